Context: an optimization exercise on an open-source flow, tuned for small area, a short achievable clock period and few clock cycles per item. The choices shown serve that exercise and are no tape-out recipe.
Only simulation tests tie the RTL to the original design; equivalence was not proved.
Order is by start time. A run may have started before the one above it ended, and the first run may already hold edits.
Not every run is shown, and edits may drop behaviour that the tests do not exercise.

==> flow/run.sh <==
#!/bin/bash
# synth_recipe.tcl (not shown) runs the flow's synth.tcl, then flattens the netlist and writes it again
# the make line also repeats each setting of config.mk as NAME=value (left out here)
make -C /OpenROAD-flow-scripts/flow DESIGN_CONFIG=/design/flow/config.mk WORK_HOME=/design/flow/orfs CLKGATE_MAP_FILE= SYNTH_SCRIPT=/design/flow/synth_recipe.tcl finish
==> flow/config.mk <==
export PLATFORM = sky130hd
export DESIGN_NAME = sixel_color_conv
export DESIGN_NICKNAME = sixel_color_conv
export VERILOG_FILES = /design/flow/design.v
export SDC_FILE = /design/flow/constraint.sdc
export NUM_CORES = 4
export LEC_CHECK = 0
export CAP_MARGIN = 20
export CORE_MARGIN = 2
export CORE_UTILIZATION = 40
export SLEW_MARGIN = 20
==> flow/constraint.sdc <==
create_clock -name core_clock -period 32.0 [get_ports {clk}]
set_input_delay 6.4000 -clock core_clock [delete_from_list [all_inputs] [get_ports {clk}]]
set_output_delay 6.4000 -clock core_clock [all_outputs]
set_load 0.01 [all_outputs]
==> flow/design.v <==
module color_converter_rgb (
    input  wire [6:0]  r,
    input  wire [6:0]  g,
    input  wire [6:0]  b,
    output wire [31:0] color
);
    wire [14:0] r_scaled = r * 15'd255 + 15'd50;
    wire [14:0] g_scaled = g * 15'd255 + 15'd50;
    wire [14:0] b_scaled = b * 15'd255 + 15'd50;
    wire [14:0] r_byte = r_scaled / 15'd100;
    wire [14:0] g_byte = g_scaled / 15'd100;
    wire [14:0] b_byte = b_scaled / 15'd100;
    assign color = {8'hFF, b_byte[7:0], g_byte[7:0], r_byte[7:0]};
endmodule
module hls_channel (
    input  wire signed [10:0] c,
    input  wire        [13:0] t1,
    input  wire        [13:0] t2,
    output wire        [7:0]  value
);
    reg signed [10:0] cw;
    always @(*) begin
        cw = c;
        if (cw < 0)
            cw = cw + 11'sd360;
        if (cw > 11'sd360)
            cw = cw - 11'sd360;
    end
    reg [6:0] k;
    always @(*) begin
        if (cw < 11'sd60)
            k = cw[6:0];                        
        else if (cw < 11'sd180)
            k = 7'd60;                          
        else if (cw < 11'sd240)
            k = 7'd240 - cw[7:0];               
        else
            k = 7'd0;                           
    end
    wire [13:0] d   = t1 - t2;
    wire [19:0] num = 20'd60 * t2 + d * k;      
    wire [24:0] scaled = 25'd17 * num + 25'd20000;
    wire [24:0] byte_q = scaled / 25'd40000;
    assign value = byte_q[7:0];
endmodule
module color_converter_hls (
    input  wire [8:0]  h,
    input  wire [6:0]  l,
    input  wire [6:0]  s,
    output wire [31:0] color
);
    wire [9:0] h_sum = h + 10'd240;
    wire [9:0] h_rot = (h_sum >= 10'd360) ? h_sum - 10'd360 : h_sum;
    reg [13:0] t1;
    always @(*) begin
        if (l < 7'd50)
            t1 = l * (14'd100 + s);
        else
            t1 = l * (14'd100 - s) + 14'd100 * s;
    end
    wire [14:0] two_l = 15'd200 * l;
    wire [13:0] t2    = two_l - t1;
    wire signed [10:0] hue   = $signed({1'b0, h_rot});
    wire        [7:0]  red, green, blue;
    hls_channel u_red   (.c(hue + 11'sd120), .t1(t1), .t2(t2), .value(red));
    hls_channel u_green (.c(hue),            .t1(t1), .t2(t2), .value(green));
    hls_channel u_blue  (.c(hue - 11'sd120), .t1(t1), .t2(t2), .value(blue));
    wire [31:0] gray;
    color_converter_rgb u_gray (.r(l), .g(l), .b(l), .color(gray));
    assign color = (s == 7'd0) ? gray : {8'hFF, blue, green, red};
endmodule
module sixel_color_conv (
    input  wire        clk,
    input  wire        rst,
    input  wire        in_valid,
    output wire        in_ready,
    input  wire        in_space,
    input  wire [8:0]  in_p0,
    input  wire [6:0]  in_p1,
    input  wire [6:0]  in_p2,
    output reg         out_valid,
    input  wire        out_ready,
    output reg  [31:0] out_color
);
    wire [31:0] hls_color;
    wire [31:0] rgb_color;
    color_converter_hls u_hls (
        .h(in_p0), .l(in_p1), .s(in_p2), .color(hls_color)
    );
    color_converter_rgb u_rgb (
        .r(in_p0[6:0]), .g(in_p1), .b(in_p2), .color(rgb_color)
    );
    assign in_ready = !out_valid || out_ready;
    always @(posedge clk) begin
        if (rst) begin
            out_valid <= 1'b0;
        end else begin
            if (in_valid && in_ready) begin
                out_valid <= 1'b1;
                out_color <= in_space ? rgb_color : hls_color;
            end else if (out_ready) begin
                out_valid <= 1'b0;
            end
        end
    end
endmodule
==> results of run 1 <==
==> cell usage in the layout, fill, tap and decap left out, types with 24 or more instances in the layout <==
master and n:
o21ai_1 30, xor2_1 106, nor2_1 485, fa_1 407
buf_4 101, a211oi_1 56, o31ai_1 32, edfxtp_1 24
and3_1 26, nor2b_1 49, o211ai_1 61, inv_1 686
mux2_2 35, and2_1 87, nand3_1 94, a21oi_1 300
mux2i_1 40, o21a_1 59, nand4_1 30, or3_1 40
ha_1 489, a21o_1 89, nor4_1 34, nand2_1 439
o21ai_0 195, xnor2_1 274, nor3_1 118, a31oi_1 68
clkdlybuf4s50_1 52, nand2b_1 58, or2_2 49, o21bai_1 74
==> metrics by stage <==
stage,setup WS [ns],area (um^2),util [%]
floorplan,3.55,40700,-
global placement,0.619,43100,42.9
detailed placement,0.0680,43100,43.0
CTS,0.357,43200,43.0
global route,0.0489,43400,43.2
finish,1.67,43400,43.2
==> logic make-up (layout without fill, tap and decap cells) <==
| family | count (synthesis) | count (layout) | share of synthesized area, % |
|---|---|---|---|
| buffers and inverters | 816 | 848 | 7.78 |
| XOR/XNOR | 395 | 395 | 8.70 |
| adder cells (fa/ha/maj) | 917 | 917 | 35.6 |
| flip-flops | 25 | 25 | 1.82 |
| other | 1 | 8 | 0.00922 |
| AO/OA/AOI/OAI | 1371 | 1371 | 24.0 |
| AND/OR/NAND/NOR | 1644 | 1644 | 19.8 |
| multiplexers | 83 | 83 | 2.23 |
==> how the worst max path moves through the flow <==
| stage | startpoint | to | slack, ns | depth (start not counted) |
|---|---|---|---|---|
| floorplan | in_p2[2] | out_color[8] | 3.55 | 82 |
| global placement | in_p2[2] | out_color[0] | 0.62 | 83 |
| detailed placement | in_p2[2] | out_color[0] | 0.07 | 84 |
| CTS | in_p2[2] | out_color[0] | 0.36 | 83 |
| global route | in_p2[3] | out_color[16] | 0.05 | 89 |
| finish | in_p0[4] | out_color[0] | 1.67 | 81 |
==> what timing repair did <==
item / 4_1_cts / 5_1_grt
setup buffers: 0 / 1
resized for setup: 0 / 32
setup endpoints to repair: 0 / 7
==> worst max-delay path, delay by kind of cell <==
kind	cells	cell delay [ns]
buffers and inverters	7	1.43
and+or+nand+nor	16	3.76
adders and majority gates	11	4.68
muxes	3	1.32
AOI/OAI and AO/OA	41	12.11
xor gates and xnor gates	3	0.66
==> synthesized netlist by cell type (all sizes together) (59+ instances only) <==
library cell  count  area (um^2)
o21a             60          450
xor2            108          946
clkbuf           87          327
nand3            96          490
or2              60          375
nor2            488         1840
nand2           440         1660
a21o             89          668
nor3            131          728
o211ai           68          554
fa              407         8150
ha              489         6120
nand2b           59          372
a31oi            71          472
xnor2           283         2500
and2             90          564
a211oi           65          518
a21oi           315         1640
inv             689         2590
o21ai           233         1190
o21bai           74          556
==> routing by layer <==
layer	up-vias	global-route usage, %
met2	851	38.5
li1	18500	-
met1	18000	30.2
met3	131	2.08
met5	-	0
met4	2	6.08
==> sequential cells by signal, summed over array words and instances, names as in the netlist <==
| register | cells |
|---|---|
| out_valid | 1 |
| out_color | 24 |
==> cell type report <==
type	instances	area, um^2
Tap cell	1357	1700
Timing Repair Buffer	154	1290
Clock inverter	1	7.51
Clock buffer	3	75.1
Multi-Input combinational cell	4418	37000
Sequential cell	25	741
Inverter	690	2600
Fill cell	10300	57000
==> results.json, run 1 <==
{
  "critPathKind": "primary input to register",
  "grt_antenna_before_repair": 1,
  "wl_met2_mm": 54.4,
  "worstReg2RegEnd": "out_color[23]",
  "top_layer_used": "met5",
  "synth-edff-count": 24,
  "grt_use_total_pct": 22.5,
  "drive_gt1_share_pct": 6.65,
  "routed_wl_mm": 117,
  "fmax_mhz": 33.0,
  "syn-instance-count": 5252,
  "crit_path_end_kind": "register",
  "grt_max_degree": 28,
  "slew_viol_final": 0,
  "core_area_um2": 100000,
  "fin_setup_tns_ns": 0,
  "finalWorstPathRequiredPeriod_ns": 30.33,
  "postSynthAreaPerCell_um2": 7.75,
  "crit-reg2reg-launch": "out_valid",
  "wl_met1_mm": 53.8,
  "grt_pass1_vias": 36800,
  "path_max_fanout": 19,
  "reg2reg_depth": 3,
  "timing.final.crit_share_pct": 94.8,
  "place_hpwl_mm": 97.7,
  "io_buffers": 53,
  "rows": 116,
  "root_buffer": "clkbuf_16",
  "synthFlopType": "edfxtp_1",
  "hold_violations": 0,
  "wl_per_cell_um": 17.6,
  "r2r_slack_ns": 30.52,
  "die_h_um": 323,
  "first_iter_violations": 2559,
  "fin_skew_ns": 0.00524,
  "hold_path_class": "register to register",
  "cts.sinks": 25,
  "synth_seq_cells": 25,
  "hold_path.startpoint": "out_valid",
  "area_delta_synth_final_pct": 6.64,
  "cap_viol_max_count": 0,
  "slew_headroom_pct": 26.4,
  "dr.pass1.iters": 8,
  "drtAntennaViolNets": 0,
  "route.vias.total": 37500,
  "gr-total-overflow": 0,
  "dp.cells": 6643,
  "path_common_cell": "ha_1",
  "io_pins": 62,
  "place_congestion": 0.930,
  "ctsHtreeMaxLevel": 1,
  "fin_nets": 6216,
  "cp-start-kind": "primary input",
  "die-width_um": 323,
  "worstPathArrival_ns": 30.39,
  "grt_setup_unrepaired": "false",
  "max_stage_delay_ns": 0.72,
  "ys_warn_count": 4,
  "setup_viol": 0,
  "die-area_um2": 104000,
  "tightest_slew_ns": 1.10,
  "ys_seq_area_share_pct": 1.82,
  "required_ns": 32.06,
  "hold-path-cell-count": 3,
  "layout.cells.non_filler": 6648,
  "cts_tree": "done",
  "holdPathEnd": "out_valid",
  "clock_path_buffers": 2,
  "cp_slowest_cell": "clkdlybuf4s50_1",
  "clock_latency_ns": 0.32,
  "synthArstFlopShare_pct": 0,
  "synth.distinct_cells": 147,
  "fin_hold_ws_ns": 0.639,
  "clk_pin_slew_ns": 0.11,
  "routed-wl-met3_mm": 5.23,
  "cts_buffers": 3,
  "insertedDiodeCount": 0,
  "grt_pass1_wl_mm": 193,
  "status": "finished clean",
  "start_util_pct": 40.5,
  "synth.cell_area_um2": 40700,
  "drc": 0,
  "routed_via_density": 5.64,
  "cts_hold_buf": 0
}
Testbench counts, summed over its fixed seeds: cycles 16,008, items 16,000.
Power of run 1 is not shown: default switching activity piles up to over one toggle a cycle in this logic, so the estimate is an artifact.
==> run 2: changes to the inputs <==
==> flow/design.v (replaced) <==
module color_converter_rgb (
    input  wire [6:0] c,
    output wire [7:0] byte_o
);
    wire [8:0]  c3;
    wire        co0, co1, co2;
    radd #(9)  u3 (.a({2'b0, c}), .b({1'b0, c, 1'b0}), .ci(1'b0), .s(c3), .co(co0));
    wire [12:0] c51;
    radd #(13) u51 (.a({4'b0, c3}), .b({c3, 4'b0}), .ci(1'b0), .s(c51), .co(co1));
    wire [12:0] x;
    radd #(13) u10 (.a(c51), .b(13'd10), .ci(1'b0), .s(x), .co(co2));
    wire [2:0]  r;
    cdiv8 #(4, 4'd5) ud (.x(x[12:2]), .q(byte_o), .r(r));
endmodule
module radd #(parameter W = 8) (
    input  wire [W-1:0] a,
    input  wire [W-1:0] b,
    input  wire         ci,
    output wire [W-1:0] s,
    output wire         co
);
    wire [W:0] c;
    assign c[0] = ci;
    genvar i;
    generate for (i = 0; i < W; i = i + 1) begin : g
        assign s[i]   = a[i] ^ b[i] ^ c[i];
        assign c[i+1] = (a[i] & b[i]) | (c[i] & (a[i] ^ b[i]));
    end endgenerate
    assign co = c[W];
endmodule
module csub #(parameter W = 8, parameter [W-1:0] K = 0) (
    input  wire [W-1:0] a,
    output wire [W-1:0] d,
    output wire         ge
);
    radd #(W) u (.a(a), .b(~K), .ci(1'b1), .s(d), .co(ge));
endmodule
module umul #(parameter WA = 8, parameter WB = 4) (
    input  wire [WA-1:0]    a,
    input  wire [WB-1:0]    b,
    output wire [WA+WB-1:0] p
);
    wire [WA:0] acc [0:WB-1];
    assign acc[0] = {1'b0, a & {WA{b[0]}}};
    assign p[0] = acc[0][0];
    genvar i;
    generate for (i = 1; i < WB; i = i + 1) begin : row
        wire [WA-1:0] s;
        wire          co;
        radd #(WA) u (.a(acc[i-1][WA:1]), .b(a & {WA{b[i]}}), .ci(1'b0), .s(s), .co(co));
        assign acc[i] = {co, s};
        assign p[i] = s[0];
    end endgenerate
    assign p[WA+WB-1:WB] = acc[WB-1][WA:1];
endmodule
module dstep #(parameter W = 8, parameter [W-1:0] D = 1) (
    input  wire [W-1:0] a,
    output wire         q,
    output wire [W-2:0] r
);
    wire [W:0] c;    
    assign c[0] = 1'b1;
    genvar i;
    generate for (i = 0; i < W; i = i + 1) begin : g
        if (D[i]) begin : one
            assign c[i+1] = a[i] & c[i];
            if (i < W-1) begin : rb
                assign r[i] = a[i] ^ (q & c[i]);
            end
        end else begin : zero
            assign c[i+1] = a[i] | c[i];
            if (i < W-1) begin : rb
                assign r[i] = a[i] ^ (q & ~c[i]);
            end
        end
    end endgenerate
    assign q = c[W];
endmodule
module cdiv8 #(parameter W = 8, parameter [W-1:0] D = 1) (
    input  wire [W+6:0] x,
    output wire [7:0]   q,
    output wire [W-2:0] r
);
    wire [W-2:0] rr [0:8];
    dstep #(W, D) s7 (.a(x[W+6:7]), .q(q[7]), .r(rr[7]));
    genvar i;
    generate for (i = 6; i >= 0; i = i - 1) begin : st
        dstep #(W, D) s (.a({rr[i+1], x[i]}), .q(q[i]), .r(rr[i]));
    end endgenerate
    assign r = rr[0];
endmodule
module hls_front (
    input  wire        sp,
    input  wire [6:0]  l,
    input  wire [6:0]  s,
    output wire [12:0] C
);
    wire [6:0] lm;  wire ge50;
    csub #(7, 7'd50) u50 (.a(l), .d(lm), .ge(ge50));
    wire [6:0] l100; wire co_a;
    radd #(7) u100 (.a(7'd100), .b(~l), .ci(1'b1), .s(l100), .co(co_a));
    wire [5:0] m  = ge50 ? l100[5:0] : l[5:0];
    wire [6:0] se = sp ? 7'd0 : s;
    umul #(7, 6) umc (.a(se), .b(m), .p(C));
endmodule
module hls_mid (
    input  wire [8:0]  h,
    input  wire [6:0]  l,
    input  wire [12:0] C,
    output wire [18:0] N1,
    output wire [22:0] Nm,
    output wire [2:0]  n
);
    wire [8:0] h1; wire b2;
    csub #(9, 9'd240) uh2 (.a(h), .d(h1), .ge(b2));
    wire [7:0] ha = b2 ? h1[7:0] : h[7:0];
    wire [7:0] h2; wire b1;
    csub #(8, 8'd120) uh1 (.a(ha), .d(h2), .ge(b1));
    wire [6:0] hb = b1 ? h2[6:0] : ha[6:0];
    wire [6:0] h3; wire b0;
    csub #(7, 7'd60) uh0 (.a(hb), .d(h3), .ge(b0));
    wire [5:0] u = b0 ? h3[5:0] : hb[5:0];
    assign n = {b2, b1, b0};
    wire [5:0] u60; wire co_h;
    radd #(6) uu60 (.a(6'd60), .b(~u), .ci(1'b1), .s(u60), .co(co_h));
    wire [5:0] kp = b0 ? u : u60;
    wire [8:0]  l3;  wire co_b;
    radd #(9) ul3 (.a({2'b0, l}), .b({1'b0, l, 1'b0}), .ci(1'b0), .s(l3), .co(co_b));
    wire [13:0] tb;  wire co_c;
    radd #(14) utb (.a({1'b0, C}), .b({5'b0, l, 2'b0}), .ci(1'b0), .s(tb), .co(co_c));
    wire [13:0] t1p; wire co_d;
    radd #(14) ut1 (.a(tb), .b({l3, 5'd19}), .ci(1'b0), .s(t1p), .co(co_d));
    wire [14:0] t3;  wire co_e;
    radd #(15) ut3 (.a({1'b0, t1p}), .b({t1p, 1'b0}), .ci(1'b1), .s(t3), .co(co_e));
    wire co_f;
    radd #(19) un1 (.a({4'b0, t3}), .b({t3, 4'd14}), .ci(1'b0), .s(N1), .co(co_f));
    wire [18:0] CK;
    umul #(13, 6) umk (.a(C), .b(kp), .p(CK));
    wire [18:0] W30; wire co_i;
    radd #(19) uw (.a({t1p, 5'd18}), .b(~{4'b0, t1p, 1'b0}), .ci(1'b1), .s(W30), .co(co_i));
    wire [18:0] V; wire co_j;
    radd #(19) uv (.a(W30), .b(~CK), .ci(1'b1), .s(V), .co(co_j));
    wire co_k;
    radd #(23) uv17 (.a({4'b0, V}), .b({V, 4'd4}), .ci(1'b0), .s(Nm), .co(co_k));
endmodule
module hls_back (
    input  wire [6:0]  l,
    input  wire [18:0] N1,
    input  wire [17:0] Xm,       
    output wire [7:0]  bmax,
    output wire [7:0]  bmid,
    output wire [7:0]  bmin
);
    wire [7:0] q1; wire [6:0] rm1;
    cdiv8 #(8, 8'd125) udmax (.x(N1[18:4]), .q(q1), .r(rm1));
    wire [10:0] r1 = {rm1, N1[3:0]};
    assign bmax = q1;
    wire [9:0] rmm;
    cdiv8 #(11, 11'd625) udmid (.x(Xm), .q(bmid), .r(rmm));
    wire [6:0] la; wire d3;
    csub #(7, 7'd80) ud3 (.a(l), .d(la), .ge(d3));
    wire [6:0] lb0 = d3 ? la : l;
    wire [6:0] lb; wire d2;
    csub #(7, 7'd40) ud2 (.a(lb0), .d(lb), .ge(d2));
    wire [5:0] lc0 = d2 ? lb[5:0] : lb0[5:0];
    wire [5:0] lc; wire d1;
    csub #(6, 6'd20) ud1 (.a(lc0), .d(lc), .ge(d1));
    wire [4:0] ld0 = d1 ? lc[4:0] : lc0[4:0];
    wire [4:0] ld; wire dd0;
    csub #(5, 5'd10) ud0 (.a(ld0), .d(ld), .ge(dd0));
    wire [3:0] m10 = dd0 ? ld[3:0] : ld0[3:0];
    wire [3:0] d10 = {d3, d2, d1, dd0};
    reg  [7:0] g25;
    always @(*) begin
        case (m10)
            4'd0: g25 = 8'd0;    4'd1: g25 = 8'd25;   4'd2: g25 = 8'd50;
            4'd3: g25 = 8'd75;   4'd4: g25 = 8'd100;  4'd5: g25 = 8'd125;
            4'd6: g25 = 8'd150;  4'd7: g25 = 8'd175;  4'd8: g25 = 8'd200;
            default: g25 = 8'd225;
        endcase
    end
    wire [7:0] gsum; wire gt;
    radd #(8) ugt (.a(r1[10:3]), .b(~g25), .ci(|r1[2:0]), .s(gsum), .co(gt));
    wire [7:0] l5; wire co_m;
    radd #(8) ul5 (.a({l[5:0], 2'b0}), .b({1'b0, l}), .ci(1'b1), .s(l5), .co(co_m));
    wire [7:0] F; wire co_n;
    radd #(8) uf (.a(l5), .b({4'b0, d10}), .ci(1'b0), .s(F), .co(co_n));
    wire co_o;
    radd #(8) umin (.a(F), .b(~q1), .ci(~gt), .s(bmin), .co(co_o));
endmodule
module sixel_color_conv (
    input  wire        clk,
    input  wire        rst,
    input  wire        in_valid,
    output wire        in_ready,
    input  wire        in_space,
    input  wire [8:0]  in_p0,
    input  wire [6:0]  in_p1,
    input  wire [6:0]  in_p2,
    output reg         out_valid,
    input  wire        out_ready,
    output wire [31:0] out_color
);
    wire stall = out_valid && !out_ready;
    assign in_ready = !stall;
    wire [12:0] c_C;
    hls_front u_front (.sp(in_space), .l(in_p1), .s(in_p2), .C(c_C));
    reg        v1;
    reg        s1_sp;
    reg [8:0]  s1_h;
    reg [6:0]  s1_l, s1_s;
    reg [12:0] s1_C;
    always @(posedge clk) begin
        if (rst)         v1 <= 1'b0;
        else if (!stall) v1 <= in_valid;
        if (!stall) begin
            s1_sp <= in_space;
            s1_h  <= in_p0;
            s1_l  <= in_p1;
            s1_s  <= in_p2;
            s1_C  <= c_C;
        end
    end
    wire [18:0] c_N1;
    wire [22:0] c_Nm;
    wire [2:0]  c_n;
    hls_mid u_mid (.h(s1_h), .l(s1_l), .C(s1_C), .N1(c_N1), .Nm(c_Nm), .n(c_n));
    reg        v2;
    reg        s2_sp;
    reg [6:0]  s2_l;
    reg [2:0]  s2_n;
    reg [18:0] s2_N1;
    reg [17:0] s2_X;         
    always @(posedge clk) begin
        if (rst)         v2 <= 1'b0;
        else if (!stall) v2 <= v1;
        if (!stall) begin
            s2_sp <= s1_sp;
            s2_l  <= s1_l;
            s2_n  <= c_n;
            s2_N1 <= c_N1;
            s2_X  <= s1_sp ? {4'b0, s1_h[6:0], s1_s} : c_Nm[22:5];
        end
    end
    wire [7:0] bmax, bmid, bmin, cr, cb;
    hls_back u_back (.l(s2_l), .N1(s2_N1), .Xm(s2_X), .bmax(bmax), .bmid(bmid), .bmin(bmin));
    color_converter_rgb u_r (.c(s2_X[13:7]), .byte_o(cr));
    color_converter_rgb u_b (.c(s2_X[6:0]),  .byte_o(cb));
    reg [7:0] R, G, B;
    always @(*) begin
        case (s2_n)
            3'd1:    begin R = bmax; G = bmin; B = bmid; end
            3'd2:    begin R = bmax; G = bmid; B = bmin; end
            3'd3:    begin R = bmid; G = bmax; B = bmin; end
            3'd4:    begin R = bmin; G = bmax; B = bmid; end
            3'd5:    begin R = bmin; G = bmid; B = bmax; end
            default: begin R = bmid; G = bmin; B = bmax; end
        endcase
        if (s2_sp) begin
            R = cr; G = bmax; B = cb;
        end
    end
    reg [23:0] oc;
    assign out_color = {8'hFF, oc};
    always @(posedge clk) begin
        if (rst)         out_valid <= 1'b0;
        else if (!stall) out_valid <= v2;
        if (!stall) oc <= {B, G, R};
    end
endmodule
--- a/flow/config.mk
+++ b/flow/config.mk
@@ -7,2 +7,3 @@
 export LEC_CHECK = 0
+export ABC_AREA = 1
 export CAP_MARGIN = 20
==> results.json, run 2 <==
{
  "worstPathArrival_ns": 16.06,
  "synthArstFlopShare_pct": 0,
  "postSynthAreaPerCell_um2": 8.84,
  "finalWorstPathRequiredPeriod_ns": 15.95,
  "setup_viol": 0,
  "slew_headroom_pct": 36.3,
  "synth-edff-count": 109,
  "drive_gt1_share_pct": 8.75,
  "cts_resized": 0,
  "place_congestion": 0.859,
  "hold_path_class": "register to register",
  "regMostFlops": "oc",
  "hold_path.startpoint": "v2",
  "synth_seq_cells": 112,
  "ctsHtreeMaxLevel": 3,
  "clock_path_buffers": 2,
  "crit_path_end_kind": "register",
  "final_common_cell": "inv_1",
  "largest_reg_flops": 24,
  "grt_antenna_before_repair": 0,
  "synthTopCellsByArea": "fa_1 (27%), edfxtp_1 (21%), ha_1 (11%)",
  "ys_seq_area_share_pct": 21.7,
  "root_buffer": "clkbuf_16",
  "io_pins": 62,
  "synthFlopType": "edfxtp_1",
  "place_hpwl_mm": 27.2,
  "max_stage_delay_ns": 0.52,
  "fin_skew_ns": 0.00856,
  "post_cts.repair.setup_buffers": 0,
  "ys_warn_count": 7,
  "die-width_um": 200,
  "clock_latency_ns": 0.38,
  "timing.final.crit_share_pct": 49.9,
  "path_common_cell": "fa_1",
  "io_buffers": 53,
  "cts_buffers": 9,
  "cp-startpoint": "s1_h[4]",
  "crit-reg2reg-launch": "s1_h[4]",
  "cts.sinks": 112,
  "fin_nets": 2148,
  "synthMostInstantiatedCell": "inv_1",
  "required_ns": 32.11,
  "reg_top3": "oc: 24 flops, s2_N1: 19 flops, s2_X: 18 flops",
  "slew_viol_final": 0,
  "fin_setup_tns_ns": 0,
  "critPathKind": "register to register",
  "cp-start-kind": "register",
  "cap_viol_max_count": 0,
  "insertedDiodeCount": 0,
  "clk_pin_slew_ns": 0.08,
  "grt_setup_unrepaired": "false",
  "die_h_um": 200,
  "cp_slowest_cell": "fa_1",
  "cts_tree": "done",
  "synth_top_area_share_pct": 26.8,
  "drc": 0,
  "first_iter_violations": 493,
  "routed_via_density": 4.73,
  "start_util_pct": 40.7,
  "grt_use_total_pct": 17.2,
  "rows": 71,
  "final_cell_mix": "inv_1 (362), nand2_1 (281), fa_1 (205), nor2_1 (181), ha_1 (138)",
  "dr.pass1.iters": 5,
  "cts_hold_buf": 0,
  "fmax_mhz": 62.7,
  "wl_per_cell_um": 13.8,
  "route.vias.total": 10800,
  "synth_top_area_cell": "fa_1",
  "grt_pass1_vias": 11100,
  "tightest_slew_ns": 0.955,
  "synthTopCellsByCount": "inv_1 (363), nand2_1 (281), fa_1 (205), nor2_1 (181), ha_1 (138)",
  "grt_max_degree": 75,
  "gr-total-overflow": 0,
  "routed_wl_mm": 31.7,
  "syn-instance-count": 1734,
  "hold_violations": 0,
  "synth.cell_area_um2": 15300,
  "status": "finished clean",
  "r2r_slack_ns": 16.05,
  "synth.distinct_cells": 54,
  "die-area_um2": 39900,
  "grt_pass1_wl_mm": 53.7,
  "path_max_fanout": 9,
  "core_area_um2": 37700,
  "area_delta_synth_final_pct": 8.38,
  "drtAntennaViolNets": 0
}
## run 2: area by class of cell
class | count | area [um^2]
Clock inverter | 7 | 45.0
Multi-Input combinational cell | 1219 | 10400
Timing Repair Buffer | 54 | 538
Clock buffer | 9 | 225
Sequential cell | 112 | 3330
Fill cell | 3774 | 21000
Inverter | 381 | 1440
Tap cell | 511 | 639
## run 2: routing by layer
| layer | GRT usage [%] | vias to the layer above | wire (um) |
|---|---|---|---|
| met2 | 31.2 | 164 | 16100 |
| met4 | 5.57 | 0 | 699 |
| met3 | 1.80 | 30 | 948 |
| met1 | 21.3 | 5198 | 14000 |
| met5 | 0 | - | 0 |
| li1 | - | 5451 | - |
## run 2: final timing paths
path / endpoint / cells after the start
worst min-delay path: v2 / 2
worst max register to register: s2_X[17] / 54
worst min register to register: v2 / 2
worst max-delay path: s2_X[17] / 54
## run 2: stage by stage
stage	instances	util [%]	hold slack (ns)	setup WS [ns]	instance area (um^2)
finish	2293	44.1	0.471	16.05	16600
global route	2293	44.1	0.494	15.20	16600
CTS	2293	44.1	0.476	16.02	16600
detailed placement	2277	43.4	0.458	16.04	16300
global placement	2277	43.4	0.439	16.59	16300
floorplan	1741	-	0.426	16.94	15400
## run 2: logic make-up (layout without fill, tap and decap cells)
group	after synthesis	count (layout)	share of synthesized area, %
compound gates	172	172	6.62
xor+xnor	67	67	3.92
fa+ha+maj	343	343	38.0
buf+inv	410	451	10.6
flops	112	112	21.7
mux	16	16	1.14
other cells	1	8	0.0245
simple gates	613	613	17.9
## run 2: worst max-delay path, delay by kind of cell (launching register included)
family          cells  cell delay (ns)
fa+ha+maj          36            12.45
simple gates        5             1.11
xor+xnor            3             0.57
compound gates      3             0.56
buf+inv             7             0.55
flops               1             0.45
Testbench counts for the RTL of run 2, summed over its fixed seeds: cycles 16,024, items 16,000.
Power of run 2 is left out for the same reason.
==> run 3: changes to the inputs <==
--- a/flow/design.v
+++ b/flow/design.v
@@ -5,10 +5,8 @@
     wire [8:0]  c3;
-    wire        co0, co1, co2;
+    wire        co0, co1;
     radd #(9)  u3 (.a({2'b0, c}), .b({1'b0, c, 1'b0}), .ci(1'b0), .s(c3), .co(co0));
-    wire [12:0] c51;
-    radd #(13) u51 (.a({4'b0, c3}), .b({c3, 4'b0}), .ci(1'b0), .s(c51), .co(co1));
     wire [12:0] x;
-    radd #(13) u10 (.a(c51), .b(13'd10), .ci(1'b0), .s(x), .co(co2));
+    radd #(13) u51 (.a({4'b0, c3}), .b({c3, 4'd10}), .ci(1'b0), .s(x), .co(co1));
     wire [2:0]  r;
-    cdiv8 #(4, 4'd5) ud (.x(x[12:2]), .q(byte_o), .r(r));
+    dsteps #(4, 4'd5, 8) ud (.ri(x[12:10]), .x(x[9:2]), .q(byte_o), .ro(r));
 endmodule
@@ -78,20 +76,24 @@
 endmodule
-module cdiv8 #(parameter W = 8, parameter [W-1:0] D = 1) (
-    input  wire [W+6:0] x,
-    output wire [7:0]   q,
-    output wire [W-2:0] r
+module dsteps #(parameter W = 8, parameter [W-1:0] D = 1, parameter N = 8) (
+    input  wire [W-2:0] ri,
+    input  wire [N-1:0] x,
+    output wire [N-1:0] q,
+    output wire [W-2:0] ro
 );
-    wire [W-2:0] rr [0:8];
-    dstep #(W, D) s7 (.a(x[W+6:7]), .q(q[7]), .r(rr[7]));
+    wire [W-2:0] rr [0:N];
+    assign rr[N] = ri;
     genvar i;
-    generate for (i = 6; i >= 0; i = i - 1) begin : st
+    generate for (i = N-1; i >= 0; i = i - 1) begin : st
         dstep #(W, D) s (.a({rr[i+1], x[i]}), .q(q[i]), .r(rr[i]));
     end endgenerate
-    assign r = rr[0];
+    assign ro = rr[0];
 endmodule
-module hls_front (
+module hls_a (
     input  wire        sp,
+    input  wire [8:0]  h,
     input  wire [6:0]  l,
     input  wire [6:0]  s,
-    output wire [12:0] C
+    output wire [12:0] C,
+    output wire [2:0]  n,
+    output wire [5:0]  kp
 );
@@ -101,14 +103,4 @@
     radd #(7) u100 (.a(7'd100), .b(~l), .ci(1'b1), .s(l100), .co(co_a));
-    wire [5:0] m  = ge50 ? l100[5:0] : l[5:0];
-    wire [6:0] se = sp ? 7'd0 : s;
-    umul #(7, 6) umc (.a(se), .b(m), .p(C));
-endmodule
-module hls_mid (
-    input  wire [8:0]  h,
-    input  wire [6:0]  l,
-    input  wire [12:0] C,
-    output wire [18:0] N1,
-    output wire [22:0] Nm,
-    output wire [2:0]  n
-);
+    wire [5:0] m = sp ? 6'd1 : ge50 ? l100[5:0] : l[5:0];
+    umul #(7, 6) umc (.a(s), .b(m), .p(C));
     wire [8:0] h1; wire b2;
@@ -125,3 +117,11 @@
     radd #(6) uu60 (.a(6'd60), .b(~u), .ci(1'b1), .s(u60), .co(co_h));
-    wire [5:0] kp = b0 ? u : u60;
+    assign kp = b0 ? u : u60;
+endmodule
+module hls_b (
+    input  wire [6:0]  l,
+    input  wire [12:0] C,
+    input  wire [5:0]  kp,
+    output wire [18:0] N1,
+    output wire [18:0] V
+);
     wire [8:0]  l3;  wire co_b;
@@ -140,21 +140,23 @@
     radd #(19) uw (.a({t1p, 5'd18}), .b(~{4'b0, t1p, 1'b0}), .ci(1'b1), .s(W30), .co(co_i));
-    wire [18:0] V; wire co_j;
+    wire co_j;
     radd #(19) uv (.a(W30), .b(~CK), .ci(1'b1), .s(V), .co(co_j));
-    wire co_k;
-    radd #(23) uv17 (.a({4'b0, V}), .b({V, 4'd4}), .ci(1'b0), .s(Nm), .co(co_k));
 endmodule
-module hls_back (
+module hls_c (
     input  wire [6:0]  l,
     input  wire [18:0] N1,
-    input  wire [17:0] Xm,       
-    output wire [7:0]  bmax,
-    output wire [7:0]  bmid,
-    output wire [7:0]  bmin
+    input  wire [18:0] V,
+    output wire [7:0]  q1,
+    output wire        gt,
+    output wire [3:0]  qmh,      
+    output wire [9:0]  rmh,      
+    output wire [3:0]  xml,      
+    output wire [7:0]  F         
 );
-    wire [7:0] q1; wire [6:0] rm1;
-    cdiv8 #(8, 8'd125) udmax (.x(N1[18:4]), .q(q1), .r(rm1));
+    wire [22:0] Nm; wire co_k;
+    radd #(23) uv17 (.a({4'b0, V}), .b({V, 4'd4}), .ci(1'b0), .s(Nm), .co(co_k));
+    dsteps #(11, 11'd625, 4) udm (.ri(Nm[22:13]), .x(Nm[12:9]), .q(qmh), .ro(rmh));
+    assign xml = Nm[8:5];
+    wire [6:0] rm1;
+    dsteps #(8, 8'd125, 8) udmax (.ri(N1[18:12]), .x(N1[11:4]), .q(q1), .ro(rm1));
     wire [10:0] r1 = {rm1, N1[3:0]};
-    assign bmax = q1;
-    wire [9:0] rmm;
-    cdiv8 #(11, 11'd625) udmid (.x(Xm), .q(bmid), .r(rmm));
     wire [6:0] la; wire d3;
@@ -172,2 +174,6 @@
     wire [3:0] d10 = {d3, d2, d1, dd0};
+    wire [7:0] l5; wire co_m;
+    radd #(8) ul5 (.a({l[5:0], 2'b0}), .b({1'b0, l}), .ci(1'b1), .s(l5), .co(co_m));
+    wire co_n;
+    radd #(8) uf (.a(l5), .b({4'b0, d10}), .ci(1'b0), .s(F), .co(co_n));
     reg  [7:0] g25;
@@ -181,8 +187,18 @@
     end
-    wire [7:0] gsum; wire gt;
+    wire [7:0] gsum;
     radd #(8) ugt (.a(r1[10:3]), .b(~g25), .ci(|r1[2:0]), .s(gsum), .co(gt));
-    wire [7:0] l5; wire co_m;
-    radd #(8) ul5 (.a({l[5:0], 2'b0}), .b({1'b0, l}), .ci(1'b1), .s(l5), .co(co_m));
-    wire [7:0] F; wire co_n;
-    radd #(8) uf (.a(l5), .b({4'b0, d10}), .ci(1'b0), .s(F), .co(co_n));
+endmodule
+module hls_d (
+    input  wire [7:0]  F,
+    input  wire [7:0]  q1,
+    input  wire        gt,
+    input  wire [3:0]  qmh,
+    input  wire [9:0]  rmh,
+    input  wire [3:0]  xml,
+    output wire [7:0]  bmid,
+    output wire [7:0]  bmin
+);
+    wire [9:0] rml;
+    dsteps #(11, 11'd625, 4) udm (.ri(rmh), .x(xml), .q(bmid[3:0]), .ro(rml));
+    assign bmid[7:4] = qmh;
     wire co_o;
@@ -204,25 +220,47 @@
     wire stall = out_valid && !out_ready;
-    assign in_ready = !stall;
-    wire [12:0] c_C;
-    hls_front u_front (.sp(in_space), .l(in_p1), .s(in_p2), .C(c_C));
+    reg        skv;
+    reg [23:0] skid;
+    assign in_ready = !skv;
+    wire [23:0] in_ops = {in_space, in_p0, in_p1, in_p2};
+    reg        v0;
+    reg [23:0] s0;
+    always @(posedge clk) begin
+        if (rst) begin
+            skv <= 1'b0;
+            v0  <= 1'b0;
+        end else if (!stall) begin
+            skv <= 1'b0;
+            v0  <= skv || in_valid;
+        end else if (in_valid) begin
+            skv <= 1'b1;
+        end
+        if (!skv)   skid <= in_ops;
+        if (!stall) s0 <= skv ? skid : in_ops;
+    end
+    wire       s0_sp = s0[23];
+    wire [8:0] s0_h  = s0[22:14];
+    wire [6:0] s0_l  = s0[13:7];
+    wire [6:0] s0_s  = s0[6:0];
+    wire [12:0] a_C;
+    wire [2:0]  a_n;
+    wire [5:0]  a_kp;
+    hls_a u_a (.sp(s0_sp), .h(s0_h), .l(s0_l), .s(s0_s), .C(a_C), .n(a_n), .kp(a_kp));
     reg        v1;
     reg        s1_sp;
-    reg [8:0]  s1_h;
-    reg [6:0]  s1_l, s1_s;
+    reg [6:0]  s1_l;
     reg [12:0] s1_C;
+    reg [8:0]  s1_kn;
     always @(posedge clk) begin
         if (rst)         v1 <= 1'b0;
-        else if (!stall) v1 <= in_valid;
+        else if (!stall) v1 <= v0;
         if (!stall) begin
-            s1_sp <= in_space;
-            s1_h  <= in_p0;
-            s1_l  <= in_p1;
-            s1_s  <= in_p2;
-            s1_C  <= c_C;
+            s1_sp <= s0_sp;
+            s1_l  <= s0_l;
+            s1_C  <= a_C;
+            s1_kn <= s0_sp ? {2'b0, s0_h[6:0]} : {a_n, a_kp};
         end
     end
-    wire [18:0] c_N1;
-    wire [22:0] c_Nm;
-    wire [2:0]  c_n;
-    hls_mid u_mid (.h(s1_h), .l(s1_l), .C(s1_C), .N1(c_N1), .Nm(c_Nm), .n(c_n));
+    wire [12:0] b_C = s1_sp ? 13'd0 : s1_C;
+    wire [18:0] b_N1, b_V;
+    hls_b u_b (.l(s1_l), .C(b_C), .kp(s1_kn[5:0]), .N1(b_N1), .V(b_V));
     reg        v2;
@@ -231,4 +269,3 @@
     reg [2:0]  s2_n;
-    reg [18:0] s2_N1;
-    reg [17:0] s2_X;         
+    reg [18:0] s2_N1, s2_V;
     always @(posedge clk) begin
@@ -239,14 +276,41 @@
             s2_l  <= s1_l;
-            s2_n  <= c_n;
-            s2_N1 <= c_N1;
-            s2_X  <= s1_sp ? {4'b0, s1_h[6:0], s1_s} : c_Nm[22:5];
+            s2_n  <= s1_kn[8:6];
+            s2_N1 <= b_N1;
+            s2_V  <= s1_sp ? {5'b0, s1_kn[6:0], s1_C[6:0]} : b_V;
+        end
+    end
+    wire [7:0] c_q1, c_F;
+    wire       c_gt;
+    wire [3:0] c_qmh, c_xml;
+    wire [9:0] c_rmh;
+    hls_c u_c (.l(s2_l), .N1(s2_N1), .V(s2_V), .q1(c_q1), .gt(c_gt),
+               .qmh(c_qmh), .rmh(c_rmh), .xml(c_xml), .F(c_F));
+    wire [7:0] c_r, c_b;
+    color_converter_rgb u_cr (.c(s2_V[13:7]), .byte_o(c_r));
+    color_converter_rgb u_cb (.c(s2_V[6:0]),  .byte_o(c_b));
+    reg        v3;
+    reg        s3_sp;
+    reg [2:0]  s3_n;
+    reg [7:0]  s3_q1, s3_F;
+    reg        s3_gt;
+    reg [17:0] s3_m;
+    always @(posedge clk) begin
+        if (rst)         v3 <= 1'b0;
+        else if (!stall) v3 <= v2;
+        if (!stall) begin
+            s3_sp <= s2_sp;
+            s3_n  <= s2_n;
+            s3_q1 <= c_q1;
+            s3_F  <= c_F;
+            s3_gt <= c_gt;
+            s3_m  <= s2_sp ? {2'b0, c_b, c_r} : {c_qmh, c_rmh, c_xml};
         end
     end
-    wire [7:0] bmax, bmid, bmin, cr, cb;
-    hls_back u_back (.l(s2_l), .N1(s2_N1), .Xm(s2_X), .bmax(bmax), .bmid(bmid), .bmin(bmin));
-    color_converter_rgb u_r (.c(s2_X[13:7]), .byte_o(cr));
-    color_converter_rgb u_b (.c(s2_X[6:0]),  .byte_o(cb));
+    wire [7:0] bmid, bmin;
+    hls_d u_d (.F(s3_F), .q1(s3_q1), .gt(s3_gt), .qmh(s3_m[17:14]), .rmh(s3_m[13:4]),
+               .xml(s3_m[3:0]), .bmid(bmid), .bmin(bmin));
+    wire [7:0] bmax = s3_q1;
     reg [7:0] R, G, B;
     always @(*) begin
-        case (s2_n)
+        case (s3_n)
             3'd1:    begin R = bmax; G = bmin; B = bmid; end
@@ -258,4 +322,4 @@
         endcase
-        if (s2_sp) begin
-            R = cr; G = bmax; B = cb;
+        if (s3_sp) begin
+            R = s3_m[7:0]; G = bmax; B = s3_m[15:8];
         end
@@ -266,3 +330,3 @@
         if (rst)         out_valid <= 1'b0;
-        else if (!stall) out_valid <= v2;
+        else if (!stall) out_valid <= v3;
         if (!stall) oc <= {B, G, R};
==> results.json, run 3 <==
{
  "insertedDiodeCount": 0,
  "synth.distinct_cells": 46,
  "cts_tree": "done",
  "root_buffer": "clkbuf_16",
  "setup_viol": 0,
  "synthTopCellsByArea": "edfxtp_1 (28%), fa_1 (24%), nand2_1 (8.9%)",
  "tightest_slew_ns": 0.964,
  "syn-instance-count": 1917,
  "path_max_fanout": 32,
  "critical_path_buf_inv_count": 6,
  "drive_gt1_share_pct": 4.89,
  "required_ns": 32.19,
  "status": "finished clean",
  "synthTopCellsByCount": "nand2_1 (416), inv_1 (377), fa_1 (207), nor2_1 (173), edfxtp_1 (166)",
  "fin_setup_tns_ns": 0,
  "slew_viol_final": 0,
  "place_congestion": 0.868,
  "ys_warn_count": 7,
  "clock_latency_ns": 0.45,
  "slew_headroom_pct": 35.8,
  "ys_seq_area_share_pct": 31.8,
  "synthArstFlopShare_pct": 0,
  "start_util_pct": 40.6,
  "worstPathArrival_ns": 11.57,
  "route.vias.total": 12200,
  "post_cts.repair.setup_buffers": 0,
  "regArea_um2": 5590,
  "fin_skew_ns": 0.0154,
  "drtAntennaViolNets": 0,
  "routed_wl_mm": 34.9,
  "first_iter_violations": 468,
  "cts_buffers": 17,
  "reg_top3": "oc: 24 flops, s0: 24 flops, skid: 24 flops",
  "timing.final.crit_share_pct": 35.5,
  "grt_antenna_before_repair": 0,
  "cts_hold_buf": 0,
  "clock_path_buffers": 2,
  "final_common_cell": "nand2_1",
  "cp-start-kind": "register",
  "cts.sinks": 196,
  "hold_path_class": "register to register",
  "crit_path_end_kind": "register",
  "synthFlopType": "edfxtp_1",
  "die-width_um": 213,
  "core_area_um2": 43200,
  "clk_pin_slew_ns": 0.07,
  "synth-edff-count": 166,
  "grt_use_total_pct": 16.7,
  "synth_seq_cells": 196,
  "routed_via_density": 4.73,
  "synth_top_area_cell": "edfxtp_1",
  "drc": 0,
  "path_common_cell": "fa_1",
  "fmax_mhz": 87.9,
  "wl_per_cell_um": 13.6,
  "ctsHtreeMaxLevel": 4,
  "grt_pass1_wl_mm": 60.3,
  "cp_slowest_cell": "nor2_1",
  "io_buffers": 53,
  "max_stage_delay_ns": 0.49,
  "synth.cell_area_um2": 17500,
  "cts_resized": 0,
  "rows": 76,
  "dp.cells": 2536,
  "grt_setup_unrepaired": "false",
  "area_delta_synth_final_pct": 10.0,
  "die-area_um2": 45600,
  "io_pins": 62,
  "postSynthAreaPerCell_um2": 9.15,
  "multi_input_area_um2": 10400,
  "grt_max_degree": 107,
  "synthMostInstantiatedCell": "nand2_1",
  "path_delay_family": "adder cells",
  "filler_cell_count": 4227,
  "synth_top_area_share_pct": 28.4,
  "place_hpwl_mm": 29.3,
  "final_cell_mix": "nand2_1 (416), inv_1 (376), fa_1 (207), nor2_1 (173), edfxtp_1 (166)",
  "layout.cells.non_filler": 2568,
  "dr.pass1.iters": 5,
  "cap_viol_max_count": 0,
  "grt_pass1_vias": 12700,
  "hold_violations": 0,
  "fin_nets": 2323,
  "gr-total-overflow": 0,
  "die_h_um": 213,
  "finalWorstPathRequiredPeriod_ns": 11.37,
  "critPathKind": "register to register"
}
run 3: cell count changes after synthesis, sizes merged, moves of 8 or more:
| cell | previous run | this run |
|---|---|---|
| mux2 | 12 | 0 |
| nand2 | 344 | 436 |
| edfxtp | 109 | 166 |
| nor2 | 191 | 183 |
| dfxtp | 3 | 30 |
| inv | 376 | 385 |
| o21ai | 60 | 96 |
| a21oi | 65 | 53 |
| ha | 138 | 118 |
run 3: path summary, 6_finish.rpt:
| check | from | slack, ns | cells after the start | to |
|---|---|---|---|---|
| setup / recovery | s1_sp | 20.63 | 33 | s2_V[18] |
| hold / removal | s2_n[0] | 0.43 | 0 | s3_n[0] |
| setup reg to reg | s1_sp | 20.63 | 33 | s2_V[18] |
| hold reg to reg | s2_n[0] | 0.43 | 0 | s3_n[0] |
run 3: final cells by class:
| type | count | area share, % |
|---|---|---|
| Clock buffer | 23 | 2.59 |
| Inverter | 393 | 7.67 |
| Tap cell | 585 | 3.79 |
| Sequential cell | 196 | 28.9 |
| Timing Repair Buffer | 55 | 2.83 |
| Multi-Input combinational cell | 1307 | 53.7 |
| Clock inverter | 9 | 0.454 |
run 3: kinds of logic (layout without fill, tap and decap cells):
family | after synthesis | in the layout | synth area share, %
flops | 196 | 196 | 31.8
simple gates | 698 | 698 | 16.7
compound gates | 207 | 207 | 6.79
other cells | 1 | 8 | 0.0214
buf+inv | 421 | 480 | 9.18
mux | 3 | 3 | 0.171
fa+ha+maj | 325 | 325 | 32.0
xor+xnor | 66 | 66 | 3.29
run 3: per-stage QoR:
step	setup WS [ns]	hold slack, ns	utilization [%]	cell area [um^2]
4_1_cts	20.59	0.426	44.7	19300
5_1_grt	19.98	0.445	44.7	19300
3_5_place_dp	20.61	0.409	43.4	18700
2_1_floorplan	21.29	0.400	-	17600
3_3_place_gp	20.75	0.416	43.4	18700
6_report	20.63	0.431	44.7	19300
run 3: layer usage:
| metal | track usage (%) | vias up | routed length (um) |
|---|---|---|---|
| li1 | - | 6093 | - |
| met1 | 19.7 | 5867 | 14900 |
| met2 | 31.7 | 157 | 18400 |
| met3 | 2.42 | 40 | 929 |
| met4 | 4.29 | 0 | 641 |
| met5 | 0 | - | 0 |
Testbench counts for the RTL of run 3, summed over its fixed seeds: cycles 16,040, items 16,000.
Power of run 3 is left out for the same reason.
==> run 4: changes to the inputs <==
--- a/flow/design.v
+++ b/flow/design.v
@@ -90,2 +90,40 @@
 endmodule
+module padd #(parameter W = 8) (
+    input  wire [W-1:0] a,
+    input  wire [W-1:0] b,
+    input  wire         ci,
+    output wire [W-1:0] s
+);
+    localparam L = (W <= 2) ? 1 : (W <= 4) ? 2 : (W <= 8) ? 3 : (W <= 16) ? 4 : (W <= 32) ? 5 : 6;
+    wire [W-1:0] p = a ^ b;
+    wire [W-1:0] g = a & b;
+    wire [W-1:0] G [0:L];
+    wire [W-1:0] P [0:L];
+    assign G[0] = {g[W-1:1], g[0] | (p[0] & ci)};
+    assign P[0] = p;
+    genvar k, i;
+    generate for (k = 0; k < L; k = k + 1) begin : lev
+        for (i = 0; i < W; i = i + 1) begin : bit_
+            if ((i >> k) & 1) begin : comb
+                localparam integer J = ((i >> k) << k) - 1;
+                assign G[k+1][i] = G[k][i] | (P[k][i] & G[k][J]);
+                assign P[k+1][i] = P[k][i] & P[k][J];
+            end else begin : pass
+                assign G[k+1][i] = G[k][i];
+                assign P[k+1][i] = P[k][i];
+            end
+        end
+    end endgenerate
+    assign s = p ^ {G[L][W-2:0], ci};
+endmodule
+module csa #(parameter W = 8) (
+    input  wire [W-1:0] x,
+    input  wire [W-1:0] y,
+    input  wire [W-1:0] z,
+    output wire [W-1:0] s,
+    output wire [W-1:0] c
+);
+    assign s = x ^ y ^ z;
+    assign c = {(x[W-2:0] & y[W-2:0]) | (z[W-2:0] & (x[W-2:0] ^ y[W-2:0])), 1'b0};
+endmodule
 module hls_a (
@@ -126,18 +164,25 @@
 );
-    wire [8:0]  l3;  wire co_b;
-    radd #(9) ul3 (.a({2'b0, l}), .b({1'b0, l, 1'b0}), .ci(1'b0), .s(l3), .co(co_b));
-    wire [13:0] tb;  wire co_c;
-    radd #(14) utb (.a({1'b0, C}), .b({5'b0, l, 2'b0}), .ci(1'b0), .s(tb), .co(co_c));
-    wire [13:0] t1p; wire co_d;
-    radd #(14) ut1 (.a(tb), .b({l3, 5'd19}), .ci(1'b0), .s(t1p), .co(co_d));
-    wire [14:0] t3;  wire co_e;
-    radd #(15) ut3 (.a({1'b0, t1p}), .b({t1p, 1'b0}), .ci(1'b1), .s(t3), .co(co_e));
-    wire co_f;
-    radd #(19) un1 (.a({4'b0, t3}), .b({t3, 4'd14}), .ci(1'b0), .s(N1), .co(co_f));
-    wire [18:0] CK;
-    umul #(13, 6) umk (.a(C), .b(kp), .p(CK));
-    wire [18:0] W30; wire co_i;
-    radd #(19) uw (.a({t1p, 5'd18}), .b(~{4'b0, t1p, 1'b0}), .ci(1'b1), .s(W30), .co(co_i));
-    wire co_j;
-    radd #(19) uv (.a(W30), .b(~CK), .ci(1'b1), .s(V), .co(co_j));
+    wire [13:0] ts0, tc0, ts1, tc1, t1p;
+    csa #(14) ut0 (.x({1'b0, C}), .y({5'b0, l, 2'b0}), .z({2'b0, l, 5'b0}), .s(ts0), .c(tc0));
+    csa #(14) ut1 (.x(ts0), .y(tc0), .z({1'b0, l, 6'd19}), .s(ts1), .c(tc1));
+    padd #(14) ut (.a(ts1), .b(tc1), .ci(1'b0), .s(t1p));
+    wire [18:0] ns0, nc0, ns1, nc1;
+    csa #(19) un0 (.x({t1p, 5'd31}), .y({1'b0, t1p, 4'd0}), .z({4'b0, t1p, 1'b0}), .s(ns0), .c(nc0));
+    csa #(19) un1 (.x(ns0), .y(nc0), .z({5'b0, t1p}), .s(ns1), .c(nc1));
+    padd #(19) un (.a(ns1), .b(nc1), .ci(1'b0), .s(N1));
+    wire [18:0] pp0 = {6'b0, C & {13{kp[0]}}};
+    wire [18:0] pp1 = {5'b0, C & {13{kp[1]}}, 1'b0};
+    wire [18:0] pp2 = {4'b0, C & {13{kp[2]}}, 2'b0};
+    wire [18:0] pp3 = {3'b0, C & {13{kp[3]}}, 3'b0};
+    wire [18:0] pp4 = {2'b0, C & {13{kp[4]}}, 4'b0};
+    wire [18:0] pp5 = {1'b0, C & {13{kp[5]}}, 5'b0};
+    wire [18:0] ms0, mc0, ms1, mc1, ms2, mc2, ms3, mc3;
+    csa #(19) um0 (.x(pp0), .y(pp1), .z(pp2), .s(ms0), .c(mc0));
+    csa #(19) um1 (.x(pp3), .y(pp4), .z(pp5), .s(ms1), .c(mc1));
+    csa #(19) um2 (.x(ms0), .y(mc0), .z(ms1), .s(ms2), .c(mc2));
+    csa #(19) um3 (.x(ms2), .y(mc2), .z(mc1), .s(ms3), .c(mc3));
+    wire [18:0] vs0, vc0, vs1, vc1;
+    csa #(19) uv0 (.x(~ms3), .y(~mc3), .z({t1p, 5'd21}), .s(vs0), .c(vc0));
+    csa #(19) uv1 (.x(vs0), .y(vc0), .z(~{4'b0, t1p, 1'b0}), .s(vs1), .c(vc1));
+    padd #(19) uv (.a(vs1), .b(vc1), .ci(1'b0), .s(V));
 endmodule
@@ -154,4 +199,4 @@
 );
-    wire [22:0] Nm; wire co_k;
-    radd #(23) uv17 (.a({4'b0, V}), .b({V, 4'd4}), .ci(1'b0), .s(Nm), .co(co_k));
+    wire [22:0] Nm;
+    padd #(23) uv17 (.a({4'b0, V}), .b({V, 4'd4}), .ci(1'b0), .s(Nm));
     dsteps #(11, 11'd625, 4) udm (.ri(Nm[22:13]), .x(Nm[12:9]), .q(qmh), .ro(rmh));
==> results.json, run 4 <==
{
  "top_layer_used": "met4",
  "finalWorstPathRequiredPeriod_ns": 10.20,
  "routed_wl_mm": 39.4,
  "io_buffers": 53,
  "setup_viol": 0,
  "start_util_pct": 40.4,
  "drtAntennaViolNets": 0,
  "tightest_slew_ns": 1.02,
  "clk_pin_slew_ns": 0.07,
  "grt_pass1_vias": 14000,
  "worstPathArrival_ns": 10.41,
  "grt_setup_unrepaired": "false",
  "crit_path_end_kind": "register",
  "hold_violations": 0,
  "synthTopCellsByArea": "edfxtp_1 (26%), fa_1 (19%), ha_1 (12%)",
  "first_iter_violations": 539,
  "die-area_um2": 49700,
  "cap_viol_max_count": 0,
  "max_stage_delay_ns": 0.42,
  "synth_seq_cells": 196,
  "synth.cell_area_um2": 19200,
  "synth-edff-count": 166,
  "route.vias.total": 13900,
  "final_cell_mix": "nand2_1 (490), inv_1 (454), nor2_1 (185), ha_1 (181), fa_1 (179)",
  "cts_tree": "done",
  "hold_path_class": "register to register",
  "fin_setup_tns_ns": 0,
  "synthArstFlopShare_pct": 0,
  "die_h_um": 223,
  "slew_headroom_pct": 31.8,
  "wl_met1_mm": 17.5,
  "postSynthAreaPerCell_um2": 8.64,
  "wl_per_cell_um": 13.6,
  "grt_pass1_wl_mm": 66.5,
  "ys_warn_count": 9,
  "fin_nets": 2659,
  "synthTopCellsByCount": "nand2_1 (490), inv_1 (455), nor2_1 (185), ha_1 (181), fa_1 (179)",
  "reg_top3": "oc: 24 flops, s0: 24 flops, skid: 24 flops",
  "path_max_fanout": 8,
  "grt_max_degree": 110,
  "clock_path_buffers": 2,
  "io_pins": 62,
  "cts_resized": 0,
  "cp-start-kind": "register",
  "fmax_mhz": 98.0,
  "core_area_um2": 47500,
  "insertedDiodeCount": 0,
  "fin_skew_ns": 0.0125,
  "clock_latency_ns": 0.47,
  "final_common_cell": "nand2_1",
  "cts.sinks": 196,
  "place_congestion": 0.878,
  "cp_slowest_cell": "edfxtp_1",
  "root_buffer": "clkbuf_16",
  "slew_viol_final": 0,
  "wl_met2_mm": 20.0,
  "syn-instance-count": 2221,
  "dp.cells": 2867,
  "required_ns": 32.21,
  "cts_buffers": 17,
  "drc": 0,
  "synthFlopType": "edfxtp_1",
  "dr.pass1.iters": 8,
  "drive_gt1_share_pct": 5.56,
  "layout.cells.non_filler": 2899,
  "rows": 80,
  "synth.distinct_cells": 56,
  "place_hpwl_mm": 32.8,
  "critPathKind": "register to register",
  "gr-total-overflow": 0,
  "routed-wl-met3_mm": 1.01,
  "filler_cell_count": 4595,
  "ctsHtreeMaxLevel": 4,
  "die-width_um": 223,
  "grt_use_total_pct": 16.5,
  "path_delay_family": "simple AND/OR/NAND/NOR gates",
  "critical_path_buf_inv_count": 4,
  "timing.final.crit_share_pct": 31.9,
  "area_delta_synth_final_pct": 9.61,
  "cts_hold_buf": 0,
  "grt_antenna_before_repair": 0,
  "synth_top_area_share_pct": 26.0,
  "final_util_pct": 44.2,
  "ys_seq_area_share_pct": 29.1,
  "synthMostInstantiatedCell": "nand2_1",
  "routed_via_density": 4.79,
  "synth_top_area_cell": "edfxtp_1",
  "post_cts.repair.setup_buffers": 0,
  "status": "finished clean",
  "fin_hold_ws_ns": 0.426
}
==> run 4: cell types whose count changed after synthesis, moves of 12 or more <==
cell,before,now
xnor2_1,22,35
a21oi_1,53,84
nand2_1,416,490
ha_1,118,181
fa_1,207,179
inv_1,377,455
xor2_1,44,58
nand2_2,14,28
nor2_1,173,185
==> run 4: worst reg2reg max path: cells and delay by family, from the launching register on <==
kind                       cells  cell delay [ns]
and+or+nand+nor               27             3.58
AOI/OAI and AO/OA             17             3.05
adders and majority gates      9             2.39
DFF                            1             0.42
buffers and inverters          4             0.35
xor gates and xnor gates       1             0.17
==> run 4: cell type report <==
type	instances	area, um^2	share of cell area, %
clock buffers	17	425	2.02
clock inverters	15	215	1.02
inverters	461	1740	8.25
multi-input cells	1537	11700	55.8
flip-flops and latches	196	5590	26.6
well taps	615	769	3.66
repair buffers	58	568	2.70
==> run 4: metal layers <==
| metal | vias up | track usage (%) |
|---|---|---|
| li1 | 7068 | - |
| met2 | 192 | 30.4 |
| met1 | 6571 | 19.8 |
| met4 | 0 | 5.15 |
| met3 | 47 | 2.57 |
| met5 | - | 0 |
==> run 4: path summary, 6_finish.rpt <==
check,start,end,slack [ns],cells past startpoint
max,s2_N1[12],s3_gt,21.80,58
min,s2_n[1],s3_n[1],0.43,0
max reg2reg,s2_N1[12],s3_gt,21.80,58
min reg2reg,s2_n[1],s3_n[1],0.43,0
==> run 4: through the flow <==
stage | setup WS [ns] | cell area (um^2)
floorplan | 21.70 | 19200
global placement | 22.18 | 20400
detailed placement | 21.83 | 20400
CTS | 21.74 | 21000
global route | 20.80 | 21000
finish | 21.80 | 21000
==> run 4: cells by family (layout without fill, tap and decap cells) <==
kind of cell	count (synthesis)	in the layout	share of synthesized area (%)
compound gates	245	245	7.62
xor+xnor	94	94	4.33
fa+ha+maj	360	360	30.5
buf+inv	495	551	9.89
flops	196	196	29.1
mux	4	4	0.209
other cells	1	8	0.0195
simple gates	826	826	18.3
Testbench counts for the RTL of run 4, summed over its fixed seeds: cycles 16,040, items 16,000.
Power of run 4 is left out for the same reason.
==> run 5: changes to the inputs <==
--- a/flow/design.v
+++ b/flow/design.v
@@ -1,4 +1,4 @@
 module color_converter_rgb (
-    input  wire [6:0] c,
-    output wire [7:0] byte_o
+    input  wire [6:0]  c,
+    output wire [10:0] x             
 );
@@ -7,6 +7,12 @@
     radd #(9)  u3 (.a({2'b0, c}), .b({1'b0, c, 1'b0}), .ci(1'b0), .s(c3), .co(co0));
-    wire [12:0] x;
-    radd #(13) u51 (.a({4'b0, c3}), .b({c3, 4'd10}), .ci(1'b0), .s(x), .co(co1));
-    wire [2:0]  r;
-    dsteps #(4, 4'd5, 8) ud (.ri(x[12:10]), .x(x[9:2]), .q(byte_o), .ro(r));
+    wire [12:0] x51;
+    radd #(13) u51 (.a({4'b0, c3}), .b({c3, 4'd10}), .ci(1'b0), .s(x51), .co(co1));
+    assign x = x51[12:2];
+endmodule
+module color_converter_rgb_div (
+    input  wire [10:0] x,
+    output wire [7:0]  byte_o
+);
+    wire [2:0] r;
+    dsteps #(4, 4'd5, 8) ud (.ri(x[10:8]), .x(x[7:0]), .q(byte_o), .ro(r));
 endmodule
@@ -142,3 +148,14 @@
     wire [5:0] m = sp ? 6'd1 : ge50 ? l100[5:0] : l[5:0];
-    umul #(7, 6) umc (.a(s), .b(m), .p(C));
+    wire [12:0] cp0 = {6'b0, s & {7{m[0]}}};
+    wire [12:0] cp1 = {5'b0, s & {7{m[1]}}, 1'b0};
+    wire [12:0] cp2 = {4'b0, s & {7{m[2]}}, 2'b0};
+    wire [12:0] cp3 = {3'b0, s & {7{m[3]}}, 3'b0};
+    wire [12:0] cp4 = {2'b0, s & {7{m[4]}}, 4'b0};
+    wire [12:0] cp5 = {1'b0, s & {7{m[5]}}, 5'b0};
+    wire [12:0] cs0, cc0, cs1, cc1, cs2, cc2, cs3, cc3;
+    csa #(13) uc0 (.x(cp0), .y(cp1), .z(cp2), .s(cs0), .c(cc0));
+    csa #(13) uc1 (.x(cp3), .y(cp4), .z(cp5), .s(cs1), .c(cc1));
+    csa #(13) uc2 (.x(cs0), .y(cc0), .z(cs1), .s(cs2), .c(cc2));
+    csa #(13) uc3 (.x(cs2), .y(cc2), .z(cc1), .s(cs3), .c(cc3));
+    padd #(13) uc (.a(cs3), .b(cc3), .ci(1'b0), .s(C));
     wire [8:0] h1; wire b2;
@@ -161,3 +178,3 @@
     input  wire [5:0]  kp,
-    output wire [18:0] N1,
+    output wire [18:0] M1,       
     output wire [18:0] V
@@ -168,3 +185,3 @@
     padd #(14) ut (.a(ts1), .b(tc1), .ci(1'b0), .s(t1p));
-    wire [18:0] ns0, nc0, ns1, nc1;
+    wire [18:0] ns0, nc0, ns1, nc1, N1;
     csa #(19) un0 (.x({t1p, 5'd31}), .y({1'b0, t1p, 4'd0}), .z({4'b0, t1p, 1'b0}), .s(ns0), .c(nc0));
@@ -172,2 +189,6 @@
     padd #(19) un (.a(ns1), .b(nc1), .ci(1'b0), .s(N1));
+    wire       q17;
+    wire [6:0] r17;
+    dsteps #(8, 8'd125, 1) ud1 (.ri(N1[18:12]), .x(N1[11]), .q(q17), .ro(r17));
+    assign M1 = {q17, r17, N1[10:0]};
     wire [18:0] pp0 = {6'b0, C & {13{kp[0]}}};
@@ -190,6 +211,7 @@
     input  wire [6:0]  l,
-    input  wire [18:0] N1,
+    input  wire [18:0] M1,
     input  wire [18:0] V,
     output wire [7:0]  q1,
-    output wire        gt,
+    output wire [6:0]  rm1,      
+    output wire [6:0]  thr,      
     output wire [3:0]  qmh,      
@@ -203,5 +225,4 @@
     assign xml = Nm[8:5];
-    wire [6:0] rm1;
-    dsteps #(8, 8'd125, 8) udmax (.ri(N1[18:12]), .x(N1[11:4]), .q(q1), .ro(rm1));
-    wire [10:0] r1 = {rm1, N1[3:0]};
+    dsteps #(8, 8'd125, 7) udmax (.ri(M1[17:11]), .x(M1[10:4]), .q(q1[6:0]), .ro(rm1));
+    assign q1[7] = M1[18];
     wire [6:0] la; wire d3;
@@ -223,13 +244,14 @@
     radd #(8) uf (.a(l5), .b({4'b0, d10}), .ci(1'b0), .s(F), .co(co_n));
-    reg  [7:0] g25;
+    reg  [10:0] g200;
     always @(*) begin
         case (m10)
-            4'd0: g25 = 8'd0;    4'd1: g25 = 8'd25;   4'd2: g25 = 8'd50;
-            4'd3: g25 = 8'd75;   4'd4: g25 = 8'd100;  4'd5: g25 = 8'd125;
-            4'd6: g25 = 8'd150;  4'd7: g25 = 8'd175;  4'd8: g25 = 8'd200;
-            default: g25 = 8'd225;
+            4'd0: g200 = 11'd16;    4'd1: g200 = 11'd216;   4'd2: g200 = 11'd416;
+            4'd3: g200 = 11'd616;   4'd4: g200 = 11'd816;   4'd5: g200 = 11'd1016;
+            4'd6: g200 = 11'd1216;  4'd7: g200 = 11'd1416;  4'd8: g200 = 11'd1616;
+            default: g200 = 11'd1816;
         endcase
     end
-    wire [7:0] gsum;
-    radd #(8) ugt (.a(r1[10:3]), .b(~g25), .ci(|r1[2:0]), .s(gsum), .co(gt));
+    wire [10:0] thw; wire co_t;
+    radd #(11) uthr (.a(g200), .b(~{7'b0, M1[3:0]}), .ci(1'b1), .s(thw), .co(co_t));
+    assign thr = thw[10:4];
 endmodule
@@ -238,3 +260,4 @@
     input  wire [7:0]  q1,
-    input  wire        gt,
+    input  wire [6:0]  rm1,
+    input  wire [6:0]  thr,
     input  wire [3:0]  qmh,
@@ -248,2 +271,3 @@
     assign bmid[7:4] = qmh;
+    wire gt = rm1 >= thr;
     wire co_o;
@@ -266,4 +290,5 @@
     reg        skv;
+    reg        rdy;          
     reg [23:0] skid;
-    assign in_ready = !skv;
+    assign in_ready = rdy;
     wire [23:0] in_ops = {in_space, in_p0, in_p1, in_p2};
@@ -274,2 +299,3 @@
             skv <= 1'b0;
+            rdy <= 1'b1;
             v0  <= 1'b0;
@@ -277,2 +303,3 @@
             skv <= 1'b0;
+            rdy <= 1'b1;
             v0  <= skv || in_valid;
@@ -280,2 +307,3 @@
             skv <= 1'b1;
+            rdy <= 1'b0;
         end
@@ -308,4 +336,7 @@
     wire [12:0] b_C = s1_sp ? 13'd0 : s1_C;
-    wire [18:0] b_N1, b_V;
-    hls_b u_b (.l(s1_l), .C(b_C), .kp(s1_kn[5:0]), .N1(b_N1), .V(b_V));
+    wire [18:0] b_M1, b_V;
+    hls_b u_b (.l(s1_l), .C(b_C), .kp(s1_kn[5:0]), .M1(b_M1), .V(b_V));
+    wire [10:0] b_xr, b_xb;
+    color_converter_rgb u_xr (.c(s1_kn[6:0]), .x(b_xr));
+    color_converter_rgb u_xb (.c(s1_C[6:0]),  .x(b_xb));
     reg        v2;
@@ -314,3 +345,3 @@
     reg [2:0]  s2_n;
-    reg [18:0] s2_N1, s2_V;
+    reg [18:0] s2_M1, s2_V;
     always @(posedge clk) begin
@@ -321,5 +352,4 @@
             s2_l  <= s1_l;
-            s2_n  <= s1_kn[8:6];
-            s2_N1 <= b_N1;
-            s2_V  <= s1_sp ? {5'b0, s1_kn[6:0], s1_C[6:0]} : b_V;
+            s2_M1 <= b_M1;
+            {s2_n, s2_V} <= s1_sp ? {b_xr, b_xb} : {s1_kn[8:6], b_V};
         end
@@ -327,10 +357,10 @@
     wire [7:0] c_q1, c_F;
-    wire       c_gt;
+    wire [6:0] c_rm1, c_thr;
     wire [3:0] c_qmh, c_xml;
     wire [9:0] c_rmh;
-    hls_c u_c (.l(s2_l), .N1(s2_N1), .V(s2_V), .q1(c_q1), .gt(c_gt),
+    hls_c u_c (.l(s2_l), .M1(s2_M1), .V(s2_V), .q1(c_q1), .rm1(c_rm1), .thr(c_thr),
                .qmh(c_qmh), .rmh(c_rmh), .xml(c_xml), .F(c_F));
     wire [7:0] c_r, c_b;
-    color_converter_rgb u_cr (.c(s2_V[13:7]), .byte_o(c_r));
-    color_converter_rgb u_cb (.c(s2_V[6:0]),  .byte_o(c_b));
+    color_converter_rgb_div u_cr (.x({s2_n, s2_V[18:11]}), .byte_o(c_r));
+    color_converter_rgb_div u_cb (.x(s2_V[10:0]),          .byte_o(c_b));
     reg        v3;
@@ -339,3 +369,3 @@
     reg [7:0]  s3_q1, s3_F;
-    reg        s3_gt;
+    reg [6:0]  s3_rm1, s3_thr;
     reg [17:0] s3_m;
@@ -349,3 +379,4 @@
             s3_F  <= c_F;
-            s3_gt <= c_gt;
+            s3_rm1 <= c_rm1;
+            s3_thr <= c_thr;
             s3_m  <= s2_sp ? {2'b0, c_b, c_r} : {c_qmh, c_rmh, c_xml};
@@ -354,3 +385,3 @@
     wire [7:0] bmid, bmin;
-    hls_d u_d (.F(s3_F), .q1(s3_q1), .gt(s3_gt), .qmh(s3_m[17:14]), .rmh(s3_m[13:4]),
+    hls_d u_d (.F(s3_F), .q1(s3_q1), .rm1(s3_rm1), .thr(s3_thr), .qmh(s3_m[17:14]), .rmh(s3_m[13:4]),
                .xml(s3_m[3:0]), .bmid(bmid), .bmin(bmin));
==> results.json, run 5 <==
{
  "status": "finished clean",
  "core_area_um2": 49800,
  "synth_top_area_share_pct": 26.8,
  "io_pins": 62,
  "cts_buffers": 24,
  "fin_nets": 2776,
  "path_common_cell": "buf_4",
  "reg2reg_depth": 31,
  "synth_top_area_cell": "edfxtp_1",
  "insertedDiodeCount": 0,
  "syn-instance-count": 2321,
  "max_stage_delay_ns": 0.74,
  "place_hpwl_mm": 33.3,
  "grt_pass1_vias": 14600,
  "worstPathArrival_ns": 8.97,
  "area_delta_synth_final_pct": 9.94,
  "cp_slowest_cell": "buf_4",
  "hold_violations": 0,
  "synthTopCellsByCount": "nand2_1 (502), inv_1 (483), ha_1 (198), nor2_1 (182), edfxtp_1 (179)",
  "io_buffers": 53,
  "crit_path_end_kind": "register",
  "grt_max_degree": 71,
  "synthMostInstantiatedCell": "nand2_1",
  "synth_compound_area_share_pct": 7.66,
  "final_common_cell": "nand2_1",
  "grt_pass1_wl_mm": 69.2,
  "cts_resized": 0,
  "post_cts.repair.setup_buffers": 0,
  "grt_setup_unrepaired": "false",
  "fin_setup_tns_ns": 0,
  "cp-start-kind": "primary input",
  "synth-edff-count": 179,
  "final_util_pct": 44.3,
  "synth.cell_area_um2": 20000,
  "rows": 82,
  "synth-simple-area-share_pct": 17.8,
  "path_delay_family": "buffers and inverters",
  "critPathKind": "primary input to register",
  "ys_seq_area_share_pct": 29.9,
  "root_buffer": "clkbuf_16",
  "hold-path-cell-count": 2,
  "route.vias.total": 14500,
  "synthFlopType": "edfxtp_1",
  "cp-startpoint": "out_ready",
  "fmax_mhz": 114,
  "cp.depth": 5,
  "setup_viol": 0,
  "cts_tree": "done",
  "clock_path_buffers": 3,
  "required_ns": 32.16,
  "path_cells": "clkdlybuf4s50_1 -> nor2_1 -> inv_6 -> buf_4 -> buf_4",
  "drive_gt1_share_pct": 5.14,
  "cts_hold_buf": 0,
  "synth.area.mux_share_pct": 0.250,
  "final_cell_mix": "nand2_1 (502), inv_1 (482), ha_1 (198), nor2_1 (182), edfxtp_1 (179)",
  "wl_per_cell_um": 13.2,
  "hold_path_class": "register to register",
  "timing.final.crit_share_pct": 27.5,
  "synth_fa_ha_area_share_pct": 29.7,
  "drtAntennaViolNets": 0,
  "synth.distinct_cells": 52,
  "synth_xor_area_share_pct": 4.41,
  "gr-total-overflow": 0,
  "dr.pass1.iters": 6,
  "die_h_um": 228,
  "synthArstFlopShare_pct": 0,
  "critical_path_buf_inv_count": 4,
  "slew_headroom_pct": 35.3,
  "tightest_slew_ns": 0.968,
  "drc": 0,
  "postSynthAreaPerCell_um2": 8.63,
  "routed_via_density": 4.74,
  "place_congestion": 0.858,
  "synth_seq_cells": 210,
  "routed_wl_mm": 40.5,
  "grt_antenna_before_repair": 0,
  "ys_warn_count": 10,
  "slew_viol_final": 0,
  "finalWorstPathRequiredPeriod_ns": 8.80,
  "reg_top3": "oc: 24 flops, s0: 24 flops, skid: 24 flops",
  "synthTopCellsByArea": "edfxtp_1 (27%), fa_1 (17%), ha_1 (12%)",
  "cts.sinks": 210,
  "die-area_um2": 51900,
  "hold_path.startpoint": "skid[2]",
  "clock_latency_ns": 0.53,
  "path_max_fanout": 70,
  "cap_viol_max_count": 0,
  "first_iter_violations": 736,
  "fin_skew_ns": 0.0176,
  "crit-reg2reg-launch": "s1_sp",
  "ctsHtreeMaxLevel": 1,
  "start_util_pct": 40.3,
  "filler_cell_count": 4815,
  "clk_pin_slew_ns": 0.06,
  "grt_use_total_pct": 15.9,
  "synth_comb_area_leader": "adder cells",
  "die-width_um": 228
}
[run 5: cell types whose count changed after synthesis, moves of 8 or more]
cell	before	now
or2_2	21	13
edfxtp_1	166	179
o21ai_0	84	98
nand2_1	490	502
a21o_1	3	12
inv_1	455	483
ha_1	181	198
[run 5: per-layer routing]
metal	share of wire, %	global-route usage [%]
met5	0	0
met4	3.0	4.83
met3	3.2	1.91
met2	49	28.4
met1	45	20.1
[run 5: stage by stage]
stage                     std cells  area (um^2)  setup WS [ns]  hold WS [ns]
final                          3066        22000          23.20         0.448
after global routing           3066        22000          22.97         0.465
after CTS                      3065        22000          23.19         0.453
after detailed placement       3021        21300          22.62         0.437
after global placement         3021        21300          22.68         0.431
after floorplan                2328        20100          21.35         0.400
[run 5: worst paths after layout]
kind                to  slack (ns)
min reg2reg    skid[2]        0.45
max          s2_M1[14]       23.20
max reg2reg  s2_M1[17]       24.06
min            skid[2]        0.45
[run 5: layout make-up]
type | count | area [um^2] | area share (%)
Timing Repair Buffer | 59 | 576 | 2.61
Sequential cell | 210 | 6000 | 27.2
Clock buffer | 33 | 697 | 3.16
Multi-Input combinational cell | 1591 | 12000 | 54.6
Inverter | 490 | 1840 | 8.37
Tap cell | 672 | 841 | 3.82
Clock inverter | 11 | 50.0 | 0.227
[run 5: cell families (layout without fill, tap and decap cells)]
logic type,Yosys count,in the layout
DFF,210,210
other,1,8
and+or+nand+nor,843,843
muxes,5,5
adders and majority gates,372,372
xor gates and xnor gates,101,101
buffers and inverters,527,593
AOI/OAI and AO/OA,262,262
[run 5: worst register-to-register path: cells and delay by family, from the launching register on]
family / cells / cell delay [ns]
compound gates: 6 / 1.12
xor+xnor: 1 / 0.14
fa+ha+maj: 8 / 3.79
buf+inv: 5 / 1.09
flops: 1 / 0.35
simple gates: 11 / 1.19
Testbench counts for the RTL of run 5, summed over its fixed seeds: cycles 16,040, items 16,000.
Power of run 5 is left out for the same reason.
==> run 6: changes to the inputs <==
--- a/flow/design.v
+++ b/flow/design.v
@@ -288,3 +288,12 @@
 );
-    wire stall = out_valid && !out_ready;
+    reg  v0, v1, v2, v3;
+    wire full_3 = out_valid && v3;
+    wire full_2 = full_3 && v2;
+    wire full_1 = full_2 && v1;
+    wire full_0 = full_1 && v0;
+    wire en_o = out_ready || !out_valid;
+    wire en_3 = out_ready || !full_3;
+    wire en_2 = out_ready || !full_2;
+    wire en_1 = out_ready || !full_1;
+    wire en_0 = out_ready || !full_0;
     reg        skv;
@@ -294,3 +303,2 @@
     wire [23:0] in_ops = {in_space, in_p0, in_p1, in_p2};
-    reg        v0;
     reg [23:0] s0;
@@ -301,3 +309,3 @@
             v0  <= 1'b0;
-        end else if (!stall) begin
+        end else if (en_0) begin
             skv <= 1'b0;
@@ -310,3 +318,3 @@
         if (!skv)   skid <= in_ops;
-        if (!stall) s0 <= skv ? skid : in_ops;
+        if (en_0)   s0 <= skv ? skid : in_ops;
     end
@@ -320,3 +328,2 @@
     hls_a u_a (.sp(s0_sp), .h(s0_h), .l(s0_l), .s(s0_s), .C(a_C), .n(a_n), .kp(a_kp));
-    reg        v1;
     reg        s1_sp;
@@ -327,4 +334,4 @@
         if (rst)         v1 <= 1'b0;
-        else if (!stall) v1 <= v0;
-        if (!stall) begin
+        else if (en_1) v1 <= v0;
+        if (en_1) begin
             s1_sp <= s0_sp;
@@ -341,3 +348,2 @@
     color_converter_rgb u_xb (.c(s1_C[6:0]),  .x(b_xb));
-    reg        v2;
     reg        s2_sp;
@@ -348,4 +354,4 @@
         if (rst)         v2 <= 1'b0;
-        else if (!stall) v2 <= v1;
-        if (!stall) begin
+        else if (en_2) v2 <= v1;
+        if (en_2) begin
             s2_sp <= s1_sp;
@@ -365,3 +371,2 @@
     color_converter_rgb_div u_cb (.x(s2_V[10:0]),          .byte_o(c_b));
-    reg        v3;
     reg        s3_sp;
@@ -373,4 +378,4 @@
         if (rst)         v3 <= 1'b0;
-        else if (!stall) v3 <= v2;
-        if (!stall) begin
+        else if (en_3) v3 <= v2;
+        if (en_3) begin
             s3_sp <= s2_sp;
@@ -406,4 +411,4 @@
         if (rst)         out_valid <= 1'b0;
-        else if (!stall) out_valid <= v3;
-        if (!stall) oc <= {B, G, R};
+        else if (en_o) out_valid <= v3;
+        if (en_o) oc <= {B, G, R};
     end
==> results.json, run 6 <==
{
  "start_util_pct": 40.4,
  "io_buffers": 53,
  "cts.sinks": 210,
  "slew_headroom_pct": 31.8,
  "grt_max_degree": 55,
  "synth.cell_area_um2": 20100,
  "routed_via_density": 4.76,
  "grt_setup_unrepaired": "false",
  "dr.pass1.iters": 6,
  "die-width_um": 228,
  "reg_top3": "oc: 24 flops, s0: 24 flops, skid: 24 flops",
  "critical_path_buf_inv_count": 9,
  "clock_path_buffers": 3,
  "hold_violations": 0,
  "postSynthAreaPerCell_um2": 8.98,
  "status": "finished clean",
  "root_buffer": "clkbuf_16",
  "cts_buffers": 26,
  "synthMostInstantiatedCell": "inv_1",
  "synth-edff-count": 179,
  "worstPathArrival_ns": 10.37,
  "insertedDiodeCount": 0,
  "post_cts.repair.setup_buffers": 0,
  "critPathKind": "primary input to register",
  "synth_top_area_cell": "edfxtp_1",
  "path_delay_family": "buffers and inverters",
  "area_delta_synth_final_pct": 11.0,
  "first_iter_violations": 754,
  "crit_path_end_kind": "register",
  "routed_wl_mm": 40.1,
  "drtAntennaViolNets": 0,
  "path_common_cell": "nor2_1",
  "busiest_layer": "met2",
  "ctsHtreeMaxLevel": 1,
  "path_max_fanout": 54,
  "die_h_um": 228,
  "place_hpwl_mm": 33.3,
  "filler_cell_count": 4887,
  "fin_nets": 2703,
  "cap_viol_max_count": 0,
  "met3_usage_pct": 2.00,
  "place_congestion": 0.864,
  "grt_antenna_before_repair": 0,
  "grt_pass1_wl_mm": 68.1,
  "max_stage_delay_ns": 0.73,
  "grtUsageMet2_pct": 28.3,
  "synth.distinct_cells": 59,
  "cp_slowest_cell": "nand2_1",
  "path_cells": "clkdlybuf4s50_1 -> inv_1 -> nand2_1 -> nor2_1 -> inv_2 -> buf_4 -> nor2_1 -> inv_2 -> buf_4 -> nor2_1 -> inv_1 -> buf_4 -> nor2_1 -> inv_1",
  "cts_tree": "done",
  "wl_per_cell_um": 13.4,
  "grt_use_total_pct": 15.7,
  "fmax_mhz": 98.0,
  "cp-start-kind": "primary input",
  "synth_seq_cells": 210,
  "finalWorstPathRequiredPeriod_ns": 10.21,
  "synthArstFlopShare_pct": 0,
  "synthTopCellsByCount": "inv_1 (464), nand2_1 (391), ha_1 (198), nor2_1 (184), edfxtp_1 (179)",
  "clk_pin_slew_ns": 0.06,
  "setup_viol": 0,
  "io_pins": 62,
  "cts_resized": 0,
  "cts_hold_buf": 0,
  "fin_skew_ns": 0.0144,
  "gr-total-overflow": 0,
  "synth_top_area_share_pct": 26.7,
  "syn-instance-count": 2242,
  "ys_warn_count": 10,
  "hold_path_class": "register to register",
  "tightest_slew_ns": 1.02,
  "synthFlopType": "edfxtp_1",
  "fin_setup_tns_ns": 0,
  "drive_gt1_share_pct": 8.48,
  "die-area_um2": 52100,
  "timing.final.crit_share_pct": 31.9,
  "drc": 0,
  "grtUsageMet1_pct": 19.8,
  "synthTopCellsByArea": "edfxtp_1 (27%), fa_1 (17%), ha_1 (12%)",
  "final_cell_mix": "inv_1 (462), nand2_1 (391), ha_1 (198), nor2_1 (184), edfxtp_1 (179)",
  "required_ns": 32.16,
  "ys_seq_area_share_pct": 29.8,
  "route.vias.total": 14200,
  "final_common_cell": "inv_1",
  "core_area_um2": 49900,
  "grt_pass1_vias": 14500,
  "rows": 82,
  "clock_latency_ns": 0.54,
  "slew_viol_final": 0
}
==> run 6: changes by cell type in the layout (fill, tap and decap cells not counted), sizes merged, moves of 5 or more <==
cell | previous run | this run
xor2 | 60 | 74
o21a | 11 | 5
bufinv | 0 | 5
inv | 489 | 477
mux2 | 0 | 24
nand2 | 539 | 450
nand4 | 14 | 4
==> run 6: final timing paths <==
kind / depth (start not counted) / from / slack (ns) / end
worst min register to register: 0 / s2_M1[18] / 0.46 / s3_q1[7]
worst max register to register: 31 / s1_sp / 23.74 / s2_M1[15]
worst min-delay path: 0 / s2_M1[18] / 0.46 / s3_q1[7]
worst max-delay path: 14 / out_ready / 21.79 / s0[12]
==> run 6: through the flow <==
| stage | cell area (um^2) | worst slack [ns] | hold slack, ns | std cells | utilization [%] |
|---|---|---|---|---|---|
| 2_1_floorplan | 20200 | 20.97 | 0.400 | 2249 | - |
| 3_3_place_gp | 21400 | 21.19 | 0.452 | 2947 | 42.9 |
| 3_5_place_dp | 21400 | 21.14 | 0.442 | 2947 | 42.9 |
| 4_1_cts | 22300 | 21.71 | 0.457 | 2995 | 44.8 |
| 5_1_grt | 22300 | 21.38 | 0.480 | 2995 | 44.8 |
| 6_report | 22300 | 21.79 | 0.457 | 2995 | 44.8 |
==> run 6: cell type report <==
type | count | area [um^2] | share of cell area [%]
Clock buffer | 32 | 724 | 3.24
Inverter | 475 | 1780 | 7.98
Clock inverter | 16 | 223 | 0.997
Multi-Input combinational cell | 1530 | 12200 | 54.6
Sequential cell | 210 | 6000 | 26.8
Tap cell | 672 | 841 | 3.76
Timing Repair Buffer | 60 | 583 | 2.61
==> run 6: kinds of logic (layout without fill, tap and decap cells) <==
group | count (synthesis) | in the layout | synth area share (%)
AO/OA/AOI/OAI | 261 | 261 | 7.62
buffers and inverters | 509 | 583 | 9.74
adder cells (fa/ha/maj) | 372 | 372 | 29.6
multiplexers | 30 | 30 | 1.64
flip-flops | 210 | 210 | 29.8
XOR/XNOR | 116 | 116 | 5.16
AND/OR/NAND/NOR | 743 | 743 | 16.4
other | 1 | 8 | 0.0186
==> run 6: routing by layer <==
layer / vias up / wire [um]
li1: 7204 / -
met1: 6721 / 18100
met5: - / 0
met3: 70 / 1310
met2: 247 / 19700
met4: 0 / 1010
==> run 6: worst reg2reg max path, delay by kind of cell, from the launching register on <==
family | cells | cell delay (ns)
adder cells (fa/ha/maj) | 8 | 3.66
AND/OR/NAND/NOR | 7 | 1.11
AO/OA/AOI/OAI | 8 | 1.35
buffers and inverters | 6 | 1.16
XOR/XNOR | 2 | 0.38
flip-flops | 1 | 0.35
Testbench counts for the RTL of run 6, summed over its fixed seeds: cycles 16,040, items 16,000.
Power of run 6 is left out for the same reason.
==> run 7: changes to the inputs <==
--- a/flow/config.mk
+++ b/flow/config.mk
@@ -10,3 +10,3 @@
 export CORE_MARGIN = 2
-export CORE_UTILIZATION = 40
+export CORE_UTILIZATION = 65
 export SLEW_MARGIN = 20
==> results.json, run 7 <==
{
  "clk_pin_slew_ns": 0.06,
  "hold_path.startpoint": "skid[5]",
  "drive_gt1_share_pct": 8.29,
  "cp-start-kind": "primary input",
  "timing.final.crit_share_pct": 29.9,
  "routed_wl_mm": 41.0,
  "worstPathArrival_ns": 9.70,
  "gr-total-overflow": 0,
  "hold_path_class": "register to register",
  "slew_headroom_pct": 31.3,
  "core_area_um2": 30500,
  "drc": 0,
  "filler_cell_count": 2374,
  "dp.cells": 2671,
  "route.vias.total": 14500,
  "status": "finished clean",
  "path_max_fanout": 51,
  "synth.cell_area_um2": 20100,
  "drtAntennaViolNets": 0,
  "grt_antenna_before_repair": 1,
  "clock_path_buffers": 3,
  "synthArstFlopShare_pct": 0,
  "final_cell_mix": "inv_1 (461), nand2_1 (390), ha_1 (198), nor2_1 (184), edfxtp_1 (179)",
  "grt_max_degree": 54,
  "fin_nets": 2700,
  "die-area_um2": 32400,
  "ys_warn_count": 10,
  "dp_slack_ns": 21.15,
  "grt_setup_unrepaired": "false",
  "insertedDiodeCount": 0,
  "first_iter_violations": 909,
  "fin_setup_tns_ns": 0,
  "cts_resized": 0,
  "post_cts.repair.setup_buffers": 0,
  "io_pins": 62,
  "slew_viol_final": 0,
  "dr.pass1.iters": 7,
  "root_buffer": "clkbuf_16",
  "cts_hold_buf": 0,
  "critPathKind": "primary input to register",
  "required_ns": 32.13,
  "place_congestion": 0.907,
  "cts_buffers": 23,
  "cp-startpoint": "out_ready",
  "grt_pass1_vias": 14800,
  "layout.cells.non_filler": 2712,
  "wl_per_cell_um": 15.1,
  "synthMostInstantiatedCell": "inv_1",
  "routed_via_density": 5.34,
  "final_common_cell": "inv_1",
  "reg_top3": "oc: 24 flops, s0: 24 flops, skid: 24 flops",
  "place_hpwl_mm": 33.7,
  "synth_top_area_cell": "edfxtp_1",
  "cts.sinks": 210,
  "synth_seq_cells": 210,
  "synth.distinct_cells": 59,
  "synthFlopType": "edfxtp_1",
  "rows": 64,
  "cts_tree": "done",
  "cap_viol_max_count": 0,
  "ctsHtreeMaxLevel": 1,
  "postSynthAreaPerCell_um2": 8.98,
  "grt_use_total_pct": 26.4,
  "die_h_um": 180,
  "ys_seq_area_share_pct": 29.8,
  "fin_skew_ns": 0.00728,
  "tightest_slew_ns": 1.03,
  "syn-instance-count": 2242,
  "worst_slack_ns": 22.43,
  "synthTopCellsByCount": "inv_1 (464), nand2_1 (391), ha_1 (198), nor2_1 (184), edfxtp_1 (179)",
  "clock_latency_ns": 0.51,
  "fmax_mhz": 104,
  "die-width_um": 180,
  "start_util_pct": 66.0,
  "crit-reg2reg-launch": "s1_sp",
  "synth_top_area_share_pct": 26.7,
  "crit_path_end_kind": "register",
  "io_buffers": 53,
  "finalWorstPathRequiredPeriod_ns": 9.57,
  "synth-edff-count": 179,
  "setup_viol": 0,
  "hold_violations": 0,
  "grt_pass1_wl_mm": 70.3,
  "synthTopCellsByArea": "edfxtp_1 (27%), fa_1 (17%), ha_1 (12%)",
  "area_delta_synth_final_pct": 8.31
}
-- run 7: changes by cell type in the layout (fill, tap and decap cells not counted), moves of 2 or more --
cell,delta
clkbuf_16,-3
clkinv_4,-2
bufinv_16,-4
clkinv_2,+2
-- run 7: final timing paths --
kind | to | cells after the start | slack (ns)
min | skid[5] | 1 | 0.47
min reg2reg | skid[5] | 1 | 0.47
max reg2reg | s2_M1[15] | 31 | 23.70
max | s0[15] | 12 | 22.43
-- run 7: layout make-up --
class | instances | area [um^2] | area share [%]
repair buffers | 60 | 583 | 2.67
clock inverters | 12 | 95.1 | 0.436
well taps | 396 | 495 | 2.27
multi-input cells | 1530 | 12200 | 56.0
inverters | 475 | 1780 | 8.18
clock buffers | 29 | 639 | 2.93
flip-flops and latches | 210 | 6000 | 27.5
-- run 7: worst max-delay path, stage by stage --
cell and delay (ns):
clkdlybuf4s50_1 0.46, inv_1 0.05, nand2_2 0.48, nor2_1 0.12, inv_2 0.08, nor2_1 0.04
inv_2 0.04, buf_4 0.52, nor2_1 0.11, inv_2 0.50, nor2_1 0.09, inv_1 0.77
-- run 7: routing by layer --
metal / global-route usage [%] / share of wire, %
met1: 33.3 / 42
met2: 48.4 / 51
met3: 2.19 / 3.8
met4: 7.84 / 3.3
met5: 0 / 0
-- run 7: kinds of logic (layout without fill, tap and decap cells) --
family | count (synthesis) | count (layout) | synth area share (%)
AO/OA/AOI/OAI | 261 | 261 | 7.62
XOR/XNOR | 116 | 116 | 5.16
multiplexers | 30 | 30 | 1.64
adder cells (fa/ha/maj) | 372 | 372 | 29.6
flip-flops | 210 | 210 | 29.8
AND/OR/NAND/NOR | 743 | 743 | 16.4
buffers and inverters | 509 | 576 | 9.74
other | 1 | 8 | 0.0186
-- run 7: through the flow --
stage / utilization (%) / hold WS [ns] / cell area, um^2
floorplan: - / 0.400 / 20200
global placement: 69.0 / 0.452 / 21100
detailed placement: 69.0 / 0.461 / 21100
CTS: 71.4 / 0.475 / 21800
global route: 71.5 / 0.484 / 21800
finish: 71.5 / 0.473 / 21800
Power of run 7 is left out for the same reason.
==> run 8: changes to the inputs <==
--- a/flow/design.v
+++ b/flow/design.v
@@ -1,18 +1,14 @@
 module color_converter_rgb (
-    input  wire [6:0]  c,
-    output wire [10:0] x             
+    input  wire [6:0] c,
+    output wire [7:0] byte_o
 );
-    wire [8:0]  c3;
-    wire        co0, co1;
-    radd #(9)  u3 (.a({2'b0, c}), .b({1'b0, c, 1'b0}), .ci(1'b0), .s(c3), .co(co0));
-    wire [12:0] x51;
-    radd #(13) u51 (.a({4'b0, c3}), .b({c3, 4'd10}), .ci(1'b0), .s(x51), .co(co1));
-    assign x = x51[12:2];
-endmodule
-module color_converter_rgb_div (
-    input  wire [10:0] x,
-    output wire [7:0]  byte_o
-);
-    wire [2:0] r;
-    dsteps #(4, 4'd5, 8) ud (.ri(x[10:8]), .x(x[7:0]), .q(byte_o), .ro(r));
+    wire [2:0] ge = (c >= 7'd90) ? 3'd5 : (c >= 7'd70) ? 3'd4 : (c >= 7'd50) ? 3'd3 :
+                    (c >= 7'd30) ? 3'd2 : (c >= 7'd10) ? 3'd1 : 3'd0;
+    wire [2:0] go = (c >= 7'd80) ? 3'd7 : (c >= 7'd60) ? 3'd6 : (c >= 7'd40) ? 3'd5 :
+                    (c >= 7'd20) ? 3'd4 : 3'd3;
+    wire [2:0] g  = c[0] ? go : ge;
+    wire [7:0] a5;
+    wire       co0, co1;
+    radd #(8) u5 (.a({c[6:1], 2'b0}), .b({2'b0, c[6:1]}), .ci(1'b0), .s(a5), .co(co0));
+    radd #(8) ug (.a(a5), .b({5'b0, g}), .ci(1'b0), .s(byte_o), .co(co1));
 endmodule
@@ -289,11 +285,8 @@
     reg  v0, v1, v2, v3;
-    wire full_3 = out_valid && v3;
-    wire full_2 = full_3 && v2;
-    wire full_1 = full_2 && v1;
-    wire full_0 = full_1 && v0;
+    reg  f0, f1, f2, f3;
     wire en_o = out_ready || !out_valid;
-    wire en_3 = out_ready || !full_3;
-    wire en_2 = out_ready || !full_2;
-    wire en_1 = out_ready || !full_1;
-    wire en_0 = out_ready || !full_0;
+    wire en_3 = out_ready || !f3;
+    wire en_2 = out_ready || !f2;
+    wire en_1 = out_ready || !f1;
+    wire en_0 = out_ready || !f0;
     reg        skv;
@@ -345,5 +338,2 @@
     hls_b u_b (.l(s1_l), .C(b_C), .kp(s1_kn[5:0]), .M1(b_M1), .V(b_V));
-    wire [10:0] b_xr, b_xb;
-    color_converter_rgb u_xr (.c(s1_kn[6:0]), .x(b_xr));
-    color_converter_rgb u_xb (.c(s1_C[6:0]),  .x(b_xb));
     reg        s2_sp;
@@ -359,3 +349,4 @@
             s2_M1 <= b_M1;
-            {s2_n, s2_V} <= s1_sp ? {b_xr, b_xb} : {s1_kn[8:6], b_V};
+            s2_n  <= s1_kn[8:6];
+            s2_V  <= s1_sp ? {5'b0, s1_kn[6:0], s1_C[6:0]} : b_V;
         end
@@ -369,4 +360,4 @@
     wire [7:0] c_r, c_b;
-    color_converter_rgb_div u_cr (.x({s2_n, s2_V[18:11]}), .byte_o(c_r));
-    color_converter_rgb_div u_cb (.x(s2_V[10:0]),          .byte_o(c_b));
+    color_converter_rgb u_cr (.c(s2_V[13:7]), .byte_o(c_r));
+    color_converter_rgb u_cb (.c(s2_V[6:0]),  .byte_o(c_b));
     reg        s3_sp;
@@ -406,2 +397,17 @@
         end
+    end
+    wire nv0 = en_0 ? (skv || in_valid) : v0;
+    wire nv1 = en_1 ? v0 : v1;
+    wire nv2 = en_2 ? v1 : v2;
+    wire nv3 = en_3 ? v2 : v3;
+    wire nvo = en_o ? v3 : out_valid;
+    always @(posedge clk) begin
+        if (rst) begin
+            f0 <= 1'b0; f1 <= 1'b0; f2 <= 1'b0; f3 <= 1'b0;
+        end else begin
+            f3 <= nvo && nv3;
+            f2 <= nvo && nv3 && nv2;
+            f1 <= nvo && nv3 && nv2 && nv1;
+            f0 <= nvo && nv3 && nv2 && nv1 && nv0;
+        end
     end
--- a/flow/config.mk
+++ b/flow/config.mk
@@ -10,3 +10,3 @@
 export CORE_MARGIN = 2
-export CORE_UTILIZATION = 65
+export CORE_UTILIZATION = 40
 export SLEW_MARGIN = 20
==> results.json, run 8 <==
{
  "root_buffer": "clkbuf_16",
  "insertedDiodeCount": 0,
  "cts_resized": 0,
  "synthTopCellsByCount": "nand2_1 (514), inv_1 (440), nor2_1 (187), ha_1 (186), edfxtp_1 (179)",
  "synth_top_area_cell": "edfxtp_1",
  "reg_top3": "oc: 24 flops, s0: 24 flops, skid: 24 flops",
  "synth_xor_area_share_pct": 4.37,
  "cp_slowest_cell": "fa_1",
  "dr.pass1.iters": 5,
  "ctsHtreeMaxLevel": 1,
  "slew_viol_final": 0,
  "synth_seq_cells": 214,
  "finalWorstPathRequiredPeriod_ns": 8.08,
  "ys_seq_area_share_pct": 31.1,
  "route.vias.total": 14300,
  "start_util_pct": 40.3,
  "synthMostInstantiatedCell": "nand2_1",
  "die_h_um": 225,
  "timing.final.crit_share_pct": 25.3,
  "synth.area.mux_share_pct": 0.307,
  "path_max_fanout": 25,
  "crit_path_end_kind": "register",
  "fin_setup_tns_ns": 0,
  "clk_pin_slew_ns": 0.06,
  "first_iter_violations": 792,
  "place_congestion": 0.872,
  "final_common_cell": "nand2_1",
  "multi_input_area_um2": 11600,
  "synth_compound_area_share_pct": 7.22,
  "synth-simple-area-share_pct": 18.8,
  "grt_setup_unrepaired": "false",
  "io_pins": 62,
  "synth.distinct_cells": 62,
  "cap_viol_max_count": 0,
  "rows": 81,
  "grt_use_total_pct": 16.4,
  "regArea_um2": 6080,
  "worstPathArrival_ns": 8.36,
  "routed_wl_mm": 40.5,
  "syn-instance-count": 2252,
  "place_hpwl_mm": 33.3,
  "cts.sinks": 214,
  "synthFlopType": "edfxtp_1",
  "grt_pass1_vias": 14600,
  "cts_tree": "done",
  "clock_latency_ns": 0.53,
  "die-area_um2": 50600,
  "fin_nets": 2688,
  "io_buffers": 53,
  "ys_warn_count": 9,
  "postSynthAreaPerCell_um2": 8.68,
  "synthArstFlopShare_pct": 0,
  "critPathKind": "register to register",
  "routed_via_density": 4.85,
  "final_cell_mix": "nand2_1 (511), inv_1 (440), nor2_1 (187), ha_1 (186), edfxtp_1 (179)",
  "synth-edff-count": 179,
  "design_area_um2": 21600,
  "drtAntennaViolNets": 0,
  "post_cts.repair.setup_buffers": 0,
  "fin_skew_ns": 0.0137,
  "path_common_cell": "nand2_1",
  "synth_fa_ha_area_share_pct": 28.5,
  "layout.cells.non_filler": 2952,
  "wl_per_cell_um": 13.7,
  "synthTopCellsByArea": "edfxtp_1 (28%), fa_1 (17%), ha_1 (12%)",
  "dpl-instance-area_um2": 20800,
  "setup_viol": 0,
  "hold_violations": 0,
  "fmax_mhz": 124,
  "dp.cells": 2906,
  "cts_hold_buf": 0,
  "drive_gt1_share_pct": 6.22,
  "area_delta_synth_final_pct": 10.5,
  "gr-total-overflow": 0,
  "slew_headroom_pct": 37.1,
  "fin_hold_ws_ns": 0.436,
  "grt_max_degree": 55,
  "synth_comb_area_leader": "adder cells",
  "core_area_um2": 48500,
  "grt_pass1_wl_mm": 68.3,
  "clock_path_buffers": 3,
  "synth_top_area_share_pct": 27.5,
  "tightest_slew_ns": 0.943,
  "cts_buffers": 25,
  "grt_antenna_before_repair": 0,
  "die-width_um": 225,
  "cp-start-kind": "register",
  "required_ns": 32.28,
  "hold_path_class": "register to register",
  "max_stage_delay_ns": 0.64,
  "synth.cell_area_um2": 19500,
  "drc": 0,
  "status": "finished clean",
  "filler_cell_count": 4710
}
## run 8: cell count changes in the layout (fill, tap and decap cells not counted), moves of 12 or more
| cell | delta |
|---|---|
| ha_1 | -12 |
| mux2_2 | -24 |
| nand2_1 | +121 |
| fa_1 | -12 |
| inv_1 | -21 |
| o21ai_0 | -19 |
| xor2_1 | -14 |
| nand2_2 | -19 |
## run 8: logic make-up after synthesis
group                      count (synthesis)
DFF                                      214
muxes                                      6
and+or+nand+nor                          857
other                                      1
AOI/OAI and AO/OA                        239
adders and majority gates                348
xor gates and xnor gates                  95
buffers and inverters                    492
## run 8: metal layers
metal	vias to the layer above	part of all wire, %	GRT usage (%)
met5	-	0	0
met4	0	3.2	5.53
met2	265	50	30.1
li1	7216	-	-
met3	85	3.9	2.50
met1	6749	43	19.6
## run 8: critical path, delay by kind of cell (launching register included)
kind / cells / cell delay [ns]
buffers and inverters: 7 / 1.04
XOR/XNOR: 1 / 0.08
AO/OA/AOI/OAI: 8 / 1.29
adder cells (fa/ha/maj): 8 / 3.64
AND/OR/NAND/NOR: 15 / 1.40
flip-flops: 1 / 0.36
## run 8: cell type report
| type | count | area share [%] |
|---|---|---|
| Inverter | 456 | 7.92 |
| Clock inverter | 18 | 0.828 |
| Timing Repair Buffer | 62 | 2.80 |
| Tap cell | 622 | 3.60 |
| Multi-Input combinational cell | 1553 | 53.8 |
| Clock buffer | 27 | 2.93 |
| Sequential cell | 214 | 28.1 |
## run 8: per-stage QoR
stage	setup slack (ns)	utilization [%]
after detailed placement	23.39	42.8
after global routing	23.32	44.5
after CTS	23.85	44.5
after floorplan	23.43	-
after global placement	23.17	42.8
final	23.92	44.5
## run 8: path summary, 6_finish.rpt
check	start	end	slack (ns)	depth (start not counted)
worst min-delay path	s2_n[0]	s3_n[0]	0.44	0
worst max register to register	s1_sp	s2_M1[16]	23.92	39
worst min register to register	s2_n[0]	s3_n[0]	0.44	0
worst max-delay path	s1_sp	s2_M1[16]	23.92	39
Testbench counts for the RTL of run 8, summed over its fixed seeds: cycles 16,040, items 16,000.
Power of run 8 is left out for the same reason.
==> run 9: changes to the inputs <==
--- a/flow/config.mk
+++ b/flow/config.mk
@@ -10,3 +10,3 @@
 export CORE_MARGIN = 2
-export CORE_UTILIZATION = 40
+export CORE_UTILIZATION = 70
 export SLEW_MARGIN = 20
==> results.json, run 9 <==
{
  "worstReg2RegEnd": "s2_M1[16]",
  "design_area_um2": 21300,
  "dp_slack_ns": 23.22,
  "wl_per_cell_um": 14.7,
  "grt_antenna_before_repair": 0,
  "ys_seq_area_share_pct": 31.1,
  "synth.distinct_cells": 62,
  "cp_slowest_cell": "fa_1",
  "place_congestion": 0.910,
  "hold_violations": 0,
  "path_max_fanout": 25,
  "required_ns": 32.26,
  "holdPathEnd": "s3_n[2]",
  "cts_resized": 0,
  "synthArstFlopShare_pct": 0,
  "r2r_slack_ns": 23.76,
  "first_iter_violations": 855,
  "core_area_um2": 27600,
  "die-area_um2": 29300,
  "routed_wl_mm": 39.8,
  "io_buffers": 53,
  "drive_gt1_share_pct": 6.22,
  "cts_tree": "done",
  "multi_input_area_um2": 11600,
  "rows": 61,
  "routed_via_density": 5.36,
  "cts_hold_buf": 0,
  "clock_path_buffers": 3,
  "tightest_slew_ns": 1.05,
  "post_cts.repair.setup_buffers": 0,
  "cap_viol_max_count": 0,
  "reg_top3": "oc: 24 flops, s0: 24 flops, skid: 24 flops",
  "dpl-instance-area_um2": 20500,
  "fin_nets": 2688,
  "clock_latency_ns": 0.52,
  "synth_top_area_cell": "edfxtp_1",
  "area_delta_synth_final_pct": 8.78,
  "io_pins": 62,
  "reg2reg_depth": 39,
  "route.vias.total": 14500,
  "ys_warn_count": 9,
  "grt_setup_unrepaired": "false",
  "dr.pass1.iters": 7,
  "start_util_pct": 70.7,
  "hold_path.startpoint": "s2_n[2]",
  "filler_cell_count": 1947,
  "synth-edff-count": 179,
  "status": "finished clean",
  "root_buffer": "clkbuf_16",
  "insertedDiodeCount": 0,
  "hold-path-cell-count": 0,
  "cp-start-kind": "register",
  "fin_hold_ws_ns": 0.422,
  "cts.sinks": 214,
  "grt_max_degree": 55,
  "worst_slack_ns": 23.76,
  "final_cell_mix": "nand2_1 (510), inv_1 (440), nor2_1 (187), ha_1 (186), edfxtp_1 (179)",
  "fmax_mhz": 121,
  "grt_pass1_wl_mm": 66.7,
  "synthTopCellsByArea": "edfxtp_1 (28%), fa_1 (17%), ha_1 (12%)",
  "finalWorstPathRequiredPeriod_ns": 8.24,
  "drc": 0,
  "hold_path_class": "register to register",
  "postSynthAreaPerCell_um2": 8.68,
  "clk_pin_slew_ns": 0.06,
  "slew_headroom_pct": 30.0,
  "max_stage_delay_ns": 0.68,
  "grt_use_total_pct": 28.5,
  "place_hpwl_mm": 32.0,
  "critPathKind": "register to register",
  "synth_top_area_share_pct": 27.5,
  "setup_viol": 0,
  "fin_skew_ns": 0.0148,
  "ctsHtreeMaxLevel": 1,
  "synth_seq_cells": 214,
  "grt_pass1_vias": 14500,
  "path_common_cell": "nand2_1",
  "drtAntennaViolNets": 0,
  "synth.cell_area_um2": 19500,
  "die-width_um": 171,
  "crit-reg2reg-launch": "s1_sp",
  "final_common_cell": "nand2_1",
  "regArea_um2": 6080,
  "crit_path_end_kind": "register",
  "synthTopCellsByCount": "nand2_1 (514), inv_1 (440), nor2_1 (187), ha_1 (186), edfxtp_1 (179)",
  "syn-instance-count": 2252,
  "synthFlopType": "edfxtp_1",
  "die_h_um": 171,
  "fin_setup_tns_ns": 0,
  "timing.final.crit_share_pct": 25.8,
  "gr-total-overflow": 0,
  "slew_viol_final": 0,
  "synthMostInstantiatedCell": "nand2_1",
  "cts_buffers": 25,
  "worstPathArrival_ns": 8.51
}
-- run 9: cell counts after synthesis --
Identical to the previous run, type by type.
-- run 9: final cells by class --
cell class,count,share of cell area [%]
multi-input cells,1553,54.6
flip-flops and latches,214,28.6
inverters,456,8.05
clock buffers,28,3.04
repair buffers,62,2.81
well taps,378,2.22
clock inverters,17,0.647
-- run 9: how the worst max path moves through the flow --
| stage | from | endpoint | slack (ns) | cells past startpoint |
|---|---|---|---|---|
| 2_1_floorplan | out_ready | f1 | 23.43 | 9 |
| 3_3_place_gp | out_ready | f1 | 23.32 | 11 |
| 3_5_place_dp | out_ready | f1 | 23.22 | 11 |
| 4_1_cts | out_ready | f1 | 23.72 | 11 |
| 5_1_grt | s1_sp | s2_M1[16] | 23.22 | 39 |
| 6_report | s1_sp | s2_M1[16] | 23.76 | 39 |
-- run 9: critical path, delay by kind of cell, from the launching register on --
kind	cells	cell delay, ns
xor gates and xnor gates	1	0.09
DFF	1	0.36
and+or+nand+nor	15	1.46
AOI/OAI and AO/OA	8	1.29
buffers and inverters	7	1.05
adders and majority gates	8	3.72
-- run 9: logic make-up (layout without fill, tap and decap cells) --
family	after synthesis	count (layout)	synth area share, %
muxes	6	6	0.307
DFF	214	214	31.1
other	1	8	0.0192
and+or+nand+nor	857	857	18.8
xor gates and xnor gates	95	95	4.37
buffers and inverters	492	563	9.65
AOI/OAI and AO/OA	239	239	7.22
adders and majority gates	348	348	28.5
-- run 9: per-stage QoR --
step,cells,util (%)
after floorplan,2259,-
after global placement,2663,74.1
after detailed placement,2663,74.1
after CTS,2708,76.9
after global routing,2708,77.0
final,2708,77.0
-- run 9: per-layer routing --
| metal | wire length, um | vias to the layer above | global-route usage [%] |
|---|---|---|---|
| li1 | - | 7222 | - |
| met2 | 20500 | 365 | 52.2 |
| met3 | 1760 | 99 | 3.15 |
| met5 | 0 | - | 0 |
| met1 | 16200 | 6830 | 35.0 |
| met4 | 1330 | 0 | 9.54 |
Power of run 9 is left out for the same reason.
==> run 10: changes to the inputs <==
--- a/flow/design.v
+++ b/flow/design.v
@@ -189,16 +189,30 @@
     assign M1 = {q17, r17, N1[10:0]};
-    wire [18:0] pp0 = {6'b0, C & {13{kp[0]}}};
-    wire [18:0] pp1 = {5'b0, C & {13{kp[1]}}, 1'b0};
-    wire [18:0] pp2 = {4'b0, C & {13{kp[2]}}, 2'b0};
-    wire [18:0] pp3 = {3'b0, C & {13{kp[3]}}, 3'b0};
-    wire [18:0] pp4 = {2'b0, C & {13{kp[4]}}, 4'b0};
-    wire [18:0] pp5 = {1'b0, C & {13{kp[5]}}, 5'b0};
-    wire [18:0] ms0, mc0, ms1, mc1, ms2, mc2, ms3, mc3;
-    csa #(19) um0 (.x(pp0), .y(pp1), .z(pp2), .s(ms0), .c(mc0));
-    csa #(19) um1 (.x(pp3), .y(pp4), .z(pp5), .s(ms1), .c(mc1));
-    csa #(19) um2 (.x(ms0), .y(mc0), .z(ms1), .s(ms2), .c(mc2));
-    csa #(19) um3 (.x(ms2), .y(mc2), .z(mc1), .s(ms3), .c(mc3));
-    wire [18:0] vs0, vc0, vs1, vc1;
-    csa #(19) uv0 (.x(~ms3), .y(~mc3), .z({t1p, 5'd21}), .s(vs0), .c(vc0));
-    csa #(19) uv1 (.x(vs0), .y(vc0), .z(~{4'b0, t1p, 1'b0}), .s(vs1), .c(vc1));
+    wire [6:0] kq = {kp, 1'b0};
+    wire [2:0] one, two, sg;
+    wire [13:0] X0, X1, X2;
+    genvar bi;
+    generate for (bi = 0; bi < 3; bi = bi + 1) begin : be
+        wire b2 = kq[2*bi+2], b1 = kq[2*bi+1], b0 = kq[2*bi];
+        assign one[bi] = b1 ^ b0;
+        assign two[bi] = (b2 & ~b1 & ~b0) | (~b2 & b1 & b0);
+        assign sg[bi]  = ~b2 & (b1 | b0);
+    end endgenerate
+    wire [13:0] C1 = {1'b0, C};
+    wire [13:0] C2 = {C, 1'b0};
+    assign X0 = (({14{one[0]}} & C1) | ({14{two[0]}} & C2)) ^ {14{sg[0]}};
+    assign X1 = (({14{one[1]}} & C1) | ({14{two[1]}} & C2)) ^ {14{sg[1]}};
+    assign X2 = (({14{one[2]}} & C1) | ({14{two[2]}} & C2)) ^ {14{sg[2]}};
+    wire        k5 = kp[5];
+    wire [12:0] X3 = ~C & {13{k5}};
+    wire [18:0] R0 = {1'b0, 1'b1, ~sg[0], sg[0], sg[0], X0};
+    wire [18:0] R1 = {2'b0, ~sg[1], X1, 1'b0, sg[0]};
+    wire [18:0] R2 = {~sg[2], X2, k5, sg[1], 1'b0, 1'b1};
+    wire [18:0] R3 = {X3, k5, sg[2], 4'b1111};
+    wire [18:0] RA = {t1p, k5, k5, 1'b0, 2'b11};
+    wire [18:0] RB = ~{4'b0, t1p, 1'b0};
+    wire [18:0] ms0, mc0, ms1, mc1, vs0, vc0, vs1, vc1;
+    csa #(19) um0 (.x(R0), .y(R1), .z(R2), .s(ms0), .c(mc0));
+    csa #(19) um1 (.x(ms0), .y(mc0), .z(R3), .s(ms1), .c(mc1));
+    csa #(19) uv0 (.x(RA), .y(RB), .z(ms1), .s(vs0), .c(vc0));
+    csa #(19) uv1 (.x(vs0), .y(vc0), .z(mc1), .s(vs1), .c(vc1));
     padd #(19) uv (.a(vs1), .b(vc1), .ci(1'b0), .s(V));
==> results.json, run 10 <==
{
  "status": "finished clean",
  "post_cts.repair.setup_buffers": 0,
  "r2r_slack_ns": 23.30,
  "final_common_cell": "nand2_1",
  "hold-path-cell-count": 0,
  "synthMostInstantiatedCell": "nand2_1",
  "finalWorstPathRequiredPeriod_ns": 8.70,
  "required_ns": 32.27,
  "gr-total-overflow": 0,
  "grt_use_total_pct": 29.3,
  "root_buffer": "clkbuf_16",
  "grt_antenna_before_repair": 0,
  "synth.cell_area_um2": 19400,
  "grt_max_degree": 55,
  "place_congestion": 0.920,
  "synthArstFlopShare_pct": 0,
  "ys_seq_area_share_pct": 31.4,
  "core_area_um2": 27100,
  "postSynthAreaPerCell_um2": 8.71,
  "dr.pass1.iters": 6,
  "top_layer_used": "met4",
  "synthTopCellsByCount": "nand2_1 (473), inv_1 (425), edfxtp_1 (179), ha_1 (179), nor2_1 (169)",
  "syn-instance-count": 2225,
  "wl_met2_mm": 21.2,
  "ctsHtreeMaxLevel": 1,
  "io_buffers": 53,
  "reg2reg_depth": 36,
  "hold_path_class": "register to register",
  "cp_slowest_cell": "edfxtp_1",
  "clock_path_buffers": 3,
  "critPathKind": "register to register",
  "place_hpwl_mm": 32.7,
  "worstPathArrival_ns": 8.97,
  "cts_tree": "done",
  "grt_setup_unrepaired": "false",
  "slew_headroom_pct": 36.6,
  "max_stage_delay_ns": 0.81,
  "drive_gt1_share_pct": 5.83,
  "synth_top_area_share_pct": 27.7,
  "final_cell_mix": "nand2_1 (470), inv_1 (425), ha_1 (179), edfxtp_1 (179), nor2_1 (169)",
  "cts.sinks": 214,
  "path_common_cell": "nand2_1",
  "ys_warn_count": 9,
  "hold_violations": 0,
  "synthFlopType": "edfxtp_1",
  "routed_via_density": 5.50,
  "drtAntennaViolNets": 0,
  "wl_per_cell_um": 15.3,
  "synthTopCellsByArea": "edfxtp_1 (28%), fa_1 (15%), ha_1 (12%)",
  "cts_resized": 0,
  "die_h_um": 170,
  "grt_pass1_vias": 14800,
  "insertedDiodeCount": 0,
  "layout.cells.non_filler": 2669,
  "synth.distinct_cells": 58,
  "crit_path_end_kind": "register",
  "reg_top3": "oc: 24 flops, s0: 24 flops, skid: 24 flops",
  "routed-wl-met3_mm": 1.62,
  "slew_viol_final": 0,
  "io_pins": 62,
  "first_iter_violations": 1075,
  "tightest_slew_ns": 0.947,
  "die-area_um2": 29000,
  "dpl-instance-area_um2": 20300,
  "area_delta_synth_final_pct": 8.78,
  "drc": 0,
  "cts_hold_buf": 0,
  "die-width_um": 170,
  "cap_viol_max_count": 0,
  "cp-start-kind": "register",
  "synth_seq_cells": 214,
  "grt_pass1_wl_mm": 68.4,
  "clock_latency_ns": 0.52,
  "fin_nets": 2636,
  "clk_pin_slew_ns": 0.06,
  "route.vias.total": 14700,
  "setup_viol": 0,
  "routed_wl_mm": 40.9,
  "dp.cells": 2628,
  "fin_skew_ns": 0.0176,
  "synth-edff-count": 179,
  "fin_setup_tns_ns": 0,
  "cts_buffers": 23,
  "start_util_pct": 71.5,
  "fmax_mhz": 115,
  "path_max_fanout": 24,
  "synth_top_area_cell": "edfxtp_1",
  "wl_met1_mm": 16.7,
  "design_area_um2": 21100,
  "timing.final.crit_share_pct": 27.2,
  "final_util_pct": 77.8,
  "rows": 60
}
-- run 10: through the flow --
step	hold WS (ns)	setup WS (ns)
6_report	0.432	23.30
2_1_floorplan	0.400	23.43
3_5_place_dp	0.424	23.40
3_3_place_gp	0.421	23.51
4_1_cts	0.437	23.37
5_1_grt	0.448	22.74
-- run 10: worst max-delay path, delay by kind of cell (launching register included) --
family	cells	cell delay [ns]
adder cells (fa/ha/maj)	8	3.43
XOR/XNOR	2	0.38
buffers and inverters	4	0.77
AO/OA/AOI/OAI	8	1.46
AND/OR/NAND/NOR	14	1.59
flip-flops	1	0.81
-- run 10: final timing paths --
path / to / from
hold reg to reg: s2_n[2] / s1_kn[8]
hold / removal: s2_n[2] / s1_kn[8]
setup reg to reg: s2_M1[15] / s1_sp
setup / recovery: s2_M1[15] / s1_sp
-- run 10: area by class of cell --
| cell class | count | area [um^2] |
|---|---|---|
| Multi-Input combinational cell | 1546 | 11500 |
| Sequential cell | 214 | 6080 |
| Fill cell | 1886 | 6030 |
| Inverter | 434 | 1630 |
| Timing Repair Buffer | 62 | 598 |
| Clock buffer | 25 | 593 |
| Tap cell | 372 | 465 |
| Clock inverter | 16 | 191 |
-- run 10: kinds of logic after synthesis --
| group | count (synthesis) | share of synthesized area (%) |
|---|---|---|
| flip-flops | 214 | 31.4 |
| XOR/XNOR | 129 | 5.91 |
| multiplexers | 4 | 0.207 |
| other | 1 | 0.0194 |
| AO/OA/AOI/OAI | 286 | 8.81 |
| AND/OR/NAND/NOR | 792 | 17.5 |
| buffers and inverters | 472 | 9.35 |
| adder cells (fa/ha/maj) | 327 | 26.9 |
-- run 10: routing by layer --
| metal | up-vias | GRT usage (%) |
|---|---|---|
| met5 | - | 0 |
| met4 | 0 | 9.88 |
| met3 | 104 | 2.49 |
| met2 | 390 | 54.5 |
| met1 | 6971 | 35.8 |
| li1 | 7224 | - |
Testbench counts for the RTL of run 10, summed over its fixed seeds: cycles 16,040, items 16,000.
Power of run 10 is left out for the same reason.
==> run 11: changes to the inputs <==
--- a/flow/design.v
+++ b/flow/design.v
@@ -174,3 +174,3 @@
     input  wire [5:0]  kp,
-    output wire [18:0] M1,       
+    output wire [18:0] N1,
     output wire [18:0] V
@@ -181,3 +181,3 @@
     padd #(14) ut (.a(ts1), .b(tc1), .ci(1'b0), .s(t1p));
-    wire [18:0] ns0, nc0, ns1, nc1, N1;
+    wire [18:0] ns0, nc0, ns1, nc1;
     csa #(19) un0 (.x({t1p, 5'd31}), .y({1'b0, t1p, 4'd0}), .z({4'b0, t1p, 1'b0}), .s(ns0), .c(nc0));
@@ -185,34 +185,16 @@
     padd #(19) un (.a(ns1), .b(nc1), .ci(1'b0), .s(N1));
-    wire       q17;
-    wire [6:0] r17;
-    dsteps #(8, 8'd125, 1) ud1 (.ri(N1[18:12]), .x(N1[11]), .q(q17), .ro(r17));
-    assign M1 = {q17, r17, N1[10:0]};
-    wire [6:0] kq = {kp, 1'b0};
-    wire [2:0] one, two, sg;
-    wire [13:0] X0, X1, X2;
-    genvar bi;
-    generate for (bi = 0; bi < 3; bi = bi + 1) begin : be
-        wire b2 = kq[2*bi+2], b1 = kq[2*bi+1], b0 = kq[2*bi];
-        assign one[bi] = b1 ^ b0;
-        assign two[bi] = (b2 & ~b1 & ~b0) | (~b2 & b1 & b0);
-        assign sg[bi]  = ~b2 & (b1 | b0);
-    end endgenerate
-    wire [13:0] C1 = {1'b0, C};
-    wire [13:0] C2 = {C, 1'b0};
-    assign X0 = (({14{one[0]}} & C1) | ({14{two[0]}} & C2)) ^ {14{sg[0]}};
-    assign X1 = (({14{one[1]}} & C1) | ({14{two[1]}} & C2)) ^ {14{sg[1]}};
-    assign X2 = (({14{one[2]}} & C1) | ({14{two[2]}} & C2)) ^ {14{sg[2]}};
-    wire        k5 = kp[5];
-    wire [12:0] X3 = ~C & {13{k5}};
-    wire [18:0] R0 = {1'b0, 1'b1, ~sg[0], sg[0], sg[0], X0};
-    wire [18:0] R1 = {2'b0, ~sg[1], X1, 1'b0, sg[0]};
-    wire [18:0] R2 = {~sg[2], X2, k5, sg[1], 1'b0, 1'b1};
-    wire [18:0] R3 = {X3, k5, sg[2], 4'b1111};
-    wire [18:0] RA = {t1p, k5, k5, 1'b0, 2'b11};
-    wire [18:0] RB = ~{4'b0, t1p, 1'b0};
-    wire [18:0] ms0, mc0, ms1, mc1, vs0, vc0, vs1, vc1;
-    csa #(19) um0 (.x(R0), .y(R1), .z(R2), .s(ms0), .c(mc0));
-    csa #(19) um1 (.x(ms0), .y(mc0), .z(R3), .s(ms1), .c(mc1));
-    csa #(19) uv0 (.x(RA), .y(RB), .z(ms1), .s(vs0), .c(vc0));
-    csa #(19) uv1 (.x(vs0), .y(vc0), .z(mc1), .s(vs1), .c(vc1));
+    wire [18:0] pp0 = {6'b0, C & {13{kp[0]}}};
+    wire [18:0] pp1 = {5'b0, C & {13{kp[1]}}, 1'b0};
+    wire [18:0] pp2 = {4'b0, C & {13{kp[2]}}, 2'b0};
+    wire [18:0] pp3 = {3'b0, C & {13{kp[3]}}, 3'b0};
+    wire [18:0] pp4 = {2'b0, C & {13{kp[4]}}, 4'b0};
+    wire [18:0] pp5 = {1'b0, C & {13{kp[5]}}, 5'b0};
+    wire [18:0] ms0, mc0, ms1, mc1, ms2, mc2, ms3, mc3;
+    csa #(19) um0 (.x(pp0), .y(pp1), .z(pp2), .s(ms0), .c(mc0));
+    csa #(19) um1 (.x(pp3), .y(pp4), .z(pp5), .s(ms1), .c(mc1));
+    csa #(19) um2 (.x(ms0), .y(mc0), .z(ms1), .s(ms2), .c(mc2));
+    csa #(19) um3 (.x(ms2), .y(mc2), .z(mc1), .s(ms3), .c(mc3));
+    wire [18:0] vs0, vc0, vs1, vc1;
+    csa #(19) uv0 (.x(~ms3), .y(~mc3), .z({t1p, 5'd21}), .s(vs0), .c(vc0));
+    csa #(19) uv1 (.x(vs0), .y(vc0), .z(~{4'b0, t1p, 1'b0}), .s(vs1), .c(vc1));
     padd #(19) uv (.a(vs1), .b(vc1), .ci(1'b0), .s(V));
@@ -221,6 +203,7 @@
     input  wire [6:0]  l,
-    input  wire [18:0] M1,
+    input  wire [18:0] N1,
     input  wire [18:0] V,
-    output wire [7:0]  q1,
-    output wire [6:0]  rm1,      
+    output wire [5:0]  qxh,      
+    output wire [6:0]  rxh,      
+    output wire [1:0]  xxl,      
     output wire [6:0]  thr,      
@@ -235,4 +218,4 @@
     assign xml = Nm[8:5];
-    dsteps #(8, 8'd125, 7) udmax (.ri(M1[17:11]), .x(M1[10:4]), .q(q1[6:0]), .ro(rm1));
-    assign q1[7] = M1[18];
+    dsteps #(8, 8'd125, 6) udmax (.ri(N1[18:12]), .x(N1[11:6]), .q(qxh), .ro(rxh));
+    assign xxl = N1[5:4];
     wire [6:0] la; wire d3;
@@ -264,3 +247,3 @@
     wire [10:0] thw; wire co_t;
-    radd #(11) uthr (.a(g200), .b(~{7'b0, M1[3:0]}), .ci(1'b1), .s(thw), .co(co_t));
+    radd #(11) uthr (.a(g200), .b(~{7'b0, N1[3:0]}), .ci(1'b1), .s(thw), .co(co_t));
     assign thr = thw[10:4];
@@ -269,4 +252,5 @@
     input  wire [7:0]  F,
-    input  wire [7:0]  q1,
-    input  wire [6:0]  rm1,
+    input  wire [5:0]  qxh,
+    input  wire [6:0]  rxh,
+    input  wire [1:0]  xxl,
     input  wire [6:0]  thr,
@@ -275,2 +259,3 @@
     input  wire [3:0]  xml,
+    output wire [7:0]  bmax,
     output wire [7:0]  bmid,
@@ -281,5 +266,8 @@
     assign bmid[7:4] = qmh;
+    wire [6:0] rm1;
+    dsteps #(8, 8'd125, 2) udmax (.ri(rxh), .x(xxl), .q(bmax[1:0]), .ro(rm1));
+    assign bmax[7:2] = qxh;
     wire gt = rm1 >= thr;
     wire co_o;
-    radd #(8) umin (.a(F), .b(~q1), .ci(~gt), .s(bmin), .co(co_o));
+    radd #(8) umin (.a(F), .b(~bmax), .ci(~gt), .s(bmin), .co(co_o));
 endmodule
@@ -300,2 +288,5 @@
     reg  f0, f1, f2, f3;
+    reg  skv;                
+    reg  rdy;                
+    assign in_ready = rdy;
     wire en_o = out_ready || !out_valid;
@@ -305,23 +296,45 @@
     wire en_0 = out_ready || !f0;
-    reg        skv;
-    reg        rdy;          
-    reg [23:0] skid;
-    assign in_ready = rdy;
-    wire [23:0] in_ops = {in_space, in_p0, in_p1, in_p2};
-    reg [23:0] s0;
+    wire in0  = skv || in_valid;                     
+    wire a_o  = v3;
+    wire a_3  = v2;
+    wire a_2  = v1;
+    wire a_1  = v0;
+    wire a_0  = in0;
+    wire b_o  = out_valid || v3;
+    wire b_3  = f3 || v2;
+    wire b_2  = f2 || v1;
+    wire b_1  = f1 || v0;
+    wire b_0  = f0 || in0;
+    wire n_o  = out_ready ? a_o : b_o;
+    wire n_3  = out_ready ? a_3 : b_3;
+    wire n_2  = out_ready ? a_2 : b_2;
+    wire n_1  = out_ready ? a_1 : b_1;
+    wire n_0  = out_ready ? a_0 : b_0;
+    wire nf3  = out_ready ? (a_o && a_3) : (b_o && b_3);
+    wire nf2  = out_ready ? (a_o && a_3 && a_2) : (b_o && b_3 && b_2);
+    wire nf1  = out_ready ? (a_o && a_3 && a_2 && a_1) : (b_o && b_3 && b_2 && b_1);
+    wire nf0  = out_ready ? (a_o && a_3 && a_2 && a_1 && a_0)
+                          : (b_o && b_3 && b_2 && b_1 && b_0);
+    wire nskv = out_ready ? 1'b0 : (f0 && in0);
     always @(posedge clk) begin
         if (rst) begin
+            out_valid <= 1'b0;
+            v3 <= 1'b0; v2 <= 1'b0; v1 <= 1'b0; v0 <= 1'b0;
+            f3 <= 1'b0; f2 <= 1'b0; f1 <= 1'b0; f0 <= 1'b0;
             skv <= 1'b0;
             rdy <= 1'b1;
-            v0  <= 1'b0;
-        end else if (en_0) begin
-            skv <= 1'b0;
-            rdy <= 1'b1;
-            v0  <= skv || in_valid;
-        end else if (in_valid) begin
-            skv <= 1'b1;
-            rdy <= 1'b0;
+        end else begin
+            out_valid <= n_o;
+            v3 <= n_3; v2 <= n_2; v1 <= n_1; v0 <= n_0;
+            f3 <= nf3; f2 <= nf2; f1 <= nf1; f0 <= nf0;
+            skv <= nskv;
+            rdy <= !nskv;
         end
-        if (!skv)   skid <= in_ops;
-        if (en_0)   s0 <= skv ? skid : in_ops;
+    end
+    reg  [23:0] skid;
+    reg  [23:0] s0;
+    wire [23:0] in_ops = {in_space, in_p0, in_p1, in_p2};
+    always @(posedge clk) begin
+        if (!skv) skid <= in_ops;
+        if (en_0) s0 <= skv ? skid : in_ops;
     end
@@ -340,4 +353,2 @@
     always @(posedge clk) begin
-        if (rst)         v1 <= 1'b0;
-        else if (en_1) v1 <= v0;
         if (en_1) begin
@@ -350,4 +361,4 @@
     wire [12:0] b_C = s1_sp ? 13'd0 : s1_C;
-    wire [18:0] b_M1, b_V;
-    hls_b u_b (.l(s1_l), .C(b_C), .kp(s1_kn[5:0]), .M1(b_M1), .V(b_V));
+    wire [18:0] b_N1, b_V;
+    hls_b u_b (.l(s1_l), .C(b_C), .kp(s1_kn[5:0]), .N1(b_N1), .V(b_V));
     reg        s2_sp;
@@ -355,6 +366,4 @@
     reg [2:0]  s2_n;
-    reg [18:0] s2_M1, s2_V;
+    reg [18:0] s2_N1, s2_V;
     always @(posedge clk) begin
-        if (rst)         v2 <= 1'b0;
-        else if (en_2) v2 <= v1;
         if (en_2) begin
@@ -362,4 +371,4 @@
             s2_l  <= s1_l;
-            s2_M1 <= b_M1;
             s2_n  <= s1_kn[8:6];
+            s2_N1 <= b_N1;
             s2_V  <= s1_sp ? {5'b0, s1_kn[6:0], s1_C[6:0]} : b_V;
@@ -367,8 +376,10 @@
     end
-    wire [7:0] c_q1, c_F;
-    wire [6:0] c_rm1, c_thr;
+    wire [5:0] c_qxh;
+    wire [6:0] c_rxh, c_thr;
+    wire [1:0] c_xxl;
+    wire [7:0] c_F;
     wire [3:0] c_qmh, c_xml;
     wire [9:0] c_rmh;
-    hls_c u_c (.l(s2_l), .M1(s2_M1), .V(s2_V), .q1(c_q1), .rm1(c_rm1), .thr(c_thr),
-               .qmh(c_qmh), .rmh(c_rmh), .xml(c_xml), .F(c_F));
+    hls_c u_c (.l(s2_l), .N1(s2_N1), .V(s2_V), .qxh(c_qxh), .rxh(c_rxh), .xxl(c_xxl),
+               .thr(c_thr), .qmh(c_qmh), .rmh(c_rmh), .xml(c_xml), .F(c_F));
     wire [7:0] c_r, c_b;
@@ -378,22 +389,23 @@
     reg [2:0]  s3_n;
-    reg [7:0]  s3_q1, s3_F;
-    reg [6:0]  s3_rm1, s3_thr;
+    reg [5:0]  s3_qxh;
+    reg [6:0]  s3_rxh, s3_thr;
+    reg [1:0]  s3_xxl;
+    reg [7:0]  s3_F;
     reg [17:0] s3_m;
     always @(posedge clk) begin
-        if (rst)         v3 <= 1'b0;
-        else if (en_3) v3 <= v2;
         if (en_3) begin
-            s3_sp <= s2_sp;
-            s3_n  <= s2_n;
-            s3_q1 <= c_q1;
-            s3_F  <= c_F;
-            s3_rm1 <= c_rm1;
+            s3_sp  <= s2_sp;
+            s3_n   <= s2_n;
+            s3_qxh <= c_qxh;
+            s3_rxh <= c_rxh;
+            s3_xxl <= c_xxl;
             s3_thr <= c_thr;
-            s3_m  <= s2_sp ? {2'b0, c_b, c_r} : {c_qmh, c_rmh, c_xml};
+            s3_F   <= c_F;
+            s3_m   <= s2_sp ? {2'b0, c_b, c_r} : {c_qmh, c_rmh, c_xml};
         end
     end
-    wire [7:0] bmid, bmin;
-    hls_d u_d (.F(s3_F), .q1(s3_q1), .rm1(s3_rm1), .thr(s3_thr), .qmh(s3_m[17:14]), .rmh(s3_m[13:4]),
-               .xml(s3_m[3:0]), .bmid(bmid), .bmin(bmin));
-    wire [7:0] bmax = s3_q1;
+    wire [7:0] bmax, bmid, bmin;
+    hls_d u_d (.F(s3_F), .qxh(s3_qxh), .rxh(s3_rxh), .xxl(s3_xxl), .thr(s3_thr),
+               .qmh(s3_m[17:14]), .rmh(s3_m[13:4]), .xml(s3_m[3:0]),
+               .bmax(bmax), .bmid(bmid), .bmin(bmin));
     reg [7:0] R, G, B;
@@ -412,17 +424,2 @@
     end
-    wire nv0 = en_0 ? (skv || in_valid) : v0;
-    wire nv1 = en_1 ? v0 : v1;
-    wire nv2 = en_2 ? v1 : v2;
-    wire nv3 = en_3 ? v2 : v3;
-    wire nvo = en_o ? v3 : out_valid;
-    always @(posedge clk) begin
-        if (rst) begin
-            f0 <= 1'b0; f1 <= 1'b0; f2 <= 1'b0; f3 <= 1'b0;
-        end else begin
-            f3 <= nvo && nv3;
-            f2 <= nvo && nv3 && nv2;
-            f1 <= nvo && nv3 && nv2 && nv1;
-            f0 <= nvo && nv3 && nv2 && nv1 && nv0;
-        end
-    end
     reg [23:0] oc;
@@ -430,4 +427,2 @@
     always @(posedge clk) begin
-        if (rst)         out_valid <= 1'b0;
-        else if (en_o) out_valid <= v3;
         if (en_o) oc <= {B, G, R};
==> flow/flow/run.sh (new file) <==
#!/bin/bash
# The standard layout (standard.sh, unchanged synthesis), with one
# change: the buffers ORFS puts on every input and output port are buf_2
# cells instead of the default pick. The make output goes to flow.log.
set -euo pipefail
bash standard.sh "BUFFER_PORTS_ARGS=-buffer_cell sky130_fd_sc_hd__buf_2" finish > flow.log 2>&1
==> flow/standard.sh (new file) <==
#!/bin/bash
# synth_recipe.tcl (not shown) runs the flow's synth.tcl, then flattens the netlist and writes it again
# the make line also repeats each setting of config.mk as NAME=value (left out here)
make -C /OpenROAD-flow-scripts/flow DESIGN_CONFIG=/design/flow/config.mk WORK_HOME=/design/flow/orfs CLKGATE_MAP_FILE= SYNTH_SCRIPT=/design/flow/synth_recipe.tcl "${@:-finish}"
removed: flow/run.sh
==> results.json, run 11 <==
{
  "r2r_slack_ns": 23.62,
  "grt_pass1_wl_mm": 65.1,
  "cp-start-kind": "register",
  "fmax_mhz": 119,
  "io_buffers": 53,
  "synth.distinct_cells": 64,
  "fin_skew_ns": 0.00870,
  "grt_pass1_vias": 14000,
  "first_iter_violations": 735,
  "synth.cell_area_um2": 19500,
  "postSynthAreaPerCell_um2": 8.71,
  "place_congestion": 0.918,
  "ctsHtreeMaxLevel": 1,
  "drtAntennaViolNets": 0,
  "max_stage_delay_ns": 0.76,
  "start_util_pct": 70.7,
  "ys_warn_count": 9,
  "area_delta_synth_final_pct": 7.30,
  "io_pins": 62,
  "final_cell_mix": "nand2_1 (477), inv_1 (439), ha_1 (187), nor2_1 (185), edfxtp_1 (179)",
  "clock_latency_ns": 0.53,
  "cts_buffers": 25,
  "synth_top_area_cell": "edfxtp_1",
  "status": "finished clean",
  "place_hpwl_mm": 31.7,
  "grt_setup_unrepaired": "false",
  "cp_slowest_cell": "clkinv_1",
  "fin_setup_tns_ns": 0,
  "hold_path_class": "register to register",
  "dp_slack_ns": 23.68,
  "fin_nets": 2668,
  "die_h_um": 171,
  "grt_use_total_pct": 28.0,
  "path_common_cell": "inv_1",
  "cap_viol_max_count": 0,
  "wl_per_cell_um": 14.7,
  "hold_violations": 0,
  "synthArstFlopShare_pct": 0,
  "worst_slack_ns": 23.62,
  "synth_seq_cells": 214,
  "synth_top_area_share_pct": 27.6,
  "gr-total-overflow": 0,
  "crit_path_end_kind": "register",
  "finalWorstPathRequiredPeriod_ns": 8.38,
  "slew_viol_final": 0,
  "grt_max_degree": 54,
  "root_buffer": "clkbuf_16",
  "route.vias.total": 14400,
  "synthFlopType": "edfxtp_1",
  "cts_tree": "done",
  "slew_headroom_pct": 31.3,
  "routed_wl_mm": 39.4,
  "cts_resized": 0,
  "rows": 61,
  "die-width_um": 171,
  "core_area_um2": 27600,
  "insertedDiodeCount": 0,
  "worstPathArrival_ns": 8.78,
  "tightest_slew_ns": 1.03,
  "synthTopCellsByCount": "nand2_1 (481), inv_1 (439), ha_1 (187), nor2_1 (185), edfxtp_1 (179)",
  "synthMostInstantiatedCell": "nand2_1",
  "required_ns": 32.40,
  "ys_seq_area_share_pct": 31.2,
  "routed_via_density": 5.35,
  "grt_antenna_before_repair": 0,
  "drive_gt1_share_pct": 7.88,
  "synth-edff-count": 179,
  "post_cts.repair.setup_buffers": 0,
  "dr.pass1.iters": 6,
  "clk_pin_slew_ns": 0.06,
  "die-area_um2": 29200,
  "setup_viol": 0,
  "timing.final.crit_share_pct": 26.2,
  "synthTopCellsByArea": "edfxtp_1 (28%), fa_1 (17%), ha_1 (12%)",
  "path_max_fanout": 26,
  "critPathKind": "register to register",
  "final_common_cell": "nand2_1",
  "cts_hold_buf": 0,
  "cts.sinks": 214,
  "syn-instance-count": 2237,
  "reg_top3": "oc: 24 flops, s0: 24 flops, skid: 24 flops",
  "drc": 0,
  "clock_path_buffers": 3
}
[run 11: final cells by class]
cell class,instances,area [um^2]
Tap cell,378,473
Inverter,450,1690
Timing Repair Buffer,58,303
Sequential cell,214,6080
Multi-Input combinational cell,1542,11500
Clock inverter,17,181
Fill cell,1996,6660
Clock buffer,29,641
[run 11: through the flow]
stage	area [um^2]	util (%)	cells	hold slack [ns]
after detailed placement	20100	72.8	2642	0.412
after floorplan	19500	-	2244	0.400
final	20900	75.8	2688	0.425
after global routing	20900	75.8	2688	0.439
after CTS	20900	75.8	2688	0.428
after global placement	20100	72.8	2642	0.401
[run 11: cell families (layout without fill, tap and decap cells)]
group | Yosys count | in the layout | share of synthesized area, %
compound gates | 265 | 265 | 8.04
xor+xnor | 90 | 90 | 4.09
fa+ha+maj | 349 | 349 | 28.7
buf+inv | 488 | 554 | 9.78
flops | 214 | 214 | 31.2
mux | 4 | 4 | 0.206
other cells | 1 | 8 | 0.0193
simple gates | 826 | 826 | 18.0
[run 11: routing by layer]
layer / track usage, % / vias up / routed length [um]
li1: - / 7205 / -
met1: 34.4 / 6720 / 16100
met2: 51.1 / 367 / 20200
met3: 2.52 / 99 / 1650
met4: 10.9 / 0 / 1480
met5: 0 / - / 0
[run 11: worst paths after layout]
| path | start | endpoint | cells past startpoint |
|---|---|---|---|
| hold reg to reg | s2_n[2] | s3_n[2] | 0 |
| setup / recovery | s1_sp | s2_N1[16] | 31 |
| setup reg to reg | s1_sp | s2_N1[16] | 31 |
| hold / removal | s2_n[2] | s3_n[2] | 0 |
[run 11: worst max-delay path, delay by kind of cell, from the launching register on]
kind | cells | cell delay (ns)
AO/OA/AOI/OAI | 12 | 2.26
buffers and inverters | 10 | 1.42
flip-flops | 1 | 0.74
AND/OR/NAND/NOR | 1 | 0.44
adder cells (fa/ha/maj) | 8 | 3.38
Testbench counts for the RTL of run 11, summed over its fixed seeds: cycles 16,040, items 16,000.
Power of run 11 is left out for the same reason.
==> run 12: changes to the inputs <==
--- a/flow/config.mk
+++ b/flow/config.mk
@@ -11,2 +11,3 @@
 export CORE_UTILIZATION = 70
+export CTS_BUF_LIST = sky130_fd_sc_hd__clkbuf_8
 export SLEW_MARGIN = 20
==> results.json, run 12 <==
{
  "synthArstFlopShare_pct": 0,
  "fin_setup_tns_ns": 0,
  "cts_hold_buf": 0,
  "synth-edff-count": 179,
  "ys_warn_count": 9,
  "ctsHtreeMaxLevel": 2,
  "place_hpwl_mm": 31.7,
  "place_congestion": 0.918,
  "final_cell_mix": "nand2_1 (478), inv_1 (449), ha_1 (187), nor2_1 (185), edfxtp_1 (179)",
  "postSynthAreaPerCell_um2": 8.71,
  "clk_pin_slew_ns": 0.06,
  "insertedDiodeCount": 0,
  "root_buffer": "clkbuf_8",
  "first_iter_violations": 756,
  "status": "finished clean",
  "core_area_um2": 27600,
  "routed_via_density": 5.34,
  "drc": 0,
  "synth.cell_area_um2": 19500,
  "synthFlopType": "edfxtp_1",
  "hold-path-cell-count": 0,
  "grt_setup_unrepaired": "false",
  "synthMostInstantiatedCell": "nand2_1",
  "die-area_um2": 29200,
  "path_common_cell": "inv_1",
  "clock_path_buffers": 3,
  "grt_max_degree": 54,
  "setup_viol": 0,
  "rows": 61,
  "worstPathArrival_ns": 8.70,
  "reg_top3": "oc: 24 flops, s0: 24 flops, skid: 24 flops",
  "cts_resized": 0,
  "reg2reg_depth": 31,
  "die-width_um": 171,
  "crit_path_end_kind": "register",
  "critPathKind": "register to register",
  "dpl-instance-area_um2": 20100,
  "finalWorstPathRequiredPeriod_ns": 8.31,
  "drtAntennaViolNets": 0,
  "cts.sinks": 214,
  "die_h_um": 171,
  "cap_viol_max_count": 0,
  "start_util_pct": 70.7,
  "synth_top_area_cell": "edfxtp_1",
  "area_delta_synth_final_pct": 6.89,
  "syn-instance-count": 2237,
  "fmax_mhz": 120,
  "final_common_cell": "nand2_1",
  "wl_per_cell_um": 14.3,
  "grt_use_total_pct": 27.8,
  "drive_gt1_share_pct": 8.29,
  "design_area_um2": 20800,
  "post_cts.repair.setup_buffers": 0,
  "synth_seq_cells": 214,
  "dr.pass1.iters": 7,
  "cp_slowest_cell": "clkinv_1",
  "synthTopCellsByArea": "edfxtp_1 (28%), fa_1 (17%), ha_1 (12%)",
  "synth_top_area_share_pct": 27.6,
  "path_max_fanout": 26,
  "grt_antenna_before_repair": 0,
  "grt_pass1_wl_mm": 64.6,
  "required_ns": 32.39,
  "grt_pass1_vias": 14000,
  "routed_wl_mm": 38.8,
  "synthTopCellsByCount": "nand2_1 (481), inv_1 (439), ha_1 (187), nor2_1 (185), edfxtp_1 (179)",
  "max_stage_delay_ns": 0.76,
  "clock_latency_ns": 0.53,
  "cp-start-kind": "register",
  "slew_headroom_pct": 29.5,
  "hold_path_class": "register to register",
  "synth.distinct_cells": 64,
  "timing.final.crit_share_pct": 26.0,
  "fin_nets": 2680,
  "cts_tree": "done",
  "io_buffers": 53,
  "fin_skew_ns": 0.0252,
  "gr-total-overflow": 0,
  "cts_buffers": 37,
  "slew_viol_final": 0,
  "route.vias.total": 14500,
  "hold_violations": 0,
  "tightest_slew_ns": 1.05,
  "ys_seq_area_share_pct": 31.2,
  "io_pins": 62
}
run 12: cell families after synthesis:
group	after synthesis	share of synthesized area, %
mux	4	0.206
compound gates	265	8.04
fa+ha+maj	349	28.7
xor+xnor	90	4.09
other cells	1	0.0193
simple gates	826	18.0
buf+inv	488	9.78
flops	214	31.2
run 12: worst paths after layout:
path | from | end | slack, ns
worst max-delay path | s1_sp | s2_N1[16] | 23.69
worst min-delay path | s2_N1[5] | s3_xxl[1] | 0.43
worst max register to register | s1_sp | s2_N1[16] | 23.69
worst min register to register | s2_N1[5] | s3_xxl[1] | 0.43
run 12: cell type report:
type / count / area [um^2]
clock buffer: 41 / 564
clock inverter: 24 / 180
fill: 2032 / 6740
inverter: 450 / 1690
multi-input combinational: 1542 / 11500
sequential: 214 / 6080
tap: 378 / 473
timing repair buffer: 58 / 303
run 12: metal layers:
layer  GRT usage [%]  part of all wire [%]
met3            3.52                   3.9
met2            49.9                    51
met5               0                     0
met1            34.2                    42
met4            11.3                   3.7
run 12: critical path: cells and delay by family (launching register included):
family          cells  cell delay [ns]
compound gates     12             2.20
fa+ha+maj           8             3.39
buf+inv            10             1.40
flops               1             0.74
simple gates        1             0.44
run 12: stage by stage:
step | std cells | utilization (%) | worst slack (ns) | hold WS, ns
final | 2707 | 75.6 | 23.69 | 0.426
after floorplan | 2244 | - | 23.86 | 0.400
after global routing | 2707 | 75.6 | 22.85 | 0.440
after global placement | 2642 | 72.8 | 23.81 | 0.401
after CTS | 2707 | 75.5 | 23.66 | 0.425
after detailed placement | 2642 | 72.8 | 23.68 | 0.412
Power of run 12 is left out for the same reason.
==> run 13: changes to the inputs <==
--- a/flow/design.v
+++ b/flow/design.v
@@ -143,3 +143,3 @@
     radd #(7) u100 (.a(7'd100), .b(~l), .ci(1'b1), .s(l100), .co(co_a));
-    wire [5:0] m = sp ? 6'd1 : ge50 ? l100[5:0] : l[5:0];
+    wire [5:0] m = sp ? 6'd0 : ge50 ? l100[5:0] : l[5:0];
     wire [12:0] cp0 = {6'b0, s & {7{m[0]}}};
@@ -352,2 +352,3 @@
     reg [8:0]  s1_kn;
+    reg [6:0]  s1_b;         
     always @(posedge clk) begin
@@ -355,2 +356,3 @@
             s1_sp <= s0_sp;
+            s1_b  <= s0_s;
             s1_l  <= s0_l;
@@ -360,5 +362,4 @@
     end
-    wire [12:0] b_C = s1_sp ? 13'd0 : s1_C;
     wire [18:0] b_N1, b_V;
-    hls_b u_b (.l(s1_l), .C(b_C), .kp(s1_kn[5:0]), .N1(b_N1), .V(b_V));
+    hls_b u_b (.l(s1_l), .C(s1_C), .kp(s1_kn[5:0]), .N1(b_N1), .V(b_V));
     reg        s2_sp;
@@ -373,3 +374,3 @@
             s2_N1 <= b_N1;
-            s2_V  <= s1_sp ? {5'b0, s1_kn[6:0], s1_C[6:0]} : b_V;
+            s2_V  <= s1_sp ? {5'b0, s1_kn[6:0], s1_b} : b_V;
         end
--- a/flow/config.mk
+++ b/flow/config.mk
@@ -11,3 +11,2 @@
 export CORE_UTILIZATION = 70
-export CTS_BUF_LIST = sky130_fd_sc_hd__clkbuf_8
 export SLEW_MARGIN = 20
==> results.json, run 13 <==
{
  "fin_nets": 2675,
  "first_iter_violations": 995,
  "grt_pass1_wl_mm": 66.3,
  "layout.cells.non_filler": 2693,
  "max_stage_delay_ns": 0.39,
  "clock_latency_ns": 0.52,
  "wl_per_cell_um": 14.8,
  "fin_skew_ns": 0.00808,
  "synthTopCellsByArea": "edfxtp_1 (29%), fa_1 (17%), ha_1 (12%)",
  "status": "finished clean",
  "cts_resized": 0,
  "gr-total-overflow": 0,
  "clk_pin_slew_ns": 0.06,
  "finalWorstPathRequiredPeriod_ns": 7.46,
  "synth_seq_cells": 221,
  "path_max_fanout": 1,
  "start_util_pct": 70.7,
  "dp.cells": 2649,
  "routed_via_density": 5.41,
  "tightest_slew_ns": 0.951,
  "clock_path_buffers": 3,
  "route.vias.total": 14600,
  "die-width_um": 171,
  "ys_seq_area_share_pct": 32.2,
  "io_pins": 62,
  "critPathKind": "register to output pin",
  "worstReg2RegEnd": "s3_m[5]",
  "dr.pass1.iters": 6,
  "synthArstFlopShare_pct": 0,
  "fin_setup_tns_ns": 0,
  "core_area_um2": 27600,
  "path_delay_family": "flip-flops",
  "cp_slowest_cell": "edfxtp_1",
  "rows": 61,
  "cts.sinks": 221,
  "required_ns": 25.60,
  "cap_viol_max_count": 0,
  "final_cell_mix": "nand2_1 (520), inv_1 (448), ha_1 (187), edfxtp_1 (186), fa_1 (162)",
  "grt_max_degree": 54,
  "worstPathArrival_ns": 1.06,
  "r2r_slack_ns": 24.65,
  "cp-startpoint": "oc[7]",
  "path_cells": "buf_2",
  "fmax_mhz": 134,
  "critical_path_buf_inv_count": 1,
  "synth-edff-count": 186,
  "post_cts.repair.setup_buffers": 0,
  "slew_headroom_pct": 36.6,
  "slew_viol_final": 0,
  "hold_path_class": "register to register",
  "hold_violations": 0,
  "io_buffers": 53,
  "hold_path.startpoint": "s2_N1[4]",
  "cts_tree": "done",
  "grt_use_total_pct": 28.3,
  "synth.cell_area_um2": 19500,
  "syn-instance-count": 2240,
  "place_hpwl_mm": 32.0,
  "cp-endpoint": "out_color[7]",
  "cp.depth": 1,
  "root_buffer": "clkbuf_16",
  "synth.distinct_cells": 55,
  "crit_path_end_kind": "output pin",
  "place_congestion": 0.929,
  "timing.final.crit_share_pct": 23.3,
  "grt_setup_unrepaired": "false",
  "synth_top_area_share_pct": 28.6,
  "synth_top_area_cell": "edfxtp_1",
  "final_common_cell": "nand2_1",
  "drc": 0,
  "die_h_um": 171,
  "postSynthAreaPerCell_um2": 8.73,
  "cts_hold_buf": 0,
  "synthFlopType": "edfxtp_1",
  "area_delta_synth_final_pct": 7.43,
  "reg_top3": "oc: 24 flops, s0: 24 flops, skid: 24 flops",
  "routed_wl_mm": 39.7,
  "drive_gt1_share_pct": 7.13,
  "crit-reg2reg-launch": "s2_V[6]",
  "insertedDiodeCount": 0,
  "setup_viol": 0,
  "cp-start-kind": "register",
  "ys_warn_count": 9,
  "die-area_um2": 29300,
  "drtAntennaViolNets": 0,
  "synthMostInstantiatedCell": "nand2_1",
  "grt_pass1_vias": 14400,
  "reg2reg_depth": 42,
  "ctsHtreeMaxLevel": 1,
  "grt_antenna_before_repair": 0,
  "cts_buffers": 24,
  "synthTopCellsByCount": "nand2_1 (523), inv_1 (448), ha_1 (187), edfxtp_1 (186), fa_1 (162)"
}
run 13: cell count changes after synthesis, sizes merged, moves of 6 or more:
cell,before,now
nand4,9,16
inv,444,455
nand2,521,554
o21ai,100,88
a21oi,98,107
edfxtp,179,186
buf,15,9
nor2,192,148
run 13: cells by family (layout without fill, tap and decap cells):
family          Yosys count  after routing  share of synthesized area [%]
simple gates            824            824                           17.7
buf+inv                 495            563                           9.70
fa+ha+maj               349            349                           28.6
compound gates          254            254                           7.39
flops                   221            221                           32.2
xor+xnor                 92             92                           4.24
mux                       4              4                          0.205
other cells               1              8                         0.0192
run 13: stage by stage:
step	setup WS [ns]	util, %	cell area, um^2	hold slack [ns]
after floorplan	23.86	-	19600	0.400
after global placement	23.81	73.1	20200	0.403
after detailed placement	23.78	73.1	20200	0.408
after CTS	24.31	75.9	21000	0.421
after global routing	24.06	76.0	21000	0.427
final	24.54	76.0	21000	0.419
run 13: how the worst min path moves through the flow:
| stage | to | slack [ns] | depth (start not counted) |
|---|---|---|---|
| 6_report | s3_xxl[0] | 0.42 | 0 |
| 5_1_grt | s3_n[0] | 0.43 | 0 |
| 4_1_cts | s3_xxl[0] | 0.42 | 0 |
| 3_5_place_dp | s3_xxl[0] | 0.41 | 0 |
| 3_3_place_gp | s3_xxl[0] | 0.40 | 0 |
| 2_1_floorplan | s2_n[1] | 0.40 | 0 |
run 13: final cells by class:
class | instances | area [um^2]
Multi-Input combinational cell | 1531 | 11400
Fill cell | 2023 | 6630
Sequential cell | 221 | 6290
Inverter | 459 | 1720
Clock buffer | 32 | 693
Tap cell | 378 | 473
Timing Repair Buffer | 61 | 333
Clock inverter | 11 | 86.3
run 13: layer usage:
metal / global-route usage [%] / part of all wire, % / wire, um
met1: 35.1 / 41 / 16200
met2: 51.9 / 52 / 20500
met3: 2.82 / 4.8 / 1910
met4: 8.99 / 2.9 / 1170
met5: 0 / 0 / 0
Testbench counts for the RTL of run 13, summed over its fixed seeds: cycles 16,040, items 16,000.
Power of run 13 is left out for the same reason.
==> run 14: changes to the inputs <==
--- a/flow/design.v
+++ b/flow/design.v
@@ -185,11 +185,11 @@
     padd #(19) un (.a(ns1), .b(nc1), .ci(1'b0), .s(N1));
-    wire [18:0] pp0 = {6'b0, C & {13{kp[0]}}};
-    wire [18:0] pp1 = {5'b0, C & {13{kp[1]}}, 1'b0};
-    wire [18:0] pp2 = {4'b0, C & {13{kp[2]}}, 2'b0};
-    wire [18:0] pp3 = {3'b0, C & {13{kp[3]}}, 3'b0};
-    wire [18:0] pp4 = {2'b0, C & {13{kp[4]}}, 4'b0};
-    wire [18:0] pp5 = {1'b0, C & {13{kp[5]}}, 5'b0};
+    wire [18:0] np0 = ~{6'b0, C & {13{kp[0]}}};
+    wire [18:0] np1 = ~{5'b0, C & {13{kp[1]}}, 1'b0};
+    wire [18:0] np2 = ~{4'b0, C & {13{kp[2]}}, 2'b0};
+    wire [18:0] np3 = ~{3'b0, C & {13{kp[3]}}, 3'b0};
+    wire [18:0] np4 = ~{2'b0, C & {13{kp[4]}}, 4'b0};
+    wire [18:0] np5 = ~{1'b0, C & {13{kp[5]}}, 5'b0};
     wire [18:0] ms0, mc0, ms1, mc1, ms2, mc2, ms3, mc3;
-    csa #(19) um0 (.x(pp0), .y(pp1), .z(pp2), .s(ms0), .c(mc0));
-    csa #(19) um1 (.x(pp3), .y(pp4), .z(pp5), .s(ms1), .c(mc1));
+    csa #(19) um0 (.x(np0), .y(np1), .z(np2), .s(ms0), .c(mc0));
+    csa #(19) um1 (.x(np3), .y(np4), .z(np5), .s(ms1), .c(mc1));
     csa #(19) um2 (.x(ms0), .y(mc0), .z(ms1), .s(ms2), .c(mc2));
@@ -197,3 +197,3 @@
     wire [18:0] vs0, vc0, vs1, vc1;
-    csa #(19) uv0 (.x(~ms3), .y(~mc3), .z({t1p, 5'd21}), .s(vs0), .c(vc0));
+    csa #(19) uv0 (.x(ms3), .y(mc3), .z({t1p, 5'd25}), .s(vs0), .c(vc0));
     csa #(19) uv1 (.x(vs0), .y(vc0), .z(~{4'b0, t1p, 1'b0}), .s(vs1), .c(vc1));
--- a/flow/config.mk
+++ b/flow/config.mk
@@ -11,2 +11,3 @@
 export CORE_UTILIZATION = 70
+export CTS_BUF_LIST = sky130_fd_sc_hd__clkbuf_8
 export SLEW_MARGIN = 20
==> results.json, run 14 <==
{
  "routed_wl_mm": 39.5,
  "first_iter_violations": 689,
  "path_delay_family": "flip-flops",
  "synth_top_area_cell": "edfxtp_1",
  "met3_usage_pct": 3.79,
  "hold_violations": 0,
  "cp_slowest_cell": "edfxtp_1",
  "reg_top3": "oc: 24 flops, s0: 24 flops, skid: 24 flops",
  "reg2reg_depth": 37,
  "slew_headroom_pct": 32.1,
  "grtUsageMet2_pct": 52.1,
  "wl_per_cell_um": 14.9,
  "status": "finished clean",
  "die_h_um": 171,
  "syn-instance-count": 2181,
  "synthTopCellsByArea": "edfxtp_1 (29%), fa_1 (17%), ha_1 (12%)",
  "synth-edff-count": 186,
  "critical_path_buf_inv_count": 1,
  "routed_via_density": 5.40,
  "cts.sinks": 221,
  "ys_seq_area_share_pct": 32.3,
  "setup_viol": 0,
  "fmax_mhz": 134,
  "place_hpwl_mm": 31.7,
  "post_cts.repair.setup_buffers": 0,
  "hold_path_class": "register to register",
  "synth_seq_cells": 221,
  "final_cell_mix": "nand2_1 (503), inv_1 (423), ha_1 (188), edfxtp_1 (186), fa_1 (161)",
  "hold_path.startpoint": "s2_N1[4]",
  "holdPathEnd": "s3_xxl[0]",
  "grt_use_total_pct": 28.5,
  "grtUsageMet1_pct": 34.0,
  "die-area_um2": 29100,
  "r2r_slack_ns": 24.57,
  "worstReg2RegEnd": "s3_rxh[1]",
  "route.vias.total": 14300,
  "synthTopCellsByCount": "nand2_1 (507), inv_1 (407), ha_1 (188), edfxtp_1 (186), fa_1 (161)",
  "max_stage_delay_ns": 0.39,
  "clk_pin_slew_ns": 0.06,
  "clock_latency_ns": 0.53,
  "fin_hold_ws_ns": 0.418,
  "worstPathArrival_ns": 1.08,
  "final_common_cell": "nand2_1",
  "dr.pass1.iters": 5,
  "insertedDiodeCount": 0,
  "finalWorstPathRequiredPeriod_ns": 7.48,
  "fin_setup_tns_ns": 0,
  "postSynthAreaPerCell_um2": 8.91,
  "grt_max_degree": 54,
  "timing.final.crit_share_pct": 23.4,
  "ctsHtreeMaxLevel": 2,
  "io_pins": 62,
  "critPathKind": "register to output pin",
  "cp-start-kind": "register",
  "crit-reg2reg-launch": "s2_N1[12]",
  "tightest_slew_ns": 1.02,
  "synth.cell_area_um2": 19400,
  "cap_viol_max_count": 0,
  "cp.depth": 1,
  "cts_buffers": 38,
  "die-width_um": 171,
  "io_buffers": 53,
  "busiest_layer": "met2",
  "path_cells": "buf_2",
  "fin_skew_ns": 0.0112,
  "drc": 0,
  "synthMostInstantiatedCell": "nand2_1",
  "core_area_um2": 27600,
  "drtAntennaViolNets": 0,
  "slew_viol_final": 0,
  "clock_path_buffers": 3,
  "root_buffer": "clkbuf_8",
  "fin_nets": 2627,
  "path_max_fanout": 1,
  "grt_antenna_before_repair": 0,
  "rows": 61,
  "synthArstFlopShare_pct": 0,
  "cts_hold_buf": 0,
  "cts_resized": 0,
  "gr-total-overflow": 0,
  "grt_pass1_wl_mm": 66.2,
  "grt_pass1_vias": 14500,
  "synth_top_area_share_pct": 28.7,
  "synthFlopType": "edfxtp_1",
  "hold-path-cell-count": 0,
  "cts_tree": "done",
  "synth.distinct_cells": 61,
  "crit_path_end_kind": "output pin",
  "grt_setup_unrepaired": "false",
  "area_delta_synth_final_pct": 6.98,
  "ys_warn_count": 9,
  "place_congestion": 0.932,
  "start_util_pct": 70.6,
  "filler_cell_count": 2013,
  "drive_gt1_share_pct": 7.68,
  "required_ns": 25.60
}
[run 14: cell count changes after synthesis, moves of 3 or more]
cell and change:
inv_1 -41, nand2_1 -16, nor2_1 -14, xor2_1 +10, a221oi_1 -8, o22ai_1 +8, xnor2_1 +6, a21oi_1 -5
and2_1 -5, clkinv_1 -3, inv_2 -3, o21bai_1 +3, o221ai_1 +3
[run 14: how the worst max path moves through the flow]
stage / to / startpoint / slack [ns]
after floorplan: s3_F[0] / out_ready / 23.86
after global placement: rdy / out_ready / 23.79
after detailed placement: rdy / out_ready / 23.78
after CTS: rdy / out_ready / 24.35
after global routing: s3_rxh[1] / s2_N1[12] / 23.78
final: out_color[7] / oc[7] / 24.52
[run 14: per-stage QoR]
stage	instances	utilization [%]	instance area, um^2	setup WS, ns
floorplan	2188	-	19500	23.86
global placement	2588	72.8	20100	23.79
detailed placement	2588	72.8	20100	23.78
CTS	2656	75.5	20800	24.35
global route	2656	75.5	20800	23.78
finish	2656	75.5	20800	24.52
[run 14: final cells by class]
cell class,instances,area (um^2),share of cell area [%]
Tap cell,378,473,2.27
Inverter,412,1550,7.44
Multi-Input combinational cell,1519,11500,55.1
Sequential cell,221,6290,30.2
Clock inverter,25,130,0.626
Timing Repair Buffer,58,303,1.46
Clock buffer,43,592,2.85
[run 14: cell families (layout without fill, tap and decap cells)]
kind of cell | Yosys count | count (layout) | share of synthesized area, %
AND/OR/NAND/NOR | 785 | 785 | 17.1
buffers and inverters | 448 | 538 | 8.89
flip-flops | 221 | 221 | 32.3
other | 1 | 8 | 0.0193
XOR/XNOR | 106 | 106 | 4.81
multiplexers | 4 | 4 | 0.206
AO/OA/AOI/OAI | 267 | 267 | 7.95
adder cells (fa/ha/maj) | 349 | 349 | 28.7
[run 14: metal layers]
layer	part of all wire [%]	routed length, um	vias up
met1	41	16300	6767
met5	0	0	-
met3	4.3	1680	101
met2	51	20200	349
met4	3.4	1350	0
li1	-	-	7130
Testbench counts for the RTL of run 14, summed over its fixed seeds: cycles 16,040, items 16,000.
Power of run 14 is left out for the same reason.
==> run 15: changes to the inputs <==
--- a/flow/config.mk
+++ b/flow/config.mk
@@ -11,3 +11,4 @@
 export CORE_UTILIZATION = 70
-export CTS_BUF_LIST = sky130_fd_sc_hd__clkbuf_8
+export CTS_CLUSTER_DIAMETER = 150
+export CTS_CLUSTER_SIZE = 30
 export SLEW_MARGIN = 20
==> results.json, run 15 <==
{
  "clock_path_buffers": 3,
  "max_stage_delay_ns": 0.44,
  "ctsHtreeMaxLevel": 1,
  "start_util_pct": 70.6,
  "fin_hold_ws_ns": 0.431,
  "clock_latency_ns": 0.49,
  "synth_top_area_cell": "edfxtp_1",
  "drive_gt1_share_pct": 6.24,
  "fin_setup_tns_ns": 0,
  "grt_pass1_wl_mm": 65.3,
  "drtAntennaViolNets": 0,
  "die-width_um": 171,
  "first_iter_violations": 733,
  "routed_wl_mm": 38.9,
  "io_buffers": 53,
  "cts_buffers": 11,
  "root_buffer": "clkbuf_16",
  "worst_slack_ns": 24.54,
  "cap_viol_max_count": 0,
  "rows": 61,
  "grt_pass1_vias": 14200,
  "holdPathEnd": "s3_xxl[0]",
  "io_pins": 62,
  "path_common_cell": "ha_1",
  "hold-path-cell-count": 0,
  "cts_hold_buf": 0,
  "grtUsageMet2_pct": 52.1,
  "routed_via_density": 5.43,
  "post_cts.repair.setup_buffers": 0,
  "timing.final.crit_share_pct": 23.3,
  "tightest_slew_ns": 1.01,
  "met3_usage_pct": 2.17,
  "ys_warn_count": 9,
  "synth-edff-count": 186,
  "status": "finished clean",
  "crit_path_end_kind": "register",
  "final_util_pct": 74.0,
  "cts_tree": "done",
  "grt_antenna_before_repair": 0,
  "cts.sinks": 221,
  "worstReg2RegEnd": "s3_rxh[1]",
  "synthTopCellsByCount": "nand2_1 (507), inv_1 (407), ha_1 (188), edfxtp_1 (186), fa_1 (161)",
  "insertedDiodeCount": 0,
  "gr-total-overflow": 0,
  "dr.pass1.iters": 5,
  "hold_path.startpoint": "s2_N1[4]",
  "reg_top3": "oc: 24 flops, s0: 24 flops, skid: 24 flops",
  "cts_resized": 0,
  "worstPathArrival_ns": 7.71,
  "cp-start-kind": "register",
  "postSynthAreaPerCell_um2": 8.91,
  "final_common_cell": "nand2_1",
  "setup_viol": 0,
  "final_cell_mix": "nand2_1 (503), inv_1 (407), ha_1 (188), edfxtp_1 (186), fa_1 (161)",
  "grtUsageMet1_pct": 34.4,
  "fmax_mhz": 134,
  "synth_top_area_share_pct": 28.7,
  "hold_violations": 0,
  "slew_viol_final": 0,
  "ys_seq_area_share_pct": 32.3,
  "crit-reg2reg-launch": "s2_N1[12]",
  "hold_path_class": "register to register",
  "grt_use_total_pct": 28.0,
  "busiest_layer": "met2",
  "reg2reg_depth": 37,
  "wl_per_cell_um": 14.9,
  "synth.distinct_cells": 61,
  "cp_slowest_cell": "edfxtp_1",
  "drc": 0,
  "required_ns": 32.25,
  "finalWorstPathRequiredPeriod_ns": 7.46,
  "r2r_slack_ns": 24.54,
  "core_area_um2": 27600,
  "syn-instance-count": 2181,
  "area_delta_synth_final_pct": 4.88,
  "die-area_um2": 29100,
  "synthFlopType": "edfxtp_1",
  "fin_skew_ns": 0.0185,
  "grt_max_degree": 54,
  "clk_pin_slew_ns": 0.11,
  "grt_setup_unrepaired": "false",
  "dp_slack_ns": 23.78,
  "place_congestion": 0.932,
  "synthArstFlopShare_pct": 0,
  "fin_nets": 2600,
  "place_hpwl_mm": 31.7,
  "path_max_fanout": 10,
  "synth_seq_cells": 221,
  "synth.cell_area_um2": 19400,
  "synthTopCellsByArea": "edfxtp_1 (29%), fa_1 (17%), ha_1 (12%)",
  "die_h_um": 171,
  "critPathKind": "register to register",
  "route.vias.total": 14200,
  "synthMostInstantiatedCell": "nand2_1",
  "slew_headroom_pct": 32.4
}
-- run 15: cell families (layout without fill, tap and decap cells) --
kind of cell / count (synthesis) / after routing / synth area share, %
flip-flops: 221 / 221 / 32.3
buffers and inverters: 448 / 487 / 8.89
XOR/XNOR: 106 / 106 / 4.81
AND/OR/NAND/NOR: 785 / 785 / 17.1
multiplexers: 4 / 4 / 0.206
adder cells (fa/ha/maj): 349 / 349 / 28.7
other: 1 / 8 / 0.0193
AO/OA/AOI/OAI: 267 / 267 / 7.95
-- run 15: final cells by class --
cell class	count	area, um^2
fillers	2070	7160
repair buffers	58	303
clock buffers	16	294
inverters	412	1550
multi-input cells	1519	11500
flip-flops and latches	221	6290
clock inverters	1	20.0
well taps	378	473
-- run 15: routing by layer --
metal / up-vias / part of all wire [%]
met3: 77 / 3.6
met5: - / 0
met1: 6702 / 42
met4: 0 / 2.9
met2: 313 / 52
li1: 7062 / -
-- run 15: through the flow --
| stage | cell area [um^2] | cells |
|---|---|---|
| CTS | 20400 | 2605 |
| floorplan | 19500 | 2188 |
| global route | 20400 | 2605 |
| detailed placement | 20100 | 2588 |
| finish | 20400 | 2605 |
| global placement | 20100 | 2588 |
-- run 15: critical path, delay by kind of cell, from the launching register on --
kind	cells	cell delay, ns
buffers and inverters	1	0.10
DFF	1	0.44
and+or+nand+nor	22	3.11
adders and majority gates	6	1.73
AOI/OAI and AO/OA	7	1.75
xor gates and xnor gates	1	0.06
-- run 15: how the worst max path moves through the flow --
stage / from / endpoint / cells after the start
global placement: out_ready / rdy / 6
CTS: out_ready / rdy / 6
detailed placement: out_ready / rdy / 6
global route: s2_N1[12] / s3_rxh[1] / 37
finish: s2_N1[12] / s3_rxh[1] / 37
floorplan: out_ready / s3_F[0] / 2
Power of run 15 is left out for the same reason.
==> run 16: changes to the inputs <==
==> flow/run.sh (new file) <==
#!/bin/bash
# synth_recipe.tcl (not shown) runs the flow's synth.tcl, then flattens the netlist and writes it again
# the make line also repeats each setting of config.mk as NAME=value (left out here)
make -C /OpenROAD-flow-scripts/flow DESIGN_CONFIG=/design/flow/config.mk WORK_HOME=/design/flow/orfs CLKGATE_MAP_FILE= SYNTH_SCRIPT=/design/flow/synth_recipe.tcl finish
--- a/flow/config.mk
+++ b/flow/config.mk
@@ -11,4 +11,3 @@
 export CORE_UTILIZATION = 70
-export CTS_CLUSTER_DIAMETER = 150
-export CTS_CLUSTER_SIZE = 30
+export CTS_BUF_LIST = sky130_fd_sc_hd__clkbuf_8
 export SLEW_MARGIN = 20
removed: flow/flow/run.sh
removed: flow/standard.sh
==> results.json, run 16 <==
{
  "grtUsageMet2_pct": 50.5,
  "root_buffer": "clkbuf_8",
  "grt_antenna_before_repair": 1,
  "routed_wl_mm": 39.1,
  "ys_warn_count": 9,
  "slew_headroom_pct": 25.5,
  "dp_slack_ns": 23.39,
  "drive_gt1_share_pct": 5.49,
  "synthTopCellsByCount": "nand2_1 (507), inv_1 (407), ha_1 (188), edfxtp_1 (186), fa_1 (161)",
  "synthFlopType": "edfxtp_1",
  "cts_resized": 0,
  "place_hpwl_mm": 31.2,
  "synth_top_area_cell": "edfxtp_1",
  "final_common_cell": "nand2_1",
  "postSynthAreaPerCell_um2": 8.91,
  "start_util_pct": 70.6,
  "slew_viol_final": 0,
  "critPathKind": "primary input to register",
  "tightest_slew_ns": 1.12,
  "hold_path_class": "register to register",
  "grt_pass1_vias": 14400,
  "synthArstFlopShare_pct": 0,
  "rows": 61,
  "gr-total-overflow": 0,
  "post_cts.repair.setup_buffers": 0,
  "ys_seq_area_share_pct": 32.3,
  "drtAntennaViolNets": 0,
  "fmax_mhz": 125,
  "area_delta_synth_final_pct": 8.82,
  "clock_latency_ns": 0.55,
  "clk_pin_slew_ns": 0.06,
  "required_ns": 32.15,
  "r2r_slack_ns": 24.54,
  "insertedDiodeCount": 0,
  "status": "finished clean",
  "cts_buffers": 38,
  "synth.distinct_cells": 61,
  "dpl-instance-area_um2": 20300,
  "dr.pass1.iters": 6,
  "design_area_um2": 21200,
  "synthMostInstantiatedCell": "nand2_1",
  "cts_tree": "done",
  "synthTopCellsByArea": "edfxtp_1 (29%), fa_1 (17%), ha_1 (12%)",
  "setup_viol": 0,
  "met3_usage_pct": 4.19,
  "grt_setup_unrepaired": "false",
  "reg_top3": "oc: 24 flops, s0: 24 flops, skid: 24 flops",
  "io_buffers": 53,
  "synth.cell_area_um2": 19400,
  "grt_pass1_wl_mm": 66.2,
  "fin_nets": 2627,
  "grt_use_total_pct": 28.4,
  "die-area_um2": 29100,
  "ctsHtreeMaxLevel": 2,
  "syn-instance-count": 2181,
  "crit_path_end_kind": "register",
  "grt_max_degree": 54,
  "cp-start-kind": "primary input",
  "first_iter_violations": 846,
  "timing.final.crit_share_pct": 25.0,
  "place_congestion": 0.983,
  "finalWorstPathRequiredPeriod_ns": 8.01,
  "cts_hold_buf": 0,
  "routed_via_density": 5.40,
  "cap_viol_max_count": 0,
  "wl_per_cell_um": 14.7,
  "fin_setup_tns_ns": 0,
  "route.vias.total": 14300,
  "io_pins": 62,
  "fin_hold_ws_ns": 0.420,
  "clock_path_buffers": 3,
  "final_cell_mix": "nand2_1 (504), inv_1 (422), ha_1 (188), edfxtp_1 (186), fa_1 (161)",
  "fin_skew_ns": 0.0224,
  "path_max_fanout": 25,
  "synth-edff-count": 186,
  "grtUsageMet1_pct": 34.3,
  "worst_slack_ns": 23.99,
  "cts.sinks": 221,
  "hold_violations": 0,
  "die-width_um": 171,
  "die_h_um": 171,
  "synth_top_area_share_pct": 28.7,
  "core_area_um2": 27600,
  "synth_seq_cells": 221,
  "worstPathArrival_ns": 8.16,
  "busiest_layer": "met2",
  "drc": 0
}
## run 16: cells by family after synthesis
logic type,Yosys count,synth area share (%)
flops,221,32.3
simple gates,785,17.1
xor+xnor,106,4.81
compound gates,267,7.95
other cells,1,0.0193
mux,4,0.206
buf+inv,448,8.89
fa+ha+maj,349,28.7
## run 16: worst max-delay path, stage by stage
cell             delay [ns]
clkdlybuf4s50_1        0.53
clkinv_1               0.29
nand2_1                0.92
## run 16: cell type report
cell class,count,area (um^2)
clock buffers,42,578
well taps,378,473
flip-flops and latches,221,6290
multi-input cells,1519,11500
repair buffers,58,568
inverters,412,1550
fillers,1971,6400
clock inverters,26,238
## run 16: path summary, 6_finish.rpt
path             start         to  cells past startpoint
max          out_ready     oc[10]                      3
min           s2_N1[5]  s3_xxl[1]                      0
max reg2reg  s2_N1[12]  s3_rxh[1]                     37
min reg2reg   s2_N1[5]  s3_xxl[1]                      0
## run 16: metal layers
layer	share of wire, %	up-vias
li1	-	7125
met1	41	6683
met2	50	398
met3	4.9	123
met4	4.3	2
met5	0.028	-
## run 16: through the flow
step,instances,utilization [%]
final,2656,76.8
after global routing,2656,76.8
after CTS,2656,76.8
after detailed placement,2588,73.8
after global placement,2588,73.8
after floorplan,2188,-
Power of run 16 is left out for the same reason.
==> run 17: changes to the inputs <==
==> flow/flow/run.sh (new file) <==
#!/bin/bash
# The standard layout (standard.sh, unchanged synthesis), with one
# change: the buffers ORFS puts on every input and output port are buf_2
# cells instead of the default pick. The make output goes to flow.log.
set -euo pipefail
bash standard.sh "BUFFER_PORTS_ARGS=-buffer_cell sky130_fd_sc_hd__buf_2" finish > flow.log 2>&1
==> flow/standard.sh (new file) <==
#!/bin/bash
# synth_recipe.tcl (not shown) runs the flow's synth.tcl, then flattens the netlist and writes it again
# the make line also repeats each setting of config.mk as NAME=value (left out here)
make -C /OpenROAD-flow-scripts/flow DESIGN_CONFIG=/design/flow/config.mk WORK_HOME=/design/flow/orfs CLKGATE_MAP_FILE= SYNTH_SCRIPT=/design/flow/synth_recipe.tcl "${@:-finish}"
--- a/flow/config.mk
+++ b/flow/config.mk
@@ -11,3 +11,4 @@
 export CORE_UTILIZATION = 70
-export CTS_BUF_LIST = sky130_fd_sc_hd__clkbuf_8
+export CTS_CLUSTER_DIAMETER = 100
+export CTS_CLUSTER_SIZE = 22
 export SLEW_MARGIN = 20
removed: flow/run.sh
==> results.json, run 17 <==
{
  "hold_path.startpoint": "s2_N1[4]",
  "filler_cell_count": 2052,
  "cp-startpoint": "s2_N1[12]",
  "clock_latency_ns": 0.50,
  "core_area_um2": 27600,
  "grt_pass1_vias": 14300,
  "synthMostInstantiatedCell": "nand2_1",
  "cts_tree": "done",
  "hold_violations": 0,
  "synthTopCellsByCount": "nand2_1 (507), inv_1 (407), ha_1 (188), edfxtp_1 (186), fa_1 (161)",
  "clock_path_buffers": 3,
  "fin_nets": 2603,
  "io_buffers": 53,
  "place_congestion": 0.932,
  "multi_input_area_um2": 11500,
  "final_common_cell": "nand2_1",
  "cp-start-kind": "register",
  "fmax_mhz": 134,
  "crit_path_end_kind": "register",
  "rows": 61,
  "die_h_um": 171,
  "postSynthAreaPerCell_um2": 8.91,
  "cts_buffers": 14,
  "clk_pin_slew_ns": 0.09,
  "grt_setup_unrepaired": "false",
  "start_util_pct": 70.6,
  "routed_wl_mm": 39.2,
  "route.vias.total": 14200,
  "first_iter_violations": 720,
  "routed_via_density": 5.43,
  "fin_skew_ns": 0.0222,
  "ctsHtreeMaxLevel": 1,
  "die-width_um": 171,
  "grt_max_degree": 54,
  "critical_path_buf_inv_count": 1,
  "setup_viol": 0,
  "post_cts.repair.setup_buffers": 0,
  "area_delta_synth_final_pct": 5.45,
  "max_stage_delay_ns": 0.42,
  "path_common_cell": "ha_1",
  "drive_gt1_share_pct": 6.49,
  "synthTopCellsByArea": "edfxtp_1 (29%), fa_1 (17%), ha_1 (12%)",
  "final_cell_mix": "nand2_1 (503), inv_1 (407), ha_1 (188), edfxtp_1 (186), fa_1 (161)",
  "timing.final.crit_share_pct": 23.3,
  "synthArstFlopShare_pct": 0,
  "slew_headroom_pct": 33.9,
  "ys_warn_count": 9,
  "root_buffer": "clkbuf_16",
  "syn-instance-count": 2181,
  "path_max_fanout": 10,
  "cp_slowest_cell": "edfxtp_1",
  "synth_top_area_share_pct": 28.7,
  "wl_per_cell_um": 15.0,
  "synth_seq_cells": 221,
  "insertedDiodeCount": 0,
  "reg_top3": "oc: 24 flops, s0: 24 flops, skid: 24 flops",
  "tightest_slew_ns": 0.988,
  "place_hpwl_mm": 31.7,
  "fin_setup_tns_ns": 0,
  "cap_viol_max_count": 0,
  "synth_top_area_cell": "edfxtp_1",
  "path_delay_family": "simple AND/OR/NAND/NOR gates",
  "gr-total-overflow": 0,
  "grt_antenna_before_repair": 0,
  "crit-reg2reg-launch": "s2_N1[12]",
  "synth.cell_area_um2": 19400,
  "io_pins": 62,
  "drc": 0,
  "cts_resized": 0,
  "regArea_um2": 6290,
  "synthFlopType": "edfxtp_1",
  "critPathKind": "register to register",
  "ys_seq_area_share_pct": 32.3,
  "slew_viol_final": 0,
  "grt_use_total_pct": 28.1,
  "drtAntennaViolNets": 0,
  "grt_pass1_wl_mm": 65.7,
  "finalWorstPathRequiredPeriod_ns": 7.45,
  "cts.sinks": 221,
  "worstPathArrival_ns": 7.69,
  "status": "finished clean",
  "hold_path_class": "register to register",
  "synth.distinct_cells": 61,
  "synth-edff-count": 186,
  "required_ns": 32.24,
  "dr.pass1.iters": 5,
  "cts_hold_buf": 0,
  "die-area_um2": 29100,
  "r2r_slack_ns": 24.55
}
run 17: cell counts after synthesis:
No cell type changed its count.
run 17: cells by family (layout without fill, tap and decap cells):
family	count (synthesis)	after routing	synth area share, %
xor+xnor	106	106	4.81
simple gates	785	785	17.1
mux	4	4	0.206
flops	221	221	32.3
buf+inv	448	494	8.89
compound gates	267	267	7.95
other cells	1	8	0.0193
fa+ha+maj	349	349	28.7
run 17: area by class of cell:
type,instances,area share [%]
clock buffer,21,1.94
clock inverter,3,0.128
inverter,412,7.54
multi-input combinational,1519,55.9
sequential,221,30.7
tap,378,2.31
timing repair buffer,58,1.48
run 17: worst reg2reg max path: cells and delay by family (launching register included):
family / cells / cell delay (ns)
AND/OR/NAND/NOR: 22 / 3.11
AO/OA/AOI/OAI: 7 / 1.77
adder cells (fa/ha/maj): 6 / 1.75
flip-flops: 1 / 0.42
buffers and inverters: 1 / 0.10
XOR/XNOR: 1 / 0.06
run 17: routing by layer:
| layer | vias to the layer above | wire, um | global-route usage (%) | share of wire [%] |
|---|---|---|---|---|
| met5 | - | 0 | 0 | 0 |
| met4 | 0 | 1170 | 9.29 | 3.0 |
| met3 | 83 | 1570 | 2.78 | 4.0 |
| met2 | 318 | 20300 | 52.6 | 52 |
| met1 | 6711 | 16200 | 34.0 | 41 |
| li1 | 7067 | - | - | - |
run 17: through the flow:
stage          std cells  hold slack, ns  worst slack, ns  area (um^2)  utilization [%]
6_report            2612           0.424            24.55        20500             74.4
4_1_cts             2612           0.426            24.31        20500             74.4
3_5_place_dp        2588           0.405            23.78        20100             72.8
3_3_place_gp        2588           0.403            23.79        20100             72.8
2_1_floorplan       2188           0.400            23.86        19500                -
5_1_grt             2612           0.447            23.74        20500             74.4
run 17: final timing paths:
kind,endpoint,cells after the start
worst max-delay path,s3_rxh[1],37
worst max register to register,s3_rxh[1],37
worst min-delay path,s3_xxl[0],0
worst min register to register,s3_xxl[0],0
Power of run 17 is left out for the same reason.
==> run 18: changes to the inputs <==
==> flow/run.sh (new file) <==
#!/bin/bash
# synth_recipe.tcl (not shown) runs the flow's synth.tcl, then flattens the netlist and writes it again
# the make line also repeats each setting of config.mk as NAME=value (left out here)
make -C /OpenROAD-flow-scripts/flow DESIGN_CONFIG=/design/flow/config.mk WORK_HOME=/design/flow/orfs CLKGATE_MAP_FILE= SYNTH_SCRIPT=/design/flow/synth_recipe.tcl finish
removed: flow/flow/run.sh
removed: flow/standard.sh
==> results.json, run 18 <==
{
  "route.vias.total": 14200,
  "fin_setup_tns_ns": 0,
  "place_congestion": 0.983,
  "post_cts.repair.setup_buffers": 0,
  "fmax_mhz": 124,
  "root_buffer": "clkbuf_16",
  "cap_viol_max_count": 0,
  "grt_setup_unrepaired": "false",
  "hold_path_class": "register to register",
  "synth_seq_cells": 221,
  "insertedDiodeCount": 0,
  "reg_top3": "oc: 24 flops, s0: 24 flops, skid: 24 flops",
  "synth_fa_ha_area_share_pct": 28.7,
  "core_area_um2": 27600,
  "synth_top_area_share_pct": 28.7,
  "clock_latency_ns": 0.50,
  "io_pins": 62,
  "synth.distinct_cells": 61,
  "cts_hold_buf": 0,
  "die_h_um": 171,
  "cp_slowest_cell": "nand2_1",
  "fin_skew_ns": 0.0203,
  "syn-instance-count": 2181,
  "synthArstFlopShare_pct": 0,
  "ys_seq_area_share_pct": 32.3,
  "ctsHtreeMaxLevel": 1,
  "timing.final.crit_share_pct": 25.2,
  "synthTopCellsByArea": "edfxtp_1 (29%), fa_1 (17%), ha_1 (12%)",
  "drc": 0,
  "rows": 61,
  "final_util_pct": 75.4,
  "fin_nets": 2603,
  "grt_pass1_vias": 14200,
  "routed_via_density": 5.42,
  "synth.area.mux_share_pct": 0.206,
  "synth_compound_area_share_pct": 7.95,
  "final_common_cell": "nand2_1",
  "die-area_um2": 29100,
  "tightest_slew_ns": 1.11,
  "crit-reg2reg-launch": "s2_N1[12]",
  "worstPathArrival_ns": 8.18,
  "wl_per_cell_um": 14.8,
  "dr.pass1.iters": 5,
  "clk_pin_slew_ns": 0.09,
  "cts.sinks": 221,
  "max_stage_delay_ns": 0.92,
  "setup_viol": 0,
  "r2r_slack_ns": 24.52,
  "area_delta_synth_final_pct": 6.90,
  "reg2reg_depth": 37,
  "synth_top_area_cell": "edfxtp_1",
  "crit_path_end_kind": "register",
  "cp-endpoint": "oc[13]",
  "finalWorstPathRequiredPeriod_ns": 8.07,
  "synthTopCellsByCount": "nand2_1 (507), inv_1 (407), ha_1 (188), edfxtp_1 (186), fa_1 (161)",
  "synth_xor_area_share_pct": 4.81,
  "hold_violations": 0,
  "synth_comb_area_leader": "adder cells",
  "gr-total-overflow": 0,
  "status": "finished clean",
  "die-width_um": 171,
  "synthMostInstantiatedCell": "nand2_1",
  "ys_warn_count": 9,
  "io_buffers": 53,
  "cts_tree": "done",
  "place_hpwl_mm": 31.2,
  "drtAntennaViolNets": 0,
  "synth-edff-count": 186,
  "grt_antenna_before_repair": 0,
  "cp-startpoint": "out_ready",
  "routed_wl_mm": 38.7,
  "cp-start-kind": "primary input",
  "path_max_fanout": 25,
  "synth.cell_area_um2": 19400,
  "cts_resized": 0,
  "grt_pass1_wl_mm": 65.6,
  "grt_use_total_pct": 28.0,
  "cts_buffers": 14,
  "synth-simple-area-share_pct": 17.1,
  "slew_viol_final": 0,
  "grt_max_degree": 54,
  "first_iter_violations": 737,
  "path_cells": "clkdlybuf4s50_1 -> clkinv_1 -> nand2_1",
  "synthFlopType": "edfxtp_1",
  "slew_headroom_pct": 25.7,
  "worstReg2RegEnd": "s3_rxh[1]",
  "clock_path_buffers": 3,
  "postSynthAreaPerCell_um2": 8.91,
  "start_util_pct": 70.6,
  "drive_gt1_share_pct": 4.07,
  "final_cell_mix": "nand2_1 (504), inv_1 (407), ha_1 (188), edfxtp_1 (186), fa_1 (161)",
  "critPathKind": "primary input to register",
  "required_ns": 32.11
}
[run 18: cell counts after synthesis]
No cell type changed its count.
[run 18: cell families after synthesis]
kind of cell,after synthesis
flops,221
fa+ha+maj,349
simple gates,785
mux,4
compound gates,267
buf+inv,448
xor+xnor,106
other cells,1
[run 18: layer usage]
layer	up-vias	GRT usage [%]	wire, um
met3	94	3.15	1650
li1	7068	-	-
met5	-	0	0
met4	0	11.6	1460
met2	339	50.2	19600
met1	6657	34.6	16000
[run 18: worst max-delay path, delay by kind of cell]
kind / cells / cell delay [ns]
buffers and inverters: 2 / 0.82
AND/OR/NAND/NOR: 1 / 0.92
[run 18: layout make-up]
class                           instances  area (um^2)
Inverter                              412         1550
Sequential cell                       221         6290
Fill cell                            1994         6770
Multi-Input combinational cell       1519        11500
Tap cell                              378          473
Timing Repair Buffer                   58          568
Clock inverter                          2         20.0
Clock buffer                           22          423
[run 18: worst min path at each step]
| stage | from | endpoint | slack, ns | cells after the start |
|---|---|---|---|---|
| after CTS | s2_n[1] | s3_n[1] | 0.43 | 0 |
| final | s2_n[1] | s3_n[1] | 0.43 | 0 |
| after global placement | s2_n[0] | s3_n[0] | 0.40 | 0 |
| after detailed placement | s2_n[1] | s3_n[1] | 0.41 | 0 |
| after global routing | s2_N1[5] | s3_xxl[1] | 0.45 | 0 |
| after floorplan | s1_kn[7] | s2_n[1] | 0.40 | 0 |
[run 18: metrics by stage]
step	hold slack, ns	setup WS, ns	std cells	instance area [um^2]
2_1_floorplan	0.400	23.86	2188	19500
3_3_place_gp	0.404	23.44	2588	20300
3_5_place_dp	0.408	23.39	2588	20300
4_1_cts	0.429	23.91	2612	20800
5_1_grt	0.447	23.74	2612	20800
6_report	0.428	23.93	2612	20800
Power of run 18 is left out for the same reason.
==> run 19: changes to the inputs <==
--- a/flow/design.v
+++ b/flow/design.v
@@ -165,3 +165,3 @@
     wire [5:0] u = b0 ? h3[5:0] : hb[5:0];
-    assign n = {b2, b1, b0};
+    assign n = (b2 & b1) ? 3'd0 : {b2, b1, b0};
     wire [5:0] u60; wire co_h;
@@ -333,5 +333,6 @@
     end
-    reg  [23:0] skid;
-    reg  [23:0] s0;
-    wire [23:0] in_ops = {in_space, in_p0, in_p1, in_p2};
+    reg  [22:0] skid;
+    reg  [22:0] s0;
+    wire [8:0]  in_p0m  = in_space ? {2'b11, in_p0[6:0]} : in_p0;
+    wire [22:0] in_ops  = {in_p0m, in_p1, in_p2};
     always @(posedge clk) begin
@@ -340,3 +341,3 @@
     end
-    wire       s0_sp = s0[23];
+    wire       s0_sp = s0[22] & s0[21];
     wire [8:0] s0_h  = s0[22:14];
@@ -348,3 +349,2 @@
     hls_a u_a (.sp(s0_sp), .h(s0_h), .l(s0_l), .s(s0_s), .C(a_C), .n(a_n), .kp(a_kp));
-    reg        s1_sp;
     reg [6:0]  s1_l;
@@ -355,3 +355,2 @@
         if (en_1) begin
-            s1_sp <= s0_sp;
             s1_b  <= s0_s;
@@ -359,8 +358,8 @@
             s1_C  <= a_C;
-            s1_kn <= s0_sp ? {2'b0, s0_h[6:0]} : {a_n, a_kp};
+            s1_kn <= s0_sp ? {2'b11, s0_h[6:0]} : {a_n, a_kp};
         end
     end
+    wire s1_sp = s1_kn[8] & s1_kn[7];
     wire [18:0] b_N1, b_V;
     hls_b u_b (.l(s1_l), .C(s1_C), .kp(s1_kn[5:0]), .N1(b_N1), .V(b_V));
-    reg        s2_sp;
     reg [6:0]  s2_l;
@@ -370,5 +369,4 @@
         if (en_2) begin
-            s2_sp <= s1_sp;
             s2_l  <= s1_l;
-            s2_n  <= s1_kn[8:6];
+            s2_n  <= s1_sp ? 3'd7 : s1_kn[8:6];
             s2_N1 <= b_N1;
@@ -383,2 +381,3 @@
     wire [9:0] c_rmh;
+    wire s2_sp = &s2_n;
     hls_c u_c (.l(s2_l), .N1(s2_N1), .V(s2_V), .qxh(c_qxh), .rxh(c_rxh), .xxl(c_xxl),
@@ -388,3 +387,2 @@
     color_converter_rgb u_cb (.c(s2_V[6:0]),  .byte_o(c_b));
-    reg        s3_sp;
     reg [2:0]  s3_n;
@@ -397,3 +395,2 @@
         if (en_3) begin
-            s3_sp  <= s2_sp;
             s3_n   <= s2_n;
@@ -419,7 +416,5 @@
             3'd5:    begin R = bmin; G = bmid; B = bmax; end
+            3'd7:    begin R = s3_m[7:0]; G = bmax; B = s3_m[15:8]; end
             default: begin R = bmid; G = bmin; B = bmax; end
         endcase
-        if (s3_sp) begin
-            R = s3_m[7:0]; G = bmax; B = s3_m[15:8];
-        end
     end
==> flow/flow/run.sh (new file) <==
#!/bin/bash
# The standard layout (standard.sh, unchanged synthesis), with one
# change: the buffers ORFS puts on every input and output port are buf_2
# cells instead of the default pick. The make output goes to flow.log.
set -euo pipefail
bash standard.sh "BUFFER_PORTS_ARGS=-buffer_cell sky130_fd_sc_hd__buf_2" finish > flow.log 2>&1
==> flow/standard.sh (new file) <==
#!/bin/bash
# synth_recipe.tcl (not shown) runs the flow's synth.tcl, then flattens the netlist and writes it again
# the make line also repeats each setting of config.mk as NAME=value (left out here)
make -C /OpenROAD-flow-scripts/flow DESIGN_CONFIG=/design/flow/config.mk WORK_HOME=/design/flow/orfs CLKGATE_MAP_FILE= SYNTH_SCRIPT=/design/flow/synth_recipe.tcl "${@:-finish}"
removed: flow/run.sh
==> results.json, run 19 <==
{
  "ys_seq_area_share_pct": 32.1,
  "cp-startpoint": "out_ready",
  "drtAntennaViolNets": 0,
  "clk_pin_slew_ns": 0.09,
  "ys_warn_count": 9,
  "worstPathArrival_ns": 8.09,
  "synth-edff-count": 182,
  "crit_path_end_kind": "register",
  "io_pins": 62,
  "synth-simple-area-share_pct": 17.6,
  "tightest_slew_ns": 1.04,
  "synthArstFlopShare_pct": 0,
  "filler_cell_count": 2002,
  "design_area_um2": 20200,
  "grt_pass1_wl_mm": 64.8,
  "place_hpwl_mm": 31.3,
  "synth_xor_area_share_pct": 4.75,
  "timing.final.crit_share_pct": 24.1,
  "io_buffers": 53,
  "synthTopCellsByArea": "edfxtp_1 (29%), fa_1 (17%), ha_1 (12%)",
  "gr-total-overflow": 0,
  "clock_latency_ns": 0.49,
  "final_cell_mix": "nand2_1 (546), inv_1 (404), ha_1 (188), edfxtp_1 (182), fa_1 (161)",
  "first_iter_violations": 833,
  "insertedDiodeCount": 0,
  "regArea_um2": 6150,
  "path_max_fanout": 25,
  "synth.distinct_cells": 57,
  "r2r_slack_ns": 24.43,
  "synth_compound_area_share_pct": 7.17,
  "synth.cell_area_um2": 19200,
  "drive_gt1_share_pct": 5.97,
  "final_common_cell": "nand2_1",
  "critPathKind": "primary input to register",
  "synth_fa_ha_area_share_pct": 29.1,
  "route.vias.total": 14100,
  "slew_headroom_pct": 30.6,
  "drc": 0,
  "fin_skew_ns": 0.0181,
  "cts_buffers": 14,
  "grt_use_total_pct": 27.7,
  "largest_reg_flops": 24,
  "reg_top3": "oc: 24 flops, s0: 23 flops, skid: 23 flops",
  "required_ns": 32.39,
  "clock_path_buffers": 3,
  "fin_hold_ws_ns": 0.447,
  "synth_comb_area_leader": "adder cells",
  "core_area_um2": 26900,
  "final_util_pct": 75.1,
  "grt_pass1_vias": 14100,
  "dpl-instance-area_um2": 19700,
  "synth_top_area_share_pct": 28.5,
  "cp-start-kind": "primary input",
  "grt_antenna_before_repair": 0,
  "status": "finished clean",
  "crit-reg2reg-launch": "s2_V[6]",
  "place_congestion": 0.896,
  "die-area_um2": 28700,
  "postSynthAreaPerCell_um2": 8.81,
  "synthMostInstantiatedCell": "nand2_1",
  "grt_setup_unrepaired": "false",
  "grt_max_degree": 53,
  "ctsHtreeMaxLevel": 1,
  "finalWorstPathRequiredPeriod_ns": 7.71,
  "die-width_um": 169,
  "wl_per_cell_um": 15.0,
  "synthFlopType": "edfxtp_1",
  "cts_resized": 0,
  "fin_nets": 2597,
  "hold_path_class": "register to register",
  "fin_setup_tns_ns": 0,
  "routed_via_density": 5.49,
  "cap_viol_max_count": 0,
  "cts.sinks": 216,
  "die_h_um": 169,
  "root_buffer": "clkbuf_16",
  "rows": 60,
  "syn-instance-count": 2174,
  "regMostFlops": "oc",
  "cts_tree": "done",
  "dr.pass1.iters": 5,
  "synth.area.mux_share_pct": 0.209,
  "hold_path.startpoint": "s2_N1[4]",
  "synth_seq_cells": 216,
  "area_delta_synth_final_pct": 5.42,
  "synthTopCellsByCount": "nand2_1 (549), inv_1 (404), ha_1 (188), edfxtp_1 (182), fa_1 (161)",
  "slew_viol_final": 0,
  "hold_violations": 0,
  "start_util_pct": 71.3,
  "routed_wl_mm": 38.4,
  "post_cts.repair.setup_buffers": 0,
  "fmax_mhz": 130,
  "setup_viol": 0,
  "synth_top_area_cell": "edfxtp_1",
  "cts_hold_buf": 0,
  "multi_input_area_um2": 11300
}
[run 19: logic make-up (layout without fill, tap and decap cells)]
| logic type | after synthesis | in the layout |
|---|---|---|
| xor gates and xnor gates | 103 | 103 |
| DFF | 216 | 216 |
| buffers and inverters | 449 | 496 |
| AOI/OAI and AO/OA | 236 | 236 |
| and+or+nand+nor | 816 | 816 |
| other | 1 | 8 |
| muxes | 4 | 4 |
| adders and majority gates | 349 | 349 |
[run 19: layout make-up]
| cell class | instances | share of cell area (%) |
|---|---|---|
| Multi-Input combinational cell | 1516 | 56.1 |
| Sequential cell | 216 | 30.4 |
| Inverter | 413 | 7.68 |
| Tap cell | 341 | 2.11 |
| Clock buffer | 22 | 1.99 |
| Timing Repair Buffer | 59 | 1.54 |
| Clock inverter | 2 | 0.161 |
[run 19: per-stage QoR]
| step | cells | setup WS, ns |
|---|---|---|
| floorplan | 2181 | 23.89 |
| global placement | 2545 | 23.84 |
| detailed placement | 2545 | 23.80 |
| CTS | 2569 | 24.31 |
| global route | 2569 | 23.57 |
| finish | 2569 | 24.29 |
[run 19: final timing paths]
kind | end | cells after the start
max reg2reg | s3_m[5] | 41
min | s3_xxl[0] | 0
max | rdy | 6
min reg2reg | s3_xxl[0] | 0
[run 19: worst max-delay path, stage by stage]
cell	delay [ns]
buf_2	0.13
clkinv_1	0.19
nand2_1	0.65
or2_2	0.55
nor2_1	0.12
inv_1	0.05
[run 19: metal layers]
metal | vias up | wire length (um) | GRT usage (%)
met5 | - | 0 | 0
met4 | 0 | 1250 | 8.36
met1 | 6680 | 16300 | 34.9
met2 | 352 | 19400 | 50.8
met3 | 81 | 1510 | 2.64
li1 | 6996 | - | -
Testbench counts for the RTL of run 19, summed over its fixed seeds: cycles 16,040, items 16,000.
Power of run 19 is left out for the same reason.
==> run 20: changes to the inputs <==
==> flow/run.sh (new file) <==
#!/bin/bash
# synth_recipe.tcl (not shown) runs the flow's synth.tcl, then flattens the netlist and writes it again
# the make line also repeats each setting of config.mk as NAME=value (left out here)
make -C /OpenROAD-flow-scripts/flow DESIGN_CONFIG=/design/flow/config.mk WORK_HOME=/design/flow/orfs CLKGATE_MAP_FILE= SYNTH_SCRIPT=/design/flow/synth_recipe.tcl finish
removed: flow/flow/run.sh
removed: flow/standard.sh
==> results.json, run 20 <==
{
  "start_util_pct": 71.3,
  "timing.final.crit_share_pct": 25.3,
  "worst_slack_ns": 23.91,
  "dp_slack_ns": 23.41,
  "postSynthAreaPerCell_um2": 8.81,
  "synthFlopType": "edfxtp_1",
  "area_delta_synth_final_pct": 6.81,
  "cp_slowest_cell": "nand2_1",
  "crit_path_end_kind": "register",
  "synth.cell_area_um2": 19200,
  "route.vias.total": 14200,
  "io_pins": 62,
  "max_stage_delay_ns": 0.66,
  "cts_hold_buf": 0,
  "grt_pass1_wl_mm": 65.0,
  "status": "finished clean",
  "gr-total-overflow": 0,
  "routed_wl_mm": 38.9,
  "synth.distinct_cells": 57,
  "grt_pass1_vias": 14200,
  "final_cell_mix": "nand2_1 (546), inv_1 (404), ha_1 (188), edfxtp_1 (182), fa_1 (161)",
  "synthTopCellsByCount": "nand2_1 (549), inv_1 (404), ha_1 (188), edfxtp_1 (182), fa_1 (161)",
  "reg2reg_depth": 41,
  "synth_top_area_share_pct": 28.5,
  "drive_gt1_share_pct": 3.73,
  "hold_path.startpoint": "s2_N1[4]",
  "wl_per_cell_um": 15.2,
  "path_cells": "clkdlybuf4s50_1 -> clkinv_1 -> nand2_1 -> or2_2 -> nor2_1 -> inv_1",
  "filler_cell_count": 1909,
  "largest_reg_flops": 24,
  "core_area_um2": 26900,
  "dr.pass1.iters": 6,
  "routed_via_density": 5.52,
  "cp.depth": 6,
  "slew_headroom_pct": 30.0,
  "synthTopCellsByArea": "edfxtp_1 (29%), fa_1 (17%), ha_1 (12%)",
  "multi_input_area_um2": 11300,
  "fin_nets": 2598,
  "rows": 60,
  "slew_viol_final": 0,
  "ys_warn_count": 9,
  "clock_latency_ns": 0.49,
  "die_h_um": 169,
  "path_delay_family": "simple AND/OR/NAND/NOR gates",
  "fmax_mhz": 124,
  "clk_pin_slew_ns": 0.08,
  "synthMostInstantiatedCell": "nand2_1",
  "critPathKind": "primary input to register",
  "synthArstFlopShare_pct": 0,
  "cts_tree": "done",
  "cts.sinks": 216,
  "final_util_pct": 76.1,
  "regArea_um2": 6150,
  "die-area_um2": 28700,
  "crit-reg2reg-launch": "s2_V[11]",
  "grt_use_total_pct": 28.0,
  "cap_viol_max_count": 0,
  "syn-instance-count": 2174,
  "place_congestion": 0.909,
  "post_cts.repair.setup_buffers": 0,
  "die-width_um": 169,
  "tightest_slew_ns": 1.05,
  "cts_resized": 0,
  "required_ns": 32.38,
  "ctsHtreeMaxLevel": 1,
  "reg_top3": "oc: 24 flops, s0: 23 flops, skid: 23 flops",
  "drtAntennaViolNets": 0,
  "synth_top_area_cell": "edfxtp_1",
  "first_iter_violations": 1002,
  "place_hpwl_mm": 31.9,
  "drc": 0,
  "critical_path_buf_inv_count": 3,
  "insertedDiodeCount": 0,
  "hold-path-cell-count": 0,
  "io_buffers": 53,
  "grt_antenna_before_repair": 0,
  "holdPathEnd": "s3_xxl[0]",
  "regMostFlops": "oc",
  "root_buffer": "clkbuf_16",
  "hold_path_class": "register to register",
  "path_max_fanout": 25,
  "hold_violations": 0,
  "worstReg2RegEnd": "s3_m[5]",
  "fin_setup_tns_ns": 0,
  "final_common_cell": "nand2_1",
  "grt_max_degree": 50,
  "fin_skew_ns": 0.0190,
  "synth-edff-count": 182,
  "r2r_slack_ns": 24.34,
  "cp-start-kind": "primary input",
  "worstPathArrival_ns": 8.47,
  "synth_seq_cells": 216,
  "grt_setup_unrepaired": "false",
  "finalWorstPathRequiredPeriod_ns": 8.09,
  "ys_seq_area_share_pct": 32.1,
  "cts_buffers": 14,
  "setup_viol": 0,
  "clock_path_buffers": 3
}
[run 20: worst max-delay path by stage]
stage | slack [ns] | startpoint | to
3_5_place_dp | 23.41 | out_ready | rdy
5_1_grt | 23.62 | s2_V[13] | s3_m[5]
6_report | 23.91 | out_ready | rdy
4_1_cts | 23.92 | out_ready | rdy
2_1_floorplan | 23.89 | out_ready | s3_F[0]
3_3_place_gp | 23.45 | out_ready | rdy
[run 20: logic make-up (layout without fill, tap and decap cells)]
logic type | Yosys count | in the layout | share of synthesized area, %
DFF | 216 | 216 | 32.1
adders and majority gates | 349 | 349 | 29.1
xor gates and xnor gates | 103 | 103 | 4.75
muxes | 4 | 4 | 0.209
buffers and inverters | 449 | 494 | 9.04
other | 1 | 8 | 0.0196
AOI/OAI and AO/OA | 236 | 236 | 7.17
and+or+nand+nor | 816 | 816 | 17.6
[run 20: worst register-to-register path: cells and delay by family, from the launching register on]
family | cells | cell delay, ns
AND/OR/NAND/NOR | 30 | 3.89
AO/OA/AOI/OAI | 2 | 0.25
adder cells (fa/ha/maj) | 6 | 2.12
flip-flops | 1 | 0.56
buffers and inverters | 1 | 0.04
XOR/XNOR | 2 | 0.50
[run 20: cell type report]
cell class                      instances  area share (%)
Clock buffer                           18            1.94
Clock inverter                          3           0.159
Inverter                              413            7.58
Multi-Input combinational cell       1516            55.3
Sequential cell                       216            30.0
Tap cell                              341            2.09
Timing Repair Buffer                   60            2.85
[run 20: per-layer routing]
layer  up-vias  global-route usage, %  wire length [um]
li1       6994                      -                 -
met4         0                   10.7              1630
met5         -                      0                 0
met1      6628                   34.4             16100
met3       114                   2.29              1620
met2       424                   51.5             19600
[run 20: per-stage QoR]
stage               instances  hold WS, ns  area (um^2)
detailed placement       2546        0.429        20000
global placement         2546        0.425        20000
global route             2567        0.448        20500
finish                   2567        0.445        20500
floorplan                2181        0.400        19200
CTS                      2567        0.448        20400
Power of run 20 is left out for the same reason.
==> run 21: changes to the inputs <==
--- a/flow/design.v
+++ b/flow/design.v
@@ -288,2 +288,3 @@
     reg  f0, f1, f2, f3;
+    reg  g0;                 
     reg  skv;                
@@ -306,3 +307,3 @@
     wire b_1  = f1 || v0;
-    wire b_0  = f0 || in0;
+    wire b_0  = g0 || in0;
     wire n_o  = out_ready ? a_o : b_o;
@@ -317,3 +318,4 @@
                           : (b_o && b_3 && b_2 && b_1 && b_0);
-    wire nskv = out_ready ? 1'b0 : (f0 && in0);
+    wire nskv = out_ready ? 1'b0 : (g0 && in0);
+    wire ng0  = n_o && n_3 && n_2 && n_1 && n_0;      
     always @(posedge clk) begin
@@ -322,3 +324,3 @@
             v3 <= 1'b0; v2 <= 1'b0; v1 <= 1'b0; v0 <= 1'b0;
-            f3 <= 1'b0; f2 <= 1'b0; f1 <= 1'b0; f0 <= 1'b0;
+            f3 <= 1'b0; f2 <= 1'b0; f1 <= 1'b0; f0 <= 1'b0; g0 <= 1'b0;
             skv <= 1'b0;
@@ -328,3 +330,3 @@
             v3 <= n_3; v2 <= n_2; v1 <= n_1; v0 <= n_0;
-            f3 <= nf3; f2 <= nf2; f1 <= nf1; f0 <= nf0;
+            f3 <= nf3; f2 <= nf2; f1 <= nf1; f0 <= nf0; g0 <= ng0;
             skv <= nskv;
==> flow/flow/run.sh (new file) <==
#!/bin/bash
# The standard layout (standard.sh, unchanged synthesis), with one
# change: the buffers ORFS puts on every input and output port are buf_2
# cells instead of the default pick. The make output goes to flow.log.
set -euo pipefail
bash standard.sh "BUFFER_PORTS_ARGS=-buffer_cell sky130_fd_sc_hd__buf_2" finish > flow.log 2>&1
==> flow/standard.sh (new file) <==
#!/bin/bash
# synth_recipe.tcl (not shown) runs the flow's synth.tcl, then flattens the netlist and writes it again
# the make line also repeats each setting of config.mk as NAME=value (left out here)
make -C /OpenROAD-flow-scripts/flow DESIGN_CONFIG=/design/flow/config.mk WORK_HOME=/design/flow/orfs CLKGATE_MAP_FILE= SYNTH_SCRIPT=/design/flow/synth_recipe.tcl "${@:-finish}"
removed: flow/run.sh
==> results.json, run 21 <==
{
  "status": "finished clean",
  "cts.sinks": 217,
  "place_hpwl_mm": 30.9,
  "syn-instance-count": 2155,
  "grt_pass1_wl_mm": 63.0,
  "fmax_mhz": 130,
  "synthMostInstantiatedCell": "nand2_1",
  "synthArstFlopShare_pct": 0,
  "gr-total-overflow": 0,
  "drtAntennaViolNets": 0,
  "synthFlopType": "edfxtp_1",
  "cts_resized": 0,
  "final_common_cell": "nand2_1",
  "worstReg2RegEnd": "s2_N1[16]",
  "grt_max_degree": 52,
  "critical_path_buf_inv_count": 2,
  "synthTopCellsByCount": "nand2_1 (541), inv_1 (388), ha_1 (188), edfxtp_1 (182), fa_1 (161)",
  "synth.cell_area_um2": 19100,
  "cts_hold_buf": 0,
  "slew_viol_final": 0,
  "crit_path_end_kind": "register",
  "post_cts.repair.setup_buffers": 0,
  "max_stage_delay_ns": 0.92,
  "synthTopCellsByArea": "edfxtp_1 (29%), fa_1 (17%), ha_1 (12%)",
  "filler_cell_count": 1974,
  "tightest_slew_ns": 1.02,
  "path_cells": "buf_2 -> clkinv_1 -> nand2_1",
  "setup_viol": 0,
  "largest_reg_flops": 24,
  "ys_warn_count": 9,
  "cts_tree": "done",
  "drive_gt1_share_pct": 6.60,
  "hold_violations": 0,
  "crit-reg2reg-launch": "s1_l[0]",
  "cp.depth": 3,
  "grt_pass1_vias": 13700,
  "fin_skew_ns": 0.0155,
  "postSynthAreaPerCell_um2": 8.88,
  "rows": 60,
  "worstPathArrival_ns": 7.80,
  "slew_headroom_pct": 31.5,
  "drc": 0,
  "fin_nets": 2583,
  "cts_buffers": 14,
  "insertedDiodeCount": 0,
  "final_cell_mix": "nand2_1 (539), inv_1 (388), ha_1 (188), edfxtp_1 (182), fa_1 (161)",
  "synth_top_area_share_pct": 28.5,
  "cap_viol_max_count": 0,
  "reg_top3": "oc: 24 flops, s0: 23 flops, skid: 23 flops",
  "core_area_um2": 26900,
  "wl_per_cell_um": 14.9,
  "grt_antenna_before_repair": 0,
  "ys_seq_area_share_pct": 32.2,
  "ctsHtreeMaxLevel": 1,
  "finalWorstPathRequiredPeriod_ns": 7.70,
  "cp_slowest_cell": "nand2_1",
  "required_ns": 32.10,
  "path_max_fanout": 24,
  "dr.pass1.iters": 5,
  "start_util_pct": 71.2,
  "synth.distinct_cells": 56,
  "synth_seq_cells": 217,
  "hold_path_class": "register to register",
  "fin_setup_tns_ns": 0,
  "die_h_um": 169,
  "die-width_um": 169,
  "cp-start-kind": "primary input",
  "place_congestion": 0.927,
  "r2r_slack_ns": 24.63,
  "area_delta_synth_final_pct": 5.48,
  "io_pins": 62,
  "die-area_um2": 28700,
  "clock_path_buffers": 3,
  "cp-endpoint": "oc[9]",
  "routed_wl_mm": 37.9,
  "route.vias.total": 14000,
  "synth_top_area_cell": "edfxtp_1",
  "io_buffers": 53,
  "cp-startpoint": "out_ready",
  "grt_use_total_pct": 27.3,
  "timing.final.crit_share_pct": 24.1,
  "path_delay_family": "simple AND/OR/NAND/NOR gates",
  "grt_setup_unrepaired": "false",
  "critPathKind": "primary input to register",
  "first_iter_violations": 855,
  "clock_latency_ns": 0.48,
  "synth-edff-count": 182,
  "regMostFlops": "oc",
  "root_buffer": "clkbuf_16",
  "routed_via_density": 5.48,
  "reg2reg_depth": 28,
  "clk_pin_slew_ns": 0.09
}
run 21: changes by cell type in the layout (fill, tap and decap cells not counted), sizes merged, moves of 6 or more:
cell           previous run  this run
buf                       7        61
inv                     411       397
nor2                    129       139
clkdlybuf4s50            53         0
a21oi                    87        81
run 21: final cells by class:
class                           count  area [um^2]  share of cell area [%]
Sequential cell                   217         6170                    30.5
Timing Repair Buffer               61          338                    1.67
Tap cell                          341          427                    2.11
Multi-Input combinational cell   1514        11400                    56.2
Clock buffer                       17          383                    1.90
Clock inverter                      4         32.5                   0.161
Inverter                          398         1490                    7.40
run 21: stage by stage:
stage / instances / area, um^2 / utilization [%] / setup slack, ns / hold WS (ns)
2_1_floorplan: 2162 / 19200 / - / 23.88 / 0.400
3_3_place_gp: 2530 / 19800 / 73.5 / 23.75 / 0.403
3_5_place_dp: 2530 / 19800 / 73.5 / 23.75 / 0.405
4_1_cts: 2551 / 20200 / 75.1 / 24.26 / 0.425
5_1_grt: 2552 / 20200 / 75.1 / 23.84 / 0.429
6_report: 2552 / 20200 / 75.1 / 24.30 / 0.425
run 21: worst min path at each step:
stage / cells past startpoint / to / slack [ns] / from
3_5_place_dp: 0 / s3_xxl[0] / 0.40 / s2_N1[4]
6_report: 0 / s3_xxl[0] / 0.42 / s2_N1[4]
4_1_cts: 0 / s3_xxl[1] / 0.43 / s2_N1[5]
2_1_floorplan: 0 / s3_xxl[0] / 0.40 / s2_N1[4]
3_3_place_gp: 0 / s3_xxl[0] / 0.40 / s2_N1[4]
5_1_grt: 0 / s3_xxl[1] / 0.43 / s2_N1[5]
run 21: logic make-up (layout without fill, tap and decap cells):
kind of cell,after synthesis,in the layout,synth area share (%)
other,1,8,0.0196
XOR/XNOR,106,106,4.93
AO/OA/AOI/OAI,218,218,6.61
flip-flops,217,217,32.2
adder cells (fa/ha/maj),349,349,29.1
AND/OR/NAND/NOR,829,829,18.2
multiplexers,4,4,0.209
buffers and inverters,431,480,8.67
run 21: worst register-to-register path: cells and delay by family (launching register included):
family          cells  cell delay [ns]
simple gates        1             0.06
fa+ha+maj           8             3.51
flops               1             0.56
buf+inv             8             0.77
compound gates     11             2.31
run 21: metal layers:
layer  track usage [%]  up-vias  wire length, um
li1                  -     6949                -
met1              34.6     6551            15800
met2              49.9      385            19200
met3              2.45       92             1690
met4              8.18        0             1250
met5                 0        -                0
Testbench counts for the RTL of run 21, summed over its fixed seeds: cycles 16,040, items 16,000.
Power of run 21 is left out for the same reason.
==> run 22: changes to the inputs <==
--- a/flow/design.v
+++ b/flow/design.v
@@ -288,2 +288,4 @@
     reg  f0, f1, f2, f3;
+    reg  h0, h1, h2, h3;
+    reg  ov2;
     reg  g0;                 
@@ -292,7 +294,12 @@
     assign in_ready = rdy;
-    wire en_o = out_ready || !out_valid;
-    wire en_3 = out_ready || !f3;
-    wire en_2 = out_ready || !f2;
-    wire en_1 = out_ready || !f1;
-    wire en_0 = out_ready || !f0;
+    wire en_oa = out_ready || !out_valid;
+    wire en_ob = out_ready || !ov2;
+    wire en_3a = out_ready || !f3;
+    wire en_3b = out_ready || !h3;
+    wire en_2a = out_ready || !f2;
+    wire en_2b = out_ready || !h2;
+    wire en_1a = out_ready || !f1;
+    wire en_1b = out_ready || !h1;
+    wire en_0a = out_ready || !f0;
+    wire en_0b = out_ready || !h0;
     wire in0  = skv || in_valid;                     
@@ -320,2 +327,7 @@
     wire ng0  = n_o && n_3 && n_2 && n_1 && n_0;      
+    wire nh3  = n_3 && n_o;
+    wire nh2  = n_2 && (n_3 && n_o);
+    wire nh1  = (n_1 && n_2) && (n_3 && n_o);
+    wire nh0  = (n_0 && n_1) && (n_2 && (n_3 && n_o));
+    wire nov2 = v3 || (!out_ready && out_valid);
     always @(posedge clk) begin
@@ -325,2 +337,3 @@
             f3 <= 1'b0; f2 <= 1'b0; f1 <= 1'b0; f0 <= 1'b0; g0 <= 1'b0;
+            h3 <= 1'b0; h2 <= 1'b0; h1 <= 1'b0; h0 <= 1'b0; ov2 <= 1'b0;
             skv <= 1'b0;
@@ -331,2 +344,3 @@
             f3 <= nf3; f2 <= nf2; f1 <= nf1; f0 <= nf0; g0 <= ng0;
+            h3 <= nh3; h2 <= nh2; h1 <= nh1; h0 <= nh0; ov2 <= nov2;
             skv <= nskv;
@@ -341,3 +355,4 @@
         if (!skv) skid <= in_ops;
-        if (en_0) s0 <= skv ? skid : in_ops;
+        if (en_0a) s0[22:12] <= skv ? skid[22:12] : in_ops[22:12];
+        if (en_0b) s0[11:0]  <= skv ? skid[11:0]  : in_ops[11:0];
     end
@@ -356,6 +371,8 @@
     always @(posedge clk) begin
-        if (en_1) begin
-            s1_b  <= s0_s;
+        if (en_1a) begin
             s1_l  <= s0_l;
             s1_C  <= a_C;
+        end
+        if (en_1b) begin
+            s1_b  <= s0_s;
             s1_kn <= s0_sp ? {2'b11, s0_h[6:0]} : {a_n, a_kp};
@@ -370,6 +387,8 @@
     always @(posedge clk) begin
-        if (en_2) begin
+        if (en_2a) begin
             s2_l  <= s1_l;
-            s2_n  <= s1_sp ? 3'd7 : s1_kn[8:6];
             s2_N1 <= b_N1;
+        end
+        if (en_2b) begin
+            s2_n  <= s1_sp ? 3'd7 : s1_kn[8:6];
             s2_V  <= s1_sp ? {5'b0, s1_kn[6:0], s1_b} : b_V;
@@ -396,4 +415,3 @@
     always @(posedge clk) begin
-        if (en_3) begin
-            s3_n   <= s2_n;
+        if (en_3a) begin
             s3_qxh <= c_qxh;
@@ -403,2 +421,5 @@
             s3_F   <= c_F;
+        end
+        if (en_3b) begin
+            s3_n   <= s2_n;
             s3_m   <= s2_sp ? {2'b0, c_b, c_r} : {c_qmh, c_rmh, c_xml};
@@ -425,3 +446,4 @@
     always @(posedge clk) begin
-        if (en_o) oc <= {B, G, R};
+        if (en_oa) oc[11:0]  <= {G[3:0], R};
+        if (en_ob) oc[23:12] <= {B, G[7:4]};
     end
==> results.json, run 22 <==
{
  "drive_gt1_share_pct": 5.85,
  "synth-edff-count": 205,
  "place_hpwl_mm": 32.9,
  "grt_max_degree": 47,
  "grtUsageMet1_pct": 34.7,
  "route.vias.total": 14300,
  "dpl-instance-area_um2": 20200,
  "hold_path.startpoint": "s2_n[2]",
  "cts_buffers": 14,
  "drc": 0,
  "path_cells": "buf_2 -> inv_1 -> a21oi_1 -> or2_2 -> nor2_1 -> inv_1 -> or2_2 -> nor3_1",
  "critPathKind": "primary input to register",
  "first_iter_violations": 827,
  "synthFlopType": "edfxtp_1",
  "timing.final.crit_share_pct": 24.6,
  "root_buffer": "clkbuf_16",
  "setup_viol": 0,
  "area_delta_synth_final_pct": 5.34,
  "cp-start-kind": "primary input",
  "rows": 61,
  "largest_reg_flops": 24,
  "worstPathArrival_ns": 8.29,
  "die-width_um": 171,
  "synthArstFlopShare_pct": 0,
  "slew_viol_final": 0,
  "start_util_pct": 70.7,
  "crit_path_end_kind": "register",
  "grt_pass1_wl_mm": 65.4,
  "path_delay_family": "simple AND/OR/NAND/NOR gates",
  "fin_skew_ns": 0.0315,
  "ys_seq_area_share_pct": 33.3,
  "final_cell_mix": "nand2_1 (543), inv_1 (397), edfxtp_1 (205), ha_1 (188), fa_1 (161)",
  "fin_setup_tns_ns": 0,
  "drtAntennaViolNets": 0,
  "postSynthAreaPerCell_um2": 8.92,
  "clock_latency_ns": 0.52,
  "synthMostInstantiatedCell": "nand2_1",
  "design_area_um2": 20600,
  "die_h_um": 171,
  "worstReg2RegEnd": "s3_m[5]",
  "hold_violations": 0,
  "cts_tree": "done",
  "synthTopCellsByArea": "edfxtp_1 (32%), fa_1 (17%), ha_1 (12%)",
  "ctsHtreeMaxLevel": 1,
  "insertedDiodeCount": 0,
  "die-area_um2": 29200,
  "status": "finished clean",
  "grt_use_total_pct": 28.2,
  "reg2reg_depth": 39,
  "grt_setup_unrepaired": "false",
  "io_pins": 62,
  "finalWorstPathRequiredPeriod_ns": 7.87,
  "crit-reg2reg-launch": "s2_V[13]",
  "fmax_mhz": 127,
  "max_stage_delay_ns": 0.59,
  "synth_top_area_cell": "edfxtp_1",
  "synth_seq_cells": 222,
  "critical_path_buf_inv_count": 3,
  "cts.sinks": 222,
  "busiest_layer": "met2",
  "clk_pin_slew_ns": 0.09,
  "cp_slowest_cell": "inv_1",
  "synth_top_area_share_pct": 31.5,
  "required_ns": 32.43,
  "hold_path_class": "register to register",
  "routed_via_density": 5.44,
  "cts_resized": 0,
  "path_max_fanout": 15,
  "slew_headroom_pct": 38.5,
  "regMostFlops": "oc",
  "dr.pass1.iters": 5,
  "gr-total-overflow": 0,
  "grtUsageMet2_pct": 52.0,
  "syn-instance-count": 2188,
  "met3_usage_pct": 2.50,
  "cts_hold_buf": 0,
  "grt_antenna_before_repair": 0,
  "final_common_cell": "nand2_1",
  "r2r_slack_ns": 24.40,
  "holdPathEnd": "s3_n[2]",
  "fin_nets": 2611,
  "synthTopCellsByCount": "nand2_1 (545), inv_1 (397), edfxtp_1 (205), ha_1 (188), fa_1 (161)",
  "synth.distinct_cells": 55,
  "cap_viol_max_count": 0,
  "wl_per_cell_um": 15.2,
  "routed_wl_mm": 39.9,
  "reg_top3": "oc: 24 flops, s0: 23 flops, skid: 23 flops",
  "clock_path_buffers": 3,
  "hold-path-cell-count": 0,
  "synth.cell_area_um2": 19500,
  "ys_warn_count": 9,
  "core_area_um2": 27600,
  "grt_pass1_vias": 14000,
  "place_congestion": 0.901,
  "tightest_slew_ns": 0.919,
  "post_cts.repair.setup_buffers": 0,
  "io_buffers": 53
}
## run 22: cell count changes after synthesis, sizes merged, moves of 5 or more
cell / previous run / this run
inv: 395 / 402
a21oi: 81 / 92
edfxtp: 182 / 205
or2: 7 / 12
nor3: 16 / 22
dfxtp: 35 / 17
## run 22: stage by stage
stage	hold slack [ns]	instances	setup slack (ns)	utilization, %
finish	0.453	2619	24.13	74.4
global route	0.466	2619	23.74	74.4
CTS	0.455	2619	24.10	74.4
detailed placement	0.433	2596	23.56	73.0
global placement	0.427	2596	23.47	72.9
floorplan	0.400	2195	24.17	-
## run 22: how the worst max path moves through the flow
| stage | startpoint | endpoint | slack [ns] | depth (start not counted) |
|---|---|---|---|---|
| after floorplan | out_ready | s3_F[0] | 24.17 | 3 |
| final | out_ready | h0 | 24.13 | 8 |
| after detailed placement | out_ready | s2_N1[0] | 23.56 | 3 |
| after global routing | s2_V[6] | s3_m[5] | 23.74 | 41 |
| after CTS | out_ready | s2_l[4] | 24.10 | 3 |
| after global placement | out_ready | s3_F[3] | 23.47 | 3 |
## run 22: cell families (layout without fill, tap and decap cells)
group                      count (synthesis)  after routing  synth area share, %
muxes                                      3              3                0.154
AOI/OAI and AO/OA                        227            227                 6.60
xor gates and xnor gates                 105            105                 4.75
DFF                                      222            222                 33.3
other                                      1              8               0.0192
adders and majority gates                349            349                 28.6
and+or+nand+nor                          840            840                 17.9
buffers and inverters                    441            487                 8.71
## run 22: cell type report
cell class              count  area (um^2)
fillers                  2056         7060
flip-flops and latches    222         6500
repair buffers             59          310
clock buffers              19          369
well taps                 378          473
clock inverters             4         40.0
inverters                 405         1520
multi-input cells        1532        11400
## run 22: layer usage
metal  share of wire (%)  up-vias
li1                    -     7053
met1                  41     6719
met2                  51      392
met3                 4.2       91
met4                 3.3        0
met5                   0        -
## run 22: worst reg2reg max path: cells and delay by family (launching register included)
| kind | cells | cell delay [ns] |
|---|---|---|
| and+or+nand+nor | 27 | 3.61 |
| adders and majority gates | 6 | 2.05 |
| AOI/OAI and AO/OA | 4 | 0.72 |
| DFF | 1 | 0.57 |
| xor gates and xnor gates | 2 | 0.50 |
Testbench counts for the RTL of run 22, summed over its fixed seeds: cycles 16,040, items 16,000.
Power of run 22 is left out for the same reason.
==> run 23: changes to the inputs <==
--- a/flow/design.v
+++ b/flow/design.v
@@ -353,6 +353,7 @@
     wire [22:0] in_ops  = {in_p0m, in_p1, in_p2};
+    wire [22:0] s0_in   = skv ? skid : in_ops;
     always @(posedge clk) begin
-        if (!skv) skid <= in_ops;
-        if (en_0a) s0[22:12] <= skv ? skid[22:12] : in_ops[22:12];
-        if (en_0b) s0[11:0]  <= skv ? skid[11:0]  : in_ops[11:0];
+        skid <= s0_in;
+        if (en_0a) s0[22:12] <= s0_in[22:12];
+        if (en_0b) s0[11:0]  <= s0_in[11:0];
     end
==> results.json, run 23 <==
{
  "setup_viol": 0,
  "synth_top_area_share_pct": 28.3,
  "cp-start-kind": "primary input",
  "grt_pass1_vias": 14000,
  "synthTopCellsByArea": "edfxtp_1 (28%), fa_1 (17%), ha_1 (12%)",
  "hold-path-cell-count": 2,
  "holdPathEnd": "v1",
  "required_ns": 31.98,
  "tightest_slew_ns": 1.07,
  "grt_pass1_wl_mm": 65.4,
  "grt_max_degree": 27,
  "synth.cell_area_um2": 19300,
  "hold_violations": 0,
  "path_max_fanout": 26,
  "die-area_um2": 29000,
  "finalWorstPathRequiredPeriod_ns": 7.94,
  "timing.final.crit_share_pct": 24.8,
  "cts_resized": 0,
  "rows": 60,
  "first_iter_violations": 861,
  "synthMostInstantiatedCell": "nand2_1",
  "status": "finished clean",
  "reg2reg_depth": 41,
  "io_pins": 62,
  "regArea_um2": 6270,
  "max_stage_delay_ns": 0.85,
  "cts_tree": "done",
  "io_buffers": 53,
  "place_congestion": 0.935,
  "grt_antenna_before_repair": 1,
  "synthTopCellsByCount": "nand2_1 (548), inv_1 (393), ha_1 (188), edfxtp_1 (182), fa_1 (161)",
  "fin_skew_ns": 0.0119,
  "wl_per_cell_um": 14.9,
  "ys_warn_count": 9,
  "final_cell_mix": "nand2_1 (548), inv_1 (393), ha_1 (188), edfxtp_1 (182), fa_1 (161)",
  "crit-reg2reg-launch": "s2_V[11]",
  "fin_setup_tns_ns": 0,
  "place_hpwl_mm": 32.0,
  "dp.cells": 2553,
  "regMostFlops": "oc",
  "syn-instance-count": 2181,
  "clock_latency_ns": 0.48,
  "filler_cell_count": 1941,
  "synthFlopType": "edfxtp_1",
  "r2r_slack_ns": 24.48,
  "reg_top3": "oc: 24 flops, s0: 23 flops, skid: 23 flops",
  "slew_viol_final": 0,
  "area_delta_synth_final_pct": 5.26,
  "synth_top_area_cell": "edfxtp_1",
  "core_area_um2": 27000,
  "root_buffer": "clkbuf_16",
  "postSynthAreaPerCell_um2": 8.87,
  "largest_reg_flops": 24,
  "clock_path_buffers": 3,
  "start_util_pct": 71.5,
  "clk_pin_slew_ns": 0.09,
  "critical_path_buf_inv_count": 2,
  "fmax_mhz": 126,
  "worstPathArrival_ns": 7.92,
  "crit_path_end_kind": "register",
  "path_cells": "buf_2 -> inv_1 -> nand2_1",
  "slew_headroom_pct": 28.4,
  "cp_slowest_cell": "nand2_1",
  "insertedDiodeCount": 0,
  "route.vias.total": 14000,
  "die-width_um": 170,
  "busiest_layer": "met2",
  "cap_viol_max_count": 0,
  "grt_setup_unrepaired": "false",
  "ctsHtreeMaxLevel": 1,
  "hold_path_class": "register to register",
  "post_cts.repair.setup_buffers": 0,
  "multi_input_area_um2": 11400,
  "cts_hold_buf": 0,
  "synth.distinct_cells": 59,
  "grtUsageMet1_pct": 35.0,
  "path_delay_family": "simple AND/OR/NAND/NOR gates",
  "layout.cells.non_filler": 2577,
  "gr-total-overflow": 0,
  "synth-edff-count": 182,
  "routed_wl_mm": 38.5,
  "hold_path.startpoint": "v0",
  "critPathKind": "primary input to register",
  "met3_usage_pct": 3.40,
  "drc": 0,
  "grt_use_total_pct": 28.2,
  "die_h_um": 170,
  "grtUsageMet2_pct": 50.5,
  "worstReg2RegEnd": "s3_m[5]",
  "drtAntennaViolNets": 0,
  "dr.pass1.iters": 7,
  "routed_via_density": 5.42,
  "ys_seq_area_share_pct": 32.4,
  "final_common_cell": "nand2_1",
  "synth_seq_cells": 222,
  "drive_gt1_share_pct": 6.40,
  "fin_nets": 2605,
  "cts.sinks": 222,
  "cts_buffers": 14,
  "synthArstFlopShare_pct": 0
}
## run 23: cell types whose count changed after synthesis, sizes merged, moves of 3 or more
cell / previous run / this run
a21oi: 92 / 85
a31oi: 3 / 6
dfxtp: 17 / 40
edfxtp: 205 / 182
nand2: 571 / 574
nand3: 75 / 65
nor2: 140 / 148
nor3: 22 / 18
o21bai: 2 / 5
## run 23: final cells by class
cell class / instances / share of cell area, %
Timing Repair Buffer: 59 / 1.56
Clock inverter: 3 / 0.129
Clock buffer: 21 / 1.96
Multi-Input combinational cell: 1529 / 56.1
Inverter: 402 / 7.41
Sequential cell: 222 / 30.8
Tap cell: 341 / 2.10
## run 23: layer usage
metal  wire (um)  share of wire [%]
met1       15900                 41
met2       19200                 50
met3        1810                4.7
met4        1560                4.0
met5          18              0.047
## run 23: cell families after synthesis
kind of cell | count (synthesis) | synth area share (%)
AOI/OAI and AO/OA | 225 | 6.81
xor gates and xnor gates | 105 | 4.83
adders and majority gates | 349 | 28.8
buffers and inverters | 437 | 8.72
DFF | 222 | 32.4
muxes | 3 | 0.155
other | 1 | 0.0194
and+or+nand+nor | 839 | 18.2
## run 23: how the worst max path moves through the flow
stage / startpoint / to / slack [ns] / cells past startpoint
6_report: out_ready / s2_l[5] / 24.06 / 3
5_1_grt: s2_V[11] / s3_m[5] / 23.82 / 41
4_1_cts: out_ready / s2_l[3] / 24.10 / 3
3_5_place_dp: out_ready / s2_N1[0] / 23.59 / 3
3_3_place_gp: out_ready / s3_thr[4] / 23.46 / 3
2_1_floorplan: out_ready / s3_F[0] / 24.17 / 3
## run 23: per-stage QoR
step                area [um^2]  setup slack [ns]  hold WS, ns  utilization, %
global placement          19900             23.46        0.424            73.7
CTS                       20400             24.10        0.449            75.3
detailed placement        19900             23.59        0.435            73.7
global route              20400             23.82        0.475            75.3
finish                    20400             24.06        0.444            75.3
floorplan                 19400             24.17        0.400               -
## run 23: worst register-to-register path, delay by kind of cell (launching register included)
| kind | cells | cell delay, ns |
|---|---|---|
| and+or+nand+nor | 30 | 3.83 |
| adders and majority gates | 6 | 2.04 |
| DFF | 1 | 0.56 |
| xor gates and xnor gates | 2 | 0.52 |
| AOI/OAI and AO/OA | 2 | 0.27 |
| buffers and inverters | 1 | 0.05 |
Testbench counts for the RTL of run 23, summed over its fixed seeds: cycles 16,040, items 16,000.
Power of run 23 is left out for the same reason.
==> run 24: changes to the inputs <==
==> flow/design.v: back to that of run 21 <==
--- a/flow/config.mk
+++ b/flow/config.mk
@@ -13,2 +13,2 @@
 export CTS_CLUSTER_SIZE = 22
-export SLEW_MARGIN = 20
+export SLEW_MARGIN = 65
==> results.json, run 24 <==
{
  "root_buffer": "clkbuf_16",
  "ctsHtreeMaxLevel": 1,
  "regMostFlops": "oc",
  "hold_path_class": "register to register",
  "synth_seq_cells": 217,
  "ys_seq_area_share_pct": 32.2,
  "die-width_um": 169,
  "path_delay_family": "flip-flops",
  "dr.pass1.iters": 5,
  "fin_nets": 2591,
  "drive_gt1_share_pct": 7.80,
  "core_area_um2": 26900,
  "grt_pass1_wl_mm": 63.9,
  "setup_viol": 0,
  "fin_skew_ns": 0.0166,
  "place_congestion": 0.927,
  "hold-path-cell-count": 0,
  "cp-start-kind": "register",
  "cts_buffers": 14,
  "timing.final.crit_share_pct": 23.7,
  "busiest_layer": "met2",
  "worstPathArrival_ns": 1.17,
  "regArea_um2": 6170,
  "filler_cell_count": 1949,
  "gr-total-overflow": 0,
  "fin_setup_tns_ns": 0,
  "synthFlopType": "edfxtp_1",
  "max_stage_delay_ns": 0.49,
  "routed_via_density": 5.47,
  "cts_resized": 0,
  "fmax_mhz": 132,
  "path_cells": "buf_2",
  "ys_warn_count": 9,
  "met3_usage_pct": 2.75,
  "drc": 0,
  "post_cts.repair.setup_buffers": 0,
  "r2r_slack_ns": 24.58,
  "slew_headroom_pct": 67.2,
  "area_delta_synth_final_pct": 6.52,
  "final_cell_mix": "nand2_1 (537), inv_1 (385), ha_1 (188), edfxtp_1 (182), fa_1 (161)",
  "layout.cells.non_filler": 2560,
  "crit_path_end_kind": "output pin",
  "rows": 60,
  "cts_tree": "done",
  "critical_path_buf_inv_count": 1,
  "worstReg2RegEnd": "s2_N1[16]",
  "reg_top3": "oc: 24 flops, s0: 23 flops, skid: 23 flops",
  "cp_slowest_cell": "dfxtp_1",
  "synthTopCellsByCount": "nand2_1 (541), inv_1 (388), ha_1 (188), edfxtp_1 (182), fa_1 (161)",
  "hold_path.startpoint": "s2_N1[5]",
  "largest_reg_flops": 24,
  "grt_use_total_pct": 27.7,
  "routed_wl_mm": 38.1,
  "die-area_um2": 28700,
  "clock_latency_ns": 0.48,
  "synthArstFlopShare_pct": 0,
  "io_pins": 62,
  "synth-edff-count": 182,
  "slew_viol_final": 0,
  "insertedDiodeCount": 0,
  "finalWorstPathRequiredPeriod_ns": 7.57,
  "clk_pin_slew_ns": 0.08,
  "multi_input_area_um2": 11500,
  "cts_hold_buf": 0,
  "synth.cell_area_um2": 19100,
  "reg2reg_depth": 28,
  "holdPathEnd": "s3_xxl[1]",
  "grt_setup_unrepaired": "false",
  "wl_per_cell_um": 14.9,
  "place_hpwl_mm": 31.3,
  "synth_top_area_share_pct": 28.5,
  "grt_pass1_vias": 13800,
  "syn-instance-count": 2155,
  "first_iter_violations": 788,
  "drtAntennaViolNets": 0,
  "route.vias.total": 14000,
  "grtUsageMet2_pct": 49.8,
  "synthMostInstantiatedCell": "nand2_1",
  "cap_viol_max_count": 0,
  "postSynthAreaPerCell_um2": 8.88,
  "final_common_cell": "nand2_1",
  "start_util_pct": 71.2,
  "grt_max_degree": 52,
  "hold_violations": 0,
  "grt_antenna_before_repair": 0,
  "synth.distinct_cells": 56,
  "required_ns": 25.60,
  "cts.sinks": 217,
  "dp.cells": 2539,
  "path_max_fanout": 3,
  "clock_path_buffers": 3,
  "synthTopCellsByArea": "edfxtp_1 (29%), fa_1 (17%), ha_1 (12%)",
  "crit-reg2reg-launch": "s1_l[0]",
  "synth_top_area_cell": "edfxtp_1",
  "die_h_um": 169,
  "critPathKind": "register to output pin",
  "tightest_slew_ns": 0.486,
  "status": "finished clean",
  "io_buffers": 53,
  "grtUsageMet1_pct": 34.8
}
-- run 24: cell types whose count changed after synthesis, sizes merged, moves of 5 or more --
| cell | delta |
|---|---|
| dfxtp | -5 |
| inv | -5 |
| nand3 | +6 |
| o21bai | -5 |
| nor2 | -9 |
| or2 | -6 |
-- run 24: worst reg2reg max path, delay by kind of cell (launching register included) --
family	cells	cell delay (ns)
AND/OR/NAND/NOR	1	0.06
buffers and inverters	8	0.77
adder cells (fa/ha/maj)	8	3.52
AO/OA/AOI/OAI	11	2.37
flip-flops	1	0.56
-- run 24: how the worst max path moves through the flow --
| stage | slack [ns] | depth (start not counted) | start | to |
|---|---|---|---|---|
| 5_1_grt | 23.85 | 42 | s2_V[5] | s3_m[5] |
| 6_report | 24.43 | 1 | out_valid | out_valid |
| 2_1_floorplan | 23.88 | 2 | out_ready | s3_F[0] |
| 3_3_place_gp | 23.75 | 3 | out_ready | s3_rxh[4] |
| 4_1_cts | 24.43 | 1 | out_valid | out_valid |
| 3_5_place_dp | 24.21 | 8 | out_ready | f1 |
-- run 24: cell families (layout without fill, tap and decap cells) --
family                   Yosys count  in the layout  synth area share [%]
other                              1              8                0.0196
flip-flops                       217            217                  32.2
adder cells (fa/ha/maj)          349            349                  29.1
AND/OR/NAND/NOR                  829            829                  18.2
buffers and inverters            431            488                  8.67
multiplexers                       4              4                 0.209
AO/OA/AOI/OAI                    218            218                  6.61
XOR/XNOR                         106            106                  4.93
-- run 24: area by class of cell --
cell class / count / share of cell area, %
clock buffers: 17 / 1.88
clock inverters: 4 / 0.160
inverters: 398 / 7.33
multi-input cells: 1514 / 56.4
flip-flops and latches: 217 / 30.2
well taps: 341 / 2.09
repair buffers: 69 / 1.89
-- run 24: metal layers --
metal	vias to the layer above	wire, um	share of wire, %
met5	-	0	0
met4	0	1480	3.9
met3	102	1390	3.7
met2	341	19300	51
met1	6591	15900	42
li1	6966	-	-
-- run 24: metrics by stage --
| stage | cell area, um^2 | util (%) | setup slack [ns] | hold WS (ns) |
|---|---|---|---|---|
| after global routing | 20400 | 75.9 | 23.85 | 0.429 |
| after CTS | 20400 | 75.7 | 24.43 | 0.425 |
| after floorplan | 19200 | - | 23.88 | 0.400 |
| after detailed placement | 19900 | 74.2 | 24.21 | 0.405 |
| final | 20400 | 75.9 | 24.43 | 0.424 |
| after global placement | 19800 | 73.5 | 23.75 | 0.403 |
Testbench counts for the RTL of run 24, summed over its fixed seeds: cycles 16,040, items 16,000.
Power of run 24 is left out for the same reason.
==> run 25: changes to the inputs <==
==> flow/design.v: back to that of run 23 <==
==> results.json, run 25 <==
{
  "status": "finished clean",
  "fmax_mhz": 132,
  "synthMostInstantiatedCell": "nand2_1",
  "rows": 60,
  "dp_slack_ns": 24.03,
  "first_iter_violations": 961,
  "ys_warn_count": 9,
  "synth_seq_cells": 222,
  "r2r_slack_ns": 24.51,
  "required_ns": 25.60,
  "regMostFlops": "oc",
  "hold_violations": 0,
  "core_area_um2": 27000,
  "gr-total-overflow": 0,
  "final_cell_mix": "nand2_1 (539), inv_1 (390), ha_1 (188), edfxtp_1 (182), fa_1 (161)",
  "clk_pin_slew_ns": 0.08,
  "die_h_um": 170,
  "fin_nets": 2615,
  "cp-start-kind": "register",
  "cts_tree": "done",
  "post_cts.repair.setup_buffers": 0,
  "clock_path_buffers": 3,
  "synth.distinct_cells": 59,
  "cts_buffers": 14,
  "critical_path_buf_inv_count": 1,
  "synthTopCellsByCount": "nand2_1 (548), inv_1 (393), ha_1 (188), edfxtp_1 (182), fa_1 (161)",
  "die-width_um": 170,
  "insertedDiodeCount": 0,
  "die-area_um2": 29000,
  "synth.cell_area_um2": 19300,
  "fin_skew_ns": 0.0139,
  "synth_top_area_share_pct": 28.3,
  "routed_via_density": 5.48,
  "grt_use_total_pct": 28.4,
  "path_max_fanout": 3,
  "worst_slack_ns": 24.41,
  "max_stage_delay_ns": 0.51,
  "io_buffers": 53,
  "finalWorstPathRequiredPeriod_ns": 7.59,
  "grt_antenna_before_repair": 0,
  "io_pins": 62,
  "route.vias.total": 14200,
  "slew_viol_final": 0,
  "cp-startpoint": "out_valid",
  "fin_setup_tns_ns": 0,
  "path_delay_family": "flip-flops",
  "drtAntennaViolNets": 0,
  "ys_seq_area_share_pct": 32.4,
  "grt_pass1_vias": 14000,
  "clock_latency_ns": 0.49,
  "cp.depth": 1,
  "crit_path_end_kind": "output pin",
  "root_buffer": "clkbuf_16",
  "critPathKind": "register to output pin",
  "hold_path_class": "register to register",
  "synthArstFlopShare_pct": 0,
  "worstReg2RegEnd": "s3_m[5]",
  "synth-edff-count": 182,
  "path_cells": "buf_2",
  "slew_headroom_pct": 64.1,
  "syn-instance-count": 2181,
  "routed_wl_mm": 39.4,
  "cts.sinks": 222,
  "place_congestion": 0.935,
  "cp_slowest_cell": "dfxtp_1",
  "tightest_slew_ns": 0.536,
  "cts_resized": 0,
  "largest_reg_flops": 24,
  "postSynthAreaPerCell_um2": 8.87,
  "wl_per_cell_um": 15.2,
  "timing.final.crit_share_pct": 23.7,
  "crit-reg2reg-launch": "s2_V[6]",
  "cap_viol_max_count": 0,
  "reg_top3": "oc: 24 flops, s0: 23 flops, skid: 23 flops",
  "synth_top_area_cell": "edfxtp_1",
  "ctsHtreeMaxLevel": 1,
  "grt_setup_unrepaired": "false",
  "grt_pass1_wl_mm": 65.5,
  "start_util_pct": 71.5,
  "grt_max_degree": 31,
  "final_common_cell": "nand2_1",
  "reg2reg_depth": 41,
  "synthFlopType": "edfxtp_1",
  "cts_hold_buf": 0,
  "dr.pass1.iters": 6,
  "drc": 0,
  "drive_gt1_share_pct": 8.02,
  "place_hpwl_mm": 32.5,
  "synthTopCellsByArea": "edfxtp_1 (28%), fa_1 (17%), ha_1 (12%)",
  "cp-endpoint": "out_valid",
  "setup_viol": 0,
  "area_delta_synth_final_pct": 6.53,
  "worstPathArrival_ns": 1.19
}
==> run 25: cell count changes in the layout (fill, tap and decap cells not counted), moves of 3 or more <==
cell	previous run	this run
nand3_1	64	59
o21bai_1	0	3
clkbuf_1	2	6
nor2_1	133	140
inv_1	385	390
dfxtp_1	34	39
nor3_1	10	13
a21oi_1	78	82
o211ai_1	3	6
or2_2	7	10
==> run 25: worst min path at each step <==
stage	start	to	slack, ns	cells past startpoint
2_1_floorplan	s2_N1[4]	s3_xxl[0]	0.40	0
3_3_place_gp	v2	v3	0.42	2
4_1_cts	v2	v3	0.45	2
6_report	v2	v3	0.45	2
3_5_place_dp	v2	v3	0.43	2
5_1_grt	s0[14]	s1_kn[0]	0.47	0
==> run 25: routing by layer <==
| layer | wire (um) | global-route usage (%) |
|---|---|---|
| met1 | 16400 | 35.0 |
| met2 | 19700 | 51.6 |
| met3 | 1840 | 3.23 |
| met4 | 1460 | 10.3 |
| met5 | 0 | 0 |
==> run 25: logic make-up (layout without fill, tap and decap cells) <==
group / after synthesis / after routing / share of synthesized area (%)
buf+inv: 437 / 494 / 8.72
compound gates: 225 / 225 / 6.81
fa+ha+maj: 349 / 349 / 28.8
flops: 222 / 222 / 32.4
other cells: 1 / 8 / 0.0194
simple gates: 839 / 839 / 18.2
mux: 3 / 3 / 0.155
xor+xnor: 105 / 105 / 4.83
==> run 25: through the flow <==
stage	hold WS, ns	util [%]	area [um^2]	std cells
after detailed placement	0.434	74.4	20100	2562
after floorplan	0.400	-	19400	2188
after global placement	0.424	73.7	19900	2552
after CTS	0.453	76.0	20500	2585
final	0.451	76.2	20600	2586
after global routing	0.471	76.2	20600	2586
==> run 25: layout make-up <==
type / instances / area (um^2)
Multi-Input combinational cell: 1529 / 11600
Fill cell: 1910 / 6430
Sequential cell: 222 / 6270
Inverter: 402 / 1510
Tap cell: 341 / 427
Clock buffer: 21 / 398
Timing Repair Buffer: 69 / 382
Clock inverter: 2 / 25.0
Testbench counts for the RTL of run 25, summed over its fixed seeds: cycles 16,040, items 16,000.
Power of run 25 is left out for the same reason.
==> run 26: changes to the inputs <==
--- a/flow/design.v
+++ b/flow/design.v
@@ -282,3 +282,3 @@
     input  wire [6:0]  in_p2,
-    output reg         out_valid,
+    output wire        out_valid,
     input  wire        out_ready,
@@ -288,5 +288,6 @@
     reg  f0, f1, f2, f3;
-    reg  h0, h1, h2, h3;
-    reg  ov2;
     reg  g0;                 
+    reg  ov;                 
+    reg  ovp;                
+    assign out_valid = ovp;
     reg  skv;                
@@ -294,12 +295,7 @@
     assign in_ready = rdy;
-    wire en_oa = out_ready || !out_valid;
-    wire en_ob = out_ready || !ov2;
-    wire en_3a = out_ready || !f3;
-    wire en_3b = out_ready || !h3;
-    wire en_2a = out_ready || !f2;
-    wire en_2b = out_ready || !h2;
-    wire en_1a = out_ready || !f1;
-    wire en_1b = out_ready || !h1;
-    wire en_0a = out_ready || !f0;
-    wire en_0b = out_ready || !h0;
+    wire en_o = out_ready || !ov;
+    wire en_3 = out_ready || !f3;
+    wire en_2 = out_ready || !f2;
+    wire en_1 = out_ready || !f1;
+    wire en_0 = out_ready || !f0;
     wire in0  = skv || in_valid;                     
@@ -310,3 +306,3 @@
     wire a_0  = in0;
-    wire b_o  = out_valid || v3;
+    wire b_o  = ov || v3;
     wire b_3  = f3 || v2;
@@ -327,13 +323,9 @@
     wire ng0  = n_o && n_3 && n_2 && n_1 && n_0;      
-    wire nh3  = n_3 && n_o;
-    wire nh2  = n_2 && (n_3 && n_o);
-    wire nh1  = (n_1 && n_2) && (n_3 && n_o);
-    wire nh0  = (n_0 && n_1) && (n_2 && (n_3 && n_o));
-    wire nov2 = v3 || (!out_ready && out_valid);
+    wire novp = v3 || (ov && !out_ready);               
     always @(posedge clk) begin
         if (rst) begin
-            out_valid <= 1'b0;
+            ov <= 1'b0;
+            ovp <= 1'b0;
             v3 <= 1'b0; v2 <= 1'b0; v1 <= 1'b0; v0 <= 1'b0;
             f3 <= 1'b0; f2 <= 1'b0; f1 <= 1'b0; f0 <= 1'b0; g0 <= 1'b0;
-            h3 <= 1'b0; h2 <= 1'b0; h1 <= 1'b0; h0 <= 1'b0; ov2 <= 1'b0;
             skv <= 1'b0;
@@ -341,6 +333,6 @@
         end else begin
-            out_valid <= n_o;
+            ov <= n_o;
+            ovp <= novp;
             v3 <= n_3; v2 <= n_2; v1 <= n_1; v0 <= n_0;
             f3 <= nf3; f2 <= nf2; f1 <= nf1; f0 <= nf0; g0 <= ng0;
-            h3 <= nh3; h2 <= nh2; h1 <= nh1; h0 <= nh0; ov2 <= nov2;
             skv <= nskv;
@@ -353,7 +345,5 @@
     wire [22:0] in_ops  = {in_p0m, in_p1, in_p2};
-    wire [22:0] s0_in   = skv ? skid : in_ops;
     always @(posedge clk) begin
-        skid <= s0_in;
-        if (en_0a) s0[22:12] <= s0_in[22:12];
-        if (en_0b) s0[11:0]  <= s0_in[11:0];
+        if (!skv) skid <= in_ops;
+        if (en_0) s0 <= skv ? skid : in_ops;
     end
@@ -372,8 +362,6 @@
     always @(posedge clk) begin
-        if (en_1a) begin
+        if (en_1) begin
+            s1_b  <= s0_s;
             s1_l  <= s0_l;
             s1_C  <= a_C;
-        end
-        if (en_1b) begin
-            s1_b  <= s0_s;
             s1_kn <= s0_sp ? {2'b11, s0_h[6:0]} : {a_n, a_kp};
@@ -388,8 +376,6 @@
     always @(posedge clk) begin
-        if (en_2a) begin
+        if (en_2) begin
             s2_l  <= s1_l;
-            s2_N1 <= b_N1;
-        end
-        if (en_2b) begin
             s2_n  <= s1_sp ? 3'd7 : s1_kn[8:6];
+            s2_N1 <= b_N1;
             s2_V  <= s1_sp ? {5'b0, s1_kn[6:0], s1_b} : b_V;
@@ -416,3 +402,4 @@
     always @(posedge clk) begin
-        if (en_3a) begin
+        if (en_3) begin
+            s3_n   <= s2_n;
             s3_qxh <= c_qxh;
@@ -422,5 +409,2 @@
             s3_F   <= c_F;
-        end
-        if (en_3b) begin
-            s3_n   <= s2_n;
             s3_m   <= s2_sp ? {2'b0, c_b, c_r} : {c_qmh, c_rmh, c_xml};
@@ -447,4 +431,3 @@
     always @(posedge clk) begin
-        if (en_oa) oc[11:0]  <= {G[3:0], R};
-        if (en_ob) oc[23:12] <= {B, G[7:4]};
+        if (en_o) oc <= {B, G, R};
     end
==> results.json, run 26 <==
{
  "place_hpwl_mm": 32.2,
  "root_buffer": "clkbuf_16",
  "dp_slack_ns": 24.18,
  "synth_compound_area_share_pct": 6.89,
  "largest_reg_flops": 24,
  "syn-instance-count": 2189,
  "drive_gt1_share_pct": 8.21,
  "routed_wl_mm": 38.8,
  "area_delta_synth_final_pct": 6.55,
  "synthTopCellsByCount": "nand2_1 (559), inv_1 (406), ha_1 (188), edfxtp_1 (182), fa_1 (161)",
  "fin_nets": 2626,
  "synth.distinct_cells": 56,
  "dp.cells": 2573,
  "final_common_cell": "nand2_1",
  "route.vias.total": 14300,
  "synthTopCellsByArea": "edfxtp_1 (28%), fa_1 (17%), ha_1 (12%)",
  "grtUsageMet2_pct": 51.2,
  "worstReg2RegEnd": "s2_N1[16]",
  "cts_buffers": 14,
  "die-width_um": 170,
  "die-area_um2": 28900,
  "rows": 60,
  "grt_use_total_pct": 27.9,
  "wl_per_cell_um": 15.0,
  "timing.final.crit_share_pct": 23.1,
  "ctsHtreeMaxLevel": 1,
  "gr-total-overflow": 0,
  "path_max_fanout": 1,
  "synth-simple-area-share_pct": 18.2,
  "slew_viol_final": 0,
  "io_buffers": 53,
  "synth-edff-count": 182,
  "synth_comb_area_leader": "adder cells",
  "synth_seq_cells": 218,
  "synthMostInstantiatedCell": "nand2_1",
  "cp-start-kind": "register",
  "grt_pass1_wl_mm": 65.0,
  "fin_setup_tns_ns": 0,
  "cts_tree": "done",
  "finalWorstPathRequiredPeriod_ns": 7.41,
  "die_h_um": 170,
  "tightest_slew_ns": 0.499,
  "synth_xor_area_share_pct": 4.54,
  "cp.depth": 1,
  "status": "finished clean",
  "synthFlopType": "edfxtp_1",
  "reg_top3": "oc: 24 flops, s0: 23 flops, skid: 23 flops",
  "required_ns": 25.60,
  "dr.pass1.iters": 5,
  "grt_pass1_vias": 14200,
  "met3_usage_pct": 2.37,
  "clock_path_buffers": 3,
  "crit-reg2reg-launch": "s1_l[0]",
  "ys_seq_area_share_pct": 32.1,
  "synth.cell_area_um2": 19300,
  "hold_path.startpoint": "s2_N1[5]",
  "worstPathArrival_ns": 1.01,
  "cap_viol_max_count": 0,
  "io_pins": 62,
  "critPathKind": "register to output pin",
  "first_iter_violations": 954,
  "fmax_mhz": 135,
  "clock_latency_ns": 0.49,
  "critical_path_buf_inv_count": 1,
  "drc": 0,
  "cts_resized": 0,
  "hold-path-cell-count": 0,
  "synthArstFlopShare_pct": 0,
  "hold_path_class": "register to register",
  "slew_headroom_pct": 66.7,
  "max_stage_delay_ns": 0.38,
  "core_area_um2": 27000,
  "regMostFlops": "oc",
  "place_congestion": 0.940,
  "final_cell_mix": "nand2_1 (555), inv_1 (403), ha_1 (188), edfxtp_1 (182), fa_1 (161)",
  "synth.area.mux_share_pct": 0.208,
  "start_util_pct": 71.3,
  "reg2reg_depth": 28,
  "crit_path_end_kind": "output pin",
  "layout.cells.non_filler": 2595,
  "grt_antenna_before_repair": 0,
  "cts_hold_buf": 0,
  "path_cells": "buf_2",
  "busiest_layer": "met2",
  "routed_via_density": 5.49,
  "worst_slack_ns": 24.59,
  "synth_top_area_cell": "edfxtp_1",
  "synth_top_area_share_pct": 28.3,
  "clk_pin_slew_ns": 0.09,
  "drtAntennaViolNets": 0,
  "postSynthAreaPerCell_um2": 8.81,
  "cts.sinks": 218,
  "grtUsageMet1_pct": 34.7,
  "synth_fa_ha_area_share_pct": 28.9,
  "fin_skew_ns": 0.0192,
  "r2r_slack_ns": 24.70,
  "final_util_pct": 76.0,
  "hold_violations": 0,
  "cp_slowest_cell": "edfxtp_1",
  "ys_warn_count": 9,
  "setup_viol": 0,
  "path_delay_family": "flip-flops",
  "insertedDiodeCount": 0,
  "grt_max_degree": 52,
  "holdPathEnd": "s3_xxl[1]",
  "post_cts.repair.setup_buffers": 0,
  "grt_setup_unrepaired": "false"
}
==> run 26: through the flow <==
stage	hold WS [ns]	instance area, um^2
after floorplan	0.400	19300
after global placement	0.403	19900
final	0.426	20500
after CTS	0.428	20500
after detailed placement	0.407	20100
after global routing	0.437	20500
==> run 26: layer usage <==
layer,vias up,part of all wire [%],wire (um)
met5,-,0,0
met4,0,3.4,1340
met3,97,3.8,1460
met2,376,51,19700
met1,6744,42,16300
li1,7042,-,-
==> run 26: final cells by class <==
class	instances	area, um^2
Inverter	421	1580
Clock inverter	3	28.8
Sequential cell	218	6190
Clock buffer	18	387
Timing Repair Buffer	72	405
Fill cell	1964	6480
Multi-Input combinational cell	1522	11500
Tap cell	341	427
==> run 26: cell families after synthesis <==
family	count (synthesis)
AOI/OAI and AO/OA	227
xor gates and xnor gates	100
adders and majority gates	349
buffers and inverters	456
DFF	218
muxes	4
other	1
and+or+nand+nor	834
==> run 26: worst max-delay path by stage <==
stage                   start            end  slack (ns)
CTS                    oc[10]  out_color[10]       24.58
global placement    out_ready      s3_rxh[4]       23.73
finish                  oc[6]   out_color[6]       24.59
floorplan           out_ready        s3_F[0]       23.88
detailed placement  out_ready             f0       24.18
global route        s3_rxh[0]          oc[7]       24.07
Testbench counts for the RTL of run 26, summed over its fixed seeds: cycles 16,040, items 16,000.
Power of run 26 is left out for the same reason.
==> run 27: changes to the inputs <==
--- a/flow/config.mk
+++ b/flow/config.mk
@@ -13,2 +13,2 @@
 export CTS_CLUSTER_SIZE = 22
-export SLEW_MARGIN = 65
+export SLEW_MARGIN = 80
==> results.json, run 27 <==
{
  "status": "finished clean",
  "dr.pass1.iters": 5,
  "place_congestion": 0.940,
  "fmax_mhz": 135,
  "ys_seq_area_share_pct": 32.1,
  "clk_pin_slew_ns": 0.09,
  "synthArstFlopShare_pct": 0,
  "drive_gt1_share_pct": 11.9,
  "crit_path_end_kind": "output pin",
  "drc": 0,
  "grt_setup_unrepaired": "false",
  "hold-path-cell-count": 0,
  "area_delta_synth_final_pct": 10.6,
  "grtUsageMet2_pct": 53.5,
  "grt_pass1_wl_mm": 67.3,
  "timing.final.crit_share_pct": 23.2,
  "hold_violations": 0,
  "worstPathArrival_ns": 1.01,
  "synth_top_area_cell": "edfxtp_1",
  "clock_path_buffers": 3,
  "die-width_um": 170,
  "routed_wl_mm": 40.5,
  "route.vias.total": 14600,
  "synthFlopType": "edfxtp_1",
  "setup_viol": 0,
  "cts_resized": 0,
  "grtUsageMet1_pct": 35.3,
  "synth.distinct_cells": 56,
  "postSynthAreaPerCell_um2": 8.81,
  "fin_hold_ws_ns": 0.427,
  "cts_buffers": 14,
  "cts_tree": "done",
  "final_cell_mix": "nand2_1 (547), inv_1 (401), ha_1 (188), edfxtp_1 (182), fa_1 (159)",
  "io_buffers": 53,
  "synthTopCellsByCount": "nand2_1 (559), inv_1 (406), ha_1 (188), edfxtp_1 (182), fa_1 (161)",
  "routed_via_density": 5.47,
  "fin_nets": 2702,
  "cp.depth": 1,
  "insertedDiodeCount": 0,
  "grt_antenna_before_repair": 0,
  "fin_setup_tns_ns": 0,
  "path_cells": "buf_2",
  "cp-start-kind": "register",
  "cts_hold_buf": 0,
  "die_h_um": 170,
  "synth.cell_area_um2": 19300,
  "synthTopCellsByArea": "edfxtp_1 (28%), fa_1 (17%), ha_1 (12%)",
  "io_pins": 62,
  "fin_skew_ns": 0.0150,
  "first_iter_violations": 955,
  "slew_viol_final": 0,
  "wl_per_cell_um": 15.2,
  "clock_latency_ns": 0.48,
  "dpl-instance-area_um2": 20800,
  "ys_warn_count": 9,
  "grt_use_total_pct": 28.9,
  "root_buffer": "clkbuf_16",
  "synth_top_area_share_pct": 28.3,
  "cap_viol_max_count": 0,
  "critical_path_buf_inv_count": 1,
  "synth_seq_cells": 218,
  "worst_slack_ns": 24.59,
  "syn-instance-count": 2189,
  "met3_usage_pct": 2.65,
  "ctsHtreeMaxLevel": 1,
  "synthMostInstantiatedCell": "nand2_1",
  "start_util_pct": 71.3,
  "rows": 60,
  "reg2reg_depth": 44,
  "synth-edff-count": 182,
  "final_common_cell": "nand2_1",
  "cp_slowest_cell": "edfxtp_1",
  "dp_slack_ns": 24.29,
  "place_hpwl_mm": 33.7,
  "die-area_um2": 28900,
  "post_cts.repair.setup_buffers": 0,
  "max_stage_delay_ns": 0.38,
  "design_area_um2": 21300,
  "path_delay_family": "flip-flops",
  "core_area_um2": 27000,
  "largest_reg_flops": 24,
  "drtAntennaViolNets": 0,
  "gr-total-overflow": 0,
  "path_max_fanout": 1,
  "hold_path_class": "register to register",
  "critPathKind": "register to output pin",
  "grt_pass1_vias": 14700,
  "reg_top3": "oc: 24 flops, s0: 23 flops, skid: 23 flops",
  "busiest_layer": "met2",
  "regMostFlops": "oc",
  "cts.sinks": 218,
  "finalWorstPathRequiredPeriod_ns": 7.41,
  "grt_max_degree": 37,
  "required_ns": 25.60
}
run 27: cell counts after synthesis:
Identical to the previous run, type by type.
run 27: cells by family after synthesis:
family          share of synthesized area (%)
compound gates                           6.89
xor+xnor                                 4.54
fa+ha+maj                                28.9
buf+inv                                  9.11
flops                                    32.1
mux                                     0.208
other cells                            0.0195
simple gates                             18.2
run 27: metrics by stage:
stage                     util [%]  instances
after floorplan                  -       2196
after global placement        73.5       2561
after detailed placement      76.9       2638
after CTS                     78.4       2658
final                         78.9       2670
after global routing          78.9       2670
run 27: final cells by class:
cell class	count	area, um^2
inverters	421	1590
well taps	341	427
repair buffers	148	945
fillers	1830	5710
flip-flops and latches	218	6190
multi-input cells	1522	11700
clock inverters	3	31.3
clock buffers	17	383
run 27: worst paths after layout:
path / from / to / slack (ns)
worst max register to register: s2_V[6] / s3_m[5] / 24.61
worst max-delay path: oc[8] / out_color[8] / 24.59
worst min register to register: s2_N1[4] / s3_xxl[0] / 0.43
worst min-delay path: s2_N1[4] / s3_xxl[0] / 0.43
run 27: metal layers:
metal,vias up,share of wire [%]
met4,0,3.6
met3,125,4.0
met5,-,0
li1,7176,-
met2,423,51
met1,6891,41
Power of run 27 is left out for the same reason.
==> run 28: changes to the inputs <==
==> flow/run.sh (new file) <==
#!/bin/bash
# synth_recipe.tcl (not shown) runs the flow's synth.tcl, then flattens the netlist and writes it again
# the make line also repeats each setting of config.mk as NAME=value (left out here)
make -C /OpenROAD-flow-scripts/flow DESIGN_CONFIG=/design/flow/config.mk WORK_HOME=/design/flow/orfs CLKGATE_MAP_FILE= SYNTH_SCRIPT=/design/flow/synth_recipe.tcl finish
--- a/flow/config.mk
+++ b/flow/config.mk
@@ -13,2 +13,2 @@
 export CTS_CLUSTER_SIZE = 22
-export SLEW_MARGIN = 80
+export SLEW_MARGIN = 65
removed: flow/flow/run.sh
removed: flow/standard.sh
==> results.json, run 28 <==
{
  "status": "finished clean",
  "clock_path_buffers": 3,
  "synthFlopType": "edfxtp_1",
  "synthMostInstantiatedCell": "nand2_1",
  "finalWorstPathRequiredPeriod_ns": 7.77,
  "slew_headroom_pct": 65.0,
  "crit_path_end_kind": "output pin",
  "cp.depth": 1,
  "fin_setup_tns_ns": 0,
  "worstPathArrival_ns": 1.37,
  "cts.sinks": 218,
  "die-area_um2": 28900,
  "grt_max_degree": 52,
  "cp_slowest_cell": "clkdlybuf4s50_1",
  "cts_buffers": 14,
  "grt_pass1_wl_mm": 65.1,
  "largest_reg_flops": 24,
  "grt_setup_unrepaired": "false",
  "hold_violations": 0,
  "max_stage_delay_ns": 0.55,
  "r2r_slack_ns": 24.74,
  "start_util_pct": 71.3,
  "tightest_slew_ns": 0.520,
  "cp-startpoint": "oc[15]",
  "first_iter_violations": 970,
  "reg2reg_depth": 28,
  "fmax_mhz": 129,
  "synthTopCellsByArea": "edfxtp_1 (28%), fa_1 (17%), ha_1 (12%)",
  "hold_path.startpoint": "s2_N1[4]",
  "regMostFlops": "oc",
  "cts_resized": 0,
  "final_common_cell": "nand2_1",
  "ys_seq_area_share_pct": 32.1,
  "fin_skew_ns": 0.0172,
  "cp-endpoint": "out_color[15]",
  "postSynthAreaPerCell_um2": 8.81,
  "hold_path_class": "register to register",
  "hold-path-cell-count": 0,
  "drtAntennaViolNets": 0,
  "crit-reg2reg-launch": "s1_l[3]",
  "gr-total-overflow": 0,
  "die_h_um": 170,
  "io_buffers": 53,
  "synth_top_area_share_pct": 28.3,
  "insertedDiodeCount": 0,
  "fin_nets": 2627,
  "drc": 0,
  "reg_top3": "oc: 24 flops, s0: 23 flops, skid: 23 flops",
  "synth_seq_cells": 218,
  "route.vias.total": 14300,
  "slew_viol_final": 0,
  "required_ns": 25.60,
  "synth.distinct_cells": 56,
  "final_cell_mix": "nand2_1 (555), inv_1 (403), ha_1 (188), edfxtp_1 (182), fa_1 (161)",
  "grt_pass1_vias": 14300,
  "clk_pin_slew_ns": 0.10,
  "synthArstFlopShare_pct": 0,
  "grt_antenna_before_repair": 0,
  "cts_hold_buf": 0,
  "routed_wl_mm": 39.1,
  "cap_viol_max_count": 0,
  "cts_tree": "done",
  "synthTopCellsByCount": "nand2_1 (559), inv_1 (406), ha_1 (188), edfxtp_1 (182), fa_1 (161)",
  "rows": 60,
  "routed_via_density": 5.49,
  "critical_path_buf_inv_count": 1,
  "place_congestion": 0.890,
  "worstReg2RegEnd": "s2_N1[16]",
  "core_area_um2": 27000,
  "wl_per_cell_um": 15.0,
  "grt_use_total_pct": 28.0,
  "dr.pass1.iters": 5,
  "ys_warn_count": 9,
  "synth-edff-count": 182,
  "area_delta_synth_final_pct": 8.05,
  "critPathKind": "register to output pin",
  "drive_gt1_share_pct": 5.90,
  "cp-start-kind": "register",
  "synth.cell_area_um2": 19300,
  "path_cells": "clkdlybuf4s50_1",
  "setup_viol": 0,
  "path_max_fanout": 1,
  "filler_cell_count": 1924,
  "io_pins": 62,
  "place_hpwl_mm": 32.2,
  "root_buffer": "clkbuf_16",
  "post_cts.repair.setup_buffers": 0,
  "die-width_um": 170,
  "clock_latency_ns": 0.48,
  "ctsHtreeMaxLevel": 1,
  "path_delay_family": "buffers and inverters",
  "syn-instance-count": 2189,
  "timing.final.crit_share_pct": 24.3,
  "synth_top_area_cell": "edfxtp_1"
}
## run 28: cell counts after synthesis
No cell type changed its count.
## run 28: per-layer routing
layer	part of all wire (%)	vias up	GRT usage (%)
met1	41	6734	34.2
met5	0	-	0
met3	4.1	102	2.77
li1	-	7038	-
met2	51	384	51.3
met4	3.7	0	11.0
## run 28: final cells by class
cell class	instances	area (um^2)	area share [%]
clock buffer	18	397	1.90
sequential	218	6190	29.7
clock inverter	3	26.3	0.126
timing repair buffer	73	679	3.26
multi-input combinational	1522	11500	55.4
inverter	421	1580	7.59
tap	341	427	2.05
## run 28: cell families after synthesis
logic type | share of synthesized area, %
AO/OA/AOI/OAI | 6.89
XOR/XNOR | 4.54
adder cells (fa/ha/maj) | 28.9
buffers and inverters | 9.11
flip-flops | 32.1
multiplexers | 0.208
other | 0.0195
AND/OR/NAND/NOR | 18.2
## run 28: worst min-delay path by stage
stage                endpoint
detailed placement  s3_xxl[0]
finish              s3_xxl[0]
floorplan           s3_xxl[0]
CTS                 s3_xxl[0]
global route        s3_xxl[0]
global placement    s3_xxl[0]
## run 28: through the flow
| stage | cell area [um^2] | hold WS (ns) | instances | utilization [%] | setup slack (ns) |
|---|---|---|---|---|---|
| 3_3_place_gp | 20200 | 0.402 | 2564 | 74.6 | 23.34 |
| 3_5_place_dp | 20400 | 0.405 | 2575 | 75.4 | 23.87 |
| 4_1_cts | 20800 | 0.426 | 2596 | 77.0 | 24.20 |
| 2_1_floorplan | 19300 | 0.400 | 2196 | - | 23.88 |
| 6_report | 20800 | 0.424 | 2596 | 77.1 | 24.23 |
| 5_1_grt | 20800 | 0.432 | 2596 | 77.1 | 24.10 |
Power of run 28 is left out for the same reason.
==> run 29: changes to the inputs <==
==> flow/flow/run.sh (new file) <==
#!/bin/bash
# The standard layout (standard.sh, unchanged synthesis), with one
# change: the buffers ORFS puts on every input and output port are buf_2
# cells instead of the default pick. The make output goes to flow.log.
set -euo pipefail
bash standard.sh "BUFFER_PORTS_ARGS=-buffer_cell sky130_fd_sc_hd__buf_2" finish > flow.log 2>&1
==> flow/standard.sh (new file) <==
#!/bin/bash
# synth_recipe.tcl (not shown) runs the flow's synth.tcl, then flattens the netlist and writes it again
# the make line also repeats each setting of config.mk as NAME=value (left out here)
make -C /OpenROAD-flow-scripts/flow DESIGN_CONFIG=/design/flow/config.mk WORK_HOME=/design/flow/orfs CLKGATE_MAP_FILE= SYNTH_SCRIPT=/design/flow/synth_recipe.tcl "${@:-finish}"
--- a/flow/config.mk
+++ b/flow/config.mk
@@ -13,2 +13,2 @@
 export CTS_CLUSTER_SIZE = 22
-export SLEW_MARGIN = 65
+export SLEW_MARGIN = 50
removed: flow/run.sh
==> results.json, run 29 <==
{
  "routed_via_density": 5.44,
  "cts_tree": "done",
  "cap_viol_max_count": 0,
  "start_util_pct": 71.3,
  "postSynthAreaPerCell_um2": 8.81,
  "place_hpwl_mm": 31.5,
  "synth_top_area_cell": "edfxtp_1",
  "synth_seq_cells": 218,
  "grt_pass1_vias": 14100,
  "die-width_um": 170,
  "fin_skew_ns": 0.0141,
  "dr.pass1.iters": 7,
  "io_buffers": 53,
  "synth.cell_area_um2": 19300,
  "tightest_slew_ns": 0.763,
  "fin_hold_ws_ns": 0.425,
  "synth.distinct_cells": 56,
  "required_ns": 32.12,
  "fmax_mhz": 132,
  "die_h_um": 170,
  "die-area_um2": 28900,
  "regMostFlops": "oc",
  "dpl-instance-area_um2": 19900,
  "drc": 0,
  "grt_setup_unrepaired": "false",
  "largest_reg_flops": 24,
  "place_congestion": 0.940,
  "timing.final.crit_share_pct": 23.7,
  "drive_gt1_share_pct": 7.27,
  "crit_path_end_kind": "register",
  "cts_buffers": 14,
  "area_delta_synth_final_pct": 5.57,
  "rows": 60,
  "synthTopCellsByArea": "edfxtp_1 (28%), fa_1 (17%), ha_1 (12%)",
  "hold_violations": 0,
  "final_common_cell": "nand2_1",
  "slew_viol_final": 0,
  "routed_wl_mm": 38.2,
  "synthTopCellsByCount": "nand2_1 (559), inv_1 (406), ha_1 (188), edfxtp_1 (182), fa_1 (161)",
  "slew_headroom_pct": 49.1,
  "reg_top3": "oc: 24 flops, s0: 23 flops, skid: 23 flops",
  "route.vias.total": 14000,
  "fin_nets": 2613,
  "cp-start-kind": "primary input",
  "io_pins": 62,
  "cts_hold_buf": 0,
  "ys_warn_count": 9,
  "cp_slowest_cell": "nand2_4",
  "post_cts.repair.setup_buffers": 0,
  "dp.cells": 2561,
  "synthFlopType": "edfxtp_1",
  "wl_per_cell_um": 14.8,
  "synth_top_area_share_pct": 28.3,
  "drtAntennaViolNets": 0,
  "cts_resized": 0,
  "ys_seq_area_share_pct": 32.1,
  "grt_antenna_before_repair": 0,
  "path_cells": "buf_2 -> clkinv_1 -> nand2_4",
  "critPathKind": "primary input to register",
  "synthMostInstantiatedCell": "nand2_1",
  "ctsHtreeMaxLevel": 1,
  "core_area_um2": 27000,
  "layout.cells.non_filler": 2582,
  "path_max_fanout": 51,
  "final_cell_mix": "nand2_1 (555), inv_1 (406), ha_1 (188), edfxtp_1 (182), fa_1 (161)",
  "syn-instance-count": 2189,
  "fin_setup_tns_ns": 0,
  "hold_path_class": "register to register",
  "grt_use_total_pct": 27.6,
  "clk_pin_slew_ns": 0.09,
  "grt_max_degree": 52,
  "status": "finished clean",
  "design_area_um2": 20400,
  "gr-total-overflow": 0,
  "finalWorstPathRequiredPeriod_ns": 7.59,
  "max_stage_delay_ns": 0.71,
  "root_buffer": "clkbuf_16",
  "clock_latency_ns": 0.48,
  "first_iter_violations": 827,
  "clock_path_buffers": 3,
  "insertedDiodeCount": 0,
  "setup_viol": 0,
  "grt_pass1_wl_mm": 64.1,
  "synth-edff-count": 182,
  "cts.sinks": 218,
  "synthArstFlopShare_pct": 0,
  "worstPathArrival_ns": 7.71
}
[run 29: cell counts after synthesis]
No cell type changed its count.
[run 29: kinds of logic after synthesis]
| kind of cell | synth area share (%) |
|---|---|
| mux | 0.208 |
| flops | 32.1 |
| compound gates | 6.89 |
| xor+xnor | 4.54 |
| fa+ha+maj | 28.9 |
| buf+inv | 9.11 |
| simple gates | 18.2 |
| other cells | 0.0195 |
[run 29: critical path: cells and delay by family]
family / cells / cell delay, ns
buffers and inverters: 2 / 0.55
and+or+nand+nor: 1 / 0.71
[run 29: stage by stage]
stage | worst slack [ns] | util (%)
2_1_floorplan | 23.88 | -
3_3_place_gp | 23.73 | 73.5
3_5_place_dp | 23.94 | 73.8
4_1_cts | 24.44 | 75.3
5_1_grt | 23.89 | 75.3
6_report | 24.41 | 75.3
[run 29: final cells by class]
type                       count  area, um^2
clock buffer                  18         387
clock inverter                 3        28.8
fill                        1963        6670
inverter                     421        1580
multi-input combinational   1522       11400
sequential                   218        6190
tap                          341         427
timing repair buffer          59         310
[run 29: worst paths after layout]
kind | start | to | slack, ns | cells after the start
setup reg to reg | s3_rxh[0] | oc[7] | 24.58 | 41
hold reg to reg | s2_N1[5] | s3_xxl[1] | 0.43 | 0
setup / recovery | out_ready | s3_rxh[1] | 24.41 | 3
hold / removal | s2_N1[5] | s3_xxl[1] | 0.43 | 0
[run 29: per-layer routing]
layer	up-vias	global-route usage [%]	share of wire, %
li1	7006	-	-
met1	6569	33.6	41
met2	370	50.8	51
met3	95	2.91	4.2
met4	0	10.1	3.7
met5	-	0.696	0
Power of run 29 is left out for the same reason.

## afterwards: timing with drivers on the ports
The results above use ideal ports. As a check the final layouts listed here were re-extracted and re-timed, cells and wires unchanged.
Step 1: set_driving_cell puts a clkbuf_16 on clk and a buf_2 on each other input, an assumption about the parent block.
Step 2 adds t to the input delays and takes it off the output delays; t is the mean of the earliest and latest rising clock arrival at the registers after step 1. Input paths then give back, and output paths get back, about the clock's delay inside the block.
Three values: no drivers, after step 1, after step 2; two values: the first two.
| run | t, ns | slack for setup (ns) | worst register clock-pin slew, ns |
|---|---|---|---|
| run 1 | 0.384 | 1.670 / 1.713 / 1.329 | 0.11 / 0.11 |
| run 2 | 0.423 | 16.047 / 16.047 / 16.047 | 0.08 / 0.08 |
| run 3 | 0.492 | 20.628 / 20.628 / 20.628 | 0.08 / 0.08 |
| run 4 | 0.508 | 21.800 / 21.800 / 21.800 | 0.08 / 0.08 |
| run 5 | 0.577 | 23.196 / 23.222 / 22.645 | 0.06 / 0.06 |
| run 6 | 0.587 | 21.792 / 21.815 / 21.228 | 0.06 / 0.06 |
| run 7 | 0.553 | 22.430 / 22.457 / 21.904 | 0.06 / 0.06 |
| run 8 | 0.579 | 23.918 / 23.918 / 23.421 | 0.06 / 0.06 |
| run 9 | 0.569 | 23.755 / 23.755 / 23.331 | 0.07 / 0.07 |
| run 10 | 0.564 | 23.300 / 23.300 / 23.300 | 0.06 / 0.06 |
| run 11 | 0.575 | 23.623 / 23.623 / 23.623 | 0.06 / 0.06 |
| run 12 | 0.559 | 23.685 / 23.685 / 23.685 | 0.06 / 0.06 |
| run 13 | 0.568 | 24.537 / 24.483 / 24.079 | 0.06 / 0.06 |
| run 14 | 0.576 | 24.523 / 24.474 / 24.059 | 0.06 / 0.06 |
| run 15 | 0.531 | 24.541 / 24.510 / 24.089 | 0.12 / 0.12 |
| run 16 | 0.591 | 23.994 / 24.017 / 23.426 | 0.07 / 0.07 |
| run 17 | 0.540 | 24.553 / 24.498 / 24.089 | 0.09 / 0.09 |
| run 18 | 0.541 | 23.934 / 23.962 / 23.421 | 0.10 / 0.10 |
| run 19 | 0.528 | 24.293 / 24.322 / 23.794 | 0.09 / 0.09 |
| run 20 | 0.528 | 23.910 / 23.927 / 23.399 | 0.09 / 0.09 |
| run 21 | 0.526 | 24.299 / 24.331 / 23.805 | 0.09 / 0.09 |
| run 22 | 0.548 | 24.131 / 24.156 / 23.607 | 0.09 / 0.09 |
| run 23 | 0.526 | 24.063 / 24.096 / 23.570 | 0.09 / 0.09 |
| run 24 | 0.526 | 24.432 / 24.379 / 24.211 | 0.09 / 0.09 |
| run 25 | 0.536 | 24.406 / 24.355 / 23.993 | 0.09 / 0.09 |
| run 26 | 0.528 | 24.592 / 24.543 / 24.168 | 0.09 / 0.09 |
| run 27 | 0.529 | 24.592 / 24.539 / 24.281 | 0.09 / 0.09 |
| run 28 | 0.526 | 24.227 / 24.175 / 23.847 | 0.10 / 0.10 |
| run 29 | 0.524 | 24.412 / 24.442 / 23.917 | 0.09 / 0.09 |
After both steps setup and hold are still met in every run listed. For run 16, which loses most, drivers alone change the setup slack by +0.023 ns; drivers and shift together by -0.568 ns.
